From an optimization exercise on the open Yosys and OpenROAD flow, aimed at small area; shortcuts taken in it are not production practice.
In this exercise RTL edits were held to simulation tests only and were not proved equivalent to the original.
The runs stand in the order in which they began. Some may have run side by side, so a run need not build on the results above it, and the first need not be the original design.
Not every run is shown, and edits may drop behaviour that the tests do not exercise.

`flow/run.sh`:
```
#!/bin/bash
# synth_recipe.tcl (not shown) runs the flow's synth.tcl, then flattens the netlist and writes it again
# the make line also repeats each setting of config.mk as NAME=value (left out here)
make -C /OpenROAD-flow-scripts/flow DESIGN_CONFIG=/design/flow/config.mk WORK_HOME=/design/flow/orfs CLKGATE_MAP_FILE= SYNTH_SCRIPT=/design/flow/synth_recipe.tcl finish
```
`flow/config.mk`:
```
export PLATFORM = sky130hd
export DESIGN_NAME = ct_meas
export DESIGN_NICKNAME = ct_meas
export VERILOG_FILES = /design/flow/design.v
export SDC_FILE = /design/flow/constraint.sdc
export NUM_CORES = 4
export LEC_CHECK = 0
export CAP_MARGIN = 20
export CORE_MARGIN = 2
export CORE_UTILIZATION = 40
export SLEW_MARGIN = 20
```
`flow/constraint.sdc`:
```
create_clock -name core_clock -period 10.0 [get_ports {clk}]
set_input_delay 2.0000 -clock core_clock [delete_from_list [all_inputs] [get_ports {clk}]]
set_output_delay 2.0000 -clock core_clock [all_outputs]
set_load 0.01 [all_outputs]
```
`flow/design.v`:
```
module ct_meas (
    input  wire        clk,
    input  wire        rst,         
    input  wire        start,
    input  wire        mode,        
    input  wire [1:0]  chan,
    input  wire [15:0] raw,
    output wire        ready,
    output wire        done,
    output wire        accept,
    output wire [1:0]  chan_next,
    output wire [34:0] ohms,
    output wire [15:0] vmv,
    output wire [27:0] digits,
    output wire        alert
);
    localparam [1:0] ST_IDLE = 2'd0, ST_H = 2'd1, ST_D = 2'd2, ST_B = 2'd3;
    reg  [2:0]  ph;
    reg  [1:0]  st;
    reg  [5:0]  rc;
    reg         done_r;
    reg         mode_r, neg_r, acc_r;
    reg  [1:0]  chan_r;
    reg  [34:0] O;
    reg  [20:0] R;
    reg  [20:0] S;
    reg         osv, rsv, ssv;    
    reg         oc, dc, bc;       
    reg         mb;               
    reg         q;                
    wire ph0 = (ph == 3'd0);
    wire ph6 = (ph == 3'd6);
    wire sH  = (st == ST_H);
    wire sD  = (st == ST_D);
    wire sB  = (st == ST_B);
    assign ready = (st == ST_IDLE) && ph6;
    wire   cap   = start && ready;
    assign done  = done_r;
    wire signed [15:0] s_in  = raw;
    wire               s_low  = (s_in <= 16'sd8000);
    wire               s_high = (s_in >= 16'sd24000);
    wire               a_in   = mode || (!s_low && !s_high) ||
                                (chan == 2'd3 && s_low) || (chan == 2'd0 && s_high);
    wire [1:0]         cn_in  = a_in ? chan : (s_low ? chan + 2'd1 : chan - 2'd1);
    reg [19:0] kc;
    always @(*) begin
        if (mode_r) kc = 20'd5489;
        else case (chan_r)
            2'd0:    kc = 20'd986;
            2'd1:    kc = 20'd9750;
            2'd2:    kc = 20'd100000;
            default: kc = 20'd668000;
        endcase
    end
    reg [4:0] kchunk;
    always @(*) begin
        case (ph)
            3'd0:    kchunk = kc[4:0];
            3'd1:    kchunk = kc[9:5];
            3'd2:    kchunk = kc[14:10];
            3'd3:    kchunk = kc[19:15];
            default: kchunk = 5'd0;
        endcase
    end
    reg [2:0] c8k;
    always @(*) begin
        case (ph)
            3'd2:    c8k = 3'b101;
            3'd3:    c8k = 3'b111;
            3'd4:    c8k = 3'b001;
            default: c8k = 3'b000;
        endcase
    end
    wire inj4k = (rc == 6'd5) || (rc == 6'd6) || (rc == 6'd7) ||
                 (rc == 6'd8) || (rc == 6'd9) || (rc == 6'd11);
    wire [4:0] o6   = O[34:30];
    wire       h0   = sH && (rc == 6'd0);
    wire       h1   = sH && (rc == 6'd1);
    wire       mbit = ph0 ? ssv : mb;
    wire       op_en  = sH && !h0 && (mbit || (h1 && !mode_r));
    wire       negop  = !h1 && (mode_r ? neg_r : 1'b1);
    wire       negall = sB && (rc == 6'd35) && mode_r && neg_r;
    wire       inj_h  = h1 ? 1'b0 : (mode_r ? inj4k : mb);
    wire       inj    = sH ? inj_h : (sD ? q : osv);
    wire       sin    = ph0 ? inj : osv;
    wire [4:0] sw     = h0 ? 5'd0 : {o6[3:0], sin};
    wire [4:0] oa     = sw ^ {5{negall}};
    wire [4:0] ob     = op_en ? (kchunk ^ {5{negop}}) : 5'd0;
    wire       ocin   = ph0 ? ((op_en && negop) || negall) : oc;
    wire [5:0] osum   = {1'b0, oa} + {1'b0, ob} + {5'd0, ocin};
    wire [2:0] r6    = R[20:18];
    wire [2:0] s6    = S[20:18];
    wire       dact  = sD && (rc != 6'd0);
    wire [2:0] rsw   = {r6[1:0], ph0 ? osv : rsv};
    wire [2:0] schk  = mode_r ? c8k : s6;
    wire       dcin  = ph0 ? q : dc;
    wire [3:0] dsum  = {1'b0, rsw} + {1'b0, schk ^ {3{q}}} + {3'd0, dcin};
    wire [3:0] dig   = {s6[0], r6};
    wire       ge5   = (dig >= 4'd5);
    wire [2:0] adj   = ge5 ? (dig[2:0] - 3'd5) : dig[2:0];
    wire       bcin  = ph0 ? osv : bc;
    wire [3:0] bout  = (rc == 6'd0) ? 4'd0 : {adj, bcin};
    wire [20:0] sv = {raw, 5'b00000};
    wire [20:0] s_cap = {sv[2:0], sv[5:3], sv[8:6], sv[11:9], sv[14:12], sv[17:15], sv[20:18]};
    always @(posedge clk) begin
        O   <= {O[29:0], osum[4:0]};
        osv <= o6[4];
        oc  <= osum[5];
        R   <= {R[17:0], sD ? (dact ? dsum[2:0] : 3'd0) : bout[2:0]};
        rsv <= r6[2];
        dc  <= dsum[3];
        bc  <= ge5;
        if (cap) begin
            S   <= s_cap;
            ssv <= 1'b0;
        end else begin
            ssv <= s6[2];
            if (sH)      S <= {S[17:0], s6[1:0], ssv};
            else if (sB) S <= {S[17:0], s6[2:1], bout[3]};
            else         S <= {S[17:0], s6};
        end
        if (ph0) mb <= ssv;
        if (sH)
            q <= 1'b1;
        else if (sD && ph6)
            q <= !(dact && dsum[2]);
        if (cap) begin
            mode_r <= mode;
            neg_r  <= raw[15];
            acc_r  <= a_in;
            chan_r <= cn_in;
        end
        if (rst) begin
            ph     <= 3'd0;
            st     <= ST_IDLE;
            rc     <= 6'd0;
            done_r <= 1'b0;
        end else begin
            ph     <= ph6 ? 3'd0 : ph + 3'd1;
            done_r <= 1'b0;
            if (ph6) begin
                case (st)
                    ST_IDLE: if (start) begin st <= ST_H; rc <= 6'd0; end
                    ST_H:    if (rc == 6'd16) begin st <= ST_D; rc <= 6'd0; end
                             else rc <= rc + 6'd1;
                    ST_D:    if (rc == 6'd36) begin st <= ST_B; rc <= 6'd0; end
                             else rc <= rc + 6'd1;
                    default: if (rc == 6'd35) begin st <= ST_IDLE; done_r <= 1'b1; end
                             else rc <= rc + 6'd1;
                endcase
            end
        end
    end
    assign ohms = {O[4:0], O[9:5], O[14:10], O[19:15], O[24:20], O[29:25], O[34:30]};
    assign vmv  = ohms[15:0];
    assign digits = {S[0], R[2:0],   S[3], R[5:3],   S[6], R[8:6],   S[9], R[11:9],
                     S[12], R[14:12], S[15], R[17:15], S[18], R[20:18]};
    assign alert = !mode_r && (ohms[34:7] == 28'd0) && (ohms[6:0] <= 7'd80);
    assign accept    = acc_r;
    assign chan_next = chan_r;
endmodule
```
==> out/results.tsv, run 1 <==
stage	metric	value	unit
synthesis	Yosys top cell by area	dfxtp_1	
floorplanning	die height	108.8	um
cells_and_area	final std cells w/o fill	652	
route	routed len/inst	14.18	um
synthesis	count leader, synth	dfxtp_1	
route	Post-route DRC	0	
cells_and_area	synth-to-layout area growth	26.77	%
critical_path	CP Data Required Time	8.00	ns
global_route	first-pass GRT wire length	14.98	mm
route	routed wire length	9.247	mm
floorplanning	Die Area	11840	sq um
floorplanning	Ports	107	
timing	final setup vio count	0	
critical_path	CP endpoint kind	output port	
place	port bufs	106	
synthesis	EDFF count, synth	5	
synthesis	Cell variety after synth	60	
cells_and_area	layout cell share with drive strength beyond 1	0.07617	
synthesis	mean post-synth cell area	10.29	sq um
floorplanning	Core Area	10790	sq um
outcome	outcome	complete, no violations	
synthesis	synth top area cells	dfxtp_1 (44%), ha_1 (8.0%), buf_4 (4.3%)	
cells_and_area	n_diodes	0	
place	gp weighted congestion	0.8104	
cells_and_area	fill count	982	
route	via count	3256	
floorplanning	Rows	38	
clocking	TritonCTS buffer count	9	
clocking	CTS tree	built	
synthesis	synthesized flop and latch total	102	
timing	RSZ-0062 raised after global routing	no	
critical_path	crit path DAT	2.34	ns
synthesis	Seq/Total Area, Yosys	0.4761	
floorplanning	starting density of the core	0.4071	
critical_path	Crit Path Category	reg2out	
clocking	Clock H-tree levels	3	
place	DP HPWL	7.188	mm
synthesis	Main synth FF type	dfxtp_1	
place	dpl cells	636	
synthesis	share of the synthesized area in the top cell type	0.4419	
route	DRT Pass-1 Iters	4	
cells_and_area	nets	561	
clocking	Resize count post-CTS	0	
timing	final hold vios	0	
route	Vias/cell	4.994	
clocking	setup bufs post-CTS	0	
route	Starting DRT DRC Count	135	
timing	clock skew	0.01015	ns
critical_path	Critical Path Fanout Max	13	
clocking	CTS root buf	clkbuf_8	
global_route	total track usage	0.1612	
critical_path	Worst setup SP type	register	
synthesis	FFs w/ async S/R, synth	0	
clocking	Hold-fix buffers, CTS	0	
timing	Slew Limit Headroom	0.4257	
hold_path	HP Class	reg2reg	
synthesis	Post-Syn Nets	481	
timing	Tmin final	4.335	ns
clocking	clk sinks	102	
floorplanning	Die X	108.8	um
synthesis	post-synthesis instance total	427	
global_route	vias in the first global route	3146	
synthesis	top post-synthesis cells by count	dfxtp_1 (97), ha_1 (28), nor2_1 (26)	
clocking	maximum root-to-sink buffer count	2	
timing	fin. max-slew vios	0	
global_route	Overflow after GRT	0	
timing	fmax	0.2307	GHz
timing	fin crit share	0.4335	
clocking	Reg clk slew, reported paths	0.10	ns
route	Post-DRT Antenna Nets	0	
global_route	initial antenna violation count	0	
timing	slew at the pin with the worst max-slew slack	0.8594	ns
timing	setup total negative slack	0	ns
synthesis	Ys Warns	1	
cells_and_area	post-route cell area	5570	sq um
synthesis	post-synthesis cell area	4394	sq um
clocking	Clock Latency Late Sink	0.36	ns
global_route	largest net degree at the start of global routing	27	
place	area of placed instances	5391	sq um
job	number of max-cap violations	0	
==> logic make-up after synthesis <==
group	count (synthesis)	share of synthesized area
buf+inv	61	0.07488
flops	102	0.4761
fa+ha+maj	32	0.09795
simple gates	122	0.1483
xor+xnor	17	0.03388
mux	23	0.05638
compound gates	70	0.1125
==> path summary, 6_finish.rpt <==
kind,slack [ns],cells past startpoint,to,startpoint
setup reg to reg,6.87,14,O[4],ph[0]
setup / recovery,5.66,4,alert,mode_r
hold reg to reg,0.35,0,R[4],R[1]
hold / removal,0.35,0,R[4],R[1]
==> state kept, by name, summed over array words and instances, names as in the netlist, 2 cells and up <==
| register | count |
|---|---|
| chan_r | 2 |
| O | 35 |
| st | 2 |
| S | 21 |
| rc | 6 |
| ph | 3 |
| R | 21 |
==> worst max-delay path, stage by stage (launching register included) <==
cell and delay [ns]:
edfxtp_1 0.61, nor4_1 0.42, nand4_1 0.13, a211oi_1 0.24, clkdlybuf4s50_1 0.58
==> per-stage QoR <==
stage               hold slack [ns]    util  worst slack (ns)
floorplan                    0.3817       -             6.422
global placement             0.3333  0.4995             5.866
detailed placement           0.3368  0.4995             5.830
CTS                          0.3511  0.5161             5.636
global route                 0.3583  0.5161             5.552
finish                       0.3527  0.5161             5.665
==> placed cells by master, fill, tap and decap left out, types with 6 or more instances in the layout <==
master           Yosys  layout
clkdlybuf4s50_1      0     106
ha_1                28      28
nor4_1               8       8
a21o_1               6       6
clkbuf_8             0       9
a21oi_1             20      20
xor2_1              11      11
dfxtp_1             97      97
nor3_1              15      15
nand3_1             10      10
mux2i_1              9       9
o21ai_0             10      10
nand2_1             21      21
mux2_2              14      14
and2_1              10      10
xnor2_1              6       6
inv_1               22      22
nor2_1              26      26
or3_1                6       6
==> area by class of cell <==
cell class | count | area, sq um | share of cell area
multi-input combinational | 264 | 1973 | 0.3542
clock buffer | 10 | 127.6 | 0.02291
timing repair buffer | 106 | 1061 | 0.1905
tap | 140 | 175.2 | 0.03145
inverter | 24 | 90.09 | 0.01617
clock inverter | 6 | 51.30 | 0.009209
sequential | 102 | 2092 | 0.3756
==> routing by layer <==
layer | up-vias | wire, um | part of all wire | global-route usage
met5 | - | 0 | 0 | 0
met4 | 0 | 165 | 0.018 | 0.06044
met3 | 15 | 599 | 0.065 | 0.03945
met2 | 116 | 4268 | 0.46 | 0.2607
met1 | 1500 | 4214 | 0.46 | 0.2083
li1 | 1625 | - | - | -
Power of run 1 is not shown: the default activity estimate is doubtful for this run.
==> run 2, diff against run 1 <==
==> flow/flow/run.sh (new file) <==
#!/bin/bash
set -e
export BUFFER_PORTS_ARGS="-buffer_cell sky130_fd_sc_hd__buf_1"
bash standard.sh > standard.log 2>&1
==> flow/standard.sh (new file) <==
#!/bin/bash
# synth_recipe.tcl (not shown) runs the flow's synth.tcl, then flattens the netlist and writes it again
# the make line also repeats each setting of config.mk as NAME=value (left out here)
make -C /OpenROAD-flow-scripts/flow DESIGN_CONFIG=/design/flow/config.mk WORK_HOME=/design/flow/orfs CLKGATE_MAP_FILE= SYNTH_SCRIPT=/design/flow/synth_recipe.tcl "${@:-finish}"
--- a/flow/config.mk
+++ b/flow/config.mk
@@ -5,7 +5,8 @@
 export SDC_FILE = /design/flow/constraint.sdc
 export NUM_CORES = 4
 export LEC_CHECK = 0
+export ABC_AREA = 1
 export CAP_MARGIN = 20
 export CORE_MARGIN = 2
-export CORE_UTILIZATION = 40
+export CORE_UTILIZATION = 70
 export SLEW_MARGIN = 20
removed: flow/run.sh
==> run 2 against run 1 <==
Register-to-register slack improved by 0.36 ns. Flip-flop and latch count did not move. Die area fell by 40%. Sequential share of layout area rose by 4.6 points. Count of clock-buffer cells in the layout fell by 1. Critical path type unchanged. Routed wire length fell by 3.6%. First-iteration DRC count rose by 10%. Final area fell by 11%. Synthesized area rose by 2.4%. Highest routed layer unchanged. Fmax rose by 18%.
==> out/results.tsv, run 2 <==
stage	metric	value	unit	change
outcome	outcome	complete, no violations		unchanged
clocking	clk sinks	102		unchanged
timing	RSZ-0062 raised after global routing	no		unchanged
critical_path	CP endpoint kind	output port		unchanged
route	Post-route DRC	0		unchanged
critical_path	Crit Path Category	reg2out		unchanged
critical_path	worst stage delay on the critical path	0.64	ns	was 0.61 ns
clocking	TritonCTS buffer count	9		unchanged
global_route	initial antenna violation count	0		unchanged
route	Starting DRT DRC Count	149		was 135
synthesis	Cell variety after synth	36		was 60
synthesis	Yosys top cell by area	dfxtp_1		unchanged
timing	setup total negative slack	0	ns	unchanged
critical_path	CP bufs+invs	1		unchanged
cells_and_area	final std cells w/o fill	711		was 652
critical_path	crit-path cells	nor2_1 > nand4_1 > nor3b_1 > buf_1		was nor4_1 > nand4_1 > a211oi_1 > clkdlybuf4s50_1
synthesis	EDFF count, synth	5		unchanged
clocking	Clock Latency Late Sink	0.37	ns	was 0.36 ns
global_route	vias in the first global route	3315		was 3146
synthesis	mean post-synth cell area	8.269	sq um	was 10.29 sq um
global_route	Overflow after GRT	0		unchanged
place	DP HPWL	6.991	mm	was 7.188 mm
timing	slew at the pin with the worst max-slew slack	0.7153	ns	was 0.8594 ns
floorplanning	starting density of the core	0.7166		was 0.4071
critical_path	Worst setup SP type	register		unchanged
floorplanning	Core Area	6277	sq um	was 10790 sq um
place	area of placed instances	4781	sq um	was 5391 sq um
global_route	GR met1 Demand/Resource	0.3057		was 0.2083
clocking	Reg clk slew, reported paths	0.10	ns	about the same
clocking	CTS root buf	clkbuf_8		unchanged
floorplanning	die height	84.16	um	was 108.8 um
route	routed wire length	8.913	mm	was 9.247 mm
cells_and_area	most common cell after layout, fill and taps aside	nand2_1		was clkdlybuf4s50_1
floorplanning	Ports	107		unchanged
clocking	Clock H-tree levels	3		unchanged
critical_path	top cell family by delay on the critical path	flip-flops		unchanged
cells_and_area	Biggest register	O		unchanged
global_route	total track usage	0.2603		was 0.1612
hold_path	HP Class	reg2reg		unchanged
synthesis	Post-Syn Nets	598		was 481
synthesis	count leader, synth	nand2_1		was dfxtp_1
clocking	setup bufs post-CTS	0		unchanged
timing	final setup vio count	0		unchanged
timing	final hold vios	0		unchanged
clocking	CTS tree	built		unchanged
synthesis	Main synth FF type	dfxtp_1		unchanged
cells_and_area	synth-to-layout area growth	10.24	%	was 26.77%
critical_path	Slowest-stage cell, CP	edfxtp_1		unchanged
synthesis	FFs w/ async S/R, synth	0		unchanged
place	port bufs	106		unchanged
cells_and_area	n_diodes	0		unchanged
timing	clock skew	0.01247	ns	was 0.01015 ns
global_route	largest net degree at the start of global routing	25		was 27
timing	fin crit share	0.3687		was 0.4335
synthesis	synth top area cells	dfxtp_1 (43%), nand2_1 (9.5%), ha_1 (7.8%)		was dfxtp_1 (44%), ha_1 (8.0%), buf_4 (4.3%)
clocking	Resize count post-CTS	0		unchanged
route	via count	3679		was 3256
critical_path	CP Data Required Time	8.00	ns	about the same
synthesis	post-synthesis instance total	544		was 427
cells_and_area	layout cell share with drive strength beyond 1	0.05678		was 0.07617
global_route	first-pass GRT wire length	14.69	mm	was 14.98 mm
timing	Tmin final	3.687	ns	was 4.335 ns
place	gp weighted congestion	0.8887		was 0.8104
timing	fin. max-slew vios	0		unchanged
route	Post-DRT Antenna Nets	0		unchanged
critical_path	Critical Path Fanout Max	17		was 13
cells_and_area	post-route cell area	4959	sq um	was 5570 sq um
global_route	GRT met2 Usage	0.4618		was 0.2607
cells_and_area	fill count	469		was 982
synthesis	Ys Warns	1		unchanged
critical_path	crit path DAT	1.69	ns	was 2.34 ns
timing	fmax	0.2712	GHz	was 0.2307 GHz
synthesis	synthesized flop and latch total	102		unchanged
route	DRT Pass-1 Iters	4		unchanged
cells_and_area	biggest registers after layout	O (35), R (21), S (21)		unchanged
route	Vias/cell	5.174		was 4.994
clocking	Hold-fix buffers, CTS	0		unchanged
global_route	met3 Use GR	0.06785		was 0.03945
global_route	grt peak-use layer	met2		unchanged
cells_and_area	nets	684		was 561
route	routed len/inst	12.54	um	was 14.18 um
floorplanning	Die X	84.16	um	was 108.8 um
job	number of max-cap violations	0		unchanged
timing	Slew Limit Headroom	0.5220		was 0.4257
cells_and_area	Largest register FFs	35		unchanged
synthesis	post-synthesis cell area	4498	sq um	was 4394 sq um
place	dpl cells	696		was 636
floorplanning	Rows	29		was 38
synthesis	Seq/Total Area, Yosys	0.4651		was 0.4761
floorplanning	Die Area	7083	sq um	was 11840 sq um
clocking	maximum root-to-sink buffer count	2		unchanged
synthesis	top post-synthesis cells by count	nand2_1 (114), dfxtp_1 (97), inv_1 (62)		was dfxtp_1 (97), ha_1 (28), nor2_1 (26)
synthesis	share of the synthesized area in the top cell type	0.4317		was 0.4419
cells_and_area	most frequent cells in the layout	nand2_1 (114), buf_1 (106), dfxtp_1 (97)		was clkdlybuf4s50_1 (106), dfxtp_1 (97), ha_1 (28)
run 2: worst paths after layout:
path	from	end	slack [ns]	cells past startpoint
max reg2reg	st[0]	O[4]	7.23	12
min reg2reg	R[1]	R[4]	0.35	0
max	mode_r	alert	6.31	4
min	R[1]	R[4]	0.35	0
run 2: cell families after synthesis:
| kind of cell | synth area share |
|---|---|
| compound gates | 0.07344 |
| xor+xnor | 0.02921 |
| fa+ha+maj | 0.09569 |
| buf+inv | 0.1043 |
| flops | 0.4651 |
| mux | 0.002225 |
| simple gates | 0.2300 |
run 2: layer usage:
metal	wire [um]	up-vias	part of all wire
li1	-	1881	-
met1	3792	1665	0.43
met2	4462	120	0.50
met3	495	13	0.056
met4	163	0	0.018
met5	0	-	0
run 2: layout make-up:
class / instances / area (sq um) / share of cell area
clock buffers: 9 / 123.9 / 0.02498
clock inverters: 6 / 53.80 / 0.01085
inverters: 68 / 257.7 / 0.05198
multi-input cells: 343 / 1937 / 0.3906
flip-flops and latches: 102 / 2092 / 0.4219
well taps: 77 / 96.34 / 0.01943
repair buffers: 106 / 397.9 / 0.08024
run 2: through the flow:
step / hold slack [ns] / util / setup slack (ns)
after floorplan: 0.3817 / - / 6.833
after global placement: 0.3305 / 0.7616 / 6.647
after detailed placement: 0.3375 / 0.7616 / 6.645
after CTS: 0.3565 / 0.7899 / 6.304
after global routing: 0.3623 / 0.7899 / 6.199
final: 0.3541 / 0.7899 / 6.313
Power of run 2 is not shown: the default activity estimate is doubtful for this run.
==> run 3, diff against run 2 <==
==> flow/design.v (replaced) <==
module ct_meas (
    input  wire        clk,
    input  wire        rst,         
    input  wire        start,
    input  wire        mode,        
    input  wire [1:0]  chan,
    input  wire [15:0] raw,
    output wire        ready,
    output wire        done,
    output wire        accept,
    output wire [1:0]  chan_next,
    output wire [34:0] ohms,
    output wire [15:0] vmv,
    output wire [27:0] digits,
    output wire        alert
);
    localparam [1:0] ST_IDLE = 2'd0, ST_H = 2'd1, ST_D = 2'd2, ST_B = 2'd3;
    localparam [2:0] P0 = 3'd0, P1 = 3'd1, P2 = 3'd3, P3 = 3'd6,
                     P4 = 3'd5, P5 = 3'd2, P6 = 3'd4;
    localparam [5:0] R0 = 6'd0, R1 = 6'd1, R5 = 6'd31, R6 = 6'd62, R7 = 6'd61,
                     R8 = 6'd59, R9 = 6'd55, R11 = 6'd30, R16 = 6'd14,
                     R35 = 6'd6, R36 = 6'd13;
    reg  [2:0]  ph;
    reg  [1:0]  st;
    reg  [5:0]  rc;
    reg         done_r;
    reg         mode_r, neg_r, acc_r;
    reg  [1:0]  chan_r;
    reg  [34:0] O;
    reg  [20:0] R;
    reg  [20:0] S;
    reg         osv;              
    reg         sv2;              
    reg         oc;               
    reg         c2;               
    reg         mq;               
    wire ph0 = (ph == P0);
    wire ph6 = (ph == P6);
    wire sH  = (st == ST_H);
    wire sD  = (st == ST_D);
    wire sB  = (st == ST_B);
    wire rc0 = (rc == R0);
    assign ready = (st == ST_IDLE) && ph6;
    wire   cap   = start && ready;
    assign done  = done_r;
    function automatic le_const(input [14:0] u, input [14:0] c);
        integer i;
        reg r;
        begin
            r = 1'b1;
            for (i = 0; i < 15; i = i + 1)
                r = c[i] ? (!u[i] || r) : (!u[i] && r);
            le_const = r;
        end
    endfunction
    function automatic ge_const(input [14:0] u, input [14:0] c);
        integer i;
        reg r;
        begin
            r = 1'b1;
            for (i = 0; i < 15; i = i + 1)
                r = c[i] ? (u[i] && r) : (u[i] || r);
            ge_const = r;
        end
    endfunction
    wire       s_low  = raw[15] || le_const(raw[14:0], 15'd8000);
    wire       s_high = !raw[15] && ge_const(raw[14:0], 15'd24000);
    wire       a_in   = mode || (!s_low && !s_high) ||
                        (chan == 2'd3 && s_low) || (chan == 2'd0 && s_high);
    wire [1:0] cn_in  = a_in ? chan : {chan[1] ^ (s_low ? chan[0] : !chan[0]), !chan[0]};
    reg [19:0] kc;
    always @(*) begin
        if (mode_r) kc = 20'd5489;
        else case (chan_r)
            2'd0:    kc = 20'd986;
            2'd1:    kc = 20'd9750;
            2'd2:    kc = 20'd100000;
            default: kc = 20'd668000;
        endcase
    end
    reg [4:0] kchunk;
    always @(*) begin
        case (ph)
            P0:      kchunk = kc[4:0];
            P1:      kchunk = kc[9:5];
            P2:      kchunk = kc[14:10];
            P3:      kchunk = kc[19:15];
            default: kchunk = 5'd0;
        endcase
    end
    reg [2:0] c8k;
    always @(*) begin
        case (ph)
            P2:      c8k = 3'b101;
            P3:      c8k = 3'b111;
            P4:      c8k = 3'b001;
            default: c8k = 3'b000;
        endcase
    end
    wire inj4k = (rc == R5) || (rc == R6) || (rc == R7) ||
                 (rc == R8) || (rc == R9) || (rc == R11);
    wire [4:0] o6   = O[34:30];
    wire       h0   = sH && rc0;
    wire       h1   = sH && (rc == R1);
    wire       mbit = ph0 ? sv2 : mq;
    wire       op_en  = sH && !rc0 && (mbit || (h1 && !mode_r));
    wire       negop  = !h1 && (mode_r ? neg_r : 1'b1);
    wire       negall = sB && (rc == R35) && mode_r && neg_r;
    wire       inj_h  = h1 ? 1'b0 : (mode_r ? inj4k : mq);
    wire       inj    = sH ? inj_h : (sD ? mq : osv);
    wire       sin    = ph0 ? inj : osv;
    wire [4:0] sw     = h0 ? 5'd0 : {o6[3:0], sin};
    wire [4:0] oa     = sw ^ {5{negall}};
    wire [4:0] ob     = op_en ? (kchunk ^ {5{negop}}) : 5'd0;
    wire       ocin   = ph0 ? ((op_en && negop) || negall) : oc;
    wire [5:0] oc_ch;
    wire [4:0] osum;
    assign oc_ch[0] = ocin;
    genvar gi;
    generate for (gi = 0; gi < 5; gi = gi + 1) begin : ofa
        assign osum[gi]    = oa[gi] ^ ob[gi] ^ oc_ch[gi];
        assign oc_ch[gi+1] = (oa[gi] & ob[gi]) | (oc_ch[gi] & (oa[gi] ^ ob[gi]));
    end endgenerate
    wire [2:0] r6    = R[20:18];
    wire [2:0] s6    = S[20:18];
    wire       dact  = sD && !rc0;
    wire [2:0] rsw   = {r6[1:0], ph0 ? osv : sv2};
    wire [2:0] schk  = (mode_r ? c8k : s6) ^ {3{mq}};
    wire [3:0] dc_ch;
    wire [2:0] dsum;
    assign dc_ch[0] = ph0 ? mq : c2;
    generate for (gi = 0; gi < 3; gi = gi + 1) begin : dfa
        assign dsum[gi]    = rsw[gi] ^ schk[gi] ^ dc_ch[gi];
        assign dc_ch[gi+1] = (rsw[gi] & schk[gi]) | (dc_ch[gi] & (rsw[gi] ^ schk[gi]));
    end endgenerate
    wire [3:0] dig   = {s6[0], r6};
    wire       ge5   = dig[3] | (dig[2] & (dig[1] | dig[0]));
    wire [2:0] adj   = {dig[3] ? dig[0]  : (dig[2] & !dig[1] & !dig[0]),
                        dig[3] ? !dig[0] : (dig[1] & (!dig[2] | dig[0])),
                        dig[3] ? !dig[0] : (dig[2] ? (dig[1] & !dig[0]) : dig[0])};
    wire       bcin  = ph0 ? osv : c2;
    wire [3:0] bout  = rc0 ? 4'd0 : {adj, bcin};
    wire [20:0] sv = {raw, S[13], 4'b0000};    
    wire [20:0] s_cap = {sv[2:0], sv[5:3], sv[8:6], sv[11:9], sv[14:12], sv[17:15], sv[20:18]};
    always @(posedge clk) begin
        O   <= {O[29:0], osum};
        osv <= o6[4];
        oc  <= oc_ch[5];
        R   <= {R[17:0], sD ? (dact ? dsum : 3'd0) : bout[2:0]};
        c2  <= sD ? dc_ch[3] : ge5;
        if (cap) begin
            S   <= s_cap;
            sv2 <= 1'b0;
        end else begin
            sv2 <= sD ? r6[2] : s6[2];
            if (sH)      S <= {S[17:0], s6[1:0], sv2};
            else if (sB) S <= {S[17:0], s6[2:1], bout[3]};
            else         S <= {S[17:0], s6};
        end
        if (sH && ph0)
            mq <= sv2;
        else if (sD && ph6)
            mq <= !(dact && dsum[2]);
        if (cap) begin
            mode_r <= mode;
            neg_r  <= raw[15];
            acc_r  <= a_in;
            chan_r <= cn_in;
        end
        if (rst) begin
            ph     <= P0;
            st     <= ST_IDLE;
            rc     <= R0;
            done_r <= 1'b0;
        end else begin
            ph     <= {ph[1:0], ~(ph[2] ^ ph[1])};
            done_r <= 1'b0;
            if (ph6) begin
                case (st)
                    ST_IDLE: if (start) begin st <= ST_H; rc <= R0; end
                    ST_H:    if (rc == R16) begin st <= ST_D; rc <= R0; end
                             else rc <= {rc[4:0], ~(rc[5] ^ rc[4])};
                    ST_D:    if (rc == R36) begin st <= ST_B; rc <= R0; end
                             else rc <= {rc[4:0], ~(rc[5] ^ rc[4])};
                    default: if (rc == R35) begin st <= ST_IDLE; done_r <= 1'b1; end
                             else rc <= {rc[4:0], ~(rc[5] ^ rc[4])};
                endcase
            end
        end
    end
    assign ohms = {O[4:0], O[9:5], O[14:10], O[19:15], O[24:20], O[29:25], O[34:30]};
    assign vmv  = ohms[15:0];
    assign digits = {S[0], R[2:0],   S[3], R[5:3],   S[6], R[8:6],   S[9], R[11:9],
                     S[12], R[14:12], S[15], R[17:15], S[18], R[20:18]};
    assign alert = !mode_r && (ohms[34:7] == 28'd0) &&
                   le_const({8'd0, ohms[6:0]}, 15'd80);
    assign accept    = acc_r;
    assign chan_next = chan_r;
endmodule
==> run 3 against run 2 <==
Still clean on timing, DRC and antenna. Synthesized cell count is 12% lower. Clock skew is 0.0025 ns lower. Utilization is 0.48 points higher. Register-to-register slack worse by 0.88 ns. Worst hold slack worse by 0.0049 ns. Routed wire length is 4.4% lower. Critical path type unchanged.
==> out/results.tsv, run 3 <==
stage	metric	value	unit	change
global_route	vias in the first global route	2881		was 3315
global_route	initial antenna violation count	0		unchanged
clocking	Clock Latency Late Sink	0.37	ns	about the same
cells_and_area	layout cell share with drive strength beyond 1	0.05944		was 0.05678
timing	fin. max-slew vios	0		unchanged
floorplanning	Rows	28		was 29
timing	RSZ-0062 raised after global routing	no		unchanged
cells_and_area	synth-to-layout area growth	11.03	%	was 10.24%
cells_and_area	n_diodes	0		unchanged
floorplanning	Core Area	5816	sq um	was 6277 sq um
synthesis	synth top area cells	dfxtp_1 (45%), nand2_1 (9.2%), inv_1 (5.2%)		was dfxtp_1 (43%), nand2_1 (9.5%), ha_1 (7.8%)
clocking	Clock H-tree levels	3		unchanged
synthesis	Cell variety after synth	39		was 36
synthesis	FFs w/ async S/R, synth	0		unchanged
global_route	largest net degree at the start of global routing	30		was 25
clocking	clk sinks	99		was 102
clocking	TritonCTS buffer count	9		unchanged
critical_path	Worst setup SP type	register		unchanged
route	DRT Pass-1 Iters	4		unchanged
critical_path	Crit Path Category	reg2out		unchanged
clocking	Resize count post-CTS	0		unchanged
timing	Tmin final	3.714	ns	was 3.687 ns
job	number of max-cap violations	0		unchanged
synthesis	post-synthesis cell area	4163	sq um	was 4498 sq um
timing	fin crit share	0.3714		was 0.3687
timing	setup total negative slack	0	ns	unchanged
timing	final setup vio count	0		unchanged
synthesis	share of the synthesized area in the top cell type	0.4472		was 0.4317
critical_path	top cell family by delay on the critical path	simple AND/OR/NAND/NOR gates		was flip-flops
cells_and_area	Biggest register	O		unchanged
global_route	first-pass GRT wire length	13.15	mm	was 14.69 mm
place	DP HPWL	6.453	mm	was 6.991 mm
synthesis	Main synth FF type	dfxtp_1		unchanged
cells_and_area	most common cell after layout, fill and taps aside	buf_1		was nand2_1
synthesis	Yosys top cell by area	dfxtp_1		unchanged
route	via count	3379		was 3679
critical_path	worst stage delay on the critical path	0.42	ns	was 0.64 ns
cells_and_area	Largest register FFs	35		unchanged
synthesis	post-synthesis instance total	480		was 544
global_route	total track usage	0.2655		was 0.2603
timing	fmax	0.2693	GHz	was 0.2712 GHz
synthesis	Post-Syn Nets	523		was 598
critical_path	crit path DAT	1.71	ns	was 1.69 ns
outcome	outcome	complete, no violations		unchanged
route	Post-DRT Antenna Nets	0		unchanged
critical_path	CP Data Required Time	8.00	ns	about the same
clocking	setup bufs post-CTS	0		unchanged
route	routed len/inst	13.17	um	was 12.54 um
cells_and_area	final std cells w/o fill	647		was 711
clocking	Hold-fix buffers, CTS	0		unchanged
cells_and_area	biggest registers after layout	O (35), R (21), S (21)		unchanged
route	Starting DRT DRC Count	184		was 149
floorplanning	starting density of the core	0.7158		was 0.7166
route	routed wire length	8.519	mm	was 8.913 mm
place	port bufs	106		unchanged
timing	final hold vios	0		unchanged
critical_path	CP bufs+invs	1		unchanged
floorplanning	die height	81.12	um	was 84.16 um
clocking	CTS root buf	clkbuf_8		unchanged
place	gp weighted congestion	0.9914		was 0.8887
clocking	maximum root-to-sink buffer count	2		unchanged
synthesis	synthesized flop and latch total	99		was 102
cells_and_area	nets	610		was 684
critical_path	Slowest-stage cell, CP	nor4_1		was edfxtp_1
synthesis	top post-synthesis cells by count	nand2_1 (102), dfxtp_1 (93), inv_1 (58)		was nand2_1 (114), dfxtp_1 (97), inv_1 (62)
route	Vias/cell	5.223		was 5.174
timing	clock skew	0.01001	ns	was 0.01247 ns
floorplanning	Die X	81.12	um	was 84.16 um
critical_path	crit-path cells	nor4_1 > nand4_1 > a211oi_1 > buf_1		was nor2_1 > nand4_1 > nor3b_1 > buf_1
floorplanning	Die Area	6580	sq um	was 7083 sq um
critical_path	Critical Path Fanout Max	4		was 17
synthesis	count leader, synth	nand2_1		unchanged
synthesis	mean post-synth cell area	8.672	sq um	was 8.269 sq um
cells_and_area	Finished Core Util	0.7948		was 0.7899
clocking	Reg clk slew, reported paths	0.10	ns	about the same
timing	Slew Limit Headroom	0.7087		was 0.5220
critical_path	CP endpoint kind	output port		unchanged
synthesis	Seq/Total Area, Yosys	0.4905		was 0.4651
cells_and_area	most frequent cells in the layout	buf_1 (106), nand2_1 (102), dfxtp_1 (93)		was nand2_1 (114), buf_1 (106), dfxtp_1 (97)
synthesis	EDFF count, synth	6		was 5
hold_path	HP Class	reg2reg		unchanged
place	dpl cells	631		was 696
synthesis	Ys Warns	1		unchanged
clocking	CTS tree	built		unchanged
floorplanning	Ports	107		unchanged
timing	slew at the pin with the worst max-slew slack	0.4365	ns	was 0.7153 ns
global_route	Overflow after GRT	0		unchanged
route	Post-route DRC	0		unchanged
==> run 3: cell types whose count changed after synthesis, moves of 3 or more <==
cell and change:
dfxtp_1 -4, buf_2 -3, o21bai_1 -4, nand2_1 -12, nor3_2 +3, xor2_1 -7, xnor2_1 +4, fa_1 +4
nor2_1 -32, inv_1 -4, nand3_2 -3, ha_1 -15
==> run 3: area by class of cell <==
cell class	instances	area [sq um]
fillers	419	1194
clock inverters	6	55.05
inverters	64	241.5
well taps	75	93.84
multi-input cells	286	1657
clock buffers	10	127.6
flip-flops and latches	99	2042
repair buffers	107	405.4
==> run 3: cells by family (layout without fill, tap and decap cells) <==
group / after synthesis / in the layout / share of synthesized area
xor+xnor: 12 / 12 / 0.02525
simple gates: 186 / 186 / 0.2011
compound gates: 67 / 67 / 0.09408
fa+ha+maj: 21 / 21 / 0.07755
flops: 99 / 99 / 0.4905
buf+inv: 95 / 187 / 0.1115
==> run 3: path summary, 6_finish.rpt <==
kind         start     to  slack [ns]  cells past startpoint
max          O[21]  alert        6.29                      4
min          S[13]  S[16]        0.35                      0
max reg2reg  st[1]   O[4]        6.35                     16
min reg2reg  S[13]  S[16]        0.35                      0
==> run 3: metrics by stage <==
step	setup WS (ns)	cell area, sq um	hold slack [ns]
floorplan	6.556	4163	0.3096
global placement	6.492	4439	0.3158
detailed placement	6.405	4439	0.3185
CTS	6.257	4622	0.3499
global route	6.058	4622	0.3539
finish	6.286	4622	0.3493
==> run 3: layer usage <==
layer | track usage | up-vias | part of all wire
li1 | - | 1704 | -
met1 | 0.3398 | 1545 | 0.44
met2 | 0.4479 | 116 | 0.48
met3 | 0.06333 | 14 | 0.058
met4 | 0.07966 | 0 | 0.018
met5 | 0 | - | 0
Power of run 3 is not shown: the default activity estimate is doubtful for this run.
==> run 4, diff against run 3 <==
--- a/flow/config.mk
+++ b/flow/config.mk
@@ -5,7 +5,6 @@
 export SDC_FILE = /design/flow/constraint.sdc
 export NUM_CORES = 4
 export LEC_CHECK = 0
-export ABC_AREA = 1
 export CAP_MARGIN = 20
 export CORE_MARGIN = 2
 export CORE_UTILIZATION = 70
==> run 4 against run 3 <==
Still clean. Die area grew 0.74%. Global-route usage grew 0.83 points. Count of clock-buffer cells in the layout shrank 1. Synthesized area grew 0.78%. Worst setup slack lost 0.36 ns. Flip-flop and latch count is the same. Routed wire length grew 1.9%. Synthesized cell count shrank 8.1%. Fmax shrank 8.8%. Utilization shrank 0.39 points. Via count shrank 0.56%. Critical endpoint is now O[4].
==> out/results.tsv, run 4 <==
stage	metric	value	unit	change
global_route	first-pass GRT wire length	13.68	mm	was 13.15 mm
synthesis	top post-synthesis cells by count	dfxtp_1 (93), nand2_1 (66), nor2_1 (27)		was nand2_1 (102), dfxtp_1 (93), inv_1 (58)
synthesis	Ys Warns	1		unchanged
clocking	Clock Latency Late Sink	0.37	ns	about the same
clocking	setup bufs post-CTS	0		unchanged
clocking	Hold-fix buffers, CTS	0		unchanged
route	Vias/cell	5.619		was 5.223
critical_path	setup slack, reg-to-reg	5.93	ns	was 6.35 ns
floorplanning	die height	81.42	um	was 81.12 um
cells_and_area	Biggest register	O		unchanged
synthesis	Yosys top cell by area	dfxtp_1		unchanged
synthesis	simple-gate share of the synthesized area	0.1879		was 0.2011
global_route	total track usage	0.2738		was 0.2655
synthesis	xor/xnor cell area share of the yosys netlist	0.03549		was 0.02525
clocking	Resize count post-CTS	0		unchanged
synthesis	Adder-Cell Fraction of Synth Area	0.07695		was 0.07755
floorplanning	starting density of the core	0.7171		was 0.7158
route	routed wire length	8.683	mm	was 8.519 mm
clocking	CTS tree	built		unchanged
synthesis	synthesized flop and latch total	99		unchanged
synthesis	count leader, synth	dfxtp_1		was nand2_1
route	Post-route DRC	0		unchanged
cells_and_area	synth-to-layout area growth	10.29	%	was 11.03%
timing	Tmin final	4.072	ns	was 3.714 ns
cells_and_area	layout cell share with drive strength beyond 1	0.04398		was 0.05944
synthesis	multiplexer share of the synthesized area	0.01432		was 0
clocking	CTS root buf	clkbuf_8		unchanged
global_route	vias in the first global route	2993		was 2881
global_route	initial antenna violation count	0		unchanged
synthesis	largest family of logic cells by synthesized area	simple AND/OR/NAND/NOR gates		unchanged
critical_path	CP endpoint	O[4]		was alert
outcome	outcome	complete, no violations		unchanged
critical_path	reg-to-reg endpoint	O[4]		unchanged
floorplanning	Core Area	5851	sq um	was 5816 sq um
cells_and_area	most common cell after layout, fill and taps aside	buf_1		unchanged
critical_path	CP most frequent cell	fa_1		
critical_path	CP Data Required Time	10.25	ns	was 8.00 ns
clocking	maximum root-to-sink buffer count	2		unchanged
synthesis	synth top area cells	dfxtp_1 (44%), nand2_1 (5.9%), buf_4 (4.3%)		was dfxtp_1 (45%), nand2_1 (9.2%), inv_1 (5.2%)
critical_path	crit path DAT	4.32	ns	was 1.71 ns
clocking	TritonCTS buffer count	9		unchanged
global_route	Overflow after GRT	0		unchanged
critical_path	CP endpoint kind	register		was output port
timing	RSZ-0062 raised after global routing	no		unchanged
synthesis	Main synth FF type	dfxtp_1		unchanged
timing	Slew Limit Headroom	0.4754		was 0.7087
floorplanning	Die X	81.42	um	was 81.12 um
cells_and_area	biggest registers after layout	O (35), R (21), S (21)		unchanged
timing	clock skew	0.01035	ns	was 0.01001 ns
place	DP HPWL	6.432	mm	was 6.453 mm
synthesis	post-synthesis compound-gate area fraction	0.1169		was 0.09408
clocking	clk sinks	99		unchanged
timing	fmax	0.2456	GHz	was 0.2693 GHz
critical_path	worst reg2reg path depth	14		was 16
synthesis	Post-Syn Nets	484		was 523
timing	fin. max-slew vios	0		unchanged
route	Starting DRT DRC Count	144		was 184
cells_and_area	most frequent cells in the layout	buf_1 (106), dfxtp_1 (93), nand2_1 (66)		was buf_1 (106), nand2_1 (102), dfxtp_1 (93)
critical_path	CP Launch Point	st[1]		was O[21]
critical_path	Critical Path Fanout Max	12		was 4
floorplanning	Rows	28		unchanged
cells_and_area	Largest register FFs	35		unchanged
route	Post-DRT Antenna Nets	0		unchanged
critical_path	Crit Path Category	reg2reg		was reg2out
floorplanning	Ports	107		unchanged
route	routed len/inst	14.52	um	was 13.17 um
place	port bufs	106		unchanged
clocking	Reg clk slew, reported paths	0.10	ns	about the same
clocking	Clock H-tree levels	3		unchanged
timing	final setup vio count	0		unchanged
place	gp weighted congestion	0.8658		was 0.9914
cells_and_area	n_diodes	0		unchanged
floorplanning	Die Area	6628	sq um	was 6580 sq um
critical_path	worst stage delay on the critical path	0.52	ns	was 0.42 ns
synthesis	Seq/Total Area, Yosys	0.4867		was 0.4905
critical_path	worst flop-to-flop path startpoint	st[1]		unchanged
timing	fin crit share	0.4072		was 0.3714
job	number of max-cap violations	0		unchanged
synthesis	share of the synthesized area in the top cell type	0.4438		was 0.4472
synthesis	post-synthesis cell area	4195	sq um	was 4163 sq um
critical_path	Worst setup SP type	register		unchanged
cells_and_area	Finished Core Util	0.7908		was 0.7948
synthesis	post-synthesis instance total	441		was 480
global_route	largest net degree at the start of global routing	29		was 30
synthesis	EDFF count, synth	6		unchanged
critical_path	crit-path cells	inv_1 > ha_1 > nand2b_4 > o32ai_1 > a21o_1 > a2111oi_0 > xnor2_1 > fa_1 > fa_1 > inv_1 > fa_1 > inv_1 > fa_1 > fa_1		was nor4_1 > nand4_1 > a211oi_1 > buf_1
route	DRT Pass-1 Iters	5		was 4
timing	final hold vios	0		unchanged
timing	slew at the pin with the worst max-slew slack	0.7803	ns	was 0.4365 ns
critical_path	Slowest-stage cell, CP	a2111oi_0		was nor4_1
synthesis	mean post-synth cell area	9.513	sq um	was 8.672 sq um
hold_path	HP Class	reg2reg		unchanged
synthesis	Cell variety after synth	58		was 39
timing	setup total negative slack	0	ns	unchanged
route	via count	3360		was 3379
synthesis	FFs w/ async S/R, synth	0		unchanged
cells_and_area	nets	561		was 610
[run 4: cell count changes in the layout (fill, tap and decap cells not counted), sizes merged, moves of 3 or more]
cell    delta
a21oi     +11
inv       -36
mux2i      +6
nand2     -37
nand2b     +9
nand3     -21
nor2       -5
nor2b      +7
nor4       +3
o211ai     -7
o21ai     -17
o311ai     +3
or3        +6
xnor2      +7
[run 4: metrics by stage]
stage | instance area, sq um | std cells | setup WS, ns | hold WS [ns]
global placement | 4438 | 582 | 6.134 | 0.3109
finish | 4627 | 598 | 5.928 | 0.3449
floorplan | 4195 | 441 | 6.406 | 0.3096
detailed placement | 4438 | 582 | 5.942 | 0.3144
CTS | 4627 | 598 | 5.924 | 0.3470
global route | 4627 | 598 | 5.575 | 0.3525
[run 4: layout make-up]
type	count	area, sq um
multi-input combinational	277	1810
timing repair buffer	106	397.9
fill	403	1224
sequential	99	2042
clock buffer	9	123.9
tap	75	93.84
inverter	25	93.84
clock inverter	7	65.06
[run 4: layer usage]
layer	vias up	wire length, um	GRT usage
li1	1640	-	-
met1	1584	3599	0.3271
met2	118	4439	0.4672
met3	18	478	0.06813
met4	0	165	0.1203
met5	-	0	0
[run 4: worst min path at each step]
stage | start | to | slack [ns] | cells past startpoint
global route | S[13] | S[16] | 0.35 | 0
finish | S[13] | S[16] | 0.34 | 0
global placement | S[13] | S[16] | 0.31 | 0
detailed placement | S[13] | S[16] | 0.31 | 0
CTS | S[13] | S[16] | 0.35 | 0
floorplan | S[13] | S[16] | 0.31 | 0
[run 4: cell families (layout without fill, tap and decap cells)]
group | Yosys count | after routing
adders and majority gates | 21 | 21
muxes | 6 | 6
AOI/OAI and AO/OA | 75 | 75
and+or+nand+nor | 158 | 158
xor gates and xnor gates | 17 | 17
buffers and inverters | 65 | 147
DFF | 99 | 99
[run 4: worst max-delay path, delay by kind of cell, from the launching register on]
family / cells / cell delay, ns
buf+inv: 3 / 0.20
xor+xnor: 1 / 0.17
flops: 1 / 0.43
simple gates: 1 / 0.16
compound gates: 3 / 0.83
fa+ha+maj: 6 / 2.18
Power of run 4 is not shown: the default activity estimate is doubtful for this run.
==> run 5, diff against run 4 <==
==> flow/flow/run.sh (replaced) <==
#!/bin/bash
set -e
export BUFFER_PORTS_ARGS="-buffer_cell sky130_fd_sc_hd__buf_1"
export CTS_ARGS="-sink_clustering_enable -repair_clock_nets -dont_use_dummy_load"
bash standard.sh > standard.log 2>&1
==> run 5 against run 4 <==
Critical endpoint unchanged. Critical path type unchanged. Final area shrank 1.4%. Global-route usage is essentially flat. Sequential share of layout area grew 0.63 points. Clock skew grew 0.021 ns. Still clean.
==> out/results.tsv, run 5 <==
stage	metric	value	unit	change
hold_path	HP Class	reg2reg		unchanged
clocking	CTS tree	built		unchanged
clocking	Clock Latency Late Sink	0.37	ns	about the same
clocking	Clock H-tree levels	3		unchanged
timing	final setup vio count	0		unchanged
timing	worst hold slack	0.3448	ns	was 0.3449 ns
floorplanning	Core Area	5851	sq um	unchanged
clocking	clk sinks	99		unchanged
route	routed wire length	8.603	mm	was 8.683 mm
route	DRT Pass-1 Iters	4		was 5
synthesis	synth top area cells	dfxtp_1 (44%), nand2_1 (5.9%), buf_4 (4.3%)		unchanged
route	Post-route DRC	0		unchanged
route	Starting DRT DRC Count	159		was 144
critical_path	Worst setup SP type	register		unchanged
critical_path	crit path DAT	4.29	ns	was 4.32 ns
floorplanning	Die Area	6628	sq um	unchanged
place	dpl cells	582		unchanged
synthesis	Main synth FF type	dfxtp_1		unchanged
critical_path	worst reg2reg path depth	14		unchanged
cells_and_area	most common cell after layout, fill and taps aside	buf_1		unchanged
synthesis	Seq/Total Area, Yosys	0.4867		unchanged
timing	setup total negative slack	0	ns	unchanged
cells_and_area	synth-to-layout area growth	8.739	%	was 10.29%
synthesis	count leader, synth	dfxtp_1		unchanged
critical_path	CP Data Required Time	10.22	ns	was 10.25 ns
route	Post-DRT Antenna Nets	0		unchanged
synthesis	Post-Syn Nets	484		unchanged
timing	fin crit share	0.4075		was 0.4072
timing	clock skew	0.03185	ns	was 0.01035 ns
synthesis	EDFF count, synth	6		unchanged
floorplanning	Die X	81.42	um	unchanged
cells_and_area	most frequent cells in the layout	buf_1 (106), dfxtp_1 (93), nand2_1 (66)		unchanged
floorplanning	die height	81.42	um	unchanged
synthesis	share of the synthesized area in the top cell type	0.4438		unchanged
synthesis	post-synthesis cell area	4195	sq um	unchanged
outcome	outcome	complete, no violations		unchanged
synthesis	post-synthesis instance total	441		unchanged
floorplanning	starting density of the core	0.7171		unchanged
global_route	total track usage	0.2736		was 0.2738
synthesis	synthesized flop and latch total	99		unchanged
cells_and_area	Largest register FFs	35		unchanged
global_route	vias in the first global route	2976		was 2993
critical_path	Crit Path Category	reg2reg		unchanged
clocking	maximum root-to-sink buffer count	2		unchanged
timing	fmax	0.2454	GHz	was 0.2456 GHz
timing	Tmin final	4.075	ns	was 4.072 ns
timing	slew at the pin with the worst max-slew slack	0.8165	ns	was 0.7803 ns
clocking	setup bufs post-CTS	0		unchanged
clocking	Reg clk slew, reported paths	0.10	ns	about the same
floorplanning	Rows	28		unchanged
global_route	first-pass GRT wire length	13.69	mm	was 13.68 mm
cells_and_area	fill count	410		was 403
global_route	initial antenna violation count	0		unchanged
cells_and_area	nets	561		unchanged
timing	Slew Limit Headroom	0.4511		was 0.4754
global_route	Overflow after GRT	0		unchanged
floorplanning	Ports	107		unchanged
timing	fin. max-slew vios	0		unchanged
cells_and_area	biggest registers after layout	O (35), R (21), S (21)		unchanged
cells_and_area	layout cell share with drive strength beyond 1	0.03101		was 0.04398
synthesis	Yosys top cell by area	dfxtp_1		unchanged
timing	final hold vios	0		unchanged
route	Vias/cell	5.604		was 5.619
job	number of max-cap violations	0		unchanged
route	routed len/inst	14.56	um	was 14.52 um
critical_path	Critical Path Fanout Max	12		unchanged
clocking	TritonCTS buffer count	9		unchanged
critical_path	CP endpoint kind	register		unchanged
place	gp weighted congestion	0.8658		unchanged
global_route	largest net degree at the start of global routing	29		unchanged
clocking	CTS root buf	clkbuf_8		unchanged
cells_and_area	final std cells w/o fill	591		was 598
clocking	Resize count post-CTS	0		unchanged
timing	RSZ-0062 raised after global routing	no		unchanged
synthesis	mean post-synth cell area	9.513	sq um	unchanged
place	port bufs	106		unchanged
cells_and_area	Biggest register	O		unchanged
synthesis	FFs w/ async S/R, synth	0		unchanged
synthesis	Ys Warns	1		unchanged
place	DP HPWL	6.432	mm	unchanged
cells_and_area	n_diodes	0		unchanged
clocking	Hold-fix buffers, CTS	0		unchanged
critical_path	worst flop-to-flop path startpoint	st[1]		unchanged
route	via count	3312		was 3360
critical_path	CP Launch Point	st[1]		unchanged
hold_path	HP Start	S[13]		unchanged
hold_path	WHS Path Cells	0		unchanged
synthesis	Cell variety after synth	58		unchanged
synthesis	top post-synthesis cells by count	dfxtp_1 (93), nand2_1 (66), nor2_1 (27)		unchanged
-- run 5: critical path, stage by stage (launching register included) --
cell	delay, ns
dfxtp_1	0.42
inv_1	0.09
ha_1	0.38
nand2b_4	0.16
o32ai_1	0.10
a21o_1	0.21
a2111oi_0	0.52
xnor2_1	0.17
fa_1	0.46
fa_1	0.36
inv_1	0.07
fa_1	0.15
inv_1	0.04
fa_1	0.38
fa_1	0.44
-- run 5: through the flow --
step           instance area (sq um)  worst slack, ns    util
2_1_floorplan                   4195            6.406       -
3_3_place_gp                    4438            6.134  0.7586
3_5_place_dp                    4438            5.942  0.7586
4_1_cts                         4562            5.924  0.7797
5_1_grt                         4562            5.575  0.7797
6_report                        4562            5.925  0.7797
-- run 5: kinds of logic (layout without fill, tap and decap cells) --
| logic type | after synthesis | in the layout | share of synthesized area |
|---|---|---|---|
| multiplexers | 6 | 6 | 0.01432 |
| XOR/XNOR | 17 | 17 | 0.03549 |
| AND/OR/NAND/NOR | 158 | 158 | 0.1879 |
| AO/OA/AOI/OAI | 75 | 75 | 0.1169 |
| adder cells (fa/ha/maj) | 21 | 21 | 0.07695 |
| buffers and inverters | 65 | 140 | 0.08172 |
| flip-flops | 99 | 99 | 0.4867 |
-- run 5: layer usage --
| layer | global-route usage | vias up | routed length, um |
|---|---|---|---|
| li1 | - | 1627 | - |
| met1 | 0.3345 | 1552 | 3523 |
| met2 | 0.4639 | 119 | 4449 |
| met3 | 0.06593 | 14 | 489 |
| met4 | 0.1119 | 0 | 140 |
| met5 | 0 | - | 0 |
-- run 5: final cells by class --
cell class,count,area (sq um),share of cell area
Clock buffer,9,123.9,0.02715
Inverter,25,93.84,0.02057
Multi-Input combinational cell,277,1810,0.3969
Sequential cell,99,2042,0.4476
Tap cell,75,93.84,0.02057
Timing Repair Buffer,106,397.9,0.08722
-- run 5: path summary, 6_finish.rpt --
kind	end	slack, ns
worst max register to register	O[4]	5.93
worst min register to register	S[16]	0.34
worst max-delay path	O[4]	5.93
worst min-delay path	S[16]	0.34
Power of run 5 is not shown: the default activity estimate is doubtful for this run.
==> run 6, diff against run 5 <==
==> flow/flow/run.sh (replaced) <==
#!/bin/bash
set -e
export BUFFER_PORTS_ARGS="-buffer_cell sky130_fd_sc_hd__buf_1"
export CTS_ARGS="-sink_clustering_enable -repair_clock_nets -dont_use_dummy_load"
bash standard.sh ADDER_MAP_FILE= finish > standard.log 2>&1
==> run 6 against run 5 <==
Worst hold slack got worse by 0.017 ns. Worst setup slack better by 0.078 ns. Critical path type is now reg2out. Largest cell class unchanged. First-iteration DRC count grew 15%.
==> out/results.tsv, run 6 <==
stage	metric	value	unit	change
outcome	outcome	complete, no violations		unchanged
clocking	Resize count post-CTS	0		unchanged
cells_and_area	Finished Core Util	0.7727		was 0.7797
cells_and_area	n_diodes	0		unchanged
timing	fin crit share	0.3996		was 0.4075
cells_and_area	most common cell after layout, fill and taps aside	buf_1		unchanged
global_route	grt peak-use layer	met2		unchanged
global_route	Overflow after GRT	0		unchanged
synthesis	EDFF count, synth	6		unchanged
timing	fin. max-slew vios	0		unchanged
synthesis	synthesized flop and latch total	99		unchanged
clocking	CTS root buf	clkbuf_8		unchanged
route	routed len/inst	14.18	um	was 14.56 um
place	DP HPWL	6.351	mm	was 6.432 mm
cells_and_area	layout cell share with drive strength beyond 1	0.04717		was 0.03101
synthesis	mean post-synth cell area	9.062	sq um	was 9.513 sq um
floorplanning	starting density of the core	0.7141		was 0.7171
timing	clock skew	0.03264	ns	was 0.03185 ns
timing	worst hold slack	0.3275	ns	was 0.3448 ns
synthesis	Seq/Total Area, Yosys	0.4888		was 0.4867
global_route	first-pass GRT wire length	13.74	mm	was 13.69 mm
floorplanning	die height	81.26	um	was 81.42 um
route	Starting DRT DRC Count	183		was 159
timing	Slew Limit Headroom	0.5743		was 0.4511
clocking	Clock H-tree levels	3		unchanged
synthesis	Ys Warns	1		unchanged
timing	RSZ-0062 raised after global routing	no		unchanged
cells_and_area	nets	554		was 561
floorplanning	Die Area	6602	sq um	was 6628 sq um
synthesis	Main synth FF type	dfxtp_1		unchanged
cells_and_area	Largest register FFs	35		unchanged
clocking	Hold-fix buffers, CTS	0		unchanged
critical_path	crit path DAT	2.00	ns	was 4.29 ns
synthesis	multiplexer share of the synthesized area	0.01198		was 0.01432
global_route	met3 Use GR	0.06333		was 0.06593
clocking	Reg clk slew, reported paths	0.06	ns	was 0.10 ns
synthesis	FFs w/ async S/R, synth	0		unchanged
hold_path	HP Class	reg2reg		unchanged
route	Vias/cell	5.674		was 5.604
floorplanning	Die X	81.26	um	was 81.42 um
place	area of placed instances	4397	sq um	was 4438 sq um
global_route	GRT met2 Usage	0.4686		was 0.4639
timing	fmax	0.2502	GHz	was 0.2454 GHz
place	gp weighted congestion	0.8486		was 0.8658
critical_path	Critical Path Fanout Max	16		was 12
synthesis	Cell variety after synth	63		was 58
clocking	TritonCTS buffer count	9		unchanged
timing	slew at the pin with the worst max-slew slack	0.6342	ns	was 0.8165 ns
floorplanning	Rows	28		unchanged
cells_and_area	post-route cell area	4521	sq um	was 4562 sq um
synthesis	top post-synthesis cells by count	dfxtp_1 (93), nand2_1 (70), nor2_1 (39)		was dfxtp_1 (93), nand2_1 (66), nor2_1 (27)
cells_and_area	synth-to-layout area growth	8.206	%	was 8.739%
critical_path	Worst setup SP type	register		unchanged
global_route	vias in the first global route	3077		was 2976
synthesis	largest family of logic cells by synthesized area	simple AND/OR/NAND/NOR gates		unchanged
synthesis	post-synthesis instance total	461		was 441
route	Post-route DRC	0		unchanged
clocking	Clock Latency Late Sink	0.37	ns	about the same
global_route	largest net degree at the start of global routing	24		was 29
route	Post-DRT Antenna Nets	0		unchanged
job	number of max-cap violations	0		unchanged
critical_path	CP Data Required Time	8.00	ns	was 10.22 ns
synthesis	post-synthesis cell area	4178	sq um	was 4195 sq um
clocking	clk sinks	99		unchanged
global_route	GR met1 Demand/Resource	0.3218		was 0.3345
global_route	initial antenna violation count	0		unchanged
timing	final setup vio count	0		unchanged
floorplanning	Ports	107		unchanged
timing	final hold vios	0		unchanged
synthesis	xor/xnor cell area share of the yosys netlist	0.06289		was 0.03549
synthesis	count leader, synth	dfxtp_1		unchanged
global_route	total track usage	0.2705		was 0.2736
synthesis	share of the synthesized area in the top cell type	0.4456		was 0.4438
route	routed wire length	8.580	mm	was 8.603 mm
cells_and_area	Biggest register	O		unchanged
cells_and_area	biggest registers after layout	O (35), R (21), S (21)		unchanged
synthesis	synth top area cells	dfxtp_1 (45%), nand2_1 (6.3%), edfxtp_1 (4.3%)		was dfxtp_1 (44%), nand2_1 (5.9%), buf_4 (4.3%)
timing	setup total negative slack	0	ns	unchanged
critical_path	CP endpoint kind	output port		was register
cells_and_area	most frequent cells in the layout	buf_1 (106), dfxtp_1 (93), nand2_1 (70)		was buf_1 (106), dfxtp_1 (93), nand2_1 (66)
critical_path	Crit Path Category	reg2out		was reg2reg
route	via count	3433		was 3312
timing	Tmin final	3.996	ns	was 4.075 ns
clocking	setup bufs post-CTS	0		unchanged
synthesis	Post-Syn Nets	483		was 484
clocking	CTS tree	built		unchanged
route	DRT Pass-1 Iters	4		unchanged
synthesis	post-synthesis compound-gate area fraction	0.1414		was 0.1169
clocking	maximum root-to-sink buffer count	2		unchanged
synthesis	simple-gate share of the synthesized area	0.2105		was 0.1879
synthesis	Adder-Cell Fraction of Synth Area	0.007487		was 0.07695
synthesis	Yosys top cell by area	dfxtp_1		unchanged
place	port bufs	106		unchanged
floorplanning	Core Area	5851	sq um	unchanged
==> run 6: kinds of logic after synthesis <==
group / Yosys count
compound gates: 86
xor+xnor: 30
fa+ha+maj: 3
buf+inv: 58
flops: 99
mux: 5
simple gates: 180
==> run 6: per-stage QoR <==
stage                     std cells  setup WS, ns
after detailed placement        596         5.994
after global placement          596         6.094
after CTS                       605         5.959
after global routing            605         5.911
after floorplan                 461         6.266
final                           605         6.004
==> run 6: final cells by class <==
type | count | area (sq um)
repair buffers | 107 | 405.4
well taps | 75 | 93.84
multi-input cells | 304 | 1814
flip-flops and latches | 99 | 2042
clock buffers | 9 | 123.9
inverters | 11 | 41.29
fillers | 419 | 1330
==> run 6: path summary, 6_finish.rpt <==
kind / startpoint / cells past startpoint / slack [ns] / endpoint
max: mode_r / 4 / 6.00 / alert
min: S[13] / 0 / 0.33 / S[16]
max reg2reg: mode_r / 8 / 6.99 / mq
min reg2reg: S[13] / 0 / 0.33 / S[16]
==> run 6: critical path, cell delays in order (launching register included) <==
cell and delay [ns]:
edfxtp_1 0.64, nor4_1 0.42, nand4_1 0.15, a211oi_1 0.26, buf_1 0.18
==> run 6: metal layers <==
layer / part of all wire / vias to the layer above
li1: - / 1707
met1: 0.41 / 1569
met2: 0.48 / 144
met3: 0.085 / 13
met4: 0.015 / 0
met5: 0 / -
Power of run 6 is not shown: the default activity estimate is doubtful for this run.
==> run 7, diff against run 6 <==
--- a/flow/design.v
+++ b/flow/design.v
@@ -23,7 +23,6 @@
     reg  [2:0]  ph;
     reg  [1:0]  st;
     reg  [5:0]  rc;
-    reg         done_r;
     reg         mode_r, neg_r, acc_r;
     reg  [1:0]  chan_r;
     reg  [34:0] O;
@@ -42,7 +41,7 @@
     wire rc0 = (rc == R0);
     assign ready = (st == ST_IDLE) && ph6;
     wire   cap   = start && ready;
-    assign done  = done_r;
+    assign done  = sB && (rc == R36) && ph0;
     function automatic le_const(input [14:0] u, input [14:0] c);
         integer i;
         reg r;
@@ -105,14 +104,15 @@
     wire       mbit = ph0 ? sv2 : mq;
     wire       op_en  = sH && !rc0 && (mbit || (h1 && !mode_r));
     wire       negop  = !h1 && (mode_r ? neg_r : 1'b1);
-    wire       negall = sB && (rc == R35) && mode_r && neg_r;
+    wire       vneg   = mode_r && neg_r;
+    wire       incall = sB && (rc == R35) && vneg;
     wire       inj_h  = h1 ? 1'b0 : (mode_r ? inj4k : mq);
-    wire       inj    = sH ? inj_h : (sD ? mq : osv);
+    wire       inj    = sH ? inj_h : (sD ? mq ^ vneg : osv);
     wire       sin    = ph0 ? inj : osv;
     wire [4:0] sw     = h0 ? 5'd0 : {o6[3:0], sin};
-    wire [4:0] oa     = sw ^ {5{negall}};
+    wire [4:0] oa     = sw;
     wire [4:0] ob     = op_en ? (kchunk ^ {5{negop}}) : 5'd0;
-    wire       ocin   = ph0 ? ((op_en && negop) || negall) : oc;
+    wire       ocin   = ph0 ? ((op_en && negop) || incall) : oc;
     wire [5:0] oc_ch;
     wire [4:0] osum;
     assign oc_ch[0] = ocin;
@@ -138,7 +138,7 @@
     wire [2:0] adj   = {dig[3] ? dig[0]  : (dig[2] & !dig[1] & !dig[0]),
                         dig[3] ? !dig[0] : (dig[1] & (!dig[2] | dig[0])),
                         dig[3] ? !dig[0] : (dig[2] ? (dig[1] & !dig[0]) : dig[0])};
-    wire       bcin  = ph0 ? osv : c2;
+    wire       bcin  = ph0 ? osv ^ vneg : c2;
     wire [3:0] bout  = rc0 ? 4'd0 : {adj, bcin};
     wire [20:0] sv = {raw, S[13], 4'b0000};    
     wire [20:0] s_cap = {sv[2:0], sv[5:3], sv[8:6], sv[11:9], sv[14:12], sv[17:15], sv[20:18]};
@@ -171,19 +171,18 @@
             ph     <= P0;
             st     <= ST_IDLE;
             rc     <= R0;
-            done_r <= 1'b0;
         end else begin
             ph     <= {ph[1:0], ~(ph[2] ^ ph[1])};
-            done_r <= 1'b0;
-            if (ph6) begin
+            if (sB && ph0 && rc == R36)
+                st <= ST_IDLE;            
+            else if (ph6) begin
                 case (st)
                     ST_IDLE: if (start) begin st <= ST_H; rc <= R0; end
                     ST_H:    if (rc == R16) begin st <= ST_D; rc <= R0; end
                              else rc <= {rc[4:0], ~(rc[5] ^ rc[4])};
                     ST_D:    if (rc == R36) begin st <= ST_B; rc <= R0; end
                              else rc <= {rc[4:0], ~(rc[5] ^ rc[4])};
-                    default: if (rc == R35) begin st <= ST_IDLE; done_r <= 1'b1; end
-                             else rc <= {rc[4:0], ~(rc[5] ^ rc[4])};
+                    default: rc <= {rc[4:0], ~(rc[5] ^ rc[4])};
                 endcase
             end
         end
==> flow/flow/run.sh (replaced) <==
#!/bin/bash
# Layout flow: the standard layout (standard.sh) with three changes.
#  1. Every port is buffered by sky130_fd_sc_hd__buf_1, the smallest buffer.
#  2. The clock tree is built without dummy loads.
#  3. After the standard synthesis, ABC re-maps the combinational logic for
#     area. Registers keep the instance names and cell types the standard
#     synthesis gave them (they are black boxes to ABC). The re-mapped
#     netlist replaces the standard one only if a SAT check proves that both
#     compute the same outputs and register inputs from the same inputs and
#     register outputs.
# Each tool writes its full output to its own log file in this folder.
set -e
export BUFFER_PORTS_ARGS="-buffer_cell sky130_fd_sc_hd__buf_1"
export CTS_ARGS="-sink_clustering_enable -repair_clock_nets -dont_use_dummy_load"

HERE=$(pwd)
FLOWDIR=$HERE/flow
RES=$HERE/orfs/results/$FLOW_PLATFORM/ct_meas/base
LIB=$FLOW_HOME/platforms/sky130hd/lib/sky130_fd_sc_hd__tt_025C_1v80.lib

bash standard.sh ADDER_MAP_FILE= synth > synth.log 2>&1

cp $RES/1_2_yosys.v $HERE/std_netlist.v
DU=""
for c in $(sed -n '/DONT_USE_CELLS/,/^$/p' $FLOW_HOME/platforms/sky130hd/config.mk | grep -o 'sky130_fd_sc_hd__[a-z0-9_]*'); do
  DU="$DU -dont_use $c"
done
FFS=$(grep -o 'sky130_fd_sc_hd__[a-z0-9_]*' $HERE/std_netlist.v | sort -u | grep -E '__(dfxtp|edfxtp|dfrtp|dfstp|dfxbp|dfbbp|sdf|edf|dlx|conb)' | tr '\n' ' ')
cat > $HERE/remap.abc <<'EOT'
strash
&get -n
&deepsyn -T 30
&nf -a -R 1000
&put
EOT
cat > $HERE/remap.ys <<EOT
read_liberty -ignore_miss_func $LIB
blackbox $FFS
read_verilog $HERE/std_netlist.v
hierarchy -top ct_meas
flatten
hierarchy -top ct_meas
opt_clean -purge
abc -liberty $LIB $DU -script $HERE/remap.abc
opt_clean -purge
hilomap -singleton -hicell sky130_fd_sc_hd__conb_1 HI -locell sky130_fd_sc_hd__conb_1 LO
insbuf -buf sky130_fd_sc_hd__buf_4 A X
splitnets
opt_clean -purge
rename -hide w:*.*
check -assert
stat -liberty $LIB
write_verilog -noattr -nohex -nodec $HERE/remap_netlist.v
EOT
remap_ok=0
if yosys -s $HERE/remap.ys > $HERE/remap.log 2>&1; then
  python3 $FLOWDIR/cutff.py $HERE/std_netlist.v $HERE/eq_gold.v
  python3 $FLOWDIR/cutff.py $HERE/remap_netlist.v $HERE/eq_gate.v
  cat > $HERE/equiv.ys <<EOT
read_liberty -ignore_miss_func $LIB
read_verilog $HERE/eq_gold.v
rename ct_meas gold
read_verilog $HERE/eq_gate.v
rename ct_meas gate
hierarchy -check
flatten gold gate
opt_clean
miter -equiv -flatten -make_outputs gold gate miter
hierarchy -top miter
sat -verify -prove trigger 0 miter
EOT
  if yosys -s $HERE/equiv.ys > $HERE/equiv.log 2>&1; then remap_ok=1; fi
fi
if [ $remap_ok = 1 ]; then
  echo "re-mapped netlist proved equivalent: using it" > $HERE/remap_status.txt
  cp $HERE/remap_netlist.v $RES/1_2_yosys.v
  rm -f $RES/1_synth.odb $RES/1_synth.sdc
else
  echo "re-mapping failed or not proved: keeping the standard netlist" > $HERE/remap_status.txt
fi

bash standard.sh ADDER_MAP_FILE= finish > standard.log 2>&1
==> flow/flow/cutff.py (new file) <==
import re,sys
# cut flip-flops out of a yosys-written structural netlist: Q -> input port, D/DE -> output ports
src=open(sys.argv[1]).read()
m=re.search(r'module\s+ct_meas\s*\((.*?)\);(.*)endmodule',src,re.S)
ports=m.group(1); body=m.group(2)
newin=[];newout=[];assigns=[]
def repl(mo):
    typ,name,conn=mo.group(1),mo.group(2),mo.group(3)
    if not re.search(r'__(dfxtp|edfxtp|dfrtp|dfxbp)_',typ): return mo.group(0)
    pins=dict((p,n.strip()) for p,n in re.findall(r'\.(\w+)\(([^()]*)\)',conn))
    key=re.sub(r'[^A-Za-z0-9_]','_',name)
    newin.append(('q_'+key,pins['Q']))
    newout.append(('d_'+key,pins['D']))
    if 'DE' in pins: newout.append(('de_'+key,pins['DE']))
    return ''
body=re.sub(r'(sky130_fd_sc_hd__\w+)\s+(\\\S+|\S+)\s*\((.*?)\);',repl,body,flags=re.S)
decl=''.join(f'  input {p};\n' for p,n in newin)+''.join(f'  output {p};\n' for p,n in newout)
asg=''.join(f'  assign {n} = {p} ;\n' for p,n in newin)+''.join(f'  assign {p} = {n} ;\n' for p,n in newout)
body=body.rstrip()+'\n'+asg
plist=ports.strip()+','+','.join(p for p,_ in newin+newout)
# Q nets may be declared as reg/wire; keep as wire
out='module ct_meas('+plist+');\n'+decl+body+'endmodule\n'
open(sys.argv[2],'w').write(out)
==> run 7 against run 6 <==
Synthesized cell count is 5.6% higher. Fmax is 0.96% lower. Non-clock buffer count fell by 1. Die area up 4.7%. Global-route usage is 0.48 points higher. Critical path depth decreased by 1. Final cell count grew 3.3%. Synthesized area rose by 4.9%. Clock skew is 0.0047 ns higher. Register-to-register slack lost 0.46 ns. Utilization up 1.2 points. Final area is 3.9% higher.
==> out/results.tsv, run 7 <==
stage	metric	value	unit	change
outcome	outcome	complete, no violations		unchanged
cells_and_area	most common cell after layout, fill and taps aside	buf_1		unchanged
floorplanning	Die Area	6912	sq um	was 6602 sq um
synthesis	FFs w/ async S/R, synth	0		unchanged
synthesis	Ys Warns	1		unchanged
timing	Slew Limit Headroom	0.4548		was 0.5743
critical_path	CP endpoint	done		was alert
critical_path	CP Launch Point	ph[2]		was mode_r
critical_path	worst flop-to-flop path startpoint	st[0]		was mode_r
route	Post-route DRC	0		unchanged
synthesis	synth top area cells	dfxtp_1 (42%), nand2_1 (6.3%), buf_4 (4.1%)		was dfxtp_1 (45%), nand2_1 (6.3%), edfxtp_1 (4.3%)
global_route	initial antenna violation count	0		unchanged
timing	setup total negative slack	0	ns	unchanged
critical_path	worst reg2reg path depth	9		was 8
synthesis	share of the synthesized area in the top cell type	0.4201		was 0.4456
cells_and_area	Biggest register	O		unchanged
job	number of max-cap violations	0		unchanged
critical_path	reg-to-reg endpoint	O[4]		was mq
synthesis	post-synthesis cell area	4384	sq um	was 4178 sq um
synthesis	Yosys top cell by area	dfxtp_1		unchanged
critical_path	Crit Path Category	reg2out		unchanged
place	gp weighted congestion	0.9428		was 0.8486
timing	fin crit share	0.4035		was 0.3996
global_route	total track usage	0.2753		was 0.2705
clocking	TritonCTS buffer count	9		unchanged
timing	final setup vio count	0		unchanged
timing	worst hold slack	0.3241	ns	was 0.3275 ns
critical_path	Critical Path Fanout Max	21		was 16
global_route	largest net degree at the start of global routing	27		was 24
cells_and_area	most frequent cells in the layout	buf_1 (106), dfxtp_1 (92), nand2_1 (73)		was buf_1 (106), dfxtp_1 (93), nand2_1 (70)
clocking	Reg clk slew, reported paths	0.11	ns	was 0.06 ns
timing	fin. max-slew vios	0		unchanged
floorplanning	Ports	107		unchanged
timing	slew at the pin with the worst max-slew slack	0.8161	ns	was 0.6342 ns
route	routed len/inst	14.91	um	was 14.18 um
route	Starting DRT DRC Count	194		was 183
synthesis	EDFF count, synth	6		unchanged
critical_path	crit-path cells	or3_1 > nor3_1 > buf_1		was nor4_1 > nand4_1 > a211oi_1 > buf_1
hold_path	HP Class	reg2reg		unchanged
critical_path	setup slack, reg-to-reg	6.53	ns	was 6.99 ns
route	via count	3706		was 3433
clocking	Resize count post-CTS	0		unchanged
critical_path	top cell family by delay on the critical path	simple AND/OR/NAND/NOR gates		was flip-flops
synthesis	count leader, synth	dfxtp_1		unchanged
critical_path	worst stage delay on the critical path	0.60	ns	was 0.64 ns
route	DRT Pass-1 Iters	5		was 4
clocking	CTS root buf	clkbuf_8		unchanged
timing	fmax	0.2478	GHz	was 0.2502 GHz
route	Post-DRT Antenna Nets	0		unchanged
synthesis	Post-Syn Nets	509		was 483
floorplanning	Die X	83.14	um	was 81.26 um
critical_path	CP endpoint kind	output port		unchanged
place	DP HPWL	6.963	mm	was 6.351 mm
route	routed wire length	9.317	mm	was 8.580 mm
timing	final hold vios	0		unchanged
critical_path	Worst setup SP type	register		unchanged
clocking	Hold-fix buffers, CTS	0		unchanged
route	Vias/cell	5.930		was 5.674
floorplanning	Core Area	5991	sq um	was 5851 sq um
critical_path	CP Data Required Time	8.00	ns	about the same
floorplanning	starting density of the core	0.7318		was 0.7141
global_route	first-pass GRT wire length	15.57	mm	was 13.74 mm
cells_and_area	nets	574		was 554
cells_and_area	Largest register FFs	35		unchanged
critical_path	crit path DAT	2.03	ns	was 2.00 ns
cells_and_area	fill count	427		was 419
cells_and_area	footprint of the multi-input gates	2019	sq um	was 1814 sq um
cells_and_area	n_diodes	0		unchanged
cells_and_area	Seq. cell area	2022	sq um	was 2042 sq um
clocking	clk sinks	98		was 99
global_route	vias in the first global route	3309		was 3077
critical_path	CP bufs+invs	1		unchanged
synthesis	Seq/Total Area, Yosys	0.4612		was 0.4888
synthesis	Main synth FF type	dfxtp_1		unchanged
clocking	setup bufs post-CTS	0		unchanged
clocking	Clock Latency Late Sink	0.37	ns	about the same
synthesis	Cell variety after synth	73		was 63
synthesis	post-synthesis instance total	487		was 461
cells_and_area	biggest registers after layout	O (35), R (21), S (21)		unchanged
cells_and_area	layout cell share with drive strength beyond 1	0.04909		was 0.04717
timing	Tmin final	4.035	ns	was 3.996 ns
cells_and_area	synth-to-layout area growth	7.163	%	was 8.206%
critical_path	Slowest-stage cell, CP	or3_1		was edfxtp_1
place	area of placed instances	4574	sq um	was 4397 sq um
timing	RSZ-0062 raised after global routing	no		unchanged
cells_and_area	post-route cell area	4698	sq um	was 4521 sq um
floorplanning	die height	83.14	um	was 81.26 um
global_route	Overflow after GRT	0		unchanged
clocking	CTS tree	built		unchanged
clocking	Clock H-tree levels	3		unchanged
place	port bufs	106		unchanged
floorplanning	Rows	28		unchanged
hold_path	WHS Path Cells	0		unchanged
timing	clock skew	0.03735	ns	was 0.03264 ns
clocking	maximum root-to-sink buffer count	2		unchanged
synthesis	synthesized flop and latch total	98		was 99
synthesis	mean post-synth cell area	9.002	sq um	was 9.062 sq um
synthesis	top post-synthesis cells by count	dfxtp_1 (92), nand2_1 (73), a21oi_1 (25)		was dfxtp_1 (93), nand2_1 (70), nor2_1 (39)
critical_path	CP Depth	3		was 4
run 7: worst min path at each step:
stage / startpoint / end / slack (ns)
floorplan: S[13] / S[16] / 0.31
global placement: S[13] / S[16] / 0.31
detailed placement: S[13] / S[16] / 0.31
CTS: R[6] / R[9] / 0.33
global route: R[6] / R[9] / 0.32
finish: R[6] / R[9] / 0.32
run 7: cells by family (layout without fill, tap and decap cells):
logic type | after synthesis | after routing | share of synthesized area
AO/OA/AOI/OAI | 97 | 97 | 0.1553
XOR/XNOR | 26 | 26 | 0.05194
adder cells (fa/ha/maj) | 3 | 3 | 0.007420
buffers and inverters | 63 | 126 | 0.07819
flip-flops | 98 | 98 | 0.4612
multiplexers | 7 | 7 | 0.01598
AND/OR/NAND/NOR | 193 | 193 | 0.2300
run 7: final cells by class:
| class | count | share of cell area |
|---|---|---|
| flip-flops and latches | 98 | 0.4304 |
| multi-input cells | 326 | 0.4298 |
| repair buffers | 106 | 0.08469 |
| clock buffers | 9 | 0.02636 |
| well taps | 75 | 0.01997 |
| inverters | 11 | 0.008788 |
run 7: layer usage:
layer	up-vias	part of all wire	wire length (um)	track usage
li1	1818	-	-	-
met1	1711	0.43	4032	0.3576
met2	168	0.48	4518	0.4597
met3	9	0.073	683	0.06064
met4	0	0.0089	83	0.08644
met5	-	0	0	0
run 7: per-stage QoR:
stage	instances	worst slack [ns]	utilization
after global placement	616	6.056	0.7636
final	625	5.965	0.7843
after detailed placement	616	5.960	0.7636
after global routing	625	5.831	0.7843
after CTS	625	5.953	0.7843
after floorplan	487	6.243	-
Power of run 7 is not shown: the default activity estimate is doubtful for this run.
==> run 8, diff against run 7 <==
==> flow/design.v: back to that of run 3 <==
==> flow/flow/run.sh (replaced) <==
#!/bin/bash
set -e
export BUFFER_PORTS_ARGS="-buffer_cell sky130_fd_sc_hd__buf_1"
export CTS_ARGS="-sink_clustering_enable -repair_clock_nets -dont_use_dummy_load -sink_clustering_size 25 -sink_clustering_max_diameter 200"
bash standard.sh > standard.log 2>&1
removed: flow/flow/cutff.py
==> run 8 against run 7 <==
Still clean. Fmax decreased by 0.98%. Synthesized area decreased by 4.3%. Synthesized cell count decreased by 9.4%. Via count decreased by 11%. Critical path type is now reg2reg.
==> out/results.tsv, run 8 <==
stage	metric	value	unit	change
cells_and_area	biggest registers after layout	O (35), R (21), S (21)		unchanged
cells_and_area	Largest register FFs	35		unchanged
clocking	CTS root buf	clkbuf_8		unchanged
route	Starting DRT DRC Count	159		was 194
synthesis	Ys Warns	1		unchanged
cells_and_area	n_diodes	0		unchanged
critical_path	top cell family by delay on the critical path	adder cells		was simple AND/OR/NAND/NOR gates
route	Post-DRT Antenna Nets	0		unchanged
timing	RSZ-0062 raised after global routing	no		unchanged
floorplanning	Die X	81.42	um	was 83.14 um
synthesis	Adder-Cell Fraction of Synth Area	0.07695		was 0.007420
synthesis	post-synthesis cell area	4195	sq um	was 4384 sq um
global_route	Overflow after GRT	0		unchanged
clocking	Reg clk slew, reported paths	0.10	ns	was 0.11 ns
hold_path	WHS Path Cells	0		unchanged
timing	fin crit share	0.4075		was 0.4035
clocking	TritonCTS buffer count	9		unchanged
critical_path	crit path DAT	4.29	ns	was 2.03 ns
critical_path	CP Data Required Time	10.22	ns	was 8.00 ns
job	number of max-cap violations	0		unchanged
timing	fin. max-slew vios	0		unchanged
global_route	largest net degree at the start of global routing	29		was 27
cells_and_area	synth-to-layout area growth	8.739	%	was 7.163%
critical_path	Worst setup SP type	register		unchanged
timing	setup total negative slack	0	ns	unchanged
synthesis	simple-gate share of the synthesized area	0.1879		was 0.2300
critical_path	worst stage delay on the critical path	0.52	ns	was 0.60 ns
clocking	Hold-fix buffers, CTS	0		unchanged
critical_path	CP endpoint kind	register		was output port
cells_and_area	layout cell share with drive strength beyond 1	0.03101		was 0.04909
clocking	CTS tree	built		unchanged
critical_path	worst flop-to-flop path startpoint	st[1]		was st[0]
floorplanning	Ports	107		unchanged
place	gp weighted congestion	0.8658		was 0.9428
synthesis	multiplexer share of the synthesized area	0.01432		was 0.01598
place	DP HPWL	6.432	mm	was 6.963 mm
critical_path	crit-path cells	inv_1 > ha_1 > nand2b_4 > o32ai_1 > a21o_1 > a2111oi_0 > xnor2_1 > fa_1 > fa_1 > inv_1 > fa_1 > inv_1 > fa_1 > fa_1		was or3_1 > nor3_1 > buf_1
floorplanning	Core Area	5851	sq um	was 5991 sq um
timing	final setup vio count	0		unchanged
clocking	Clock H-tree levels	3		unchanged
route	routed len/inst	14.56	um	was 14.91 um
critical_path	reg-to-reg endpoint	O[4]		unchanged
floorplanning	Die Area	6628	sq um	was 6912 sq um
cells_and_area	most common cell after layout, fill and taps aside	buf_1		unchanged
synthesis	EDFF count, synth	6		unchanged
synthesis	FFs w/ async S/R, synth	0		unchanged
synthesis	Yosys top cell by area	dfxtp_1		unchanged
synthesis	top post-synthesis cells by count	dfxtp_1 (93), nand2_1 (66), nor2_1 (27)		was dfxtp_1 (92), nand2_1 (73), a21oi_1 (25)
cells_and_area	fill count	410		was 427
route	Post-route DRC	0		unchanged
synthesis	synthesized flop and latch total	99		was 98
timing	clock skew	0.03185	ns	was 0.03735 ns
critical_path	setup slack, reg-to-reg	5.93	ns	was 6.53 ns
cells_and_area	most frequent cells in the layout	buf_1 (106), dfxtp_1 (93), nand2_1 (66)		was buf_1 (106), dfxtp_1 (92), nand2_1 (73)
critical_path	worst reg2reg path depth	14		was 9
synthesis	largest family of logic cells by synthesized area	simple AND/OR/NAND/NOR gates		unchanged
hold_path	HP Class	reg2reg		unchanged
timing	fmax	0.2454	GHz	was 0.2478 GHz
timing	Slew Limit Headroom	0.4511		was 0.4548
global_route	initial antenna violation count	0		unchanged
hold_path	Worst Hold End	S[16]		was R[9]
synthesis	post-synthesis compound-gate area fraction	0.1169		was 0.1553
global_route	vias in the first global route	2976		was 3309
route	routed wire length	8.603	mm	was 9.317 mm
critical_path	CP bufs+invs	3		was 1
synthesis	Seq/Total Area, Yosys	0.4867		was 0.4612
cells_and_area	nets	561		was 574
synthesis	mean post-synth cell area	9.513	sq um	was 9.002 sq um
clocking	Resize count post-CTS	0		unchanged
synthesis	Post-Syn Nets	484		was 509
floorplanning	Rows	28		unchanged
floorplanning	starting density of the core	0.7171		was 0.7318
synthesis	Main synth FF type	dfxtp_1		unchanged
timing	Tmin final	4.075	ns	was 4.035 ns
synthesis	share of the synthesized area in the top cell type	0.4438		was 0.4201
timing	slew at the pin with the worst max-slew slack	0.8165	ns	was 0.8161 ns
critical_path	Critical Path Fanout Max	12		was 21
critical_path	Crit Path Category	reg2reg		was reg2out
synthesis	synth top area cells	dfxtp_1 (44%), nand2_1 (5.9%), buf_4 (4.3%)		was dfxtp_1 (42%), nand2_1 (6.3%), buf_4 (4.1%)
clocking	maximum root-to-sink buffer count	2		unchanged
synthesis	post-synthesis instance total	441		was 487
timing	final hold vios	0		unchanged
clocking	setup bufs post-CTS	0		unchanged
cells_and_area	Biggest register	O		unchanged
place	port bufs	106		unchanged
route	Vias/cell	5.604		was 5.930
outcome	outcome	complete, no violations		unchanged
synthesis	xor/xnor cell area share of the yosys netlist	0.03549		was 0.05194
critical_path	CP most frequent cell	fa_1		
synthesis	count leader, synth	dfxtp_1		unchanged
global_route	total track usage	0.2736		was 0.2753
floorplanning	die height	81.42	um	was 83.14 um
clocking	clk sinks	99		was 98
route	via count	3312		was 3706
hold_path	HP Start	S[13]		was R[6]
critical_path	Slowest-stage cell, CP	a2111oi_0		was or3_1
global_route	first-pass GRT wire length	13.69	mm	was 15.57 mm
route	DRT Pass-1 Iters	4		was 5
clocking	Clock Latency Late Sink	0.37	ns	about the same
synthesis	Cell variety after synth	58		was 73
[run 8: cell types whose count changed in the layout (fill, tap and decap cells not counted), moves of 4 or more]
cell     before  now
inv_1        11   25
ha_1          0   13
fa_1          0    8
nand2_1      73   66
and2_1        7    1
nor3_1       13    7
xnor2_1      19   13
a31oi_1       7    3
nand3_1      12    8
[run 8: kinds of logic (layout without fill, tap and decap cells)]
family / count (synthesis) / in the layout
buffers and inverters: 65 / 140
and+or+nand+nor: 158 / 158
adders and majority gates: 21 / 21
xor gates and xnor gates: 17 / 17
AOI/OAI and AO/OA: 75 / 75
muxes: 6 / 6
DFF: 99 / 99
[run 8: through the flow]
stage / instance area [sq um] / hold slack (ns) / setup slack [ns] / cells / util
after floorplan: 4195 / 0.3096 / 6.406 / 441 / -
after global placement: 4438 / 0.3109 / 6.134 / 582 / 0.7586
after detailed placement: 4438 / 0.3144 / 5.942 / 582 / 0.7586
after CTS: 4562 / 0.3464 / 5.924 / 591 / 0.7797
after global routing: 4562 / 0.3493 / 5.575 / 591 / 0.7797
final: 4562 / 0.3448 / 5.925 / 591 / 0.7797
[run 8: routing by layer]
metal,GRT usage,part of all wire,vias up
met3,0.06593,0.057,14
met5,0,0,-
li1,-,-,1627
met1,0.3345,0.41,1552
met4,0.1119,0.016,0
met2,0.4639,0.52,119
[run 8: how the worst max path moves through the flow]
stage | startpoint | to | slack [ns] | cells past startpoint
final | st[1] | O[4] | 5.93 | 14
after global routing | st[1] | O[4] | 5.58 | 14
after CTS | st[1] | O[4] | 5.92 | 14
after detailed placement | st[1] | O[4] | 5.94 | 14
after global placement | st[1] | O[4] | 6.13 | 14
after floorplan | raw[5] | acc_r | 6.41 | 5
[run 8: layout make-up]
type | count | area (sq um) | share of cell area
Inverter | 25 | 93.84 | 0.02057
Clock buffer | 9 | 123.9 | 0.02715
Sequential cell | 99 | 2042 | 0.4476
Timing Repair Buffer | 106 | 397.9 | 0.08722
Multi-Input combinational cell | 277 | 1810 | 0.3969
Tap cell | 75 | 93.84 | 0.02057
Power of run 8 is not shown: the default activity estimate is doubtful for this run.
==> run 9, diff against run 8 <==
==> flow/design.v: back to that of run 7 <==
==> flow/flow/run.sh (replaced) <==
#!/bin/bash
# Layout flow: the standard layout (standard.sh) with three changes.
#  1. Every port is buffered by sky130_fd_sc_hd__buf_1, the smallest buffer.
#  2. The clock tree is built without dummy loads.
#  3. After the standard synthesis, ABC re-maps the combinational logic for
#     area. Registers keep the instance names and cell types the standard
#     synthesis gave them (they are black boxes to ABC). The re-mapped
#     netlist replaces the standard one only if a SAT check proves that both
#     compute the same outputs and register inputs from the same inputs and
#     register outputs.
# Each tool writes its full output to its own log file in this folder.
set -e
export BUFFER_PORTS_ARGS="-buffer_cell sky130_fd_sc_hd__buf_1"
export CTS_ARGS="-sink_clustering_enable -repair_clock_nets -dont_use_dummy_load"

HERE=$(pwd)
FLOWDIR=$HERE/flow
RES=$HERE/orfs/results/$FLOW_PLATFORM/ct_meas/base
LIB=$FLOW_HOME/platforms/sky130hd/lib/sky130_fd_sc_hd__tt_025C_1v80.lib

bash standard.sh ADDER_MAP_FILE= synth > synth.log 2>&1

cp $RES/1_2_yosys.v $HERE/std_netlist.v
DU=""
for c in $(sed -n '/DONT_USE_CELLS/,/^$/p' $FLOW_HOME/platforms/sky130hd/config.mk | grep -o 'sky130_fd_sc_hd__[a-z0-9_]*' | grep -v fill); do
  DU="$DU -dont_use $c"
done
FFS=$(grep -o 'sky130_fd_sc_hd__[a-z0-9_]*' $HERE/std_netlist.v | sort -u | grep -E '__(dfxtp|edfxtp|dfrtp|dfstp|dfxbp|dfbbp|sdf|edf|dlx|conb)' | tr '\n' ' ')
cat > $HERE/remap.abc <<'EOT'
strash
&get -n
&deepsyn -T 30
&nf -a -R 1000
&put
EOT
cat > $HERE/remap.ys <<EOT
read_liberty -ignore_miss_func $LIB
blackbox $FFS
read_verilog $HERE/std_netlist.v
hierarchy -top ct_meas
flatten
hierarchy -top ct_meas
opt_clean -purge
abc -liberty $LIB $DU -script $HERE/remap.abc
opt_clean -purge
read_liberty -lib -overwrite $LIB
hilomap -singleton -hicell sky130_fd_sc_hd__conb_1 HI -locell sky130_fd_sc_hd__conb_1 LO
insbuf -buf sky130_fd_sc_hd__buf_4 A X
splitnets
opt_clean -purge
rename -hide w:*.*
check -assert
stat -liberty $LIB
write_verilog -noattr -nohex -nodec $HERE/remap_netlist.v
EOT
remap_ok=0
if yosys -s $HERE/remap.ys > $HERE/remap.log 2>&1; then
  python3 $FLOWDIR/cutff.py $HERE/std_netlist.v $HERE/eq_gold.v
  python3 $FLOWDIR/cutff.py $HERE/remap_netlist.v $HERE/eq_gate.v
  cat > $HERE/equiv.ys <<EOT
read_liberty -ignore_miss_func $LIB
read_verilog $HERE/eq_gold.v
rename ct_meas gold
read_verilog $HERE/eq_gate.v
rename ct_meas gate
hierarchy -check
flatten gold gate
opt_clean
miter -equiv -flatten -make_outputs gold gate miter
hierarchy -top miter
sat -verify -prove trigger 0 miter
EOT
  if yosys -s $HERE/equiv.ys > $HERE/equiv.log 2>&1; then remap_ok=1; fi
fi
if [ $remap_ok = 1 ]; then
  echo "re-mapped netlist proved equivalent: using it" > $HERE/remap_status.txt
  cp $HERE/remap_netlist.v $RES/1_2_yosys.v
  rm -f $RES/1_synth.odb $RES/1_synth.sdc
else
  echo "re-mapping failed or not proved: keeping the standard netlist" > $HERE/remap_status.txt
fi

bash standard.sh ADDER_MAP_FILE= finish > standard.log 2>&1
==> flow/flow/cutff.py (new file) <==
import re,sys
# cut flip-flops out of a yosys-written structural netlist: Q -> input port, D/DE -> output ports
src=open(sys.argv[1]).read()
m=re.search(r'module\s+ct_meas\s*\((.*?)\);(.*)endmodule',src,re.S)
ports=m.group(1); body=m.group(2)
newin=[];newout=[];assigns=[]
def repl(mo):
    typ,name,conn=mo.group(1),mo.group(2),mo.group(3)
    if not re.search(r'__(dfxtp|edfxtp|dfrtp|dfxbp)_',typ): return mo.group(0)
    pins=dict((p,n.strip()) for p,n in re.findall(r'\.(\w+)\(([^()]*)\)',conn))
    key=re.sub(r'[^A-Za-z0-9_]','_',name)
    newin.append(('q_'+key,pins['Q']))
    newout.append(('d_'+key,pins['D']))
    if 'DE' in pins: newout.append(('de_'+key,pins['DE']))
    return ''
body=re.sub(r'(sky130_fd_sc_hd__\w+)\s+(\\\S+|\S+)\s*\((.*?)\);',repl,body,flags=re.S)
decl=''.join(f'  input {p};\n' for p,n in newin)+''.join(f'  output {p};\n' for p,n in newout)
asg=''.join(f'  assign {n} = {p} ;\n' for p,n in newin)+''.join(f'  assign {p} = {n} ;\n' for p,n in newout)
body=body.rstrip()+'\n'+asg
plist=ports.strip()+','+','.join(p for p,_ in newin+newout)
# Q nets may be declared as reg/wire; keep as wire
out='module ct_meas('+plist+');\n'+decl+body+'endmodule\n'
open(sys.argv[2],'w').write(out)
==> run 9 against run 8 <==
Synthesized cell count fell by 2.9%. Non-clock buffer count did not move. First-iteration DRC count is 46% higher. Critical path type is now reg2out. Largest cell class unchanged. Highest routed layer unchanged.
==> out/results.tsv, run 9 <==
stage	metric	value	unit	change
global_route	largest net degree at the start of global routing	24		was 29
place	DP HPWL	5.641	mm	was 6.432 mm
critical_path	Worst setup SP type	register		unchanged
clocking	maximum root-to-sink buffer count	2		unchanged
critical_path	CP endpoint kind	output port		was register
clocking	CTS root buf	clkbuf_8		unchanged
timing	fmax	0.2417	GHz	was 0.2454 GHz
hold_path	HP Class	reg2reg		unchanged
global_route	vias in the first global route	2626		was 2976
cells_and_area	Seq. cell area	2022	sq um	was 2042 sq um
cells_and_area	biggest registers after layout	O (35), R (21), S (21)		unchanged
clocking	Hold-fix buffers, CTS	0		unchanged
floorplanning	Die Area	6266	sq um	was 6628 sq um
outcome	outcome	complete, no violations		unchanged
clocking	setup bufs post-CTS	0		unchanged
place	gp weighted congestion	0.8868		was 0.8658
cells_and_area	layout cell share with drive strength beyond 1	0.01875		was 0.03101
cells_and_area	nets	504		was 561
timing	clock skew	0.03055	ns	was 0.03185 ns
floorplanning	starting density of the core	0.7225		was 0.7171
global_route	initial antenna violation count	0		unchanged
route	Vias/cell	5.516		was 5.604
clocking	Clock Latency Late Sink	0.37	ns	about the same
global_route	first-pass GRT wire length	12.38	mm	was 13.69 mm
cells_and_area	Biggest register	O		unchanged
global_route	total track usage	0.2572		was 0.2736
critical_path	Crit Path Category	reg2out		was reg2reg
synthesis	Ys Warns	1		unchanged
floorplanning	die height	79.16	um	was 81.42 um
floorplanning	Core Area	5473	sq um	was 5851 sq um
synthesis	Post-Syn Nets	450		was 484
cells_and_area	synth-to-layout area growth	3.513	%	was 8.739%
critical_path	crit path DAT	2.14	ns	was 4.29 ns
cells_and_area	fill count	434		was 410
clocking	clk sinks	98		was 99
cells_and_area	n_diodes	0		unchanged
timing	final hold vios	0		unchanged
cells_and_area	Largest register FFs	35		unchanged
critical_path	CP Data Required Time	8.00	ns	was 10.22 ns
place	port bufs	106		unchanged
critical_path	Critical Path Fanout Max	8		was 12
synthesis	mean post-synth cell area	9.238	sq um	was 9.513 sq um
timing	fin. max-slew vios	0		unchanged
timing	setup total negative slack	0	ns	unchanged
synthesis	post-synthesis instance total	428		was 441
clocking	Clock H-tree levels	3		unchanged
synthesis	post-synthesis cell area	3954	sq um	was 4195 sq um
clocking	Resize count post-CTS	0		unchanged
floorplanning	Ports	107		unchanged
timing	Tmin final	4.138	ns	was 4.075 ns
clocking	TritonCTS buffer count	9		unchanged
floorplanning	Die X	79.16	um	was 81.42 um
floorplanning	Rows	27		was 28
timing	slew at the pin with the worst max-slew slack	0.9114	ns	was 0.8165 ns
route	Post-route DRC	0		unchanged
timing	RSZ-0062 raised after global routing	no		unchanged
timing	fin crit share	0.4138		was 0.4075
cells_and_area	most frequent cells in the layout	buf_1 (106), dfxtp_1 (92), nand2_1 (68)		was buf_1 (106), dfxtp_1 (93), nand2_1 (66)
job	number of max-cap violations	0		unchanged
clocking	Reg clk slew, reported paths	0.08	ns	was 0.10 ns
global_route	Overflow after GRT	0		unchanged
route	routed len/inst	13.75	um	was 14.56 um
timing	Slew Limit Headroom	0.3877		was 0.4511
route	Post-DRT Antenna Nets	0		unchanged
clocking	CTS tree	built		unchanged
cells_and_area	footprint of the multi-input gates	1433	sq um	was 1810 sq um
route	Starting DRT DRC Count	232		was 159
route	routed wire length	7.592	mm	was 8.603 mm
timing	final setup vio count	0		unchanged
route	DRT Pass-1 Iters	5		was 4
cells_and_area	most common cell after layout, fill and taps aside	buf_1		unchanged
route	via count	3045		was 3312
-- run 9: stage by stage --
| stage | setup WS [ns] | util | area (sq um) | hold slack (ns) | std cells |
|---|---|---|---|---|---|
| finish | 5.862 | 0.7478 | 4093 | 0.3466 | 552 |
| global route | 5.736 | 0.7478 | 4093 | 0.3456 | 552 |
| CTS | 5.927 | 0.7478 | 4093 | 0.3416 | 552 |
| detailed placement | 6.003 | 0.7252 | 3969 | 0.3266 | 543 |
| global placement | 6.149 | 0.7252 | 3969 | 0.3262 | 543 |
| floorplan | 6.615 | - | 3954 | 0.3096 | 428 |
-- run 9: final cells by class --
type / instances / share of cell area
multi-input combinational: 260 / 0.3500
tap: 72 / 0.02201
sequential: 98 / 0.4940
timing repair buffer: 106 / 0.09722
clock buffer: 9 / 0.03027
inverter: 7 / 0.006420
-- run 9: routing by layer --
| metal | GRT usage | vias up | wire (um) |
|---|---|---|---|
| li1 | - | 1520 | - |
| met5 | 0 | - | 0 |
| met3 | 0.05227 | 18 | 494 |
| met1 | 0.3559 | 1387 | 3584 |
| met4 | 0.1052 | 0 | 157 |
| met2 | 0.3949 | 120 | 3355 |
-- run 9: final timing paths --
| kind | cells after the start | slack (ns) | endpoint | startpoint |
|---|---|---|---|---|
| worst max-delay path | 4 | 5.86 | done | ph[0] |
| worst min-delay path | 0 | 0.35 | R[11] | R[8] |
| worst max register to register | 10 | 6.52 | O[4] | ph[0] |
| worst min register to register | 0 | 0.35 | R[11] | R[8] |
-- run 9: critical path, cell delays in order (launching register included) --
cell and delay (ns):
dfxtp_1 0.38, nor3_1 0.76, nand3_1 0.21, nor2_1 0.25, buf_1 0.18
Power of run 9 is not shown: the default activity estimate is doubtful for this run.
==> run 10, diff against run 9 <==
--- a/flow/flow/run.sh
+++ b/flow/flow/run.sh
@@ -18,7 +18,7 @@
 RES=$HERE/orfs/results/$FLOW_PLATFORM/ct_meas/base
 LIB=$FLOW_HOME/platforms/sky130hd/lib/sky130_fd_sc_hd__tt_025C_1v80.lib
 
-bash standard.sh ADDER_MAP_FILE= synth > synth.log 2>&1
+bash standard.sh synth > synth.log 2>&1
 
 cp $RES/1_2_yosys.v $HERE/std_netlist.v
 DU=""
@@ -80,4 +80,4 @@
   echo "re-mapping failed or not proved: keeping the standard netlist" > $HERE/remap_status.txt
 fi
 
-bash standard.sh ADDER_MAP_FILE= finish > standard.log 2>&1
+bash standard.sh finish > standard.log 2>&1
==> run 10 against run 9 <==
Clock skew shrank 0.0068 ns. Non-clock buffer count unchanged. Synthesized cell count shrank 5.8%. Critical endpoint unchanged. Critical path type unchanged. Sequential share of layout area up 0.076 points.
==> out/results.tsv, run 10 <==
stage	metric	value	unit	change
clocking	Reg clk slew, reported paths	0.07	ns	was 0.08 ns
floorplanning	die height	79.10	um	was 79.16 um
clocking	CTS root buf	clkbuf_8		unchanged
timing	fin. max-slew vios	0		unchanged
floorplanning	Ports	107		unchanged
hold_path	HP Class	reg2reg		unchanged
global_route	vias in the first global route	2700		was 2626
clocking	maximum root-to-sink buffer count	2		unchanged
timing	final hold vios	0		unchanged
global_route	initial antenna violation count	0		unchanged
timing	Slew Limit Headroom	0.4453		was 0.3877
cells_and_area	nets	479		was 504
clocking	CTS tree	built		unchanged
hold_path	HP Start	S[13]		was R[8]
critical_path	worst flop-to-flop path startpoint	ph[1]		was ph[0]
floorplanning	Rows	27		unchanged
floorplanning	Core Area	5473	sq um	unchanged
critical_path	crit-path cells	nor3_1 > nand3_1 > nor2_1 > buf_1		unchanged
clocking	clk sinks	98		unchanged
floorplanning	Die X	79.10	um	was 79.16 um
critical_path	Crit Path Category	reg2out		unchanged
synthesis	post-synthesis cell area	3948	sq um	was 3954 sq um
route	via count	3004		was 3045
critical_path	CP endpoint kind	output port		unchanged
critical_path	Worst setup SP type	register		unchanged
clocking	Resize count post-CTS	0		unchanged
critical_path	reg-to-reg endpoint	oc		was O[4]
critical_path	Slowest-stage cell, CP	nor3_1		unchanged
critical_path	setup slack, reg-to-reg	6.31	ns	was 6.52 ns
cells_and_area	most frequent cells in the layout	buf_1 (106), dfxtp_1 (92), nor2_1 (37)		was buf_1 (106), dfxtp_1 (92), nand2_1 (68)
outcome	outcome	complete, no violations		unchanged
timing	RSZ-0062 raised after global routing	no		unchanged
route	Starting DRT DRC Count	146		was 232
critical_path	crit path DAT	1.95	ns	was 2.14 ns
critical_path	worst reg2reg path depth	12		was 10
timing	fin crit share	0.3952		was 0.4138
global_route	first-pass GRT wire length	12.55	mm	was 12.38 mm
route	Post-DRT Antenna Nets	0		unchanged
place	DP HPWL	5.885	mm	was 5.641 mm
synthesis	post-synthesis instance total	403		was 428
route	routed wire length	7.735	mm	was 7.592 mm
timing	Tmin final	3.952	ns	was 4.138 ns
clocking	Hold-fix buffers, CTS	0		unchanged
clocking	Clock H-tree levels	3		unchanged
cells_and_area	Biggest register	O		unchanged
critical_path	top cell family by delay on the critical path	simple AND/OR/NAND/NOR gates		unchanged
cells_and_area	layout cell share with drive strength beyond 1	0.01978		was 0.01875
timing	fmax	0.2530	GHz	was 0.2417 GHz
route	Post-route DRC	0		unchanged
cells_and_area	most common cell after layout, fill and taps aside	buf_1		unchanged
global_route	largest net degree at the start of global routing	24		unchanged
timing	setup total negative slack	0	ns	unchanged
hold_path	Worst Hold End	S[16]		was R[11]
global_route	total track usage	0.2581		was 0.2572
hold_path	WHS Path Cells	0		unchanged
timing	slew at the pin with the worst max-slew slack	0.8300	ns	was 0.9114 ns
place	port bufs	106		unchanged
cells_and_area	Largest register FFs	35		unchanged
cells_and_area	n_diodes	0		unchanged
cells_and_area	fill count	417		was 434
timing	final setup vio count	0		unchanged
route	DRT Pass-1 Iters	4		was 5
global_route	Overflow after GRT	0		unchanged
synthesis	Ys Warns	1		unchanged
job	number of max-cap violations	0		unchanged
cells_and_area	biggest registers after layout	O (35), R (21), S (21)		unchanged
route	Vias/cell	5.700		was 5.516
clocking	TritonCTS buffer count	9		unchanged
place	gp weighted congestion	0.9533		was 0.8868
critical_path	worst stage delay on the critical path	0.61	ns	was 0.76 ns
critical_path	CP Data Required Time	8.00	ns	about the same
timing	clock skew	0.02372	ns	was 0.03055 ns
critical_path	CP bufs+invs	1		unchanged
critical_path	Critical Path Fanout Max	11		was 8
floorplanning	starting density of the core	0.7213		was 0.7225
floorplanning	Die Area	6256	sq um	was 6266 sq um
synthesis	mean post-synth cell area	9.795	sq um	was 9.238 sq um
clocking	setup bufs post-CTS	0		unchanged
clocking	Clock Latency Late Sink	0.35	ns	was 0.37 ns
synthesis	Post-Syn Nets	425		was 450
route	routed len/inst	14.68	um	was 13.75 um
cells_and_area	synth-to-layout area growth	3.518	%	was 3.513%
## run 10: cell count changes in the layout (fill, tap and decap cells not counted), sizes merged, moves of 6 or more
cell   previous run  this run
o21ai            17        24
a21oi            23        14
nand2            68        28
mux2              1        13
nor3             15         9
## run 10: area by class of cell
class | instances | area (sq um) | share of cell area
timing repair buffer | 106 | 397.9 | 0.09737
clock buffer | 9 | 123.9 | 0.03031
multi-input combinational | 235 | 1426 | 0.3491
tap | 72 | 90.09 | 0.02205
sequential | 98 | 2022 | 0.4948
inverter | 7 | 26.28 | 0.006430
## run 10: how the worst max path moves through the flow
stage | start | to | cells past startpoint
floorplan | raw[0] | acc_r | 8
global placement | raw[0] | acc_r | 9
detailed placement | raw[0] | acc_r | 9
CTS | ph[1] | done | 4
global route | ph[1] | done | 4
finish | ph[1] | done | 4
## run 10: routing by layer
| metal | wire length [um] | track usage |
|---|---|---|
| met4 | 150 | 0.1052 |
| met1 | 3515 | 0.3343 |
| met3 | 438 | 0.05568 |
| met5 | 0 | 0 |
| met2 | 3630 | 0.4212 |
## run 10: worst reg2reg max path, cell delays in order (launching register included)
cell       delay, ns
dfxtp_1         0.41
nor3_1          0.61
a211oi_1        0.16
a2111oi_0       0.67
xor2_1          0.21
nor2_1          0.14
nor2_1          0.05
or2_0           0.23
a21boi_0        0.32
a21oi_1         0.15
a21oi_1         0.18
nor2_1          0.10
maj3_1          0.35
## run 10: per-stage QoR
| stage | setup slack [ns] | cells | hold WS [ns] | util | cell area, sq um |
|---|---|---|---|---|---|
| after detailed placement | 6.128 | 518 | 0.3160 | 0.7241 | 3963 |
| after CTS | 6.059 | 527 | 0.3335 | 0.7467 | 4086 |
| after global placement | 6.198 | 518 | 0.3135 | 0.7241 | 3963 |
| after floorplan | 6.377 | 403 | 0.3096 | - | 3948 |
| after global routing | 5.946 | 527 | 0.3428 | 0.7467 | 4086 |
| final | 6.048 | 527 | 0.3321 | 0.7467 | 4086 |
Power of run 10 is not shown: the default activity estimate is doubtful for this run.
==> run 11, diff against run 10 <==
--- a/flow/design.v
+++ b/flow/design.v
@@ -140,23 +140,20 @@
                         dig[3] ? !dig[0] : (dig[2] ? (dig[1] & !dig[0]) : dig[0])};
     wire       bcin  = ph0 ? osv ^ vneg : c2;
     wire [3:0] bout  = rc0 ? 4'd0 : {adj, bcin};
-    wire [20:0] sv = {raw, S[13], 4'b0000};    
+    wire [20:0] sv = {raw, 5'b00000};
     wire [20:0] s_cap = {sv[2:0], sv[5:3], sv[8:6], sv[11:9], sv[14:12], sv[17:15], sv[20:18]};
+    wire        sclr  = (st == ST_IDLE) || done;
     always @(posedge clk) begin
         O   <= {O[29:0], osum};
         osv <= o6[4];
         oc  <= oc_ch[5];
         R   <= {R[17:0], sD ? (dact ? dsum : 3'd0) : bout[2:0]};
         c2  <= sD ? dc_ch[3] : ge5;
-        if (cap) begin
-            S   <= s_cap;
-            sv2 <= 1'b0;
-        end else begin
-            sv2 <= sD ? r6[2] : s6[2];
-            if (sH)      S <= {S[17:0], s6[1:0], sv2};
-            else if (sB) S <= {S[17:0], s6[2:1], bout[3]};
-            else         S <= {S[17:0], s6};
-        end
+        sv2 <= !cap && (sD ? r6[2] : s6[2]);
+        if (sclr)    S <= {S[17:0], 3'b000} | (s_cap & {21{cap}});
+        else if (sH) S <= {S[17:0], s6[1:0], sv2};
+        else if (sB) S <= {S[17:0], s6[2:1], bout[3]};
+        else         S <= {S[17:0], s6};
         if (sH && ph0)
             mq <= sv2;
         else if (sD && ph6)
==> run 11 against run 10 <==
Critical path type is now reg2reg. Final area is 0.98% lower. Die area decreased by 1.1%. Routed wire length shrank 1.7%. Global-route usage up 0.46 points. First-iteration DRC count decreased by 0.68%.
==> out/results.tsv, run 11 <==
stage	metric	value	unit	change
cells_and_area	most common cell after layout, fill and taps aside	buf_1		unchanged
timing	Slew Limit Headroom	0.5614		was 0.4453
place	DP HPWL	5.777	mm	was 5.885 mm
floorplanning	Rows	27		unchanged
clocking	TritonCTS buffer count	9		unchanged
global_route	initial antenna violation count	0		unchanged
clocking	Clock H-tree levels	3		unchanged
critical_path	worst reg2reg path depth	13		was 12
route	Post-DRT Antenna Nets	0		unchanged
place	gp weighted congestion	0.9371		was 0.9533
timing	fin. max-slew vios	0		unchanged
cells_and_area	Largest register FFs	35		unchanged
floorplanning	Die Area	6184	sq um	was 6256 sq um
route	Post-route DRC	0		unchanged
timing	setup total negative slack	0	ns	unchanged
hold_path	WHS Path Cells	0		unchanged
timing	final setup vio count	0		unchanged
cells_and_area	nets	471		was 479
cells_and_area	synth-to-layout area growth	3.754	%	was 3.518%
job	number of max-cap violations	0		unchanged
hold_path	HP Start	S[16]		was S[13]
hold_path	HP Class	reg2reg		unchanged
global_route	Overflow after GRT	0		unchanged
cells_and_area	n_diodes	0		unchanged
clocking	Hold-fix buffers, CTS	0		unchanged
critical_path	worst stage delay on the critical path	0.58	ns	was 0.61 ns
cells_and_area	layout cell share with drive strength beyond 1	0.02237		was 0.01978
cells_and_area	Biggest register	O		unchanged
cells_and_area	biggest registers after layout	O (35), R (21), S (21)		unchanged
floorplanning	starting density of the core	0.7170		was 0.7213
critical_path	CP endpoint kind	register		was output port
clocking	Clock Latency Late Sink	0.35	ns	about the same
clocking	Reg clk slew, reported paths	0.08	ns	was 0.07 ns
hold_path	Worst Hold End	S[19]		was S[16]
synthesis	Post-Syn Nets	416		was 425
timing	slew at the pin with the worst max-slew slack	0.6529	ns	was 0.8300 ns
clocking	Resize count post-CTS	0		unchanged
critical_path	Crit Path Category	reg2reg		was reg2out
synthesis	Ys Warns	1		unchanged
floorplanning	die height	78.64	um	was 79.10 um
synthesis	post-synthesis instance total	394		was 403
clocking	clk sinks	98		unchanged
global_route	vias in the first global route	2645		was 2700
synthesis	post-synthesis cell area	3900	sq um	was 3948 sq um
timing	Tmin final	3.945	ns	was 3.952 ns
critical_path	Worst setup SP type	register		unchanged
outcome	outcome	complete, no violations		unchanged
route	Vias/cell	5.601		was 5.700
timing	fin crit share	0.3945		was 0.3952
timing	RSZ-0062 raised after global routing	no		unchanged
critical_path	reg-to-reg endpoint	oc		unchanged
clocking	maximum root-to-sink buffer count	2		unchanged
floorplanning	Core Area	5439	sq um	was 5473 sq um
timing	final hold vios	0		unchanged
place	port bufs	106		unchanged
route	routed wire length	7.606	mm	was 7.735 mm
floorplanning	Die X	78.64	um	was 79.10 um
critical_path	CP most frequent cell	maj3_1		
cells_and_area	fill count	429		was 417
critical_path	setup slack, reg-to-reg	6.05	ns	was 6.31 ns
route	via count	2907		was 3004
critical_path	Critical Path Fanout Max	9		was 11
timing	fmax	0.2535	GHz	was 0.2530 GHz
clocking	setup bufs post-CTS	0		unchanged
clocking	CTS tree	built		unchanged
critical_path	CP Data Required Time	10.24	ns	was 8.00 ns
critical_path	Slowest-stage cell, CP	nor3_1		unchanged
synthesis	mean post-synth cell area	9.898	sq um	was 9.795 sq um
critical_path	crit-path cells	nor3_1 > nor2_1 > o21bai_1 > o21a_1 > nor3_1 > o21ai_0 > xnor2_1 > o2111ai_1 > o211ai_1 > maj3_1 > maj3_1 > maj3_1 > maj3_1		was nor3_1 > nand3_1 > nor2_1 > buf_1
global_route	largest net degree at the start of global routing	25		was 24
cells_and_area	most frequent cells in the layout	buf_1 (106), dfxtp_1 (92), nor2_1 (32)		was buf_1 (106), dfxtp_1 (92), nor2_1 (37)
floorplanning	Ports	107		unchanged
critical_path	worst flop-to-flop path startpoint	ph[1]		unchanged
global_route	total track usage	0.2628		was 0.2581
route	DRT Pass-1 Iters	5		was 4
route	routed len/inst	14.66	um	was 14.68 um
route	Starting DRT DRC Count	145		was 146
critical_path	crit path DAT	4.18	ns	was 1.95 ns
clocking	CTS root buf	clkbuf_8		unchanged
global_route	first-pass GRT wire length	12.43	mm	was 12.55 mm
timing	clock skew	0.02160	ns	was 0.02372 ns
[run 11: critical path, delay by kind of cell, from the launching register on]
family / cells / cell delay [ns]
AO/OA/AOI/OAI: 5 / 0.78
XOR/XNOR: 1 / 0.20
adder cells (fa/ha/maj): 4 / 1.54
flip-flops: 1 / 0.38
AND/OR/NAND/NOR: 3 / 0.93
[run 11: worst max-delay path by stage]
stage                      start         to  slack, ns  depth (start not counted)
after detailed placement  raw[0]  chan_r[0]       5.96                         11
final                      ph[1]         oc       6.05                         13
after floorplan           raw[0]  chan_r[0]       6.20                         10
after global placement    raw[0]  chan_r[0]       6.02                         11
after global routing       ph[1]         oc       5.73                         13
after CTS                  ph[1]         oc       6.06                         13
[run 11: cell type report]
class / instances / area [sq um] / area share
tap: 72 / 90.09 / 0.02226
clock buffer: 9 / 123.9 / 0.03061
multi-input combinational: 225 / 1375 / 0.3398
timing repair buffer: 107 / 405.4 / 0.1002
sequential: 98 / 2022 / 0.4997
inverter: 8 / 30.03 / 0.007421
[run 11: metrics by stage]
step | cell area, sq um | util | std cells | setup slack [ns] | hold WS, ns
after floorplan | 3900 | - | 394 | 6.204 | 0.3096
after global placement | 3923 | 0.7212 | 510 | 6.024 | 0.3102
after detailed placement | 3923 | 0.7212 | 510 | 5.957 | 0.3121
after CTS | 4046 | 0.7440 | 519 | 6.057 | 0.3340
after global routing | 4046 | 0.7440 | 519 | 5.727 | 0.3413
final | 4046 | 0.7440 | 519 | 6.055 | 0.3307
[run 11: metal layers]
| metal | vias to the layer above | track usage | share of wire |
|---|---|---|---|
| met5 | - | 0 | 0 |
| met4 | 0 | 0.1070 | 0.010 |
| met3 | 8 | 0.06897 | 0.062 |
| met2 | 115 | 0.4316 | 0.49 |
| met1 | 1355 | 0.3291 | 0.43 |
| li1 | 1429 | - | - |
Power of run 11 is not shown: the default activity estimate is doubtful for this run.
==> run 12, diff against run 11 <==
==> flow/flow/run.sh (replaced) <==
#!/bin/bash
# Layout flow: the standard layout (standard.sh) with three changes.
#  1. Every port is buffered by sky130_fd_sc_hd__buf_1, the smallest buffer.
#  2. The clock tree is built without dummy loads.
#  3. After the standard synthesis (run unchanged), ABC re-maps the
#     combinational logic for area, three times with different seeds.
#     Registers keep the instance names and cell types the standard synthesis
#     gave them (they are black boxes to ABC). The smallest re-mapped netlist
#     that a SAT check proves equivalent to the standard one (same outputs and
#     register inputs from the same inputs and register outputs) replaces it;
#     if none is proved, the standard netlist is kept.
# Each tool writes its full output to its own log file in this folder.
set -e
export BUFFER_PORTS_ARGS="-buffer_cell sky130_fd_sc_hd__buf_1"
export CTS_ARGS="-sink_clustering_enable -repair_clock_nets -dont_use_dummy_load"

HERE=$(pwd)
FLOWDIR=$HERE/flow
RES=$HERE/orfs/results/$FLOW_PLATFORM/ct_meas/base
LIB=$FLOW_HOME/platforms/sky130hd/lib/sky130_fd_sc_hd__tt_025C_1v80.lib

bash standard.sh synth > synth.log 2>&1

cp $RES/1_2_yosys.v $HERE/std_netlist.v
DU=""
for c in $(sed -n '/DONT_USE_CELLS/,/^$/p' $FLOW_HOME/platforms/sky130hd/config.mk | grep -o 'sky130_fd_sc_hd__[a-z0-9_]*' | grep -v fill); do
  DU="$DU -dont_use $c"
done
FFS=$(grep -o 'sky130_fd_sc_hd__[a-z0-9_]*' $HERE/std_netlist.v | sort -u | grep -E '__(dfxtp|edfxtp|dfrtp|dfstp|dfxbp|dfbbp|sdf|edf|dlx|conb)' | tr '\n' ' ')

remap() {
  local seed=$1
  cat > $HERE/remap_$seed.abc <<EOT
strash
&get -n
&deepsyn -T 30 -S $seed
&nf -a -R 1000
&put
EOT
  cat > $HERE/remap_$seed.ys <<EOT
read_liberty -ignore_miss_func $LIB
blackbox $FFS
read_verilog $HERE/std_netlist.v
hierarchy -top ct_meas
flatten
hierarchy -top ct_meas
opt_clean -purge
abc -liberty $LIB $DU -script $HERE/remap_$seed.abc
opt_clean -purge
read_liberty -lib -overwrite $LIB
hilomap -singleton -hicell sky130_fd_sc_hd__conb_1 HI -locell sky130_fd_sc_hd__conb_1 LO
insbuf -buf sky130_fd_sc_hd__buf_4 A X
splitnets
opt_clean -purge
rename -hide w:*.*
check -assert
stat -liberty $LIB
write_verilog -noattr -nohex -nodec $HERE/remap_netlist_$seed.v
EOT
  yosys -s $HERE/remap_$seed.ys > $HERE/remap_$seed.log 2>&1 || rm -f $HERE/remap_netlist_$seed.v
}

equiv() {
  python3 $FLOWDIR/cutff.py $HERE/std_netlist.v $HERE/eq_gold.v
  python3 $FLOWDIR/cutff.py $1 $HERE/eq_gate.v
  cat > $HERE/equiv.ys <<EOT
read_liberty -ignore_miss_func $LIB
read_verilog $HERE/eq_gold.v
rename ct_meas gold
read_verilog $HERE/eq_gate.v
rename ct_meas gate
hierarchy -check
flatten gold gate
opt_clean
miter -equiv -flatten -make_outputs gold gate miter
hierarchy -top miter
sat -verify -prove trigger 0 miter
EOT
  yosys -s $HERE/equiv.ys > $HERE/equiv_$(basename $1 .v).log 2>&1
}

for seed in 1 2 3; do remap $seed & done
wait

chosen=""
for f in $(for seed in 1 2 3; do
             if [ -f $HERE/remap_netlist_$seed.v ]; then
               echo "$(grep 'Chip area' $HERE/remap_$seed.log | tail -1 | awk '{print $NF}') $HERE/remap_netlist_$seed.v"
             fi
           done | sort -n | awk '{print $2}'); do
  if equiv $f; then chosen=$f; break; fi
done
if [ -n "$chosen" ]; then
  echo "using re-mapped netlist $chosen (proved equivalent)" > $HERE/remap_status.txt
  cp $chosen $RES/1_2_yosys.v
  rm -f $RES/1_synth.odb $RES/1_synth.sdc
else
  echo "no re-mapped netlist proved equivalent: keeping the standard netlist" > $HERE/remap_status.txt
fi

bash standard.sh finish > standard.log 2>&1
==> run 12 against run 11 <==
Fmax is 3.7% higher. Worst hold slack worse by 0.0033 ns. Non-clock buffer count stayed put. Die area is 0.85% lower. Worst setup slack better by 0.14 ns. Critical path depth is 2 lower. Flip-flop and latch count stayed put. Largest cell class unchanged.
==> out/results.tsv, run 12 <==
stage	metric	value	unit	change
job	number of max-cap violations	0		unchanged
cells_and_area	biggest registers after layout	O (35), R (21), S (21)		unchanged
critical_path	worst stage delay on the critical path	0.42	ns	was 0.58 ns
timing	final setup vio count	0		unchanged
cells_and_area	layout cell share with drive strength beyond 1	0.02268		was 0.02237
route	Starting DRT DRC Count	207		was 145
floorplanning	starting density of the core	0.7150		was 0.7170
critical_path	CP Data Required Time	10.22	ns	was 10.24 ns
cells_and_area	fill count	411		was 429
timing	clock skew	0.02626	ns	was 0.02160 ns
cells_and_area	most common cell after layout, fill and taps aside	buf_1		unchanged
cells_and_area	Largest register FFs	35		unchanged
cells_and_area	footprint of the multi-input gates	1344	sq um	was 1375 sq um
timing	setup total negative slack	0	ns	unchanged
place	dpl cells	504		was 510
timing	Tmin final	3.804	ns	was 3.945 ns
cells_and_area	Biggest register	O		unchanged
global_route	first-pass GRT wire length	12.03	mm	was 12.43 mm
clocking	maximum root-to-sink buffer count	2		unchanged
global_route	largest net degree at the start of global routing	23		was 25
clocking	Hold-fix buffers, CTS	0		unchanged
cells_and_area	most frequent cells in the layout	buf_1 (106), dfxtp_1 (92), nor2_1 (30)		was buf_1 (106), dfxtp_1 (92), nor2_1 (32)
cells_and_area	n_diodes	0		unchanged
timing	RSZ-0062 raised after global routing	no		unchanged
timing	final hold vios	0		unchanged
critical_path	top cell family by delay on the critical path	adder cells		unchanged
synthesis	mean post-synth cell area	9.961	sq um	was 9.898 sq um
synthesis	post-synthesis instance total	388		was 394
place	DP HPWL	5.489	mm	was 5.777 mm
timing	fin. max-slew vios	0		unchanged
critical_path	CP most frequent cell	maj3_1		unchanged
clocking	clk sinks	98		unchanged
floorplanning	Die X	78.31	um	was 78.64 um
route	routed wire length	7.437	mm	was 7.606 mm
floorplanning	Ports	107		unchanged
global_route	vias in the first global route	2560		was 2645
global_route	Overflow after GRT	0		unchanged
synthesis	Post-Syn Nets	410		was 416
clocking	Clock Latency Late Sink	0.36	ns	was 0.35 ns
floorplanning	Die Area	6132	sq um	was 6184 sq um
clocking	TritonCTS buffer count	9		unchanged
route	Post-route DRC	0		unchanged
floorplanning	die height	78.31	um	was 78.64 um
cells_and_area	final std cells w/o fill	513		was 519
timing	fmax	0.2629	GHz	was 0.2535 GHz
timing	Slew Limit Headroom	0.4786		was 0.5614
critical_path	Critical Path Fanout Max	12		was 9
clocking	Reg clk slew, reported paths	0.07	ns	was 0.08 ns
hold_path	HP Class	reg2reg		unchanged
cells_and_area	Seq. cell area	2022	sq um	unchanged
route	via count	2853		was 2907
clocking	CTS tree	built		unchanged
timing	slew at the pin with the worst max-slew slack	0.7821	ns	was 0.6529 ns
critical_path	Crit Path Category	reg2reg		unchanged
global_route	total track usage	0.2526		was 0.2628
cells_and_area	synth-to-layout area growth	3.788	%	was 3.754%
place	gp weighted congestion	0.8566		was 0.9371
route	Post-DRT Antenna Nets	0		unchanged
outcome	outcome	complete, no violations		unchanged
critical_path	Slowest-stage cell, CP	dfxtp_1		was nor3_1
clocking	CTS root buf	clkbuf_8		unchanged
clocking	Clock H-tree levels	3		unchanged
critical_path	crit-path cells	nor3_1 > buf_4 > mux2i_1 > or3b_1 > nor2_1 > a211o_1 > maj3_1 > maj3_1 > maj3_1 > maj3_1 > maj3_1		was nor3_1 > nor2_1 > o21bai_1 > o21a_1 > nor3_1 > o21ai_0 > xnor2_1 > o2111ai_1 > o211ai_1 > maj3_1 > maj3_1 > maj3_1 > maj3_1
route	Vias/cell	5.561		was 5.601
synthesis	Ys Warns	1		unchanged
timing	fin crit share	0.3804		was 0.3945
floorplanning	Core Area	5405	sq um	was 5439 sq um
critical_path	CP bufs+invs	1		was 0
place	port bufs	106		unchanged
route	routed len/inst	14.50	um	was 14.66 um
floorplanning	Rows	27		unchanged
route	DRT Pass-1 Iters	4		was 5
clocking	Resize count post-CTS	0		unchanged
global_route	initial antenna violation count	0		unchanged
critical_path	crit path DAT	4.02	ns	was 4.18 ns
cells_and_area	nets	465		was 471
clocking	setup bufs post-CTS	0		unchanged
critical_path	CP endpoint kind	register		unchanged
critical_path	Worst setup SP type	register		unchanged
timing	worst hold slack	0.3274	ns	was 0.3307 ns
synthesis	post-synthesis cell area	3865	sq um	was 3900 sq um
[run 12: layer usage]
layer | global-route usage | routed length [um] | part of all wire
met1 | 0.3449 | 3484 | 0.47
met2 | 0.3897 | 3404 | 0.46
met3 | 0.06092 | 433 | 0.058
met4 | 0.1000 | 114 | 0.015
met5 | 0 | 0 | 0
[run 12: path summary, 6_finish.rpt]
| path | start | endpoint | slack [ns] | depth (start not counted) |
|---|---|---|---|---|
| worst max-delay path | ph[1] | oc | 6.20 | 11 |
| worst max register to register | ph[1] | oc | 6.20 | 11 |
| worst min register to register | S[16] | S[19] | 0.33 | 0 |
| worst min-delay path | S[16] | S[19] | 0.33 | 0 |
[run 12: per-stage QoR]
| step | util | worst slack, ns | area (sq um) |
|---|---|---|---|
| after floorplan | - | 6.195 | 3865 |
| after global placement | 0.7192 | 6.353 | 3887 |
| after detailed placement | 0.7192 | 6.265 | 3887 |
| after CTS | 0.7421 | 6.205 | 4011 |
| after global routing | 0.7421 | 5.925 | 4011 |
| final | 0.7421 | 6.196 | 4011 |
[run 12: final cells by class]
class | count | area share
multi-input cells | 220 | 0.3350
well taps | 72 | 0.02246
clock buffers | 9 | 0.03088
inverters | 7 | 0.006550
repair buffers | 107 | 0.1011
flip-flops and latches | 98 | 0.5041
[run 12: worst reg2reg max path, stage by stage, from the launching register on]
cell     delay [ns]
dfxtp_1        0.42
nor3_1         0.23
buf_4          0.20
mux2i_1        0.34
or3b_1         0.25
nor2_1         0.07
a211o_1        0.30
maj3_1         0.37
maj3_1         0.38
maj3_1         0.40
maj3_1         0.38
maj3_1         0.35
Power of run 12 is not shown: the default activity estimate is doubtful for this run.
==> run 13, diff against run 12 <==
--- a/flow/flow/run.sh
+++ b/flow/flow/run.sh
@@ -12,7 +12,7 @@
 # Each tool writes its full output to its own log file in this folder.
 set -e
 export BUFFER_PORTS_ARGS="-buffer_cell sky130_fd_sc_hd__buf_1"
-export CTS_ARGS="-sink_clustering_enable -repair_clock_nets -dont_use_dummy_load"
+export CTS_ARGS="-sink_clustering_enable -repair_clock_nets -dont_use_dummy_load -sink_clustering_levels 1 -sink_clustering_size 30"
 
 HERE=$(pwd)
 FLOWDIR=$HERE/flow
==> run 13 against run 12 <==
Via count unchanged. Die area unchanged. Clock skew unchanged. Global-route usage unchanged. Non-clock buffer count unchanged. Sequential share of layout area unchanged. Critical path type unchanged. Fmax unchanged. Synthesized area unchanged. Count of clock-buffer cells in the layout unchanged. Final area unchanged. Largest cell class unchanged. Still clean.
==> out/results.tsv, run 13 <==
stage	metric	value	unit	change
outcome	outcome	complete, no violations		unchanged
route	routed wire length	7.437	mm	unchanged
route	Starting DRT DRC Count	207		unchanged
place	gp weighted congestion	0.8566		unchanged
critical_path	setup slack, reg-to-reg	6.20	ns	about the same
critical_path	CP endpoint kind	register		unchanged
synthesis	Post-Syn Nets	410		unchanged
timing	fmax	0.2629	GHz	unchanged
critical_path	top cell family by delay on the critical path	adder cells		unchanged
hold_path	HP Start	S[16]		unchanged
timing	fin. max-slew vios	0		unchanged
critical_path	Slowest-stage cell, CP	dfxtp_1		unchanged
timing	setup total negative slack	0	ns	unchanged
cells_and_area	nets	465		unchanged
floorplanning	starting density of the core	0.7150		unchanged
global_route	total track usage	0.2526		unchanged
floorplanning	die height	78.31	um	unchanged
cells_and_area	layout cell share with drive strength beyond 1	0.02268		unchanged
clocking	CTS root buf	clkbuf_8		unchanged
route	routed len/inst	14.50	um	unchanged
critical_path	CP Data Required Time	10.22	ns	about the same
critical_path	CP bufs+invs	1		unchanged
cells_and_area	most frequent cells in the layout	buf_1 (106), dfxtp_1 (92), nor2_1 (30)		unchanged
critical_path	Crit Path Category	reg2reg		unchanged
critical_path	CP most frequent cell	maj3_1		unchanged
cells_and_area	synth-to-layout area growth	3.788	%	unchanged
hold_path	WHS Path Cells	0		unchanged
critical_path	worst reg2reg path depth	11		unchanged
timing	clock skew	0.02626	ns	unchanged
global_route	largest net degree at the start of global routing	23		unchanged
cells_and_area	n_diodes	0		unchanged
synthesis	Ys Warns	1		unchanged
cells_and_area	most common cell after layout, fill and taps aside	buf_1		unchanged
floorplanning	Die Area	6132	sq um	unchanged
critical_path	Critical Path Fanout Max	12		unchanged
floorplanning	Core Area	5405	sq um	unchanged
route	Vias/cell	5.561		unchanged
critical_path	Worst setup SP type	register		unchanged
cells_and_area	Seq. cell area	2022	sq um	unchanged
cells_and_area	biggest registers after layout	O (35), R (21), S (21)		unchanged
clocking	Clock Latency Late Sink	0.36	ns	about the same
clocking	TritonCTS buffer count	9		unchanged
critical_path	CP Depth	11		unchanged
floorplanning	Ports	107		unchanged
clocking	setup bufs post-CTS	0		unchanged
hold_path	Worst Hold End	S[19]		unchanged
job	number of max-cap violations	0		unchanged
route	via count	2853		unchanged
route	Post-route DRC	0		unchanged
clocking	Resize count post-CTS	0		unchanged
global_route	vias in the first global route	2560		unchanged
clocking	clk sinks	98		unchanged
timing	RSZ-0062 raised after global routing	no		unchanged
timing	final setup vio count	0		unchanged
clocking	Clock H-tree levels	3		unchanged
route	Post-DRT Antenna Nets	0		unchanged
synthesis	post-synthesis instance total	388		unchanged
clocking	Hold-fix buffers, CTS	0		unchanged
timing	final hold vios	0		unchanged
critical_path	reg-to-reg endpoint	oc		unchanged
timing	fin crit share	0.3804		unchanged
floorplanning	Rows	27		unchanged
synthesis	post-synthesis cell area	3865	sq um	unchanged
floorplanning	Die X	78.31	um	unchanged
clocking	Reg clk slew, reported paths	0.07	ns	about the same
route	DRT Pass-1 Iters	4		unchanged
place	port bufs	106		unchanged
timing	Tmin final	3.804	ns	unchanged
cells_and_area	footprint of the multi-input gates	1344	sq um	unchanged
critical_path	CP Launch Point	ph[1]		unchanged
clocking	maximum root-to-sink buffer count	2		unchanged
global_route	first-pass GRT wire length	12.03	mm	unchanged
critical_path	worst flop-to-flop path startpoint	ph[1]		unchanged
critical_path	crit-path cells	nor3_1 > buf_4 > mux2i_1 > or3b_1 > nor2_1 > a211o_1 > maj3_1 > maj3_1 > maj3_1 > maj3_1 > maj3_1		unchanged
cells_and_area	fill count	411		unchanged
synthesis	mean post-synth cell area	9.961	sq um	unchanged
hold_path	HP Class	reg2reg		unchanged
timing	Slew Limit Headroom	0.4786		unchanged
place	DP HPWL	5.489	mm	unchanged
critical_path	crit path DAT	4.02	ns	about the same
global_route	initial antenna violation count	0		unchanged
cells_and_area	Biggest register	O		unchanged
critical_path	worst stage delay on the critical path	0.42	ns	about the same
global_route	Overflow after GRT	0		unchanged
cells_and_area	Largest register FFs	35		unchanged
clocking	CTS tree	built		unchanged
timing	slew at the pin with the worst max-slew slack	0.7821	ns	unchanged
[run 13: cell counts in the layout (fill, tap and decap cells not counted)]
Identical to the previous run, type by type.
[run 13: final cells by class]
cell class                      instances  share of cell area
Clock buffer                            9             0.03088
Inverter                                7            0.006550
Multi-Input combinational cell        220              0.3350
Sequential cell                        98              0.5041
Tap cell                               72             0.02246
Timing Repair Buffer                  107              0.1011
[run 13: metrics by stage]
step / hold WS (ns) / setup slack (ns) / instances / instance area [sq um] / utilization
3_3_place_gp: 0.3103 / 6.353 / 504 / 3887 / 0.7192
5_1_grt: 0.3377 / 5.925 / 513 / 4011 / 0.7421
6_report: 0.3274 / 6.196 / 513 / 4011 / 0.7421
3_5_place_dp: 0.3121 / 6.265 / 504 / 3887 / 0.7192
4_1_cts: 0.3275 / 6.205 / 513 / 4011 / 0.7421
2_1_floorplan: 0.3096 / 6.195 / 388 / 3865 / -
[run 13: layer usage]
metal / vias up / track usage / wire length (um)
met5: - / 0 / 0
met4: 0 / 0.1000 / 114
met3: 12 / 0.06092 / 433
met2: 86 / 0.3897 / 3404
met1: 1335 / 0.3449 / 3484
li1: 1420 / - / -
[run 13: worst max-delay path by stage]
stage	end
6_report	oc
5_1_grt	oc
4_1_cts	done
3_5_place_dp	oc
3_3_place_gp	oc
2_1_floorplan	oc
Power of run 13 is not shown: the default activity estimate is doubtful for this run.
==> run 14, diff against run 13 <==
--- a/flow/flow/run.sh
+++ b/flow/flow/run.sh
@@ -12,7 +12,7 @@
 # Each tool writes its full output to its own log file in this folder.
 set -e
 export BUFFER_PORTS_ARGS="-buffer_cell sky130_fd_sc_hd__buf_1"
-export CTS_ARGS="-sink_clustering_enable -repair_clock_nets -dont_use_dummy_load -sink_clustering_levels 1 -sink_clustering_size 30"
+export CTS_ARGS="-sink_clustering_enable -repair_clock_nets -dont_use_dummy_load -sink_clustering_size 34 -sink_clustering_max_diameter 60 -sink_clustering_buffer sky130_fd_sc_hd__clkbuf_8"
 
 HERE=$(pwd)
 FLOWDIR=$HERE/flow
==> run 14 against run 13 <==
Final area unchanged. Routed wire length unchanged. Final cell count unchanged. Count of clock-buffer cells in the layout unchanged. Die area unchanged.
==> out/results.tsv, run 14 <==
stage	metric	value	unit	change
timing	final setup vio count	0		unchanged
timing	fin. max-slew vios	0		unchanged
floorplanning	die height	78.31	um	unchanged
route	routed wire length	7.437	mm	unchanged
clocking	CTS root buf	clkbuf_8		unchanged
critical_path	worst stage delay on the critical path	0.42	ns	about the same
critical_path	Critical Path Fanout Max	12		unchanged
critical_path	Worst setup SP type	register		unchanged
route	Post-route DRC	0		unchanged
route	DRT Pass-1 Iters	4		unchanged
route	Starting DRT DRC Count	207		unchanged
global_route	Overflow after GRT	0		unchanged
critical_path	crit path DAT	4.02	ns	about the same
job	number of max-cap violations	0		unchanged
cells_and_area	biggest registers after layout	O (35), R (21), S (21)		unchanged
route	Vias/cell	5.561		unchanged
cells_and_area	nets	465		unchanged
global_route	first-pass GRT wire length	12.03	mm	unchanged
critical_path	top cell family by delay on the critical path	adder cells		unchanged
critical_path	Slowest-stage cell, CP	dfxtp_1		unchanged
global_route	vias in the first global route	2560		unchanged
clocking	clk sinks	98		unchanged
timing	setup total negative slack	0	ns	unchanged
hold_path	HP Class	reg2reg		unchanged
cells_and_area	most common cell after layout, fill and taps aside	buf_1		unchanged
floorplanning	Rows	27		unchanged
floorplanning	Die X	78.31	um	unchanged
place	port bufs	106		unchanged
floorplanning	Ports	107		unchanged
critical_path	CP bufs+invs	1		unchanged
cells_and_area	most frequent cells in the layout	buf_1 (106), dfxtp_1 (92), nor2_1 (30)		unchanged
timing	final hold vios	0		unchanged
route	routed len/inst	14.50	um	unchanged
clocking	TritonCTS buffer count	9		unchanged
critical_path	CP Data Required Time	10.22	ns	about the same
floorplanning	starting density of the core	0.7150		unchanged
synthesis	Post-Syn Nets	410		unchanged
synthesis	Ys Warns	1		unchanged
critical_path	CP endpoint kind	register		unchanged
clocking	CTS tree	built		unchanged
outcome	outcome	complete, no violations		unchanged
global_route	largest net degree at the start of global routing	23		unchanged
cells_and_area	Largest register FFs	35		unchanged
clocking	Reg clk slew, reported paths	0.07	ns	about the same
timing	fmax	0.2629	GHz	unchanged
timing	Slew Limit Headroom	0.4786		unchanged
timing	Tmin final	3.804	ns	unchanged
critical_path	Crit Path Category	reg2reg		unchanged
timing	RSZ-0062 raised after global routing	no		unchanged
route	via count	2853		unchanged
clocking	Clock H-tree levels	3		unchanged
synthesis	post-synthesis instance total	388		unchanged
floorplanning	Die Area	6132	sq um	unchanged
floorplanning	Core Area	5405	sq um	unchanged
global_route	total track usage	0.2526		unchanged
synthesis	mean post-synth cell area	9.961	sq um	unchanged
global_route	initial antenna violation count	0		unchanged
clocking	maximum root-to-sink buffer count	2		unchanged
clocking	Resize count post-CTS	0		unchanged
cells_and_area	layout cell share with drive strength beyond 1	0.02268		unchanged
route	Post-DRT Antenna Nets	0		unchanged
place	DP HPWL	5.489	mm	unchanged
clocking	setup bufs post-CTS	0		unchanged
timing	fin crit share	0.3804		unchanged
clocking	Hold-fix buffers, CTS	0		unchanged
cells_and_area	Biggest register	O		unchanged
timing	slew at the pin with the worst max-slew slack	0.7821	ns	unchanged
synthesis	post-synthesis cell area	3865	sq um	unchanged
critical_path	CP most frequent cell	maj3_1		unchanged
cells_and_area	synth-to-layout area growth	3.788	%	unchanged
critical_path	crit-path cells	nor3_1 > buf_4 > mux2i_1 > or3b_1 > nor2_1 > a211o_1 > maj3_1 > maj3_1 > maj3_1 > maj3_1 > maj3_1		unchanged
place	gp weighted congestion	0.8566		unchanged
cells_and_area	n_diodes	0		unchanged
clocking	Clock Latency Late Sink	0.36	ns	about the same
timing	clock skew	0.02626	ns	unchanged
cells_and_area	fill count	411		unchanged
[run 14: path summary, 6_finish.rpt]
kind | startpoint | end | slack [ns] | cells after the start
setup reg to reg | ph[1] | oc | 6.20 | 11
hold / removal | S[16] | S[19] | 0.33 | 0
hold reg to reg | S[16] | S[19] | 0.33 | 0
setup / recovery | ph[1] | oc | 6.20 | 11
[run 14: layer usage]
metal / vias up / track usage / wire [um]
met5: - / 0 / 0
li1: 1420 / - / -
met4: 0 / 0.1000 / 114
met2: 86 / 0.3897 / 3404
met3: 12 / 0.06092 / 433
met1: 1335 / 0.3449 / 3484
[run 14: metrics by stage]
stage / util / setup WS (ns) / instances / area (sq um) / hold slack, ns
floorplan: - / 6.195 / 388 / 3865 / 0.3096
global placement: 0.7192 / 6.353 / 504 / 3887 / 0.3103
detailed placement: 0.7192 / 6.265 / 504 / 3887 / 0.3121
CTS: 0.7421 / 6.205 / 513 / 4011 / 0.3275
global route: 0.7421 / 5.925 / 513 / 4011 / 0.3377
finish: 0.7421 / 6.196 / 513 / 4011 / 0.3274
[run 14: worst register-to-register path: stages, from the launching register on]
cell and delay [ns]:
dfxtp_1 0.42, nor3_1 0.23, buf_4 0.20, mux2i_1 0.34, or3b_1 0.25, nor2_1 0.07, a211o_1 0.30, maj3_1 0.37
maj3_1 0.38, maj3_1 0.40, maj3_1 0.38, maj3_1 0.35
[run 14: cell type report]
cell class                      instances  area [sq um]  area share
Sequential cell                        98          2022      0.5041
Multi-Input combinational cell        220          1344      0.3350
Timing Repair Buffer                  107         405.4      0.1011
Clock buffer                            9         123.9     0.03088
Tap cell                               72         90.09     0.02246
Inverter                                7         26.28    0.006550
Power of run 14 is not shown: the default activity estimate is doubtful for this run.
==> run 15, diff against run 14 <==
--- a/flow/flow/run.sh
+++ b/flow/flow/run.sh
@@ -3,7 +3,7 @@
 #  1. Every port is buffered by sky130_fd_sc_hd__buf_1, the smallest buffer.
 #  2. The clock tree is built without dummy loads.
 #  3. After the standard synthesis (run unchanged), ABC re-maps the
-#     combinational logic for area, three times with different seeds.
+#     combinational logic for area, with eight different seeds.
 #     Registers keep the instance names and cell types the standard synthesis
 #     gave them (they are black boxes to ABC). The smallest re-mapped netlist
 #     that a SAT check proves equivalent to the standard one (same outputs and
@@ -12,7 +12,7 @@
 # Each tool writes its full output to its own log file in this folder.
 set -e
 export BUFFER_PORTS_ARGS="-buffer_cell sky130_fd_sc_hd__buf_1"
-export CTS_ARGS="-sink_clustering_enable -repair_clock_nets -dont_use_dummy_load -sink_clustering_size 34 -sink_clustering_max_diameter 60 -sink_clustering_buffer sky130_fd_sc_hd__clkbuf_8"
+export CTS_ARGS="-sink_clustering_enable -repair_clock_nets -dont_use_dummy_load"
 
 HERE=$(pwd)
 FLOWDIR=$HERE/flow
@@ -79,11 +79,11 @@
   yosys -s $HERE/equiv.ys > $HERE/equiv_$(basename $1 .v).log 2>&1
 }
 
-for seed in 1 2 3; do remap $seed & done
+for seed in 1 2 3 4 5 6 7 8; do remap $seed & done
 wait
 
 chosen=""
-for f in $(for seed in 1 2 3; do
+for f in $(for seed in 1 2 3 4 5 6 7 8; do
              if [ -f $HERE/remap_netlist_$seed.v ]; then
                echo "$(grep 'Chip area' $HERE/remap_$seed.log | tail -1 | awk '{print $NF}') $HERE/remap_netlist_$seed.v"
              fi
==> run 15 against run 14 <==
Utilization decreased by 0.19 points. Sequential share of layout area up 0.13 points. Worst setup slack lost 0.085 ns. Non-clock buffer count decreased by 1. Highest routed layer unchanged. Still clean.
==> out/results.tsv, run 15 <==
stage	metric	value	unit	change
outcome	outcome	complete, no violations		unchanged
clocking	CTS tree	built		unchanged
clocking	TritonCTS buffer count	9		unchanged
critical_path	setup slack, reg-to-reg	6.29	ns	was 6.20 ns
global_route	vias in the first global route	2389		was 2560
clocking	Clock H-tree levels	3		unchanged
critical_path	CP Depth	5		was 11
global_route	Overflow after GRT	0		unchanged
floorplanning	starting density of the core	0.7146		was 0.7150
synthesis	post-synthesis cell area	3862	sq um	was 3865 sq um
cells_and_area	biggest registers after layout	O (35), R (21), S (21)		unchanged
clocking	Hold-fix buffers, CTS	0		unchanged
floorplanning	Die Area	6128	sq um	was 6132 sq um
critical_path	Crit Path Category	reg2out		was reg2reg
cells_and_area	synth-to-layout area growth	3.596	%	was 3.788%
synthesis	Post-Syn Nets	404		was 410
clocking	CTS root buf	clkbuf_8		unchanged
job	number of max-cap violations	0		unchanged
synthesis	post-synthesis instance total	382		was 388
timing	fin. max-slew vios	0		unchanged
route	Post-DRT Antenna Nets	0		unchanged
timing	Slew Limit Headroom	0.4828		was 0.4786
timing	fin crit share	0.3888		was 0.3804
timing	final hold vios	0		unchanged
place	DP HPWL	5.560	mm	was 5.489 mm
critical_path	CP Data Required Time	8.00	ns	was 10.22 ns
global_route	first-pass GRT wire length	11.46	mm	was 12.03 mm
route	routed wire length	7.329	mm	was 7.437 mm
route	routed len/inst	14.48	um	was 14.50 um
critical_path	Worst setup SP type	register		unchanged
place	gp weighted congestion	0.9484		was 0.8566
cells_and_area	most frequent cells in the layout	buf_1 (106), dfxtp_1 (92), nand2_1 (26)		was buf_1 (106), dfxtp_1 (92), nor2_1 (30)
route	DRT Pass-1 Iters	4		unchanged
critical_path	worst reg2reg path depth	11		unchanged
clocking	Resize count post-CTS	0		unchanged
synthesis	Ys Warns	1		unchanged
cells_and_area	Largest register FFs	35		unchanged
critical_path	CP Launch Point	ph[1]		unchanged
route	via count	2792		was 2853
timing	RSZ-0062 raised after global routing	no		unchanged
floorplanning	Die X	78.28	um	was 78.31 um
critical_path	reg-to-reg endpoint	oc		unchanged
cells_and_area	most common cell after layout, fill and taps aside	buf_1		unchanged
critical_path	Slowest-stage cell, CP	dfxtp_1		unchanged
floorplanning	Ports	107		unchanged
floorplanning	Rows	27		unchanged
global_route	total track usage	0.2455		was 0.2526
cells_and_area	layout cell share with drive strength beyond 1	0.02074		was 0.02268
cells_and_area	fill count	425		was 411
critical_path	CP endpoint kind	output port		was register
clocking	Clock Latency Late Sink	0.35	ns	was 0.36 ns
timing	final setup vio count	0		unchanged
critical_path	Critical Path Fanout Max	13		was 12
place	port bufs	106		unchanged
clocking	clk sinks	98		unchanged
cells_and_area	Seq. cell area	2022	sq um	unchanged
critical_path	crit path DAT	1.89	ns	was 4.02 ns
cells_and_area	footprint of the multi-input gates	1341	sq um	was 1344 sq um
timing	setup total negative slack	0	ns	unchanged
critical_path	worst stage delay on the critical path	0.44	ns	was 0.42 ns
timing	clock skew	0.01926	ns	was 0.02626 ns
cells_and_area	n_diodes	0		unchanged
clocking	setup bufs post-CTS	0		unchanged
global_route	initial antenna violation count	0		unchanged
cells_and_area	Biggest register	O		unchanged
timing	Tmin final	3.888	ns	was 3.804 ns
cells_and_area	final std cells w/o fill	506		was 513
global_route	largest net degree at the start of global routing	23		unchanged
route	Vias/cell	5.518		was 5.561
place	dpl cells	497		was 504
clocking	maximum root-to-sink buffer count	2		unchanged
cells_and_area	nets	458		was 465
synthesis	mean post-synth cell area	10.11	sq um	was 9.961 sq um
timing	slew at the pin with the worst max-slew slack	0.7758	ns	was 0.7821 ns
floorplanning	Core Area	5405	sq um	unchanged
critical_path	worst flop-to-flop path startpoint	ph[1]		unchanged
clocking	Reg clk slew, reported paths	0.07	ns	about the same
critical_path	crit-path cells	nor2_1 > nand2_1 > or3_1 > clkinv_1 > buf_1		was nor3_1 > buf_4 > mux2i_1 > or3b_1 > nor2_1 > a211o_1 > maj3_1 > maj3_1 > maj3_1 > maj3_1 > maj3_1
critical_path	top cell family by delay on the critical path	simple AND/OR/NAND/NOR gates		was adder cells
critical_path	CP endpoint	done		was oc
critical_path	CP bufs+invs	2		was 1
route	Starting DRT DRC Count	144		was 207
route	Post-route DRC	0		unchanged
hold_path	HP Class	reg2reg		unchanged
floorplanning	die height	78.28	um	was 78.31 um
timing	fmax	0.2572	GHz	was 0.2629 GHz
-- run 15: area by class of cell --
| class | instances | area share |
|---|---|---|
| inverters | 7 | 0.006567 |
| well taps | 72 | 0.02251 |
| flip-flops and latches | 98 | 0.5053 |
| repair buffers | 106 | 0.09944 |
| clock buffers | 9 | 0.03096 |
| multi-input cells | 214 | 0.3352 |
-- run 15: worst min path at each step --
stage | from | to | slack (ns) | cells past startpoint
2_1_floorplan | S[13] | S[16] | 0.31 | 0
3_3_place_gp | S[17] | S[20] | 0.31 | 0
3_5_place_dp | S[17] | S[20] | 0.31 | 0
4_1_cts | S[17] | S[20] | 0.33 | 0
5_1_grt | S[17] | S[20] | 0.34 | 0
6_report | S[17] | S[20] | 0.33 | 0
-- run 15: through the flow --
stage	hold WS, ns	utilization	setup WS (ns)	instance area (sq um)
6_report	0.3264	0.7403	6.112	4001
5_1_grt	0.3375	0.7403	5.989	4001
4_1_cts	0.3284	0.7403	6.112	4001
3_5_place_dp	0.3132	0.7174	5.860	3877
3_3_place_gp	0.3113	0.7174	5.975	3877
2_1_floorplan	0.3096	-	6.163	3862
-- run 15: layer usage --
metal  track usage  share of wire  wire length (um)
met1        0.3617           0.48              3535
met4        0.1123          0.015               110
met3       0.04138          0.065               480
met2        0.3543           0.44              3203
met5             0              0                 0
Power of run 15 is not shown: the default activity estimate is doubtful for this run.

## re-timing with driven ports
How much do the figures lean on ideal ports? The routed layouts below were timed once more, with nothing changed but the port constraints.
Step 1 (the two cells are an assumption about what drives the block):
set clk [get_ports {clk}]
set_driving_cell -lib_cell sky130_fd_sc_hd__clkbuf_16 $clk
set_driving_cell -lib_cell sky130_fd_sc_hd__buf_2 [delete_from_list [all_inputs] $clk]
Step 2 also shifts input and output timing later by t, the mid clock arrival at the registers, as if the neighbouring blocks saw the same clock.
Three values: ideal ports, drivers, drivers and shift; two values: the first two.
run | t, ns | setup WS [ns] | worst slew at a driven data input, ns
run 1 | 0.393 | 5.665 / 5.630 / 5.854 | 0.03
run 2 | 0.394 | 6.313 / 6.280 / 6.639 | 0.04
run 3 | 0.393 | 6.286 / 6.256 / 6.352 | 0.03
run 4 | 0.397 | 5.928 / 5.928 / 5.928 | 0.03
run 5 | 0.388 | 5.925 / 5.925 / 5.925 | 0.03
run 6 | 0.387 | 6.004 / 5.971 / 5.980 | 0.04
run 7 | 0.379 | 5.965 / 5.933 / 5.927 | 0.03
run 8 | 0.388 | 5.925 / 5.925 / 5.925 | 0.03
run 9 | 0.381 | 5.862 / 5.832 / 5.982 | 0.03
run 10 | 0.376 | 6.048 / 6.016 / 6.129 | 0.03
run 11 | 0.372 | 6.055 / 6.055 / 5.949 | 0.04
run 12 | 0.374 | 6.196 / 6.188 / 6.196 | 0.04
run 13 | 0.374 | 6.196 / 6.188 / 6.196 | 0.04
run 14 | 0.374 | 6.196 / 6.188 / 6.196 | 0.04
run 15 | 0.376 | 6.112 / 6.081 / 5.875 | 0.03
After both steps every run listed still meets setup and hold. The setup slack of run 15, which loses most, moves by -0.031 ns with the drivers and by -0.237 ns with both steps.
